What follows belongs to an exercise in optimizing a design on an open flow for small area, a short achievable clock period and few clock cycles; a production flow would make more cautious choices. The RTL was checked by simulation tests, not by an equivalence proof against the original design. Order is by start time. A run may have started before the one above it ended, and the first run may already hold edits. The series may have gaps, and a smaller design here may also do less where the tests do not look.

File: run.sh
#!/bin/bash
# synth_recipe.tcl (not shown) runs the flow's synth.tcl, then flattens the netlist and writes it again
# the make line also repeats each setting of config.mk as NAME=value (left out here)
make -C /OpenROAD-flow-scripts/flow DESIGN_CONFIG=/design/flow/config.mk WORK_HOME=/design/flow/orfs CLKGATE_MAP_FILE= SYNTH_SCRIPT=/design/flow/synth_recipe.tcl finish
File: config.mk
export PLATFORM = sky130hd
export DESIGN_NAME = bilinear_scaler
export DESIGN_NICKNAME = bilinear_scaler
export VERILOG_FILES = /design/flow/design.v
export SDC_FILE = /design/flow/constraint.sdc
export NUM_CORES = 4
export LEC_CHECK = 0
export CAP_MARGIN = 20
export CORE_MARGIN = 2
export CORE_UTILIZATION = 40
export SLEW_MARGIN = 20
File: constraint.sdc
create_clock -name core_clock -period 13.0 [get_ports {clk}]
set_input_delay 2.6000 -clock core_clock [delete_from_list [all_inputs] [get_ports {clk}]]
set_output_delay 2.6000 -clock core_clock [all_outputs]
set_load 0.01 [all_outputs]
File: design.v
module bilinear_scaler (
    input  wire        clk,
    input  wire        rst,
    input  wire        start,
    input  wire        ch4,
    input  wire [15:0] src_addr,
    input  wire [15:0] dst_addr,
    input  wire [11:0] old_w,
    input  wire [11:0] old_h,
    input  wire [11:0] new_w,
    input  wire [11:0] new_h,
    output reg         busy,
    output reg         done,
    output reg         error,
    output reg         mem_valid,
    output reg         mem_we,
    output reg  [15:0] mem_addr,
    output reg  [7:0]  mem_wdata,
    input  wire        mem_ready,
    input  wire [7:0]  mem_rdata
);
    localparam S_IDLE   = 4'd0;
    localparam S_DIVX   = 4'd1;
    localparam S_DIVY   = 4'd2;
    localparam S_PIXEL  = 4'd3;
    localparam S_READ   = 4'd4;
    localparam S_MAC    = 4'd5;
    localparam S_DIV    = 4'd6;
    localparam S_WRITE  = 4'd7;
    localparam S_NEXT   = 4'd8;
    reg [3:0]  state;
    reg        c4;
    reg [15:0] src_r, dst_r;
    reg [11:0] ow, oh, nw, nh;
    reg [11:0] qx, rxs;    
    reg [11:0] qy, rys;    
    reg [11:0] dv_rem;
    reg [11:0] dv_quo;
    reg [3:0]  dv_cnt;
    reg [11:0] dx, dy;
    reg [11:0] sx, rx;
    reg [11:0] sy, ry;
    reg [15:0] dst_ptr;
    reg [15:0] addr_a, addr_b, addr_c, addr_d;
    reg [23:0] wa, wb, wc, wd;
    reg [23:0] den;
    reg [1:0]  k;
    reg [1:0]  tap;
    reg [7:0]  pa, pb, pc, pd;
    reg [31:0] num;
    reg [7:0]  quo;
    reg [2:0]  bit_i;
    wire [2:0] cn = c4 ? 3'd4 : 3'd3;
    wire [11:0] x1 = (sx + 12'd1 < ow) ? sx + 12'd1 : sx;
    wire [11:0] y1 = (sy + 12'd1 < oh) ? sy + 12'd1 : sy;
    wire [23:0] row0 = sy * ow;
    wire [23:0] row1 = y1 * ow;
    wire [23:0] pix_a = row0 + sx;
    wire [23:0] pix_b = row0 + x1;
    wire [23:0] pix_c = row1 + sx;
    wire [23:0] pix_d = row1 + x1;
    function [15:0] byte_addr;
        input [23:0] pix;
        input        four;
        begin
            byte_addr = four ? {pix[13:0], 2'b00} : pix[15:0] + {pix[14:0], 1'b0};
        end
    endfunction
    wire [11:0] nrx = nw - rx;
    wire [11:0] nry = nh - ry;
    wire [31:0] mac = pa * wa + pb * wb + pc * wc + pd * wd;
    wire [31:0] den_sh = {8'd0, den} << bit_i;
    wire [12:0] rx_sum = rx + rxs;
    wire        rx_wrap = (rx_sum >= {1'b0, nw});
    wire [12:0] ry_sum = ry + rys;
    wire        ry_wrap = (ry_sum >= {1'b0, nh});
    wire [11:0] dv_div = (state == S_DIVX) ? nw : nh;
    wire [11:0] dv_num = (state == S_DIVX) ? ow - 12'd1 : oh - 12'd1;
    wire [12:0] dv_trial = {dv_rem, dv_num[dv_cnt]};
    wire        dv_ge = (dv_trial >= {1'b0, dv_div});
    wire [11:0] dv_rem_n = dv_ge ? dv_trial - {1'b0, dv_div} : dv_trial[11:0];
    wire [11:0] dv_quo_n = {dv_quo[10:0], dv_ge};
    reg  [15:0] tap_addr;
    always @(*) begin
        case (tap)
            2'd0: tap_addr = addr_a;
            2'd1: tap_addr = addr_b;
            2'd2: tap_addr = addr_c;
            default: tap_addr = addr_d;
        endcase
    end
    always @(posedge clk) begin
        if (rst) begin
            state     <= S_IDLE;
            busy      <= 1'b0;
            done      <= 1'b0;
            error     <= 1'b0;
            mem_valid <= 1'b0;
            mem_we    <= 1'b0;
            mem_addr  <= 16'd0;
            mem_wdata <= 8'd0;
        end else begin
            done <= 1'b0;
            case (state)
                S_IDLE: begin
                    if (start) begin
                        c4    <= ch4;
                        src_r <= src_addr;
                        dst_r <= dst_addr;
                        ow    <= old_w;
                        oh    <= old_h;
                        nw    <= new_w;
                        nh    <= new_h;
                        error <= 1'b0;
                        if (old_w == 12'd0 || old_h == 12'd0 ||
                            new_w == 12'd0 || new_h == 12'd0) begin
                            error <= 1'b1;
                            done  <= 1'b1;
                        end else begin
                            busy   <= 1'b1;
                            state  <= S_DIVX;
                            dv_rem <= 12'd0;
                            dv_quo <= 12'd0;
                            dv_cnt <= 4'd11;
                        end
                    end
                end
                S_DIVX, S_DIVY: begin
                    dv_rem <= dv_rem_n;
                    dv_quo <= dv_quo_n;
                    dv_cnt <= dv_cnt - 4'd1;
                    if (dv_cnt == 4'd0) begin
                        dv_rem <= 12'd0;
                        dv_quo <= 12'd0;
                        dv_cnt <= 4'd11;
                        if (state == S_DIVX) begin
                            qx    <= dv_quo_n;
                            rxs   <= dv_rem_n;
                            state <= S_DIVY;
                        end else begin
                            qy      <= dv_quo_n;
                            rys     <= dv_rem_n;
                            den     <= nw * nh;
                            dx      <= 12'd0;
                            dy      <= 12'd0;
                            sx      <= 12'd0;
                            rx      <= 12'd0;
                            sy      <= 12'd0;
                            ry      <= 12'd0;
                            dst_ptr <= dst_r;
                            state   <= S_PIXEL;
                        end
                    end
                end
                S_PIXEL: begin
                    addr_a <= src_r + byte_addr(pix_a, c4);
                    addr_b <= src_r + byte_addr(pix_b, c4);
                    addr_c <= src_r + byte_addr(pix_c, c4);
                    addr_d <= src_r + byte_addr(pix_d, c4);
                    wa <= nrx * nry;
                    wb <= rx * nry;
                    wc <= ry * nrx;
                    wd <= rx * ry;
                    k   <= 2'd0;
                    tap <= 2'd0;
                    state <= S_READ;
                end
                S_READ: begin
                    if (!mem_valid) begin
                        mem_valid <= 1'b1;
                        mem_we    <= 1'b0;
                        mem_addr  <= tap_addr + {14'd0, k};
                    end else if (mem_ready) begin
                        mem_valid <= 1'b0;
                        case (tap)
                            2'd0: pa <= mem_rdata;
                            2'd1: pb <= mem_rdata;
                            2'd2: pc <= mem_rdata;
                            default: pd <= mem_rdata;
                        endcase
                        tap <= tap + 2'd1;
                        if (tap == 2'd3)
                            state <= S_MAC;
                    end
                end
                S_MAC: begin
                    num   <= mac;
                    quo   <= 8'd0;
                    bit_i <= 3'd7;
                    state <= S_DIV;
                end
                S_DIV: begin
                    if (num >= den_sh) begin
                        num <= num - den_sh;
                        quo[bit_i] <= 1'b1;
                    end
                    bit_i <= bit_i - 3'd1;
                    if (bit_i == 3'd0)
                        state <= S_WRITE;
                end
                S_WRITE: begin
                    if (!mem_valid) begin
                        mem_valid <= 1'b1;
                        mem_we    <= 1'b1;
                        mem_addr  <= dst_ptr;
                        mem_wdata <= quo;
                    end else if (mem_ready) begin
                        mem_valid <= 1'b0;
                        mem_we    <= 1'b0;
                        dst_ptr   <= dst_ptr + 16'd1;
                        if ({1'b0, k} == cn - 3'd1) begin
                            state <= S_NEXT;
                        end else begin
                            k     <= k + 2'd1;
                            tap   <= 2'd0;
                            state <= S_READ;
                        end
                    end
                end
                S_NEXT: begin
                    state <= S_PIXEL;
                    if (dx == nw - 12'd1) begin
                        dx <= 12'd0;
                        sx <= 12'd0;
                        rx <= 12'd0;
                        if (dy == nh - 12'd1) begin
                            busy  <= 1'b0;
                            done  <= 1'b1;
                            state <= S_IDLE;
                        end else begin
                            dy <= dy + 12'd1;
                            sy <= sy + qy + {11'd0, ry_wrap};
                            ry <= ry_wrap ? ry_sum - {1'b0, nh} : ry_sum[11:0];
                        end
                    end else begin
                        dx <= dx + 12'd1;
                        sx <= sx + qx + {11'd0, rx_wrap};
                        rx <= rx_wrap ? rx_sum - {1'b0, nw} : rx_sum[11:0];
                    end
                end
                default: state <= S_IDLE;
            endcase
        end
    end
endmodule
==> results of run 1 <==
-- logic make-up (layout without fill, tap and decap cells) --
group / after synthesis / in the layout / share of synthesized area
AND/OR/NAND/NOR: 2981 / 2981 / 0.152
adder cells (fa/ha/maj): 2226 / 2226 / 0.429
XOR/XNOR: 513 / 513 / 0.0509
buffers and inverters: 2198 / 2207 / 0.0929
multiplexers: 90 / 90 / 0.0126
flip-flops: 540 / 540 / 0.178
other: 0 / 6 / 0
AO/OA/AOI/OAI: 1189 / 1189 / 0.0844
-- area by class of cell --
| class | count | area share |
|---|---|---|
| flip-flops and latches | 540 | 0.165 |
| diodes | 6 | 0.000156 |
| clock inverters | 46 | 0.00690 |
| multi-input cells | 6999 | 0.676 |
| inverters | 1824 | 0.0710 |
| clock buffers | 85 | 0.0194 |
| well taps | 2975 | 0.0386 |
| repair buffers | 252 | 0.0233 |
-- sequential cells by signal (all words and copies together) (netlist names), 16 cells and up --
signal	flops
addr_b	16
den	24
addr_d	16
dst_ptr	16
addr_c	16
src_r	16
wa	24
dst_r	16
wd	24
mem_addr	16
num	32
addr_a	16
wc	24
wb	24
-- final timing paths --
kind | slack [ns] | end | from
max | 0.87 | addr_d[15] | sy[7]
min | 0.48 | mem_wdata[6] | mem_wdata[6]
max reg2reg | 0.87 | addr_d[15] | sy[7]
min reg2reg | 0.48 | mem_wdata[6] | mem_wdata[6]
-- worst min-delay path, cell delays in order (launching register included) --
cell and delay (ns):
dfxtp_1 0.30, o21ai_0 0.06, a21oi_1 0.06
-- metrics by stage --
stage | setup slack, ns | util
detailed placement | 1.11 | 0.423
global route | 0.185 | 0.435
CTS | 1.05 | 0.435
global placement | 1.23 | 0.423
finish | 0.871 | 0.435
floorplan | 2.58 | -
-- routing by layer --
layer,vias to the layer above,global-route usage,part of all wire
met3,424,0.0290,0.059
met2,1986,0.392,0.48
met1,34274,0.303,0.42
met5,-,0,0.000050
met4,2,0.0868,0.039
li1,30767,-,-
-- cell usage in the layout (no fill, tap or decap), drive strengths merged, types with 60 or more instances in the layout --
cell,count
clkbuf,85
a21o,82
a21boi,63
o21ai,290
nand3,152
nand2b,69
buf,132
and2,421
fa,1373
a21oi,362
nor2,497
xnor2,364
mux2i,60
nand2,1450
and3,69
ha,853
nor2b,64
nor3,112
xor2,147
o21bai,70
edfxtp,507
inv,1818
clkdlybuf4s50,120
==> metrics.md, run 1 <==
| Metric | Value |
|---|---|
| Status | complete, no violations |
| Drt via density | 5.30 |
| Stages on the worst setup path | 39 |
| Sum Neg Setup Slack | 0 ns |
| Effective utilization at floorplan | 0.402 |
| Yosys cell types | 91 |
| CTS tree | done |
| Final hold vios | 0 |
| Die H | about 480 microns |
| Clock Latency Late Sink | ~0.74 ns |
| Crit start category | register |
| Die ar. | around 230000 sq um |
| Synth area leaders | fa_1, edfxtp_1, ha_1 |
| WP buf/inv | 4 |
| PostCTS Resize Cnt | 0 |
| Vias in the first global route | 70579 |
| Cell taking the most area after synthesis | fa_1 |
| Most common cell in the netlist | inv_1 |
| RSZ-0062 raised after global routing | no |
| Layout Cells excl Fill | 12727 |
| CP max stage delay | 0.76 ns |
| Top-level I/O count | 122 |
| Ys flop type | edfxtp_1 |
| Syn Std Cell Area | 89000 sq um |
| Hold-fix buffers, CTS | 0 |
| Rel. slew slack | 0.206 |
| Syn nets | roughly 12000 |
| Delay-heaviest family, CP | adder cells |
| Yosys reg bits | 540 |
| Number of enable flip-flop cells after synthesis | about 510 |
| Classification of the worst setup path | reg2reg |
| Crit-path slowest cell | edfxtp_1 |
| Final HPWL DP | 209000 microns |
| Wire length per cell | 20.4 microns |
| Chip width | about 480 microns |
| Skew final | 0.0844 ns |
| Cells after synthesis | 9737 |
| Final WL | 259000 microns |
| Tmin final | 12.13 ns |
| Initial antenna violation count | 6 |
| Register area share after synthesis | 0.178 |
| Hold WS | 0.477 ns |
| Global route total overflow | 0 |
| Via count | 67453 |
| Final setup viols | 0 |
| Period Utilization, post-route | 0.933 |
| Proportion of layout cells with a drive suffix above 1 | 0.0352 |
| Placed Area | 93800 sq um |
| Drc violations | 0 |
| Slew @ Worst Pin | around 1.2 ns |
| Core Region | ~220000 sq um |
| Clk slew on worst S/H paths | 0.06 ns |
| Initial DRC Count | about 4700 |
| Critical Path RT | 13.46 ns |
| Synth-to-layout area growth | 8.29% |
| Final instance area | 96400 sq um |
| Min-delay worst type | reg2reg |
| Worst-path fanout max | 16 |
| CTS Buf Count | 72 |
| Sequential cell area | 15900 sq um |
| Fmax | 0.0824 GHz |
| Cell mode on critical path | ha_1 |
| Worst EP arrival | 12.59 ns |
| Final nets | ~12000 |
| Critical Path End Type | register |
| Multi-input combinational cell area | 65200 sq um |
| Mean Syn Cell Area | 9.14 sq um |
| Drt first pass iters | 6 |
| Root buf cell | clkbuf_16 |
| Max cap viols | 0 |
| Max-slew violation count | 0 |
| First-pass GRT wire length | 406000 microns |
| Antenna-violating nets left | 0 |
| Std cell rows | 173 |
| Clock sink count | 540 |
| Reg2Reg Depth | 39 |
| Gr usage total | 0.232 |
| Largest net degree at the start of global routing | 72 |
| Fillcell total | ~22000 |
| Routability congestion estimate | 0.910 |
| Hold Crit Depth | 2 |
| Top cells by count, synth | inv_1, nand2_1, fa_1 |
| Share of the synthesized area in the top cell type | 0.309 |
| Longest Clk Path Bufs | 3 |
| Placed insts | 12584 |
| Port bufs | 121 |
| Syn. warnings | 1 |
| H-tree depth | 3 |
| Async SR Flop Fraction | 0 |
| Post-CTS Setup Bufs | 0 |
Testbench counts, summed over its fixed seeds: cycles 839,179.
Power of run 1 is left out: the tool's default activity adds up to more than one toggle a clock period on the data nets, which glitch-free logic cannot reach.
==> run 2: changes to the inputs <==
==> design.v (replaced) <==
module bilinear_scaler (
    input  wire        clk,
    input  wire        rst,
    input  wire        start,
    input  wire        ch4,
    input  wire [15:0] src_addr,
    input  wire [15:0] dst_addr,
    input  wire [11:0] old_w,
    input  wire [11:0] old_h,
    input  wire [11:0] new_w,
    input  wire [11:0] new_h,
    output reg         busy,
    output reg         done,
    output reg         error,
    output reg         mem_valid,
    output reg         mem_we,
    output reg  [15:0] mem_addr,
    output reg  [7:0]  mem_wdata,
    input  wire        mem_ready,
    input  wire [7:0]  mem_rdata
);
    reg        c4;
    reg [11:0] owm1, ohm1, nw, nh;
    reg [15:0] stride;           
    reg [23:0] den;              
    reg        fetching;         
    reg [12:0] rx, ry;           
    reg [15:0] pix;              
    reg [15:0] row;              
    reg [11:0] xc, yc;           
    reg [1:0]  k;                
    reg [1:0]  ti;               
    reg [1:0]  since;            
    reg        prev_triv;        
    reg [2:0]  inflight;         
    reg [15:0] dptr;
    reg        t_v;
    reg [7:0]  t_d;
    reg [11:0] t_w, t_wy;
    reg        t_hstart, t_endh, t_nstart, t_last, t_triv;
    reg [11:0] o_w, o_wy;
    reg        o_hstart, o_endh, o_nstart, o_last, o_triv;
    reg [19:0] hreg;
    reg        m_v, m_nstart, m_last, m_triv, m_den;
    reg [11:0] m_wy;
    reg [31:0] num;
    reg        b_v, b_triv;
    reg [23:0] dv_r;
    reg [7:0]  dv_l;
    reg [1:0]  dv_cnt;           
    reg        dv_busy;
    wire adv = !mem_valid || mem_ready;
    wire rd_ok = mem_valid && !mem_we;    
    wire        xnorm = (rx >= {1'b0, nw});
    wire        ynorm = (ry >= {1'b0, nh});
    wire        xi = (rx != 13'd0);
    wire        yi = (ry != 13'd0);
    wire        triv = !xi && !yi;
    wire [11:0] nrx = nw - rx[11:0];
    wire [11:0] nry = nh - ry[11:0];
    wire [2:0]  cn1 = c4 ? 3'd3 : 3'd2;       
    wire [15:0] cval = c4 ? 16'd4 : 16'd3;
    reg  [1:0]  ti_next;
    reg         tap_last;
    always @(*) begin
        case (ti)
            2'd0: begin ti_next = xi ? 2'd1 : 2'd2; tap_last = !xi && !yi; end
            2'd1: begin ti_next = 2'd2;             tap_last = !yi;        end
            2'd2: begin ti_next = 2'd3;             tap_last = !xi;        end
            default: begin ti_next = 2'd0;          tap_last = 1'b1;       end
        endcase
    end
    reg  [15:0] toff;
    always @(*) begin
        case (ti)
            2'd0: toff = 16'd0;
            2'd1: toff = cval;
            2'd2: toff = stride;
            default: toff = stride + cval;
        endcase
    end
    wire [15:0] rd_addr = pix + toff + {14'd0, k};
    wire [23:0] dv_r0 = b_v ? num[31:8] : dv_r;
    wire [7:0]  dv_l0 = b_v ? num[7:0]  : dv_l;
    wire [24:0] s1_t  = {dv_r0, dv_l0[7]};
    wire        s1_ge = (s1_t >= {1'b0, den});
    wire [23:0] s1_r  = s1_ge ? s1_t[23:0] - den : s1_t[23:0];
    wire [24:0] s2_t  = {s1_r, dv_l0[6]};
    wire        s2_ge = (s2_t >= {1'b0, den});
    wire [23:0] s2_r  = s2_ge ? s2_t[23:0] - den : s2_t[23:0];
    wire [7:0]  s2_l  = {dv_l0[5:0], s1_ge, s2_ge};
    wire dv_fin = (b_v && b_triv) || (dv_busy && dv_cnt == 2'd0);
    wire [7:0] dv_q = (b_v && b_triv) ? num[7:0] : s2_l;
    wire [12:0] rxa  = rx + {1'b0, owm1};
    wire [13:0] rxb  = {1'b0, rxa} - {2'b0, nw};
    wire [12:0] rya  = ry + {1'b0, ohm1};
    wire [13:0] ryb  = {1'b0, rya} - {2'b0, nh};
    wire can_tap   = fetching && !xnorm && !ynorm &&
                     (!tap_last || prev_triv || since == 2'd3);
    wire last_byte_of_pixel = ({1'b0, k} == cn1);
    always @(posedge clk) begin
        if (rst) begin
            busy      <= 1'b0;
            done      <= 1'b0;
            error     <= 1'b0;
            mem_valid <= 1'b0;
            mem_we    <= 1'b0;
            fetching  <= 1'b0;
            inflight  <= 3'd0;
            t_v       <= 1'b0;
            m_v       <= 1'b0;
            m_den     <= 1'b0;
            b_v       <= 1'b0;
            dv_busy   <= 1'b0;
        end else if (!busy) begin
            done      <= 1'b0;
            mem_valid <= 1'b0;
            if (start) begin
                c4     <= ch4;
                owm1   <= old_w - 12'd1;
                ohm1   <= old_h - 12'd1;
                nw     <= new_w;
                nh     <= new_h;
                stride <= ch4 ? {2'b0, old_w, 2'b0} : {4'b0, old_w} + {3'b0, old_w, 1'b0};
                hreg   <= {8'd0, new_w};
                m_wy   <= new_h;
                m_den  <= 1'b1;
                m_v    <= 1'b0;
                t_v    <= 1'b0;
                b_v    <= 1'b0;
                dv_busy <= 1'b0;
                pix    <= src_addr;
                row    <= src_addr;
                dptr   <= dst_addr;
                rx     <= 13'd0;
                ry     <= 13'd0;
                xc     <= new_w - 12'd1;
                yc     <= new_h - 12'd1;
                k      <= 2'd0;
                ti     <= 2'd0;
                since  <= 2'd3;
                prev_triv <= 1'b1;
                inflight  <= 3'd0;
                error  <= 1'b0;
                if (old_w == 12'd0 || old_h == 12'd0 ||
                    new_w == 12'd0 || new_h == 12'd0) begin
                    error <= 1'b1;
                    done  <= 1'b1;
                end else begin
                    busy     <= 1'b1;
                    fetching <= 1'b1;
                end
            end
        end else if (adv) begin
            t_v <= rd_ok;
            if (rd_ok) begin
                t_d      <= mem_rdata;
                t_w      <= o_w;
                t_wy     <= o_wy;
                t_hstart <= o_hstart;
                t_endh   <= o_endh;
                t_nstart <= o_nstart;
                t_last   <= o_last;
                t_triv   <= o_triv;
            end
            if (t_v)
                hreg <= (t_hstart ? 20'd0 : hreg) + t_d * t_w;
            m_v <= t_v && t_endh;
            m_den <= 1'b0;
            if (t_v && t_endh) begin
                m_wy     <= t_wy;
                m_nstart <= t_nstart;
                m_last   <= t_last;
                m_triv   <= t_triv;
            end
            if (m_den)
                den <= hreg[11:0] * m_wy;
            if (m_v)
                num <= (m_nstart ? 32'd0 : num) + hreg * m_wy;
            b_v <= m_v && m_last;
            if (m_v && m_last)
                b_triv <= m_triv;
            if (b_v && !b_triv) begin
                dv_busy <= 1'b1;
                dv_cnt  <= 2'd2;
            end else if (dv_busy) begin
                dv_cnt <= dv_cnt - 2'd1;
                if (dv_cnt == 2'd0)
                    dv_busy <= 1'b0;
            end
            dv_r <= s2_r;
            dv_l <= s2_l;
            if (since != 2'd3)
                since <= since + 2'd1;
            if (dv_fin) begin
                mem_valid <= 1'b1;
                mem_we    <= 1'b1;
                mem_addr  <= dptr;
                mem_wdata <= dv_q;
                dptr      <= dptr + 16'd1;
                inflight  <= inflight - 3'd1;
            end else if (can_tap) begin
                mem_valid <= 1'b1;
                mem_we    <= 1'b0;
                mem_addr  <= rd_addr;
                o_w       <= triv ? 12'd1 : (ti[0] ? rx[11:0] : nrx);
                o_wy      <= triv ? 12'd1 : (ti[1] ? ry[11:0] : nry);
                o_hstart  <= !ti[0];
                o_endh    <= !xi || ti[0];
                o_nstart  <= !ti[1];
                o_last    <= tap_last;
                o_triv    <= triv;
                ti        <= ti_next;
                if (tap_last) begin
                    since     <= 2'd0;
                    prev_triv <= triv;
                    inflight  <= inflight + 3'd1;
                    ti        <= 2'd0;
                    if (!last_byte_of_pixel) begin
                        k <= k + 2'd1;
                    end else begin
                        k <= 2'd0;
                        if (xc != 12'd0) begin
                            xc <= xc - 12'd1;
                            if (!rxb[13]) begin
                                rx  <= rxb[12:0];
                                pix <= pix + cval;
                            end else begin
                                rx  <= rxa;
                            end
                        end else if (yc != 12'd0) begin
                            yc <= yc - 12'd1;
                            xc <= nw - 12'd1;
                            rx <= 13'd0;
                            if (!ryb[13]) begin
                                ry  <= ryb[12:0];
                                row <= row + stride;
                                pix <= row + stride;
                            end else begin
                                ry  <= rya;
                                pix <= row;
                            end
                        end else begin
                            fetching <= 1'b0;
                        end
                    end
                end
            end else begin
                mem_valid <= 1'b0;
                mem_we    <= 1'b0;
                if (fetching && xnorm) begin
                    rx  <= rx - {1'b0, nw};
                    pix <= pix + cval;
                end else if (fetching && ynorm) begin
                    ry  <= ry - {1'b0, nh};
                    row <= row + stride;
                    pix <= row + stride;
                end
            end
            if (!fetching && inflight == 3'd0 && !dv_fin) begin
                busy      <= 1'b0;
                done      <= 1'b1;
                mem_valid <= 1'b0;
                mem_we    <= 1'b0;
            end
        end
    end
endmodule
==> run 2 against run 1 <==
Against the previous run: via count fell by 55%; cell count fell by 55%; sequential share of layout area rose by 9.7 points; clock skew fell by 0.042 ns; synthesized cell count fell by 56%; critical path type unchanged; highest routed layer is now met4.
==> metrics.md, run 2 <==
| Metric | Value |
|---|---|
| Effective utilization at floorplan | 0.403 (+0.00111) |
| Biggest regs | num x32, den x24, dv_r x24 |
| Worst Hold End | t_w[1] |
| Top-level I/O count | 122 (unchanged) |
| Worst-path fanout max | 39 (+23) |
| Core Region | 102000 sq um (-54%) |
| Antenna-violating nets left | 0 (unchanged) |
| Port bufs | 121 (unchanged) |
| Yosys cell types | 79 (-13%) |
| Slew @ Worst Pin | 1.05 ns (-0.137 ns) |
| Min-delay worst type | reg2reg |
| First-pass GRT wire length | 171000 microns (-58%) |
| Sequential cell area | 11800 sq um (-26%) |
| Fmax | 0.142 GHz (+72%) |
| Period Utilization, post-route | 0.543 (-0.390) |
| Async SR Flop Fraction | 0 (unchanged) |
| Final WL | 107000 microns (-59%) |
| Gr usage total | 0.207 (-0.0251) |
| FF-to-FF setup slack | 5.95 ns (+5.08 ns) |
| Worst R2R End | dv_r[10] |
| Skew final | 0.0422 ns (-0.0422 ns) |
| Hold-fix buffers, CTS | 0 (unchanged) |
| Max cap viols | 0 (unchanged) |
| Max-slew violation count | 0 (unchanged) |
| Rel. slew slack | 0.298 (+0.0914) |
| Register area share after synthesis | 0.288 (+0.110) |
| Yosys reg bits | 398 (-26%) |
| Vias in the first global route | 30960 (-56%) |
| Initial DRC Count | 1821 (-61%) |
| Largest register by flop count | num |
| Critical Path End Type | register |
| Clk slew on worst S/H paths | 0.06 ns (about the same) |
| Tmin final | 7.05 ns (-5.08 ns) |
| Most common cell after layout, fill and taps aside | inv_1 |
| Number of enable flip-flop cells after synthesis | 384 (-24%) |
| Placed insts | 5633 (-55%) |
| Largest net degree at the start of global routing | 67 (-6.9%) |
| Syn Std Cell Area | 41000 sq um (-54%) |
| Synth-to-layout area growth | 10.2% |
| Critical Path RT | 13.36 ns (-0.10 ns) |
| Final HPWL DP | 83800 microns (-60%) |
| Syn. warnings | 1 (unchanged) |
| Die ar. | 105000 sq um (-54%) |
| Final nets | 5138 (-57%) |
| Fillcell total | 9916 (-54%) |
| Layout Cells excl Fill | 5726 (-55%) |
| Top cells by count, synth | inv_1, nand2_1, edfxtp_1 |
| Reg2Reg Depth | 20 (-49%) |
| Critical hold path startpoint | o_w[1] |
| Via count | 30468 (-55%) |
| Global route total overflow | 0 (unchanged) |
| Sum Neg Setup Slack | 0 ns (unchanged) |
| CTS tree | done |
| Cells after synthesis | 4273 (-56%) |
| Die H | 324 microns (-32%) |
| Initial antenna violation count | 2 (-4) |
| Final hold vios | 0 (unchanged) |
| Drt via density | 5.32 (+0.40%) |
| Clock sink count | 398 (-26%) |
| Chip width | 324 microns (-32%) |
| Hold Crit Depth | 0 (-2) |
| Post-CTS Setup Bufs | 0 (unchanged) |
| Std cell rows | 117 (-32%) |
| Drt first pass iters | 6 (unchanged) |
| PostCTS Resize Cnt | 0 (unchanged) |
| Worst EP arrival | 7.41 ns (-5.18 ns) |
| H-tree depth | 2 (-1) |
| Proportion of layout cells with a drive suffix above 1 | 0.0528 (+0.0176) |
| Routability congestion estimate | 0.878 (-3.6%) |
| Clock Latency Late Sink | 0.64 ns (-0.10 ns) |
| Mean Syn Cell Area | 9.59 sq um (+4.9%) |
| Ys flop type | edfxtp_1 |
| Multi-input combinational cell area | 26400 sq um (-59%) |
| CTS Buf Count | 50 (-31%) |
| Wire length per cell | 18.6 microns (-8.6%) |
| Syn nets | 5094 (-58%) |
| Classification of the worst setup path | reg2reg |
| Cell taking the most area after synthesis | edfxtp_1 |
| Most common cell in the netlist | inv_1 |
| RSZ-0062 raised after global routing | no |
| Drc violations | 0 (unchanged) |
| Synth area leaders | edfxtp_1, fa_1, ha_1 |
| Status | complete, no violations |
| Share of the synthesized area in the top cell type | 0.281 (-0.0273) |
| Root buf cell | clkbuf_16 |
| Max reg flops | 32 (unchanged) |
| Crit Reg-Reg Startpoint | b_v |
| Crit start category | register |
| Most frequent cells in the layout | inv_1, nand2_1, edfxtp_1 |
| Ant diodes | 0 (-6) |
| Final setup viols | 0 (unchanged) |
| Longest Clk Path Bufs | 3 (unchanged) |
-- run 2: changes by cell type after synthesis, moves of 134 or more --
cell and delta:
fa_1 -1026, clkbuf_1 -213, nand2_1 -1041, and2_1 -290
nor2_1 -215, ha_1 -472, xnor2_1 -196, a21oi_1 -134
inv_1 -1226
-- run 2: per-layer routing --
| metal | vias up | global-route usage | part of all wire |
|---|---|---|---|
| met1 | 14983 | 0.267 | 0.43 |
| met4 | 0 | 0.0531 | 0.023 |
| met2 | 720 | 0.370 | 0.50 |
| met3 | 134 | 0.0208 | 0.044 |
| met5 | - | 0 | 0 |
| li1 | 14631 | - | - |
-- run 2: final cells by class --
cell class                 instances  share of cell area
multi-input combinational       3139               0.585
sequential                       398               0.262
inverter                         588              0.0489
tap                             1368              0.0379
timing repair buffer             140              0.0300
clock buffer                      61              0.0295
clock inverter                    32             0.00709
-- run 2: kinds of logic after synthesis --
family          after synthesis  synth area share
simple gates               1251             0.145
compound gates              746             0.116
buf+inv                     736            0.0685
fa+ha+maj                   728             0.286
flops                       398             0.288
xor+xnor                    253            0.0541
mux                         161            0.0423
-- run 2: critical path, cell delays in order (launching register included) --
cell      delay (ns)
dfxtp_1         0.34
buf_4           0.42
mux2_2          0.41
ha_1            0.39
o21a_1          0.16
o31ai_1         0.09
a21oi_1         0.34
o21ai_0         0.25
a21oi_1         0.25
o21ba_2         0.79
mux2i_1         0.43
ha_1            0.31
nor2b_1         0.15
o31a_1          0.28
o311a_1         0.41
o21ai_2         0.26
o211ai_1        0.16
a31oi_1         0.26
o21ai_0         0.13
a211o_2         0.55
mux2_1          0.39
-- run 2: how the worst max path moves through the flow --
stage          cells past startpoint  endpoint  start  slack [ns]
3_5_place_dp                      20  dv_r[13]    b_v        5.82
2_1_floorplan                     26  dv_r[10]    b_v        6.82
3_3_place_gp                      20   dv_r[8]    b_v        5.95
4_1_cts                           20  dv_r[10]    b_v        5.78
6_report                          20  dv_r[10]    b_v        5.95
5_1_grt                           20   dv_r[8]    b_v        5.47
-- run 2: through the flow --
step                      setup slack (ns)  instance area, sq um   util  hold WS (ns)
final                                 5.95                 45200  0.444         0.417
after global routing                  5.47                 45200  0.444         0.424
after floorplan                       6.82                 41000      -         0.400
after global placement                5.95                 43500  0.427         0.402
after detailed placement              5.82                 43500  0.428         0.405
after CTS                             5.78                 45100  0.444         0.418
Testbench counts for the RTL of run 2, summed over its fixed seeds: cycles 189,121.
Power of run 2 is not shown: the default activity estimate is doubtful for this run.
==> run 3: changes to the inputs <==
==> design.v (replaced) <==
module bilinear_scaler (
    input  wire        clk,
    input  wire        rst,
    input  wire        start,
    input  wire        ch4,
    input  wire [15:0] src_addr,
    input  wire [15:0] dst_addr,
    input  wire [11:0] old_w,
    input  wire [11:0] old_h,
    input  wire [11:0] new_w,
    input  wire [11:0] new_h,
    output reg         busy,
    output reg         done,
    output reg         error,
    output reg         mem_valid,
    output reg         mem_we,
    output reg  [15:0] mem_addr,
    output reg  [7:0]  mem_wdata,
    input  wire        mem_ready,
    input  wire [7:0]  mem_rdata
);
    reg        c4;
    reg [11:0] owm1, ohm1, nw, nh;
    reg [13:0] dnw, dnh;         
    reg [15:0] stride;           
    reg [15:0] stc;              
    reg [23:0] den;              
    reg [25:0] den3;             
    reg        fetching;         
    reg [12:0] rx, ry;           
    reg [15:0] pa;               
    reg [15:0] row;              
    reg [11:0] xc, yc;           
    reg [1:0]  k;                
    reg [1:0]  ti;               
    reg [1:0]  since;            
    reg        prev_triv;        
    reg [2:0]  inflight;         
    reg [15:0] dptr;
    reg [1:0]  o_ti;
    reg        o_last, o_pf;
    reg        t_v;
    reg [7:0]  t_d;
    reg [1:0]  t_ti;
    reg        t_last, t_pf;
    reg [11:0] mw_nrx, mw_rx, mw_nry, mw_ry;
    reg        mw_triv;
    reg [19:0] m1_s, m1_c;
    reg [11:0] m1_wy;
    reg        m1_v, m1_first, m1_last, m1_triv;
    reg [19:0] tp;
    reg [11:0] m_wy;
    reg        m_v, m_first, m_last, m_triv, m_den;
    reg [31:0] ps, pc;
    reg        p_v, p_first, p_last, p_triv, p_den;
    reg [31:0] num;
    reg        b_v, b_triv, b_den;
    reg [23:0] dv_r;
    reg [7:0]  dv_l;
    reg [1:0]  dv_cnt;
    reg        dv_busy;
    reg        wb_v;             
    reg [7:0]  wb_q;
    wire adv   = !mem_valid || mem_ready;
    wire rd_ok = mem_valid && !mem_we;
    wire        xnorm = (rx >= {1'b0, nw});
    wire        ynorm = (ry >= {1'b0, nh});
    wire        xi = (rx != 13'd0);
    wire        yi = (ry != 13'd0);
    wire        triv = !xi && !yi;
    wire [11:0] nrx = nw - rx[11:0];
    wire [11:0] nry = nh - ry[11:0];
    wire [1:0]  cn1 = c4 ? 2'd3 : 2'd2;       
    wire [15:0] cval = c4 ? 16'd4 : 16'd3;
    reg  [1:0]  ti_next;
    reg         tap_last;
    reg  [15:0] toff;
    always @(*) begin
        case (ti)
            2'd0: begin ti_next = xi ? 2'd1 : 2'd2; tap_last = !xi && !yi; toff = 16'd0;  end
            2'd1: begin ti_next = 2'd2;             tap_last = !yi;        toff = cval;   end
            2'd2: begin ti_next = 2'd3;             tap_last = !xi;        toff = stride; end
            default: begin ti_next = 2'd0;          tap_last = 1'b1;       toff = stc;    end
        endcase
    end
    wire [15:0] rd_addr = pa + toff;
    wire [19:0] m1_s_c, m1_c_c;
    csa_mul8 u_mul8 (.a(t_ti[0] ? mw_rx : mw_nrx), .b(t_d), .s(m1_s_c), .c(m1_c_c));
    wire [31:0] ps_c, pc_c;
    csa_mul u_mul (.a(tp), .b(m_wy), .s(ps_c), .c(pc_c));
    wire [31:0] sum_c = (p_first ? 32'd0 : num) + ps + pc;
    wire [23:0] dv_r0 = dv_r;
    wire [7:0]  dv_l0 = dv_l;
    wire [25:0] q_t   = {dv_r0, dv_l0[7:6]};
    wire [26:0] q_d1  = {1'b0, q_t} - {3'b0, den};
    wire [26:0] q_d2  = {1'b0, q_t} - {2'b0, den, 1'b0};
    wire [26:0] q_d3  = {1'b0, q_t} - {1'b0, den3};
    wire        q_ge1 = !q_d1[26];
    wire        q_ge2 = !q_d2[26];
    wire        q_ge3 = !q_d3[26];
    wire [23:0] s2_r  = q_ge3 ? q_d3[23:0] : q_ge2 ? q_d2[23:0] :
                        q_ge1 ? q_d1[23:0] : q_t[23:0];
    wire [7:0]  s2_l  = {dv_l0[5:0], q_ge2, q_ge3 | (q_ge1 & !q_ge2)};
    wire       dv_fin = (b_v && b_triv) || (dv_busy && dv_cnt == 2'd0);
    wire [7:0] dv_q   = (b_v && b_triv) ? dv_l : s2_l;
    wire [12:0] rxa = rx + {1'b0, owm1};
    wire [13:0] rxb = {1'b0, rx} + dnw;
    wire        rxw = !rxb[13];
    wire [12:0] rya = ry + {1'b0, ohm1};
    wire [13:0] ryb = {1'b0, ry} + dnh;
    wire        ryw = !ryb[13];
    wire can_tap = fetching && !xnorm && !ynorm &&
                   (!tap_last || prev_triv || since == 2'd3);
    wire wr_now  = wb_v && (dv_fin || !can_tap);
    wire last_byte_of_pixel = (k == cn1);
    always @(posedge clk) begin
        if (rst) begin
            busy      <= 1'b0;
            done      <= 1'b0;
            error     <= 1'b0;
            mem_valid <= 1'b0;
            mem_we    <= 1'b0;
            fetching  <= 1'b0;
            inflight  <= 3'd0;
            t_v       <= 1'b0;
            m_v       <= 1'b0;
            m1_v      <= 1'b0;
            m_den     <= 1'b0;
            p_v       <= 1'b0;
            p_den     <= 1'b0;
            b_v       <= 1'b0;
            b_den     <= 1'b0;
            dv_busy   <= 1'b0;
            wb_v      <= 1'b0;
        end else if (!busy) begin
            done      <= 1'b0;
            mem_valid <= 1'b0;
            if (start) begin
                c4     <= ch4;
                owm1   <= old_w - 12'd1;
                ohm1   <= old_h - 12'd1;
                dnw    <= {2'b0, old_w} - 14'd1 - {2'b0, new_w};
                dnh    <= {2'b0, old_h} - 14'd1 - {2'b0, new_h};
                nw     <= new_w;
                nh     <= new_h;
                stride <= ch4 ? {2'b0, old_w, 2'b0} : {4'b0, old_w} + {3'b0, old_w, 1'b0};
                stc    <= ch4 ? {2'b0, old_w, 2'b0} + 16'd4 : {4'b0, old_w} + {3'b0, old_w, 1'b0} + 16'd3;
                tp     <= {8'd0, new_w};
                m_wy   <= new_h;
                m_den  <= 1'b1;
                m_v    <= 1'b0;
                m1_v   <= 1'b0;
                t_v    <= 1'b0;
                p_v    <= 1'b0;
                p_den  <= 1'b0;
                b_v    <= 1'b0;
                b_den  <= 1'b0;
                dv_busy <= 1'b0;
                wb_v   <= 1'b0;
                pa     <= src_addr;
                row    <= src_addr;
                dptr   <= dst_addr;
                rx     <= 13'd0;
                ry     <= 13'd0;
                xc     <= new_w - 12'd1;
                yc     <= new_h - 12'd1;
                k      <= 2'd0;
                ti     <= 2'd0;
                since  <= 2'd3;
                prev_triv <= 1'b1;
                inflight  <= 3'd0;
                error  <= 1'b0;
                if (old_w == 12'd0 || old_h == 12'd0 ||
                    new_w == 12'd0 || new_h == 12'd0) begin
                    error <= 1'b1;
                    done  <= 1'b1;
                end else begin
                    busy     <= 1'b1;
                    fetching <= 1'b1;
                end
            end
        end else if (adv) begin
            t_v <= rd_ok;
            if (rd_ok) begin
                t_d    <= mem_rdata;
                t_ti   <= o_ti;
                t_last <= o_last;
                t_pf   <= o_pf;
            end
            if (rd_ok && o_pf) begin
                mw_nrx  <= triv ? 12'd1 : nrx;
                mw_rx   <= rx[11:0];
                mw_nry  <= triv ? 12'd1 : nry;
                mw_ry   <= ry[11:0];
                mw_triv <= triv;
            end
            if (t_v) begin
                m1_s     <= m1_s_c;
                m1_c     <= m1_c_c;
                m1_wy    <= t_ti[1] ? mw_ry : mw_nry;
                m1_first <= (t_ti == 2'd0);
                m1_last  <= t_last;
                m1_triv  <= mw_triv;
            end
            m1_v <= t_v;
            if (m1_v) begin
                tp      <= m1_s + m1_c;
                m_wy    <= m1_wy;
                m_first <= m1_first;
                m_last  <= m1_last;
                m_triv  <= m1_triv;
            end
            m_v   <= m1_v;
            m_den <= 1'b0;
            ps      <= ps_c;
            pc      <= pc_c;
            p_v     <= m_v;
            p_den   <= m_den;
            p_first <= m_first | m_den;
            p_last  <= m_last;
            p_triv  <= m_triv;
            if ((p_v && !p_last) || p_den)
                num <= sum_c;
            b_v   <= p_v && p_last;
            b_den <= p_den;
            if (p_v && p_last)
                b_triv <= p_triv;
            if (b_den)
                den <= num[23:0];
            den3 <= {2'b0, den} + {1'b0, den, 1'b0};
            if (b_v && !b_triv) begin
                dv_busy <= 1'b1;
                dv_cnt  <= 2'd2;
            end else if (dv_busy) begin
                dv_cnt <= dv_cnt - 2'd1;
                if (dv_cnt == 2'd0)
                    dv_busy <= 1'b0;
            end
            if (p_v && p_last) begin
                dv_r <= sum_c[31:8];
                dv_l <= sum_c[7:0];
            end else begin
                dv_r <= s2_r;
                dv_l <= s2_l;
            end
            if (dv_fin) begin
                wb_v <= 1'b1;
                wb_q <= dv_q;
            end else if (wr_now) begin
                wb_v <= 1'b0;
            end
            if (since != 2'd3)
                since <= since + 2'd1;
            if (wr_now) begin
                mem_valid <= 1'b1;
                mem_we    <= 1'b1;
                mem_addr  <= dptr;
                mem_wdata <= wb_q;
                dptr      <= dptr + 16'd1;
                inflight  <= inflight - 3'd1;
            end else if (can_tap) begin
                mem_valid <= 1'b1;
                mem_we    <= 1'b0;
                mem_addr  <= rd_addr;
                o_ti      <= ti;
                o_last    <= tap_last;
                o_pf      <= (k == 2'd0) && (ti == 2'd0);
                ti        <= ti_next;
                if (tap_last) begin
                    since     <= 2'd0;
                    prev_triv <= triv;
                    inflight  <= inflight + 3'd1;
                    ti        <= 2'd0;
                    if (!last_byte_of_pixel) begin
                        k  <= k + 2'd1;
                        pa <= pa + 16'd1;
                    end else begin
                        k <= 2'd0;
                        if (xc != 12'd0) begin
                            xc <= xc - 12'd1;
                            if (rxw) begin
                                rx <= rxb[12:0];
                                pa <= pa + 16'd1;
                            end else begin
                                rx <= rxa;
                                pa <= pa - {14'd0, cn1};
                            end
                        end else if (yc != 12'd0) begin
                            yc <= yc - 12'd1;
                            xc <= nw - 12'd1;
                            rx <= 13'd0;
                            if (ryw) begin
                                ry  <= ryb[12:0];
                                row <= row + stride;
                                pa  <= row + stride;
                            end else begin
                                ry  <= rya;
                                pa  <= row;
                            end
                        end else begin
                            fetching <= 1'b0;
                        end
                    end
                end
            end else begin
                mem_valid <= 1'b0;
                mem_we    <= 1'b0;
                if (fetching && xnorm) begin
                    rx <= rx - {1'b0, nw};
                    pa <= pa + cval;
                end else if (fetching && ynorm) begin
                    ry  <= ry - {1'b0, nh};
                    row <= row + stride;
                    pa  <= row + stride;
                end
            end
            if (!fetching && inflight == 3'd0 && !wb_v) begin
                busy      <= 1'b0;
                done      <= 1'b1;
                mem_valid <= 1'b0;
                mem_we    <= 1'b0;
            end
        end
    end
endmodule
module csa_mul (
    input  wire [19:0] a,
    input  wire [11:0] b,
    output wire [31:0] s,
    output wire [31:0] c
);
    wire [31:0] r0 = b[0] ? ({12'd0, a} << 0) : 32'd0;
    wire [31:0] r1 = b[1] ? ({12'd0, a} << 1) : 32'd0;
    wire [31:0] r2 = b[2] ? ({12'd0, a} << 2) : 32'd0;
    wire [31:0] r3 = b[3] ? ({12'd0, a} << 3) : 32'd0;
    wire [31:0] r4 = b[4] ? ({12'd0, a} << 4) : 32'd0;
    wire [31:0] r5 = b[5] ? ({12'd0, a} << 5) : 32'd0;
    wire [31:0] r6 = b[6] ? ({12'd0, a} << 6) : 32'd0;
    wire [31:0] r7 = b[7] ? ({12'd0, a} << 7) : 32'd0;
    wire [31:0] r8 = b[8] ? ({12'd0, a} << 8) : 32'd0;
    wire [31:0] r9 = b[9] ? ({12'd0, a} << 9) : 32'd0;
    wire [31:0] r10 = b[10] ? ({12'd0, a} << 10) : 32'd0;
    wire [31:0] r11 = b[11] ? ({12'd0, a} << 11) : 32'd0;
    wire [31:0] s0_0 = r0 ^ r1 ^ r2;
    wire [31:0] c0_0_m = (r0 & r1) | (r0 & r2) | (r1 & r2);
    wire [31:0] c0_0 = {c0_0_m[30:0], 1'b0};
    wire [31:0] s0_1 = r3 ^ r4 ^ r5;
    wire [31:0] c0_1_m = (r3 & r4) | (r3 & r5) | (r4 & r5);
    wire [31:0] c0_1 = {c0_1_m[30:0], 1'b0};
    wire [31:0] s0_2 = r6 ^ r7 ^ r8;
    wire [31:0] c0_2_m = (r6 & r7) | (r6 & r8) | (r7 & r8);
    wire [31:0] c0_2 = {c0_2_m[30:0], 1'b0};
    wire [31:0] s0_3 = r9 ^ r10 ^ r11;
    wire [31:0] c0_3_m = (r9 & r10) | (r9 & r11) | (r10 & r11);
    wire [31:0] c0_3 = {c0_3_m[30:0], 1'b0};
    wire [31:0] s1_0 = s0_0 ^ c0_0 ^ s0_1;
    wire [31:0] c1_0_m = (s0_0 & c0_0) | (s0_0 & s0_1) | (c0_0 & s0_1);
    wire [31:0] c1_0 = {c1_0_m[30:0], 1'b0};
    wire [31:0] s1_1 = c0_1 ^ s0_2 ^ c0_2;
    wire [31:0] c1_1_m = (c0_1 & s0_2) | (c0_1 & c0_2) | (s0_2 & c0_2);
    wire [31:0] c1_1 = {c1_1_m[30:0], 1'b0};
    wire [31:0] s2_0 = s1_0 ^ c1_0 ^ s1_1;
    wire [31:0] c2_0_m = (s1_0 & c1_0) | (s1_0 & s1_1) | (c1_0 & s1_1);
    wire [31:0] c2_0 = {c2_0_m[30:0], 1'b0};
    wire [31:0] s2_1 = c1_1 ^ s0_3 ^ c0_3;
    wire [31:0] c2_1_m = (c1_1 & s0_3) | (c1_1 & c0_3) | (s0_3 & c0_3);
    wire [31:0] c2_1 = {c2_1_m[30:0], 1'b0};
    wire [31:0] s3_0 = s2_0 ^ c2_0 ^ s2_1;
    wire [31:0] c3_0_m = (s2_0 & c2_0) | (s2_0 & s2_1) | (c2_0 & s2_1);
    wire [31:0] c3_0 = {c3_0_m[30:0], 1'b0};
    wire [31:0] s4_0 = s3_0 ^ c3_0 ^ c2_1;
    wire [31:0] c4_0_m = (s3_0 & c3_0) | (s3_0 & c2_1) | (c3_0 & c2_1);
    wire [31:0] c4_0 = {c4_0_m[30:0], 1'b0};
    assign s = s4_0;
    assign c = c4_0;
endmodule
module csa_mul8 (
    input  wire [11:0] a,
    input  wire [7:0] b,
    output wire [19:0] s,
    output wire [19:0] c
);
    wire [19:0] r0 = b[0] ? ({8'd0, a} << 0) : 20'd0;
    wire [19:0] r1 = b[1] ? ({8'd0, a} << 1) : 20'd0;
    wire [19:0] r2 = b[2] ? ({8'd0, a} << 2) : 20'd0;
    wire [19:0] r3 = b[3] ? ({8'd0, a} << 3) : 20'd0;
    wire [19:0] r4 = b[4] ? ({8'd0, a} << 4) : 20'd0;
    wire [19:0] r5 = b[5] ? ({8'd0, a} << 5) : 20'd0;
    wire [19:0] r6 = b[6] ? ({8'd0, a} << 6) : 20'd0;
    wire [19:0] r7 = b[7] ? ({8'd0, a} << 7) : 20'd0;
    wire [19:0] s0_0 = r0 ^ r1 ^ r2;
    wire [19:0] c0_0_m = (r0 & r1) | (r0 & r2) | (r1 & r2);
    wire [19:0] c0_0 = {c0_0_m[18:0], 1'b0};
    wire [19:0] s0_1 = r3 ^ r4 ^ r5;
    wire [19:0] c0_1_m = (r3 & r4) | (r3 & r5) | (r4 & r5);
    wire [19:0] c0_1 = {c0_1_m[18:0], 1'b0};
    wire [19:0] s1_0 = s0_0 ^ c0_0 ^ s0_1;
    wire [19:0] c1_0_m = (s0_0 & c0_0) | (s0_0 & s0_1) | (c0_0 & s0_1);
    wire [19:0] c1_0 = {c1_0_m[18:0], 1'b0};
    wire [19:0] s1_1 = c0_1 ^ r6 ^ r7;
    wire [19:0] c1_1_m = (c0_1 & r6) | (c0_1 & r7) | (r6 & r7);
    wire [19:0] c1_1 = {c1_1_m[18:0], 1'b0};
    wire [19:0] s2_0 = s1_0 ^ c1_0 ^ s1_1;
    wire [19:0] c2_0_m = (s1_0 & c1_0) | (s1_0 & s1_1) | (c1_0 & s1_1);
    wire [19:0] c2_0 = {c2_0_m[18:0], 1'b0};
    wire [19:0] s3_0 = s2_0 ^ c2_0 ^ c1_1;
    wire [19:0] c3_0_m = (s2_0 & c2_0) | (s2_0 & c1_1) | (c2_0 & c1_1);
    wire [19:0] c3_0 = {c3_0_m[18:0], 1'b0};
    assign s = s3_0;
    assign c = c3_0;
endmodule
==> run 3 against run 2 <==
Against the previous run: clock skew shrank 0.014 ns; largest cell class unchanged; cell area grew 20%; worst setup slack gained 1.1 ns; synthesized cell count grew 15%; die area grew 18%; global-route usage shrank 0.11 points; routed wire length grew 21%; critical path type is now in2reg; critical path depth shrank 14; core utilization grew 0.51 points; maximum frequency grew 19%; sequential share of layout area grew 6.2 points; hold slack lost 0.0015 ns.
==> metrics.md, run 3 <==
| Metric | Value |
|---|---|
| Vias in the first global route | 36131 (+17%) |
| PostCTS Resize Cnt | 0 (unchanged) |
| Yosys reg bits | 588 (+48%) |
| Ys flop type | edfxtp_1 |
| Syn. warnings | 1 (unchanged) |
| First-pass GRT wire length | 203000 microns (+19%) |
| Biggest regs | num x32, ps x32 |
| Die ar. | 124000 sq um (+18%) |
| CTS Buf Count | 71 (+42%) |
| Cell taking the most area after synthesis | edfxtp_1 |
| Via count | 35692 (+17%) |
| Status | complete, no violations |
| Clk slew on worst S/H paths | 0.06 ns (about the same) |
| WP buf/inv | 3 (+2) |
| Period Utilization, post-route | 0.455 (-0.0876) |
| Root buf cell | clkbuf_16 |
| Classification of the worst setup path | in2reg |
| Fmax | 0.169 GHz (+19%) |
| Final hold vios | 0 (unchanged) |
| Drt via density | 5.38 (+1.1%) |
| Effective utilization at floorplan | 0.404 (+0.00120) |
| Global route total overflow | 0 (unchanged) |
| Multi-input combinational cell area | 28600 sq um (+8.3%) |
| H-tree depth | 3 (+1) |
| Gr usage total | 0.206 (-0.00112) |
| Std cell rows | 127 (+8.5%) |
| Top-level I/O count | 122 (unchanged) |
| Most common cell in the netlist | edfxtp_1 |
| CTS tree | done |
| Skew final | 0.0278 ns (-0.0143 ns) |
| Mean Syn Cell Area | 9.91 sq um (+3.3%) |
| Top cells by count, synth | edfxtp_1, inv_1, nand2_1 |
| Largest net degree at the start of global routing | 133 (+99%) |
| Final WL | 129000 microns (+21%) |
| Die H | 353 microns (+8.8%) |
| Wire length per cell | 19.4 microns (+4.4%) |
| CP max stage delay | 0.85 ns (+0.06 ns) |
| Post-CTS Setup Bufs | 0 (unchanged) |
| Clock sink count | 588 (+48%) |
| Cells after synthesis | 4903 (+15%) |
| Final HPWL DP | 99400 microns (+19%) |
| Critical Path RT | 13.26 ns (-0.10 ns) |
| Most common cell after layout, fill and taps aside | edfxtp_1 |
| Port bufs | 121 (unchanged) |
| Synth area leaders | edfxtp_1, fa_1, ha_1 |
| Hold-fix buffers, CTS | 0 (unchanged) |
| Drt first pass iters | 6 (unchanged) |
| Syn Std Cell Area | 48600 sq um (+19%) |
| Register area share after synthesis | 0.359 (+0.0712) |
| Worst EP arrival | 6.17 ns (-1.24 ns) |
| Max cap viols | 0 (unchanged) |
| Initial DRC Count | 2253 (+24%) |
| Syn nets | 5680 (+12%) |
| RSZ-0062 raised after global routing | no |
| Critical Path End Type | register |
| Rel. slew slack | 0.251 (-0.0470) |
| Min-delay worst type | reg2reg |
| Async SR Flop Fraction | 0 (unchanged) |
| Routability congestion estimate | 0.905 (+3.1%) |
| Most frequent cells in the layout | edfxtp_1, inv_1, nand2_1 |
| Fillcell total | 11475 (+16%) |
| Yosys cell types | 105 (+33%) |
| Crit-path slowest cell | buf_4 |
| Longest Clk Path Bufs | 3 (unchanged) |
| Final setup viols | 0 (unchanged) |
| Crit start category | primary input |
| Share of the synthesized area in the top cell type | 0.352 (+0.0702) |
| Final nets | 5735 (+12%) |
| Sequential cell area | 17500 sq um (+48%) |
| Number of enable flip-flop cells after synthesis | 569 (+48%) |
| Chip width | 353 microns (+8.8%) |
| Tmin final | 5.91 ns (-1.14 ns) |
| Synth-to-layout area growth | 11.1% |
| Drc violations | 0 (unchanged) |
| Antenna-violating nets left | 0 (unchanged) |
| Worst-path fanout max | 76 (+95%) |
| Proportion of layout cells with a drive suffix above 1 | 0.0502 (-0.00254) |
| Core Region | 120000 sq um (+18%) |
| Crit-path cells | clkdlybuf4s50_1 > nand2b_1 > and2_1 > nand2_1 > inv_4 > buf_4 |
| Max-slew violation count | 0 (unchanged) |
| Delay-heaviest family, CP | buffers and inverters |
| Initial antenna violation count | 7 (+5) |
| Sum Neg Setup Slack | 0 ns (unchanged) |
| Clock Latency Late Sink | 0.64 ns (about the same) |
| Slew @ Worst Pin | 1.09 ns (+0.0393 ns) |
run 3: final timing paths:
kind             start       to  slack [ns]  cells past startpoint
max          mem_ready  den3[0]        7.09                      6
min            o_ti[0]  t_ti[0]        0.42                      0
max reg2reg      rx[1]    xc[8]        8.05                     12
min reg2reg    o_ti[0]  t_ti[0]        0.42                      0
run 3: worst register-to-register path, delay by kind of cell, from the launching register on:
family / cells / cell delay, ns
compound gates: 5 / 1.06
fa+ha+maj: 1 / 0.39
buf+inv: 1 / 0.48
flops: 1 / 0.60
simple gates: 5 / 2.02
run 3: per-layer routing:
layer  part of all wire  track usage
met5            0.00033            0
met1               0.44        0.267
met2               0.49        0.355
met4              0.030       0.0635
met3              0.049       0.0287
run 3: per-stage QoR:
stage                     cell area, sq um  hold slack [ns]   util  std cells  setup slack (ns)
final                                54000            0.415  0.449       6632              7.09
after global routing                 54000            0.425  0.449       6628              6.78
after CTS                            54000            0.418  0.449       6627              7.12
after detailed placement             51500            0.405  0.428       6496              6.45
after global placement               51500            0.402  0.428       6496              6.52
after floorplan                      48600            0.400      -       4903              4.99
run 3: logic make-up after synthesis:
| logic type | count (synthesis) | synth area share |
|---|---|---|
| AND/OR/NAND/NOR | 1511 | 0.152 |
| AO/OA/AOI/OAI | 1017 | 0.135 |
| adder cells (fa/ha/maj) | 684 | 0.221 |
| buffers and inverters | 679 | 0.0533 |
| flip-flops | 588 | 0.359 |
| XOR/XNOR | 334 | 0.0607 |
| multiplexers | 90 | 0.0194 |
run 3: layout make-up:
type / count / area share
multi-input cells: 3636 / 0.530
inverters: 505 / 0.0351
clock buffers: 87 / 0.0356
diodes: 4 / 0.000185
repair buffers: 156 / 0.0279
well taps: 1612 / 0.0373
flip-flops and latches: 588 / 0.324
clock inverters: 44 / 0.0104
Testbench counts for the RTL of run 3, summed over its fixed seeds: cycles 189,067.
Power of run 3 is not shown: the default activity estimate is doubtful for this run.
==> run 4: changes to the inputs <==
==> design.v (replaced) <==
module bilinear_scaler (
    input  wire        clk,
    input  wire        rst,
    input  wire        start,
    input  wire        ch4,
    input  wire [15:0] src_addr,
    input  wire [15:0] dst_addr,
    input  wire [11:0] old_w,
    input  wire [11:0] old_h,
    input  wire [11:0] new_w,
    input  wire [11:0] new_h,
    output reg         busy,
    output reg         done,
    output reg         error,
    output reg         mem_valid,
    output reg         mem_we,
    output reg  [15:0] mem_addr,
    output reg  [7:0]  mem_wdata,
    input  wire        mem_ready,
    input  wire [7:0]  mem_rdata
);
    reg        c4;
    reg [11:0] owm1, ohm1, nw, nh;
    reg [13:0] dnw, dnh;         
    reg [15:0] stride;           
    reg [23:0] den;              
    reg [25:0] den3;             
    reg        fetching;         
    reg [12:0] rx, ry;           
    reg [15:0] pa;               
    reg [15:0] row;              
    reg [15:0] sch;              
    reg [11:0] xc, yc;           
    reg [1:0]  k;                
    reg        par;              
    reg [7:0]  ct0, cb0, ct1, cb1;    
    reg        vt0, vb0, vt1, vb1;
    reg [2:0]  o_tap;            
    reg        mac_hold;         
    reg [3:0]  inflight;         
    reg [15:0] dptr;             
    reg [15:0] dch;              
    reg [5:0]  sv;               
    reg        m_par;
    reg [7:0]  m_p0, m_p1;       
    reg [11:0] m_wx0, m_wx1, m_wy0, m_wy1;
    reg        m_triv, m_lch;
    reg [19:0] ha_s, ha_c;
    reg [19:0] hreg;
    reg [11:0] s_wy0, s_wy1;
    reg        s_triv, s_lch;
    reg [31:0] ps, pc;
    reg [31:0] num;
    reg        a_triv, a_lch;
    reg        den_run;          
    reg [2:0]  den_sv;
    reg        usel;
    reg [23:0] d0_r, d1_r;
    reg [7:0]  d0_l, d1_l;
    reg        d0_triv, d1_triv, d0_lch, d1_lch;
    reg [3:0]  d0_sv, d1_sv;     
    reg [1:0]  qn;
    reg [7:0]  q0, q1;
    reg        q0_lch, q1_lch;
    wire adv   = !mem_valid || mem_ready;
    wire rd_ok = mem_valid && !mem_we;
    wire        xnorm = (rx >= {1'b0, nw});
    wire        ynorm = (ry >= {1'b0, nh});
    wire        xi = (rx != 13'd0);
    wire        yi = (ry != 13'd0);
    wire        triv = !xi && !yi;
    wire [11:0] nrx = nw - rx[11:0];
    wire [11:0] nry = nh - ry[11:0];
    wire [1:0]  cn1 = c4 ? 2'd3 : 2'd2;
    wire [15:0] cval = c4 ? 16'd4 : 16'd3;
    wire va = par ? vt1 : vt0;
    wire vb = par ? vt0 : vt1;
    wire vc = par ? vb1 : vb0;
    wire vd = par ? vb0 : vb1;
    wire arr_a = rd_ok && o_tap[1:0] == 2'd0;
    wire arr_b = rd_ok && o_tap[1:0] == 2'd1;
    wire arr_c = rd_ok && o_tap[1:0] == 2'd2;
    wire arr_d = rd_ok && o_tap[1:0] == 2'd3;
    wire miss_a = !(va || arr_a);
    wire miss_b = xi && !(vb || arr_b);
    wire miss_c = yi && !(vc || arr_c);
    wire miss_d = xi && yi && !(vd || arr_d);
    wire pos_ok = fetching && !xnorm && !ynorm;
    wire any_miss = miss_a || miss_b || miss_c || miss_d;
    wire rd_place = pos_ok && any_miss;
    wire issue    = pos_ok && !any_miss && !mac_hold;
    reg  [1:0]  rtap;
    reg  [15:0] toff;
    always @(*) begin
        if (miss_a)      begin rtap = 2'd0; toff = 16'd0;          end
        else if (miss_b) begin rtap = 2'd1; toff = cval;           end
        else if (miss_c) begin rtap = 2'd2; toff = stride;         end
        else             begin rtap = 2'd3; toff = stride + cval;  end
    end
    wire [15:0] rd_addr = pa + toff;
    wire [12:0] rxa = rx + {1'b0, owm1};
    wire [13:0] rxb = {1'b0, rx} + dnw;
    wire        rxw = !rxb[13];
    wire [12:0] rya = ry + {1'b0, ohm1};
    wire [13:0] ryb = {1'b0, ry} + dnh;
    wire        ryw = !ryb[13];
    wire [7:0] ia = arr_a ? mem_rdata : (par ? ct1 : ct0);
    wire [7:0] ib = arr_b ? mem_rdata : (par ? ct0 : ct1);
    wire [7:0] tc = m_par ? cb1 : cb0;
    wire [7:0] td = m_par ? cb0 : cb1;
    wire [19:0] ha_s_c, ha_c_c;
    csa_mac2 u_h (.p0(m_p0), .p1(m_p1), .w0(m_wx0), .w1(m_wx1),
                  .s(ha_s_c), .c(ha_c_c));
    wire [31:0] ps_c, pc_c;
    csa_mul u_mul (.a(hreg), .b(s_wy0), .s(ps_c), .c(pc_c));
    wire [31:0] sum_c = (sv[4] ? num : 32'd0) + ps + pc;
    wire [25:0] t0  = {d0_r, d0_l[7:6]};
    wire [26:0] t0a = {1'b0, t0} - {3'b0, den};
    wire [26:0] t0b = {1'b0, t0} - {2'b0, den, 1'b0};
    wire [26:0] t0c = {1'b0, t0} - {1'b0, den3};
    wire [23:0] n0_r = !t0c[26] ? t0c[23:0] : !t0b[26] ? t0b[23:0] :
                       !t0a[26] ? t0a[23:0] : t0[23:0];
    wire [7:0]  n0_l = {d0_l[5:0], !t0b[26], !t0c[26] | (!t0a[26] & t0b[26])};
    wire [25:0] t1  = {d1_r, d1_l[7:6]};
    wire [26:0] t1a = {1'b0, t1} - {3'b0, den};
    wire [26:0] t1b = {1'b0, t1} - {2'b0, den, 1'b0};
    wire [26:0] t1c = {1'b0, t1} - {1'b0, den3};
    wire [23:0] n1_r = !t1c[26] ? t1c[23:0] : !t1b[26] ? t1b[23:0] :
                       !t1a[26] ? t1a[23:0] : t1[23:0];
    wire [7:0]  n1_l = {d1_l[5:0], !t1b[26], !t1c[26] | (!t1a[26] & t1b[26])};
    wire       res0 = d0_sv[3];
    wire       res1 = d1_sv[3];
    wire       res_now = res0 || res1;
    wire [7:0] res_q = res0 ? (d0_triv ? d0_l : n0_l) : (d1_triv ? d1_l : n1_l);
    wire       res_lch = res0 ? d0_lch : d1_lch;
    wire wr_now = (qn != 2'd0) && (!rd_place || qn == 2'd2 || (qn == 2'd1 && res_now));
    wire last_px = (xc == 12'd0) && (yc == 12'd0);
    always @(posedge clk) begin
        if (rst) begin
            busy      <= 1'b0;
            done      <= 1'b0;
            error     <= 1'b0;
            mem_valid <= 1'b0;
            mem_we    <= 1'b0;
            fetching  <= 1'b0;
            inflight  <= 4'd0;
            sv        <= 6'd0;
            den_run   <= 1'b0;
            den_sv    <= 3'd0;
            d0_sv     <= 4'd0;
            d1_sv     <= 4'd0;
            qn        <= 2'd0;
        end else if (!busy) begin
            done      <= 1'b0;
            mem_valid <= 1'b0;
            if (start) begin
                c4     <= ch4;
                owm1   <= old_w - 12'd1;
                ohm1   <= old_h - 12'd1;
                dnw    <= {2'b0, old_w} - 14'd1 - {2'b0, new_w};
                dnh    <= {2'b0, old_h} - 14'd1 - {2'b0, new_h};
                nw     <= new_w;
                nh     <= new_h;
                stride <= ch4 ? {2'b0, old_w, 2'b0} : {4'b0, old_w} + {3'b0, old_w, 1'b0};
                hreg   <= {8'd0, new_w};
                s_wy0  <= new_h;
                den_sv <= 3'b001;
                sv     <= 6'd0;
                d0_sv  <= 4'd0;
                d1_sv  <= 4'd0;
                usel   <= 1'b0;
                qn     <= 2'd0;
                pa     <= src_addr;
                row    <= src_addr;
                sch    <= src_addr;
                dptr   <= dst_addr;
                dch    <= dst_addr;
                rx     <= 13'd0;
                ry     <= 13'd0;
                xc     <= new_w - 12'd1;
                yc     <= new_h - 12'd1;
                k      <= 2'd0;
                par    <= 1'b0;
                ct0 <= 8'd0; cb0 <= 8'd0; ct1 <= 8'd0; cb1 <= 8'd0;
                vt0 <= 1'b0; vb0 <= 1'b0; vt1 <= 1'b0; vb1 <= 1'b0;
                mac_hold <= 1'b0;
                inflight <= 4'd0;
                error  <= 1'b0;
                if (old_w == 12'd0 || old_h == 12'd0 ||
                    new_w == 12'd0 || new_h == 12'd0) begin
                    error <= 1'b1;
                    done  <= 1'b1;
                end else begin
                    busy     <= 1'b1;
                    fetching <= 1'b1;
                end
            end
        end else if (adv) begin
            sv <= {sv[4:0], issue};
            if (sv[0]) begin
                m_p0 <= tc;
                m_p1 <= td;
            end
            if (sv[0] || sv[1]) begin
                ha_s <= ha_s_c;
                ha_c <= ha_c_c;
            end
            if (sv[1] || sv[2])
                hreg <= ha_s + ha_c;
            if (sv[1]) begin
                s_wy0  <= m_wy0;
                s_wy1  <= m_wy1;
                s_triv <= m_triv;
                s_lch  <= m_lch;
            end
            if (sv[2])
                s_wy0 <= s_wy1;
            ps <= ps_c;
            pc <= pc_c;
            den_sv <= {den_sv[1:0], 1'b0};
            if (sv[3] || den_sv[1])
                num <= sum_c;
            if (den_sv[2])
                den <= num[23:0];
            den3 <= {2'b0, den} + {1'b0, den, 1'b0};
            if (sv[3]) begin
                a_triv <= s_triv;
                a_lch  <= s_lch;
            end
            d0_sv <= {d0_sv[2:0], sv[4] && !usel};
            d1_sv <= {d1_sv[2:0], sv[4] && usel};
            if (sv[4])
                usel <= !usel;
            if (sv[4] && !usel) begin
                d0_r    <= sum_c[31:8];
                d0_l    <= sum_c[7:0];
                d0_triv <= a_triv;
                d0_lch  <= a_lch;
            end else if (!d0_triv) begin
                d0_r <= n0_r;
                d0_l <= n0_l;
            end
            if (sv[4] && usel) begin
                d1_r    <= sum_c[31:8];
                d1_l    <= sum_c[7:0];
                d1_triv <= a_triv;
                d1_lch  <= a_lch;
            end else if (!d1_triv) begin
                d1_r <= n1_r;
                d1_l <= n1_l;
            end
            case ({res_now, wr_now})
                2'b10: begin
                    if (qn == 2'd0) begin q0 <= res_q; q0_lch <= res_lch; end
                    else            begin q1 <= res_q; q1_lch <= res_lch; end
                    qn <= qn + 2'd1;
                end
                2'b01: begin
                    q0 <= q1; q0_lch <= q1_lch;
                    qn <= qn - 2'd1;
                end
                2'b11: begin
                    if (qn == 2'd1) begin q0 <= res_q; q0_lch <= res_lch; end
                    else begin q0 <= q1; q0_lch <= q1_lch; q1 <= res_q; q1_lch <= res_lch; end
                end
                default: ;
            endcase
            if (rd_ok) begin
                case ({o_tap[1], o_tap[0] ^ o_tap[2]})
                    2'b00: ct0 <= mem_rdata;
                    2'b01: ct1 <= mem_rdata;
                    2'b10: cb0 <= mem_rdata;
                    default: cb1 <= mem_rdata;
                endcase
                case ({o_tap[1], o_tap[0] ^ o_tap[2]})
                    2'b00: vt0 <= 1'b1;
                    2'b01: vt1 <= 1'b1;
                    2'b10: vb0 <= 1'b1;
                    default: vb1 <= 1'b1;
                endcase
            end
            mac_hold <= issue;
            if (wr_now) begin
                mem_valid <= 1'b1;
                mem_we    <= 1'b1;
                mem_addr  <= dptr;
                mem_wdata <= q0;
                if (q0_lch) begin
                    dptr <= dch + 16'd1;
                    dch  <= dch + 16'd1;
                end else begin
                    dptr <= dptr + cval;
                end
            end else if (rd_place) begin
                mem_valid <= 1'b1;
                mem_we    <= 1'b0;
                mem_addr  <= rd_addr;
                o_tap     <= {par, rtap};
            end else begin
                mem_valid <= 1'b0;
                mem_we    <= 1'b0;
            end
            inflight <= inflight + {3'd0, issue} - {3'd0, wr_now};
            if (issue) begin
                m_par  <= par;
                m_p0   <= ia;
                m_p1   <= ib;
                m_wx0  <= triv ? 12'd1 : nrx;
                m_wx1  <= rx[11:0];
                m_wy0  <= triv ? 12'd1 : nry;
                m_wy1  <= ry[11:0];
                m_triv <= triv;
                m_lch  <= last_px;
                if (xc != 12'd0) begin
                    xc <= xc - 12'd1;
                    if (rxw) begin
                        rx  <= rxb[12:0];
                        pa  <= pa + cval;
                        par <= !par;
                        if (par) begin vt1 <= 1'b0; vb1 <= 1'b0; end
                        else     begin vt0 <= 1'b0; vb0 <= 1'b0; end
                    end else begin
                        rx <= rxa;
                    end
                end else begin
                    vt0 <= 1'b0; vb0 <= 1'b0; vt1 <= 1'b0; vb1 <= 1'b0;
                    rx <= 13'd0;
                    xc <= nw - 12'd1;
                    if (yc != 12'd0) begin
                        yc <= yc - 12'd1;
                        if (ryw) begin
                            ry  <= ryb[12:0];
                            row <= row + stride;
                            pa  <= row + stride;
                        end else begin
                            ry  <= rya;
                            pa  <= row;
                        end
                    end else if (k != cn1) begin
                        k   <= k + 2'd1;
                        yc  <= nh - 12'd1;
                        ry  <= 13'd0;
                        sch <= sch + 16'd1;
                        row <= sch + 16'd1;
                        pa  <= sch + 16'd1;
                    end else begin
                        fetching <= 1'b0;
                    end
                end
            end else if (fetching && xnorm) begin
                rx  <= rx - {1'b0, nw};
                pa  <= pa + cval;
                par <= !par;
                if (par) begin vt1 <= 1'b0; vb1 <= 1'b0; end
                else     begin vt0 <= 1'b0; vb0 <= 1'b0; end
            end else if (fetching && ynorm) begin
                ry  <= ry - {1'b0, nh};
                row <= row + stride;
                pa  <= row + stride;
            end
            if (!fetching && inflight == 4'd0) begin
                busy      <= 1'b0;
                done      <= 1'b1;
                mem_valid <= 1'b0;
                mem_we    <= 1'b0;
            end
        end
    end
endmodule
module csa_mul (
    input  wire [19:0] a,
    input  wire [11:0] b,
    output wire [31:0] s,
    output wire [31:0] c
);
    wire [31:0] r0 = b[0] ? ({12'd0, a} << 0) : 32'd0;
    wire [31:0] r1 = b[1] ? ({12'd0, a} << 1) : 32'd0;
    wire [31:0] r2 = b[2] ? ({12'd0, a} << 2) : 32'd0;
    wire [31:0] r3 = b[3] ? ({12'd0, a} << 3) : 32'd0;
    wire [31:0] r4 = b[4] ? ({12'd0, a} << 4) : 32'd0;
    wire [31:0] r5 = b[5] ? ({12'd0, a} << 5) : 32'd0;
    wire [31:0] r6 = b[6] ? ({12'd0, a} << 6) : 32'd0;
    wire [31:0] r7 = b[7] ? ({12'd0, a} << 7) : 32'd0;
    wire [31:0] r8 = b[8] ? ({12'd0, a} << 8) : 32'd0;
    wire [31:0] r9 = b[9] ? ({12'd0, a} << 9) : 32'd0;
    wire [31:0] r10 = b[10] ? ({12'd0, a} << 10) : 32'd0;
    wire [31:0] r11 = b[11] ? ({12'd0, a} << 11) : 32'd0;
    wire [31:0] s0_0 = r0 ^ r1 ^ r2;
    wire [31:0] c0_0_m = (r0 & r1) | (r0 & r2) | (r1 & r2);
    wire [31:0] c0_0 = {c0_0_m[30:0], 1'b0};
    wire [31:0] s0_1 = r3 ^ r4 ^ r5;
    wire [31:0] c0_1_m = (r3 & r4) | (r3 & r5) | (r4 & r5);
    wire [31:0] c0_1 = {c0_1_m[30:0], 1'b0};
    wire [31:0] s0_2 = r6 ^ r7 ^ r8;
    wire [31:0] c0_2_m = (r6 & r7) | (r6 & r8) | (r7 & r8);
    wire [31:0] c0_2 = {c0_2_m[30:0], 1'b0};
    wire [31:0] s0_3 = r9 ^ r10 ^ r11;
    wire [31:0] c0_3_m = (r9 & r10) | (r9 & r11) | (r10 & r11);
    wire [31:0] c0_3 = {c0_3_m[30:0], 1'b0};
    wire [31:0] s1_0 = s0_0 ^ c0_0 ^ s0_1;
    wire [31:0] c1_0_m = (s0_0 & c0_0) | (s0_0 & s0_1) | (c0_0 & s0_1);
    wire [31:0] c1_0 = {c1_0_m[30:0], 1'b0};
    wire [31:0] s1_1 = c0_1 ^ s0_2 ^ c0_2;
    wire [31:0] c1_1_m = (c0_1 & s0_2) | (c0_1 & c0_2) | (s0_2 & c0_2);
    wire [31:0] c1_1 = {c1_1_m[30:0], 1'b0};
    wire [31:0] s2_0 = s1_0 ^ c1_0 ^ s1_1;
    wire [31:0] c2_0_m = (s1_0 & c1_0) | (s1_0 & s1_1) | (c1_0 & s1_1);
    wire [31:0] c2_0 = {c2_0_m[30:0], 1'b0};
    wire [31:0] s2_1 = c1_1 ^ s0_3 ^ c0_3;
    wire [31:0] c2_1_m = (c1_1 & s0_3) | (c1_1 & c0_3) | (s0_3 & c0_3);
    wire [31:0] c2_1 = {c2_1_m[30:0], 1'b0};
    wire [31:0] s3_0 = s2_0 ^ c2_0 ^ s2_1;
    wire [31:0] c3_0_m = (s2_0 & c2_0) | (s2_0 & s2_1) | (c2_0 & s2_1);
    wire [31:0] c3_0 = {c3_0_m[30:0], 1'b0};
    wire [31:0] s4_0 = s3_0 ^ c3_0 ^ c2_1;
    wire [31:0] c4_0_m = (s3_0 & c3_0) | (s3_0 & c2_1) | (c3_0 & c2_1);
    wire [31:0] c4_0 = {c4_0_m[30:0], 1'b0};
    assign s = s4_0;
    assign c = c4_0;
endmodule
module csa_mac2 (
    input  wire [7:0] p0,
    input  wire [7:0] p1,
    input  wire [11:0] w0,
    input  wire [11:0] w1,
    output wire [19:0] s,
    output wire [19:0] c
);
    wire [19:0] r0_0 = p0[0] ? ({8'd0, w0} << 0) : 20'd0;
    wire [19:0] r0_1 = p0[1] ? ({8'd0, w0} << 1) : 20'd0;
    wire [19:0] r0_2 = p0[2] ? ({8'd0, w0} << 2) : 20'd0;
    wire [19:0] r0_3 = p0[3] ? ({8'd0, w0} << 3) : 20'd0;
    wire [19:0] r0_4 = p0[4] ? ({8'd0, w0} << 4) : 20'd0;
    wire [19:0] r0_5 = p0[5] ? ({8'd0, w0} << 5) : 20'd0;
    wire [19:0] r0_6 = p0[6] ? ({8'd0, w0} << 6) : 20'd0;
    wire [19:0] r0_7 = p0[7] ? ({8'd0, w0} << 7) : 20'd0;
    wire [19:0] r1_0 = p1[0] ? ({8'd0, w1} << 0) : 20'd0;
    wire [19:0] r1_1 = p1[1] ? ({8'd0, w1} << 1) : 20'd0;
    wire [19:0] r1_2 = p1[2] ? ({8'd0, w1} << 2) : 20'd0;
    wire [19:0] r1_3 = p1[3] ? ({8'd0, w1} << 3) : 20'd0;
    wire [19:0] r1_4 = p1[4] ? ({8'd0, w1} << 4) : 20'd0;
    wire [19:0] r1_5 = p1[5] ? ({8'd0, w1} << 5) : 20'd0;
    wire [19:0] r1_6 = p1[6] ? ({8'd0, w1} << 6) : 20'd0;
    wire [19:0] r1_7 = p1[7] ? ({8'd0, w1} << 7) : 20'd0;
    wire [19:0] s0_0 = r0_0 ^ r0_1 ^ r0_2;
    wire [19:0] c0_0_m = (r0_0 & r0_1) | (r0_0 & r0_2) | (r0_1 & r0_2);
    wire [19:0] c0_0 = {c0_0_m[18:0], 1'b0};
    wire [19:0] s0_1 = r0_3 ^ r0_4 ^ r0_5;
    wire [19:0] c0_1_m = (r0_3 & r0_4) | (r0_3 & r0_5) | (r0_4 & r0_5);
    wire [19:0] c0_1 = {c0_1_m[18:0], 1'b0};
    wire [19:0] s0_2 = r0_6 ^ r0_7 ^ r1_0;
    wire [19:0] c0_2_m = (r0_6 & r0_7) | (r0_6 & r1_0) | (r0_7 & r1_0);
    wire [19:0] c0_2 = {c0_2_m[18:0], 1'b0};
    wire [19:0] s0_3 = r1_1 ^ r1_2 ^ r1_3;
    wire [19:0] c0_3_m = (r1_1 & r1_2) | (r1_1 & r1_3) | (r1_2 & r1_3);
    wire [19:0] c0_3 = {c0_3_m[18:0], 1'b0};
    wire [19:0] s0_4 = r1_4 ^ r1_5 ^ r1_6;
    wire [19:0] c0_4_m = (r1_4 & r1_5) | (r1_4 & r1_6) | (r1_5 & r1_6);
    wire [19:0] c0_4 = {c0_4_m[18:0], 1'b0};
    wire [19:0] s1_0 = s0_0 ^ c0_0 ^ s0_1;
    wire [19:0] c1_0_m = (s0_0 & c0_0) | (s0_0 & s0_1) | (c0_0 & s0_1);
    wire [19:0] c1_0 = {c1_0_m[18:0], 1'b0};
    wire [19:0] s1_1 = c0_1 ^ s0_2 ^ c0_2;
    wire [19:0] c1_1_m = (c0_1 & s0_2) | (c0_1 & c0_2) | (s0_2 & c0_2);
    wire [19:0] c1_1 = {c1_1_m[18:0], 1'b0};
    wire [19:0] s1_2 = s0_3 ^ c0_3 ^ s0_4;
    wire [19:0] c1_2_m = (s0_3 & c0_3) | (s0_3 & s0_4) | (c0_3 & s0_4);
    wire [19:0] c1_2 = {c1_2_m[18:0], 1'b0};
    wire [19:0] s2_0 = s1_0 ^ c1_0 ^ s1_1;
    wire [19:0] c2_0_m = (s1_0 & c1_0) | (s1_0 & s1_1) | (c1_0 & s1_1);
    wire [19:0] c2_0 = {c2_0_m[18:0], 1'b0};
    wire [19:0] s2_1 = c1_1 ^ s1_2 ^ c1_2;
    wire [19:0] c2_1_m = (c1_1 & s1_2) | (c1_1 & c1_2) | (s1_2 & c1_2);
    wire [19:0] c2_1 = {c2_1_m[18:0], 1'b0};
    wire [19:0] s3_0 = s2_0 ^ c2_0 ^ s2_1;
    wire [19:0] c3_0_m = (s2_0 & c2_0) | (s2_0 & s2_1) | (c2_0 & s2_1);
    wire [19:0] c3_0 = {c3_0_m[18:0], 1'b0};
    wire [19:0] s3_1 = c2_1 ^ c0_4 ^ r1_7;
    wire [19:0] c3_1_m = (c2_1 & c0_4) | (c2_1 & r1_7) | (c0_4 & r1_7);
    wire [19:0] c3_1 = {c3_1_m[18:0], 1'b0};
    wire [19:0] s4_0 = s3_0 ^ c3_0 ^ s3_1;
    wire [19:0] c4_0_m = (s3_0 & c3_0) | (s3_0 & s3_1) | (c3_0 & s3_1);
    wire [19:0] c4_0 = {c4_0_m[18:0], 1'b0};
    wire [19:0] s5_0 = s4_0 ^ c4_0 ^ c3_1;
    wire [19:0] c5_0_m = (s4_0 & c4_0) | (s4_0 & c3_1) | (c4_0 & c3_1);
    wire [19:0] c5_0 = {c5_0_m[18:0], 1'b0};
    assign s = s5_0;
    assign c = c5_0;
endmodule
==> run 4 against run 3 <==
Against the previous run: register-to-register slack got worse by 0.68 ns; non-clock buffer count rose by 14; clock skew rose by 0.025 ns; maximum frequency rose by 5.0%; critical endpoint is now dnw[11].
==> metrics.md, run 4 <==
| Metric | Value |
|---|---|
| Mean Syn Cell Area | 10.0 sq um (+0.97%) |
| Most common cell in the netlist | edfxtp_1 |
| Final WL | 154000 microns (+19%) |
| Top cells by count, synth | edfxtp_1, inv_1, ha_1 |
| Synth-to-layout area growth | 10.3% |
| Clock Latency Late Sink | 0.70 ns (+0.06 ns) |
| CTS tree | done |
| Std cell rows | 140 (+10%) |
| Classification of the worst setup path | in2reg |
| Die H | 388 microns (+10%) |
| Biggest regs | num x32, ps x32 |
| Hold-fix buffers, CTS | 0 (unchanged) |
| Tmin final | 5.63 ns (-0.280 ns) |
| Drt first pass iters | 7 (+1) |
| Slew @ Worst Pin | 1.04 ns (-0.0551 ns) |
| Syn Std Cell Area | 58900 sq um (+21%) |
| Ys flop type | edfxtp_1 |
| PostCTS Resize Cnt | 0 (unchanged) |
| Routability congestion estimate | 0.896 (-1.0%) |
| Initial DRC Count | 3059 (+36%) |
| Rel. slew slack | 0.307 (+0.0559) |
| Syn nets | 6860 (+21%) |
| Syn. warnings | 1 (unchanged) |
| Root buf cell | clkbuf_16 |
| Final HPWL DP | 122000 microns (+23%) |
| Final setup viols | 0 (unchanged) |
| Worst EP arrival | 6.06 ns (-0.11 ns) |
| Final nets | 6905 (+20%) |
| Most common cell after layout, fill and taps aside | edfxtp_1 |
| Longest Clk Path Bufs | 3 (unchanged) |
| Number of enable flip-flop cells after synthesis | 666 (+17%) |
| Crit start category | primary input |
| Proportion of layout cells with a drive suffix above 1 | 0.0443 (-0.00589) |
| Clk slew on worst S/H paths | 0.06 ns (about the same) |
| Drt via density | 5.42 (+0.67%) |
| CTS Buf Count | 82 (+15%) |
| Yosys cell types | 89 (-15%) |
| Wire length per cell | 19.4 microns (about the same) |
| Effective utilization at floorplan | 0.404 (about the same) |
| Initial antenna violation count | 11 (+4) |
| Yosys reg bits | 694 (+18%) |
| Final hold vios | 0 (unchanged) |
| Min-delay worst type | reg2reg |
| Clock sink count | 694 (+18%) |
| Port bufs | 121 (unchanged) |
| Drc violations | 0 (unchanged) |
| Die ar. | 150000 sq um (+21%) |
| Post-CTS Setup Bufs | 0 (unchanged) |
| Async SR Flop Fraction | 0 (unchanged) |
| Status | complete, no violations |
| Critical Path RT | 13.43 ns (+0.17 ns) |
| Share of the synthesized area in the top cell type | 0.340 (-0.0120) |
| First-pass GRT wire length | 242000 microns (+19%) |
| Core Region | 146000 sq um (+21%) |
| Most frequent cells in the layout | edfxtp_1, inv_1, ha_1 |
| Max cap viols | 0 (unchanged) |
| Worst-path fanout max | 5 (-93%) |
| Chip width | 388 microns (+10%) |
| RSZ-0062 raised after global routing | no |
| Critical Path End Type | register |
| Vias in the first global route | 43818 (+21%) |
| Max-slew violation count | 0 (unchanged) |
| Via count | 42915 (+20%) |
| Cells after synthesis | 5885 (+20%) |
| Synth area leaders | edfxtp_1, fa_1, ha_1 |
| Sum Neg Setup Slack | 0 ns (unchanged) |
| Largest net degree at the start of global routing | 124 (-6.8%) |
| Cell taking the most area after synthesis | edfxtp_1 |
| Global route total overflow | 0 (unchanged) |
| Period Utilization, post-route | 0.433 (-0.0215) |
| H-tree depth | 3 (unchanged) |
| Gr usage total | 0.203 (-0.00230) |
| Skew final | 0.0530 ns (+0.0252 ns) |
| Register area share after synthesis | 0.349 (-0.0103) |
| Top-level I/O count | 122 (unchanged) |
| Antenna-violating nets left | 0 (unchanged) |
| Fmax | 0.178 GHz (+5.0%) |
-- run 4: cell types whose count changed after synthesis, moves of 91 or more --
cell and delta:
and2_1 +195, a21oi_1 +111, ha_1 +99, nor2b_1 -91
edfxtp_1 +97, nor2_1 +115, fa_1 +99
-- run 4: worst max-delay path, stage by stage --
cell and delay [ns]:
clkdlybuf4s50_1 0.58, inv_1 0.14, ha_1 0.20, a21boi_0 0.34
xnor2_1 0.17, ha_1 0.34, a21boi_0 0.24, o21ai_0 0.13
a21boi_0 0.28, o21ai_0 0.15, a21boi_0 0.27, o21a_1 0.18
o21ai_0 0.11, a21boi_0 0.22, xor2_1 0.10
-- run 4: path summary, 6_finish.rpt --
path,cells past startpoint,slack [ns],from,endpoint
worst max-delay path,15,7.37,old_w[2],dnw[11]
worst min-delay path,0,0.42,m_wy1[3],s_wy1[3]
worst max register to register,17,7.37,ry[1],inflight[2]
worst min register to register,0,0.42,m_wy1[3],s_wy1[3]
-- run 4: layout make-up --
| cell class | count | area, sq um |
|---|---|---|
| Tap cell | 1917 | 2400 |
| Antenna cell | 6 | 15.0 |
| Fill cell | 13757 | 81000 |
| Timing Repair Buffer | 170 | 1590 |
| Clock inverter | 53 | 557 |
| Sequential cell | 694 | 20600 |
| Clock buffer | 99 | 2180 |
| Inverter | 575 | 2160 |
| Multi-Input combinational cell | 4407 | 35500 |
-- run 4: metrics by stage --
step / setup slack, ns / instances / area [sq um] / hold WS [ns] / utilization
4_1_cts: 7.37 / 7913 / 64900 / 0.416 / 0.445
2_1_floorplan: 5.73 / 5885 / 58900 / 0.400 / -
5_1_grt: 6.94 / 7918 / 64900 / 0.411 / 0.445
3_5_place_dp: 6.69 / 7761 / 62100 / 0.406 / 0.426
6_report: 7.37 / 7921 / 64900 / 0.416 / 0.445
3_3_place_gp: 6.74 / 7761 / 62100 / 0.403 / 0.426
-- run 4: kinds of logic (layout without fill, tap and decap cells) --
group,count (synthesis),count (layout),share of synthesized area
AO/OA/AOI/OAI,1266,1266,0.137
XOR/XNOR,403,403,0.0599
adder cells (fa/ha/maj),882,882,0.237
buffers and inverters,784,897,0.0509
flip-flops,694,694,0.349
multiplexers,135,135,0.0234
other,0,6,0
AND/OR/NAND/NOR,1721,1721,0.143
-- run 4: routing by layer --
metal,GRT usage,routed length [microns],up-vias,share of wire
li1,-,-,20626,-
met1,0.266,67800,21015,0.44
met2,0.345,73500,1077,0.48
met3,0.0285,8290,193,0.054
met4,0.0675,4220,4,0.027
met5,0,26,-,0.00017
Testbench counts for the RTL of run 4, summed over its fixed seeds: cycles 104,732.
Power of run 4 is not shown: the default activity estimate is doubtful for this run.
==> run 5: changes to the inputs <==
--- a/design.v
+++ b/design.v
@@ -60,7 +60,6 @@
     reg        d0_triv, d1_triv, d0_lch, d1_lch;
     reg [3:0]  d0_sv, d1_sv;     
-    reg [1:0]  qn;
-    reg [7:0]  q0, q1;
-    reg        q0_lch, q1_lch;
+    reg [2:0]  qn, qw, qr;
+    reg [8:0]  qd0, qd1, qd2, qd3, qd4, qd5;    
     wire adv   = !mem_valid || mem_ready;
     wire rd_ok = mem_valid && !mem_we;
@@ -89,5 +88,5 @@
     wire any_miss = miss_a || miss_b || miss_c || miss_d;
     wire rd_place = pos_ok && any_miss;
-    wire issue    = pos_ok && !any_miss && !mac_hold;
+    wire issue    = pos_ok && !any_miss && !mac_hold && (inflight != 4'd6);
     reg  [1:0]  rtap;
     reg  [15:0] toff;
@@ -134,6 +133,26 @@
     wire [7:0] res_q = res0 ? (d0_triv ? d0_l : n0_l) : (d1_triv ? d1_l : n1_l);
     wire       res_lch = res0 ? d0_lch : d1_lch;
-    wire wr_now = (qn != 2'd0) && (!rd_place || qn == 2'd2 || (qn == 2'd1 && res_now));
+    wire wr_now = (qn != 3'd0) && (!rd_place || qn[2:1] != 2'b00 || res_now);
+    reg  [8:0] qh;
+    always @(*) begin
+        case (qr)
+            3'd0: qh = qd0;
+            3'd1: qh = qd1;
+            3'd2: qh = qd2;
+            3'd3: qh = qd3;
+            3'd4: qh = qd4;
+            default: qh = qd5;
+        endcase
+    end
     wire last_px = (xc == 12'd0) && (yc == 12'd0);
+    wire load = !busy && start;
+    always @(posedge clk) begin
+        ha_s <= ha_s_c;
+        ha_c <= ha_c_c;
+        hreg <= load ? {8'd0, new_w} : ha_s + ha_c;
+        ps   <= ps_c;
+        pc   <= pc_c;
+        den3 <= {2'b0, den} + {1'b0, den, 1'b0};
+    end
     always @(posedge clk) begin
         if (rst) begin
@@ -150,5 +169,5 @@
             d0_sv     <= 4'd0;
             d1_sv     <= 4'd0;
-            qn        <= 2'd0;
+            qn        <= 3'd0;
         end else if (!busy) begin
             done      <= 1'b0;
@@ -163,5 +182,4 @@
                 nh     <= new_h;
                 stride <= ch4 ? {2'b0, old_w, 2'b0} : {4'b0, old_w} + {3'b0, old_w, 1'b0};
-                hreg   <= {8'd0, new_w};
                 s_wy0  <= new_h;
                 den_sv <= 3'b001;
@@ -170,5 +188,7 @@
                 d1_sv  <= 4'd0;
                 usel   <= 1'b0;
-                qn     <= 2'd0;
+                qn     <= 3'd0;
+                qw     <= 3'd0;
+                qr     <= 3'd0;
                 pa     <= src_addr;
                 row    <= src_addr;
@@ -196,16 +216,10 @@
                 end
             end
-        end else if (adv) begin
-            sv <= {sv[4:0], issue};
+        end else begin
+            sv <= {sv[4:0], issue && adv};
             if (sv[0]) begin
                 m_p0 <= tc;
                 m_p1 <= td;
             end
-            if (sv[0] || sv[1]) begin
-                ha_s <= ha_s_c;
-                ha_c <= ha_c_c;
-            end
-            if (sv[1] || sv[2])
-                hreg <= ha_s + ha_c;
             if (sv[1]) begin
                 s_wy0  <= m_wy0;
@@ -216,6 +230,4 @@
             if (sv[2])
                 s_wy0 <= s_wy1;
-            ps <= ps_c;
-            pc <= pc_c;
             den_sv <= {den_sv[1:0], 1'b0};
             if (sv[3] || den_sv[1])
@@ -223,5 +235,4 @@
             if (den_sv[2])
                 den <= num[23:0];
-            den3 <= {2'b0, den} + {1'b0, den, 1'b0};
             if (sv[3]) begin
                 a_triv <= s_triv;
@@ -250,20 +261,19 @@
                 d1_l <= n1_l;
             end
-            case ({res_now, wr_now})
-                2'b10: begin
-                    if (qn == 2'd0) begin q0 <= res_q; q0_lch <= res_lch; end
-                    else            begin q1 <= res_q; q1_lch <= res_lch; end
-                    qn <= qn + 2'd1;
-                end
-                2'b01: begin
-                    q0 <= q1; q0_lch <= q1_lch;
-                    qn <= qn - 2'd1;
-                end
-                2'b11: begin
-                    if (qn == 2'd1) begin q0 <= res_q; q0_lch <= res_lch; end
-                    else begin q0 <= q1; q0_lch <= q1_lch; q1 <= res_q; q1_lch <= res_lch; end
-                end
-                default: ;
-            endcase
+            if (res_now) begin
+                case (qw)
+                    3'd0: qd0 <= {res_lch, res_q};
+                    3'd1: qd1 <= {res_lch, res_q};
+                    3'd2: qd2 <= {res_lch, res_q};
+                    3'd3: qd3 <= {res_lch, res_q};
+                    3'd4: qd4 <= {res_lch, res_q};
+                    default: qd5 <= {res_lch, res_q};
+                endcase
+                qw <= (qw == 3'd5) ? 3'd0 : qw + 3'd1;
+            end
+            if (adv && wr_now)
+                qr <= (qr == 3'd5) ? 3'd0 : qr + 3'd1;
+            qn <= qn + {2'd0, res_now} - {2'd0, adv && wr_now};
+          if (adv) begin
             if (rd_ok) begin
                 case ({o_tap[1], o_tap[0] ^ o_tap[2]})
@@ -285,6 +295,6 @@
                 mem_we    <= 1'b1;
                 mem_addr  <= dptr;
-                mem_wdata <= q0;
-                if (q0_lch) begin
+                mem_wdata <= qh[7:0];
+                if (qh[8]) begin
                     dptr <= dch + 16'd1;
                     dch  <= dch + 16'd1;
@@ -365,4 +375,5 @@
                 mem_we    <= 1'b0;
             end
+          end
         end
     end
==> run 5 against run 4 <==
Against the previous run: clock skew up 0.0013 ns; critical path depth down 6; critical endpoint is now m_wx1[3]; routed wire length up 3.3%; sequential share of layout area down 0.93 points; synthesized area up 2.3%; hold slack better by 0.0028 ns.
==> metrics.md, run 5 <==
| Metric | Value |
|---|---|
| CP max stage delay | 0.81 ns (+0.23 ns) |
| Final setup viols | 0 (unchanged) |
| Post-synthesis adder-cell area fraction | 0.234 (-0.00261) |
| Clock sink count | 737 (+6.2%) |
| H-tree depth | 3 (unchanged) |
| Ys flop type | edfxtp_1 |
| Largest family of logic cells by synthesized area | adder cells |
| Crit-path cells | nor4_1 > nand4_1 > a31o_2 > a41o_1 > or3_1 > nor4_4 > inv_2 > nor2_4 > buf_4 |
| PostCTS Resize Cnt | 0 (unchanged) |
| Clock Latency Late Sink | 0.72 ns (+0.02 ns) |
| Post-CTS Setup Bufs | 0 (unchanged) |
| Initial DRC Count | 2901 (-5.2%) |
| Die ar. | 154000 sq um (+2.2%) |
| Xor/xnor cell area share of the yosys netlist | 0.0560 (-0.00394) |
| Most frequent cells in the layout | inv_1, edfxtp_1, nand2_1 |
| Drc violations | 0 (unchanged) |
| CTS Buf Count | 86 (+4.9%) |
| Drt first pass iters | 6 (-1) |
| Final nets | 7203 (+4.3%) |
| Drt via density | 5.42 (about the same) |
| Largest net degree at the start of global routing | 62 (-50%) |
| Syn nets | 7167 (+4.5%) |
| Most used routing layer | met2 |
| Synth area leaders | edfxtp_1, fa_1, ha_1 |
| Yosys reg bits | 737 (+6.2%) |
| Worst EP arrival | 6.12 ns (+0.06 ns) |
| Sum Neg Setup Slack | 0 ns (unchanged) |
| Met2 GRT Util | 0.350 (+0.00527) |
| Critical Path End Type | register |
| Met1 GRT Util | 0.278 (+0.0118) |
| Crit-path slowest cell | nor4_4 |
| Gr usage total | 0.208 (+0.00439) |
| Mean Syn Cell Area | 9.74 sq um (-2.6%) |
| Share of the synthesized area in the top cell type | 0.283 (-0.0564) |
| Placed insts | 8144 (+4.9%) |
| Pre-CTS setup slack | 6.82 ns (+0.130 ns) |
| FF-to-FF setup slack | 7.23 ns (-0.14 ns) |
| Period Utilization, post-route | 0.444 (+0.0108) |
| Initial antenna violation count | 5 (-6) |
| Post-synthesis simple-gate area fraction | 0.148 (+0.00463) |
| Effective utilization at floorplan | 0.403 (-0.00106) |
| Async SR Flop Fraction | 0 (unchanged) |
| Die H | 392 microns (+1.1%) |
| Critical Path RT | 13.35 ns (-0.08 ns) |
| Number of enable flip-flop cells after synthesis | 568 (-15%) |
| Routability congestion estimate | 0.895 (about the same) |
| Crit start category | register |
| Std cell rows | 142 (+1.4%) |
| Syn. warnings | 1 (unchanged) |
| Layout Cells excl Fill | 8307 (+4.9%) |
| Hold WS | 0.418 ns (+0.00275 ns) |
| Global route total overflow | 0 (unchanged) |
| Top cells by count, synth | inv_1, edfxtp_1, nand2_1 |
| Min-delay worst type | reg2reg |
| Worst-path fanout max | 27 (+22) |
| Root buf cell | clkbuf_16 |
| First-pass GRT wire length | 253000 microns (+4.4%) |
| Compound-Gate Fraction of Synth Area | 0.152 (+0.0153) |
| Fmax | 0.173 GHz (-2.4%) |
| Tmin final | 5.77 ns (+0.140 ns) |
| Vias in the first global route | 45106 (+2.9%) |
| Final HPWL DP | 125000 microns (+2.5%) |
| Synth-to-layout area growth | 10.4% |
| Port bufs | 121 (unchanged) |
| RSZ-0062 raised after global routing | no |
| Rel. slew slack | 0.244 (-0.0627) |
| Classification of the worst setup path | reg2reg |
| Post-synthesis mux area share | 0.0205 (-0.00295) |
| Clk slew on worst S/H paths | 0.06 ns (about the same) |
| Core Region | 150000 sq um (+2.5%) |
| Slew @ Worst Pin | 1.13 ns (+0.0921 ns) |
| Register area share after synthesis | 0.339 (-0.00970) |
| Max cap viols | 0 (unchanged) |
| Syn Std Cell Area | 60200 sq um (+2.3%) |
| GR Util met3 | 0.0253 (-0.00320) |
| Antenna-violating nets left | 0 (unchanged) |
| Longest Clk Path Bufs | 3 (unchanged) |
| CTS tree | done |
| Via count | 44998 (+4.9%) |
| Status | complete, no violations |
| Final WL | 159000 microns (+3.3%) |
| Most common cell in the netlist | inv_1 |
| Proportion of layout cells with a drive suffix above 1 | 0.0444 (about the same) |
| Final hold vios | 0 (unchanged) |
| Chip width | 392 microns (+1.1%) |
| Wire length per cell | 19.1 microns (-1.5%) |
| Most common cell after layout, fill and taps aside | inv_1 |
| Biggest regs | num x32, ps x32 |
| Hold-fix buffers, CTS | 0 (unchanged) |
| Max-slew violation count | 0 (unchanged) |
| Skew final | 0.0544 ns (+0.00133 ns) |
| Yosys cell types | 84 (-5.6%) |
| Cells after synthesis | 6180 (+5.0%) |
| Top-level I/O count | 122 (unchanged) |
| Post-route setup slack | 7.23 ns (-0.140 ns) |
| Cell taking the most area after synthesis | edfxtp_1 |
==> run 5: cell count changes in the layout (fill, tap and decap cells not counted), sizes merged, moves of 13 or more <==
cell    change
o211ai     +29
o21ai      +61
edfxtp     -98
nand2      +58
xor2       -24
a21oi      -18
dfxtp     +141
mux2i      -18
o31ai      +17
clkbuf     +13
==> run 5: layout make-up <==
| cell class | instances | area, sq um |
|---|---|---|
| clock buffers | 113 | 2400 |
| fillers | 14415 | 83100 |
| flip-flops and latches | 737 | 20400 |
| multi-input cells | 4642 | 36900 |
| clock inverters | 49 | 523 |
| repair buffers | 166 | 1550 |
| well taps | 2016 | 2520 |
| diodes | 1 | 2.50 |
| inverters | 583 | 2190 |
==> run 5: metal layers <==
layer	vias to the layer above	share of wire
li1	21756	-
met1	21949	0.45
met2	1060	0.47
met3	229	0.046
met4	4	0.029
met5	-	0.00014
==> run 5: worst paths after layout <==
kind | from | endpoint | depth (start not counted)
setup / recovery | rx[1] | m_wx1[3] | 9
hold reg to reg | m_wy1[9] | s_wy1[9] | 0
setup reg to reg | rx[1] | m_wx1[3] | 9
hold / removal | m_wy1[9] | s_wy1[9] | 0
==> run 5: logic make-up (layout without fill, tap and decap cells) <==
| kind of cell | Yosys count | in the layout |
|---|---|---|
| mux | 120 | 120 |
| compound gates | 1425 | 1425 |
| fa+ha+maj | 894 | 894 |
| xor+xnor | 385 | 385 |
| other cells | 0 | 1 |
| simple gates | 1818 | 1818 |
| flops | 737 | 737 |
| buf+inv | 801 | 911 |
==> run 5: metrics by stage <==
stage	area, sq um	util
after floorplan	60200	-
final	66500	0.445
after detailed placement	63600	0.425
after global routing	66500	0.445
after global placement	63600	0.425
after CTS	66500	0.445
==> run 5: worst max-delay path, delay by kind of cell, from the launching register on <==
family                 cells  cell delay, ns
DFF                        1            0.58
and+or+nand+nor            5            3.22
buffers and inverters      2            0.86
AOI/OAI and AO/OA          2            0.73
Testbench counts for the RTL of run 5, summed over its fixed seeds: cycles 104,732.
Power of run 5 is not shown: the default activity estimate is doubtful for this run.
==> run 6: changes to the inputs <==
--- a/design.v
+++ b/design.v
@@ -21,4 +21,5 @@
 );
     reg        c4;
+    reg [11:0] ow, oh;           
     reg [11:0] owm1, ohm1, nw, nh;
     reg [13:0] dnw, dnh;         
@@ -64,8 +65,7 @@
     wire adv   = !mem_valid || mem_ready;
     wire rd_ok = mem_valid && !mem_we;
-    wire        xnorm = (rx >= {1'b0, nw});
-    wire        ynorm = (ry >= {1'b0, nh});
-    wire        xi = (rx != 13'd0);
-    wire        yi = (ry != 13'd0);
+    reg         xnorm, ynorm, xi, yi;
+    wire [12:0] rxn = rx - {1'b0, nw};
+    wire [12:0] ryn = ry - {1'b0, nh};
     wire        triv = !xi && !yi;
     wire [11:0] nrx = nw - rx[11:0];
@@ -145,5 +145,7 @@
         endcase
     end
-    wire last_px = (xc == 12'd0) && (yc == 12'd0);
+    wire [3:0] inflight_p1 = inflight + 4'd1;
+    wire [3:0] inflight_m1 = inflight - 4'd1;
+    wire last_px = (xc == 12'd1) && (yc == 12'd1);
     wire load = !busy && start;
     always @(posedge clk) begin
@@ -154,4 +156,9 @@
         pc   <= pc_c;
         den3 <= {2'b0, den} + {1'b0, den, 1'b0};
+        owm1   <= ow - 12'd1;
+        ohm1   <= oh - 12'd1;
+        dnw    <= {2'b0, ow} - 14'd1 - {2'b0, nw};
+        dnh    <= {2'b0, oh} - 14'd1 - {2'b0, nh};
+        stride <= c4 ? {2'b0, ow, 2'b0} : {4'b0, ow} + {3'b0, ow, 1'b0};
     end
     always @(posedge clk) begin
@@ -175,11 +182,8 @@
             if (start) begin
                 c4     <= ch4;
-                owm1   <= old_w - 12'd1;
-                ohm1   <= old_h - 12'd1;
-                dnw    <= {2'b0, old_w} - 14'd1 - {2'b0, new_w};
-                dnh    <= {2'b0, old_h} - 14'd1 - {2'b0, new_h};
+                ow     <= old_w;
+                oh     <= old_h;
                 nw     <= new_w;
                 nh     <= new_h;
-                stride <= ch4 ? {2'b0, old_w, 2'b0} : {4'b0, old_w} + {3'b0, old_w, 1'b0};
                 s_wy0  <= new_h;
                 den_sv <= 3'b001;
@@ -198,6 +202,10 @@
                 rx     <= 13'd0;
                 ry     <= 13'd0;
-                xc     <= new_w - 12'd1;
-                yc     <= new_h - 12'd1;
+                xnorm  <= 1'b0;
+                ynorm  <= 1'b0;
+                xi     <= 1'b0;
+                yi     <= 1'b0;
+                xc     <= new_w;
+                yc     <= new_h;
                 k      <= 2'd0;
                 par    <= 1'b0;
@@ -311,5 +319,8 @@
                 mem_we    <= 1'b0;
             end
-            inflight <= inflight + {3'd0, issue} - {3'd0, wr_now};
+            if (issue && !wr_now)
+                inflight <= inflight_p1;
+            else if (!issue && wr_now)
+                inflight <= inflight_m1;
             if (issue) begin
                 m_par  <= par;
@@ -322,8 +333,10 @@
                 m_triv <= triv;
                 m_lch  <= last_px;
-                if (xc != 12'd0) begin
+                if (xc != 12'd1) begin
                     xc <= xc - 12'd1;
                     if (rxw) begin
                         rx  <= rxb[12:0];
+                        xnorm <= (rxb[12:0] >= {1'b0, nw});
+                        xi  <= (rxb[12:0] != 13'd0);
                         pa  <= pa + cval;
                         par <= !par;
@@ -332,23 +345,29 @@
                     end else begin
                         rx <= rxa;
+                        xi <= (rxa != 13'd0);
                     end
                 end else begin
                     vt0 <= 1'b0; vb0 <= 1'b0; vt1 <= 1'b0; vb1 <= 1'b0;
                     rx <= 13'd0;
-                    xc <= nw - 12'd1;
-                    if (yc != 12'd0) begin
+                    xi <= 1'b0;
+                    xc <= nw;
+                    if (yc != 12'd1) begin
                         yc <= yc - 12'd1;
                         if (ryw) begin
                             ry  <= ryb[12:0];
+                            ynorm <= (ryb[12:0] >= {1'b0, nh});
+                            yi  <= (ryb[12:0] != 13'd0);
                             row <= row + stride;
                             pa  <= row + stride;
                         end else begin
                             ry  <= rya;
+                            yi  <= (rya != 13'd0);
                             pa  <= row;
                         end
                     end else if (k != cn1) begin
                         k   <= k + 2'd1;
-                        yc  <= nh - 12'd1;
+                        yc  <= nh;
                         ry  <= 13'd0;
+                        yi  <= 1'b0;
                         sch <= sch + 16'd1;
                         row <= sch + 16'd1;
@@ -359,5 +378,7 @@
                 end
             end else if (fetching && xnorm) begin
-                rx  <= rx - {1'b0, nw};
+                rx  <= rxn;
+                xnorm <= (rxn >= {1'b0, nw});
+                xi  <= (rxn != 13'd0);
                 pa  <= pa + cval;
                 par <= !par;
@@ -365,5 +386,7 @@
                 else     begin vt0 <= 1'b0; vb0 <= 1'b0; end
             end else if (fetching && ynorm) begin
-                ry  <= ry - {1'b0, nh};
+                ry  <= ryn;
+                ynorm <= (ryn >= {1'b0, nh});
+                yi  <= (ryn != 13'd0);
                 row <= row + stride;
                 pa  <= row + stride;
==> run 6 against run 5 <==
Against the previous run: maximum frequency is 1.3% lower; hold slack better by 0.0016 ns; still clean on timing, DRC and antenna; die area is 2.5% higher; cell area is 3.1% higher; register-to-register slack better by 0.65 ns; highest routed layer unchanged; critical path type is now in2reg; critical endpoint is now dch[7]; core utilization is 0.16 points higher; synthesized area is 2.6% higher.
==> metrics.md, run 6 <==
| Metric | Value |
|---|---|
| Cell taking the most area after synthesis | edfxtp_1 |
| Final Core Density | 0.446 (+0.00160) |
| RSZ-0062 raised after global routing | no |
| Status | complete, no violations |
| Classification of the worst setup path | in2reg |
| Via count | 46629 (+3.6%) |
| Final nets | 7450 (+3.4%) |
| Critical Path RT | 13.42 ns (+0.07 ns) |
| Critical hold path startpoint | m_wy1[10] |
| Syn. warnings | 1 (unchanged) |
| Chip width | 397 microns (+1.3%) |
| Proportion of layout cells with a drive suffix above 1 | 0.0473 (+0.00294) |
| Root buf cell | clkbuf_16 |
| Fmax | 0.171 GHz (-1.3%) |
| Hold Crit Depth | 0 (unchanged) |
| Synth area leaders | edfxtp_1, fa_1, ha_1 |
| Routability congestion estimate | 0.916 (+2.4%) |
| Top-level I/O count | 122 (unchanged) |
| Post-CTS Setup Bufs | 0 (unchanged) |
| Share of the synthesized area in the top cell type | 0.258 (-0.0256) |
| Min-delay worst type | reg2reg |
| Initial DRC Count | 3344 (+15%) |
| Port bufs | 121 (unchanged) |
| H-tree depth | 3 (unchanged) |
| Register area share after synthesis | 0.334 (-0.00557) |
| Mean Syn Cell Area | 9.67 sq um (-0.73%) |
| Delay-heaviest family, CP | buffers and inverters |
| Hold WS | 0.420 ns (+0.00157 ns) |
| Final WL | 166000 microns (+4.1%) |
| CTS Buf Count | 90 (+4.7%) |
| PostCTS Resize Cnt | 0 (unchanged) |
| Initial antenna violation count | 6 (+1) |
| Gr usage total | 0.210 (+0.00224) |
| Clock sink count | 765 (+3.8%) |
| Clk slew on worst S/H paths | 0.06 ns (about the same) |
| Antenna-violating nets left | 0 (unchanged) |
| Drc violations | 0 (unchanged) |
| Worst EP arrival | 6.27 ns (+0.15 ns) |
| Synth-to-layout area growth | 11.0% |
| Syn Std Cell Area | 61800 sq um (+2.6%) |
| Slew @ Worst Pin | 1.09 ns (-0.0362 ns) |
| FF-to-FF setup slack | 7.88 ns (+0.65 ns) |
| Yosys reg bits | 765 (+3.8%) |
| Final instance area | 68600 sq um (+3.1%) |
| First-pass GRT wire length | 263000 microns (+3.8%) |
| Effective utilization at floorplan | 0.402 (-0.000664) |
| Async SR Flop Fraction | 0 (unchanged) |
| Crit-path slowest cell | o22ai_2 |
| Final setup viols | 0 (unchanged) |
| Crit start category | primary input |
| CP max stage delay | 0.94 ns (+0.13 ns) |
| Core Region | 154000 sq um (+2.7%) |
| Cells after synthesis | 6385 (+3.3%) |
| Std cell rows | 144 (+1.4%) |
| Hold-fix buffers, CTS | 0 (unchanged) |
| Rel. slew slack | 0.271 (+0.0270) |
| Final hold vios | 0 (unchanged) |
| Crit Reg-Reg Startpoint | sv[4] |
| Max cap viols | 0 (unchanged) |
| Most frequent cells in the layout | inv_1, ha_1, nand2_1 |
| Largest net degree at the start of global routing | 83 (+34%) |
| Sum Neg Setup Slack | 0 ns (unchanged) |
| Top cells by count, synth | inv_1, ha_1, nand2_1 |
| WP buf/inv | 5 (+3) |
| Most common cell in the netlist | inv_1 |
| Biggest regs | num x32, ps x32 |
| Critical Path End Type | register |
| Skew final | 0.0358 ns (-0.0185 ns) |
| Number of enable flip-flop cells after synthesis | 530 (-6.7%) |
| Placed Area | 65200 sq um (+2.5%) |
| Die ar. | 158000 sq um (+2.5%) |
| Die H | 397 microns (+1.3%) |
| Cell mode on critical path | buf_4 |
| Global route total overflow | 0 (unchanged) |
| CTS tree | done |
| Most common cell after layout, fill and taps aside | inv_1 |
| Worst Hold End | s_wy1[10] |
| Vias in the first global route | 46709 (+3.6%) |
| Period Utilization, post-route | 0.450 (+0.00562) |
| Drt first pass iters | 8 (+2) |
| Final HPWL DP | 130000 microns (+3.8%) |
| Worst R2R End | d1_r[23] |
| Worst-path fanout max | 48 (+78%) |
| Longest Clk Path Bufs | 3 (unchanged) |
| Ys flop type | edfxtp_1 |
| Clock Latency Late Sink | 0.72 ns (about the same) |
| Tmin final | 5.85 ns (+0.0731 ns) |
| Reg2Reg Depth | 14 (+5) |
| Wire length per cell | 19.4 microns (+1.4%) |
| Syn nets | 7420 (+3.5%) |
| Max-slew violation count | 0 (unchanged) |
| Yosys cell types | 87 (+3.6%) |
| Drt via density | 5.46 (+0.84%) |
| Crit-path cells | clkdlybuf4s50_1 > buf_4 > nand2b_1 > inv_2 > buf_4 > nand2_1 > o22ai_2 > nor2b_1 > buf_4 |
-- run 6: cell types whose count changed in the layout (fill, tap and decap cells not counted), sizes merged, moves of 19 or more --
cell / change
nand3: -21
nor2: +50
nor3: +25
nand2: +31
mux2i: +19
o21a: +21
edfxtp: -38
dfxtp: +66
ha: +48
xor2: -19
o21bai: -20
-- run 6: worst reg2reg max path, stage by stage, from the launching register on --
cell	delay, ns
dfxtp_1	0.44
buf_4	0.32
and2_1	0.18
ha_1	0.23
ha_1	0.23
fa_1	0.49
a211oi_1	0.31
o21ai_0	0.16
a31oi_1	0.41
o31ai_1	0.28
a2111oi_0	0.75
nor3_1	0.26
o41ai_2	0.32
xnor2_1	0.24
o22a_1	0.25
-- run 6: area by class of cell --
class / count / area, sq um
timing repair buffer: 171 / 1630
clock inverter: 50 / 805
multi-input combinational: 4815 / 38300
clock buffer: 118 / 2530
tap: 2044 / 2560
sequential: 765 / 20600
inverter: 572 / 2150
fill: 14625 / 85100
antenna: 1 / 2.50
-- run 6: logic make-up (layout without fill, tap and decap cells) --
logic type / count (synthesis) / count (layout) / synth area share
compound gates: 1445 / 1445 / 0.152
xor+xnor: 380 / 380 / 0.0539
simple gates: 1907 / 1907 / 0.150
buf+inv: 805 / 911 / 0.0492
mux: 141 / 141 / 0.0234
flops: 765 / 765 / 0.334
fa+ha+maj: 942 / 942 / 0.238
other cells: 0 / 1 / 0
-- run 6: worst max-delay path by stage --
stage | start | cells after the start | slack [ns] | to
floorplan | rst | 5 | 7.14 | m_lch
global placement | rst | 9 | 6.47 | dch[9]
detailed placement | rst | 9 | 6.43 | dch[11]
CTS | rst | 9 | 7.22 | dch[15]
global route | rst | 9 | 6.97 | dch[12]
finish | rst | 9 | 7.15 | dch[7]
-- run 6: routing by layer --
metal	global-route usage	routed length [microns]
met1	0.278	73100
met2	0.352	78300
met3	0.0269	7880
met4	0.0773	6260
met5	0	37
-- run 6: through the flow --
step	worst slack (ns)	instances
CTS	7.22	8532
detailed placement	6.43	8364
global placement	6.47	8363
finish	7.15	8536
floorplan	7.14	6385
global route	6.97	8535
Testbench counts for the RTL of run 6, summed over its fixed seeds: cycles 104,732.
Power of run 6 is not shown: the default activity estimate is doubtful for this run.
==> run 7: changes to the inputs <==
--- a/design.v
+++ b/design.v
@@ -34,8 +34,11 @@
     reg [11:0] xc, yc;           
     reg [1:0]  k;                
-    reg        par;              
-    reg [7:0]  ct0, cb0, ct1, cb1;    
-    reg        vt0, vb0, vt1, vb1;
-    reg [2:0]  o_tap;            
+    reg [1:0]  par;              
+    reg [7:0]  ct0, cb0, ct1, cb1, ct2, cb2;    
+    reg        vt0, vb0, vt1, vb1, vt2, vb2;
+    reg [1:0]  o_col;            
+    reg        o_bot;            
+    reg [11:0] cl;               
+    reg        upx;              
     reg        mac_hold;         
     reg [3:0]  inflight;         
@@ -43,5 +46,5 @@
     reg [15:0] dch;              
     reg [5:0]  sv;               
-    reg        m_par;
+    reg [1:0]  m_par;
     reg [7:0]  m_p0, m_p1;       
     reg [11:0] m_wx0, m_wx1, m_wy0, m_wy1;
@@ -61,6 +64,7 @@
     reg        d0_triv, d1_triv, d0_lch, d1_lch;
     reg [3:0]  d0_sv, d1_sv;     
-    reg [2:0]  qn, qw, qr;
-    reg [8:0]  qd0, qd1, qd2, qd3, qd4, qd5;    
+    reg [1:0]  qn;
+    reg [7:0]  q0, q1;
+    reg        q0_lch, q1_lch;
     wire adv   = !mem_valid || mem_ready;
     wire rd_ok = mem_valid && !mem_we;
@@ -73,12 +77,23 @@
     wire [1:0]  cn1 = c4 ? 2'd3 : 2'd2;
     wire [15:0] cval = c4 ? 16'd4 : 16'd3;
-    wire va = par ? vt1 : vt0;
-    wire vb = par ? vt0 : vt1;
-    wire vc = par ? vb1 : vb0;
-    wire vd = par ? vb0 : vb1;
-    wire arr_a = rd_ok && o_tap[1:0] == 2'd0;
-    wire arr_b = rd_ok && o_tap[1:0] == 2'd1;
-    wire arr_c = rd_ok && o_tap[1:0] == 2'd2;
-    wire arr_d = rd_ok && o_tap[1:0] == 2'd3;
+    wire [15:0] cval2 = c4 ? 16'd8 : 16'd6;
+    reg  [15:0] stc, stc2;       
+    wire [1:0] pA = par;
+    wire [1:0] pB = (par == 2'd2) ? 2'd0 : par + 2'd1;
+    wire [1:0] pP = (par == 2'd0) ? 2'd2 : par - 2'd1;
+    wire [2:0] vtv = {vt2, vt1, vt0};
+    wire [2:0] vbv = {vb2, vb1, vb0};
+    wire va = vtv[pA];
+    wire vb = vtv[pB];
+    wire vc = vbv[pA];
+    wire vd = vbv[pB];
+    wire vpt = vtv[pP];
+    wire vpb = vbv[pP];
+    wire arr_a = rd_ok && o_col == pA && !o_bot;
+    wire arr_b = rd_ok && o_col == pB && !o_bot;
+    wire arr_c = rd_ok && o_col == pA &&  o_bot;
+    wire arr_d = rd_ok && o_col == pB &&  o_bot;
+    wire arr_pt = rd_ok && o_col == pP && !o_bot;
+    wire arr_pb = rd_ok && o_col == pP &&  o_bot;
     wire miss_a = !(va || arr_a);
     wire miss_b = xi && !(vb || arr_b);
@@ -88,12 +103,18 @@
     wire any_miss = miss_a || miss_b || miss_c || miss_d;
     wire rd_place = pos_ok && any_miss;
-    wire issue    = pos_ok && !any_miss && !mac_hold && (inflight != 4'd6);
-    reg  [1:0]  rtap;
+    wire issue    = pos_ok && !any_miss && !mac_hold;
+    wire pf_need = pos_ok && upx && (cl[11:2] != 10'd0 || cl[1:0] == 2'd3) &&
+                   (!(vpt || arr_pt) || (yi && !(vpb || arr_pb)));
+    wire pf_top  = !(vpt || arr_pt);
+    reg  [1:0]  rcol;
+    reg         rbot;
     reg  [15:0] toff;
     always @(*) begin
-        if (miss_a)      begin rtap = 2'd0; toff = 16'd0;          end
-        else if (miss_b) begin rtap = 2'd1; toff = cval;           end
-        else if (miss_c) begin rtap = 2'd2; toff = stride;         end
-        else             begin rtap = 2'd3; toff = stride + cval;  end
+        if (miss_a)      begin rcol = pA; rbot = 1'b0; toff = 16'd0;  end
+        else if (miss_b) begin rcol = pB; rbot = 1'b0; toff = cval;   end
+        else if (miss_c) begin rcol = pA; rbot = 1'b1; toff = stride; end
+        else if (miss_d) begin rcol = pB; rbot = 1'b1; toff = stc;    end
+        else if (pf_top) begin rcol = pP; rbot = 1'b0; toff = cval2;  end
+        else             begin rcol = pP; rbot = 1'b1; toff = stc2;   end
     end
     wire [15:0] rd_addr = pa + toff;
@@ -104,8 +125,11 @@
     wire [13:0] ryb = {1'b0, ry} + dnh;
     wire        ryw = !ryb[13];
-    wire [7:0] ia = arr_a ? mem_rdata : (par ? ct1 : ct0);
-    wire [7:0] ib = arr_b ? mem_rdata : (par ? ct0 : ct1);
-    wire [7:0] tc = m_par ? cb1 : cb0;
-    wire [7:0] td = m_par ? cb0 : cb1;
+    wire [7:0] cta = (pA == 2'd0) ? ct0 : (pA == 2'd1) ? ct1 : ct2;
+    wire [7:0] ctb = (pB == 2'd0) ? ct0 : (pB == 2'd1) ? ct1 : ct2;
+    wire [7:0] ia = arr_a ? mem_rdata : cta;
+    wire [7:0] ib = arr_b ? mem_rdata : ctb;
+    wire [1:0] mB = (m_par == 2'd2) ? 2'd0 : m_par + 2'd1;
+    wire [7:0] tc = (m_par == 2'd0) ? cb0 : (m_par == 2'd1) ? cb1 : cb2;
+    wire [7:0] td = (mB == 2'd0) ? cb0 : (mB == 2'd1) ? cb1 : cb2;
     wire [19:0] ha_s_c, ha_c_c;
     csa_mac2 u_h (.p0(m_p0), .p1(m_p1), .w0(m_wx0), .w1(m_wx1),
@@ -133,27 +157,9 @@
     wire [7:0] res_q = res0 ? (d0_triv ? d0_l : n0_l) : (d1_triv ? d1_l : n1_l);
     wire       res_lch = res0 ? d0_lch : d1_lch;
-    wire wr_now = (qn != 3'd0) && (!rd_place || qn[2:1] != 2'b00 || res_now);
-    reg  [8:0] qh;
-    always @(*) begin
-        case (qr)
-            3'd0: qh = qd0;
-            3'd1: qh = qd1;
-            3'd2: qh = qd2;
-            3'd3: qh = qd3;
-            3'd4: qh = qd4;
-            default: qh = qd5;
-        endcase
-    end
+    wire wr_now = (qn != 2'd0) && (!rd_place || qn == 2'd2 || (qn == 2'd1 && res_now));
     wire [3:0] inflight_p1 = inflight + 4'd1;
     wire [3:0] inflight_m1 = inflight - 4'd1;
     wire last_px = (xc == 12'd1) && (yc == 12'd1);
-    wire load = !busy && start;
     always @(posedge clk) begin
-        ha_s <= ha_s_c;
-        ha_c <= ha_c_c;
-        hreg <= load ? {8'd0, new_w} : ha_s + ha_c;
-        ps   <= ps_c;
-        pc   <= pc_c;
-        den3 <= {2'b0, den} + {1'b0, den, 1'b0};
         owm1   <= ow - 12'd1;
         ohm1   <= oh - 12'd1;
@@ -161,4 +167,7 @@
         dnh    <= {2'b0, oh} - 14'd1 - {2'b0, nh};
         stride <= c4 ? {2'b0, ow, 2'b0} : {4'b0, ow} + {3'b0, ow, 1'b0};
+        stc    <= stride + cval;
+        stc2   <= stride + cval2;
+        upx    <= (ow <= nw);
     end
     always @(posedge clk) begin
@@ -176,5 +185,5 @@
             d0_sv     <= 4'd0;
             d1_sv     <= 4'd0;
-            qn        <= 3'd0;
+            qn        <= 2'd0;
         end else if (!busy) begin
             done      <= 1'b0;
@@ -188,11 +197,10 @@
                 s_wy0  <= new_h;
                 den_sv <= 3'b001;
+                hreg   <= {8'd0, new_w};
                 sv     <= 6'd0;
                 d0_sv  <= 4'd0;
                 d1_sv  <= 4'd0;
                 usel   <= 1'b0;
-                qn     <= 3'd0;
-                qw     <= 3'd0;
-                qr     <= 3'd0;
+                qn     <= 2'd0;
                 pa     <= src_addr;
                 row    <= src_addr;
@@ -209,7 +217,8 @@
                 yc     <= new_h;
                 k      <= 2'd0;
-                par    <= 1'b0;
-                ct0 <= 8'd0; cb0 <= 8'd0; ct1 <= 8'd0; cb1 <= 8'd0;
-                vt0 <= 1'b0; vb0 <= 1'b0; vt1 <= 1'b0; vb1 <= 1'b0;
+                par    <= 2'd0;
+                cl     <= old_w;
+                ct0 <= 8'd0; cb0 <= 8'd0; ct1 <= 8'd0; cb1 <= 8'd0; ct2 <= 8'd0; cb2 <= 8'd0;
+                vt0 <= 1'b0; vb0 <= 1'b0; vt1 <= 1'b0; vb1 <= 1'b0; vt2 <= 1'b0; vb2 <= 1'b0;
                 mac_hold <= 1'b0;
                 inflight <= 4'd0;
@@ -224,6 +233,12 @@
                 end
             end
-        end else begin
-            sv <= {sv[4:0], issue && adv};
+        end else if (adv) begin
+            sv <= {sv[4:0], issue};
+            ha_s <= ha_s_c;
+            ha_c <= ha_c_c;
+            hreg <= ha_s + ha_c;
+            ps   <= ps_c;
+            pc   <= pc_c;
+            den3 <= {2'b0, den} + {1'b0, den, 1'b0};
             if (sv[0]) begin
                 m_p0 <= tc;
@@ -269,31 +284,28 @@
                 d1_l <= n1_l;
             end
-            if (res_now) begin
-                case (qw)
-                    3'd0: qd0 <= {res_lch, res_q};
-                    3'd1: qd1 <= {res_lch, res_q};
-                    3'd2: qd2 <= {res_lch, res_q};
-                    3'd3: qd3 <= {res_lch, res_q};
-                    3'd4: qd4 <= {res_lch, res_q};
-                    default: qd5 <= {res_lch, res_q};
-                endcase
-                qw <= (qw == 3'd5) ? 3'd0 : qw + 3'd1;
-            end
-            if (adv && wr_now)
-                qr <= (qr == 3'd5) ? 3'd0 : qr + 3'd1;
-            qn <= qn + {2'd0, res_now} - {2'd0, adv && wr_now};
-          if (adv) begin
+            case ({res_now, wr_now})
+                2'b10: begin
+                    if (qn == 2'd0) begin q0 <= res_q; q0_lch <= res_lch; end
+                    else            begin q1 <= res_q; q1_lch <= res_lch; end
+                    qn <= qn + 2'd1;
+                end
+                2'b01: begin
+                    q0 <= q1; q0_lch <= q1_lch;
+                    qn <= qn - 2'd1;
+                end
+                2'b11: begin
+                    if (qn == 2'd1) begin q0 <= res_q; q0_lch <= res_lch; end
+                    else begin q0 <= q1; q0_lch <= q1_lch; q1 <= res_q; q1_lch <= res_lch; end
+                end
+                default: ;
+            endcase
             if (rd_ok) begin
-                case ({o_tap[1], o_tap[0] ^ o_tap[2]})
-                    2'b00: ct0 <= mem_rdata;
-                    2'b01: ct1 <= mem_rdata;
-                    2'b10: cb0 <= mem_rdata;
-                    default: cb1 <= mem_rdata;
-                endcase
-                case ({o_tap[1], o_tap[0] ^ o_tap[2]})
-                    2'b00: vt0 <= 1'b1;
-                    2'b01: vt1 <= 1'b1;
-                    2'b10: vb0 <= 1'b1;
-                    default: vb1 <= 1'b1;
+                case ({o_bot, o_col})
+                    3'b000: begin ct0 <= mem_rdata; vt0 <= 1'b1; end
+                    3'b001: begin ct1 <= mem_rdata; vt1 <= 1'b1; end
+                    3'b010: begin ct2 <= mem_rdata; vt2 <= 1'b1; end
+                    3'b100: begin cb0 <= mem_rdata; vb0 <= 1'b1; end
+                    3'b101: begin cb1 <= mem_rdata; vb1 <= 1'b1; end
+                    default: begin cb2 <= mem_rdata; vb2 <= 1'b1; end
                 endcase
             end
@@ -303,6 +315,6 @@
                 mem_we    <= 1'b1;
                 mem_addr  <= dptr;
-                mem_wdata <= qh[7:0];
-                if (qh[8]) begin
+                mem_wdata <= q0;
+                if (q0_lch) begin
                     dptr <= dch + 16'd1;
                     dch  <= dch + 16'd1;
@@ -310,9 +322,10 @@
                     dptr <= dptr + cval;
                 end
-            end else if (rd_place) begin
+            end else if (rd_place || (pf_need && !issue)) begin
                 mem_valid <= 1'b1;
                 mem_we    <= 1'b0;
                 mem_addr  <= rd_addr;
-                o_tap     <= {par, rtap};
+                o_col     <= rcol;
+                o_bot     <= rbot;
             end else begin
                 mem_valid <= 1'b0;
@@ -340,7 +353,11 @@
                         xi  <= (rxb[12:0] != 13'd0);
                         pa  <= pa + cval;
-                        par <= !par;
-                        if (par) begin vt1 <= 1'b0; vb1 <= 1'b0; end
-                        else     begin vt0 <= 1'b0; vb0 <= 1'b0; end
+                        par <= pB;
+                        cl  <= cl - 12'd1;
+                        case (pA)
+                            2'd0: begin vt0 <= 1'b0; vb0 <= 1'b0; end
+                            2'd1: begin vt1 <= 1'b0; vb1 <= 1'b0; end
+                            default: begin vt2 <= 1'b0; vb2 <= 1'b0; end
+                        endcase
                     end else begin
                         rx <= rxa;
@@ -348,5 +365,6 @@
                     end
                 end else begin
-                    vt0 <= 1'b0; vb0 <= 1'b0; vt1 <= 1'b0; vb1 <= 1'b0;
+                    vt0 <= 1'b0; vb0 <= 1'b0; vt1 <= 1'b0; vb1 <= 1'b0; vt2 <= 1'b0; vb2 <= 1'b0;
+                    cl <= ow;
                     rx <= 13'd0;
                     xi <= 1'b0;
@@ -382,7 +400,11 @@
                 xi  <= (rxn != 13'd0);
                 pa  <= pa + cval;
-                par <= !par;
-                if (par) begin vt1 <= 1'b0; vb1 <= 1'b0; end
-                else     begin vt0 <= 1'b0; vb0 <= 1'b0; end
+                par <= pB;
+                cl  <= cl - 12'd1;
+                case (pA)
+                    2'd0: begin vt0 <= 1'b0; vb0 <= 1'b0; end
+                    2'd1: begin vt1 <= 1'b0; vb1 <= 1'b0; end
+                    default: begin vt2 <= 1'b0; vb2 <= 1'b0; end
+                endcase
             end else if (fetching && ynorm) begin
                 ry  <= ryn;
@@ -398,5 +420,4 @@
                 mem_we    <= 1'b0;
             end
-          end
         end
     end
==> run 7 against run 6 <==
Against the previous run: still clean on timing, DRC and antenna; cell area up 3.2%; global-route usage up 0.22 points; non-clock buffer count up 10; register-to-register slack worse by 1.4 ns; flip-flop and latch count up 20; core utilization about the same; clock skew up 0.0026 ns; die area up 3.8%; critical path depth up 18; maximum frequency down 9.8%; critical path type is now reg2reg.
==> metrics.md, run 7 <==
| Metric | Value |
|---|---|
| Status | complete, no violations |
| RSZ-0062 raised after global routing | no |
| Clk slew on worst S/H paths | 0.07 ns (about the same) |
| Min-delay worst type | reg2reg |
| Crit start category | register |
| Clock Latency Late Sink | 0.70 ns (-0.02 ns) |
| Root buf cell | clkbuf_16 |
| Cells after synthesis | 6519 (+2.1%) |
| Period Utilization, post-route | 0.499 (+0.0489) |
| Proportion of layout cells with a drive suffix above 1 | 0.0498 (+0.00255) |
| Longest Clk Path Bufs | 3 (unchanged) |
| Reg2Reg Depth | 27 (+13) |
| Critical Path End Type | register |
| Via count | 47865 (+2.7%) |
| Drc violations | 0 (unchanged) |
| Slew @ Worst Pin | 1.12 ns (+0.0236 ns) |
| Worst-path fanout max | 41 (-15%) |
| Synth area leaders | edfxtp_1, fa_1, ha_1 |
| Biggest regs | num x32, ps x32 |
| Post-synthesis mux area share | 0.0238 (+0.000344) |
| Post-CTS Setup Bufs | 0 (unchanged) |
| Compound-Gate Fraction of Synth Area | 0.146 (-0.00567) |
| Max cap viols | 0 (unchanged) |
| Synth-to-layout area growth | 10.3% |
| Gr usage total | 0.212 (+0.00224) |
| CP startpoint | par[1] |
| Worst R2R End | mem_addr[14] |
| Chip width | 404 microns (+1.9%) |
| Critical Path RT | 13.52 ns (+0.10 ns) |
| Yosys cell types | 97 (+11%) |
| Port bufs | 121 (unchanged) |
| Final WL | 174000 microns (+4.9%) |
| H-tree depth | 3 (unchanged) |
| Syn Std Cell Area | 64100 sq um (+3.8%) |
| Wire length per cell | 19.9 microns (+2.7%) |
| Die ar. | 164000 sq um (+3.8%) |
| Register area share after synthesis | 0.348 (+0.0142) |
| Skew final | 0.0384 ns (+0.00260 ns) |
| Hold-fix buffers, CTS | 0 (unchanged) |
| Rel. slew slack | 0.254 (-0.0168) |
| Xor/xnor cell area share of the yosys netlist | 0.0575 (+0.00361) |
| Async SR Flop Fraction | 0 (unchanged) |
| FF-to-FF setup slack | 6.52 ns (-1.36 ns) |
| Syn nets | 7564 (+1.9%) |
| Effective utilization at floorplan | 0.404 (+0.00213) |
| Cell taking the most area after synthesis | edfxtp_1 |
| Most frequent cells in the layout | edfxtp_1, inv_1, ha_1 |
| Initial DRC Count | 3801 (+14%) |
| Clock sink count | 785 (+2.6%) |
| Post-synthesis simple-gate area fraction | 0.144 (-0.00575) |
| Initial antenna violation count | 3 (-3) |
| CTS Buf Count | 92 (+2.2%) |
| Core Region | 159000 sq um (+3.3%) |
| First-pass GRT wire length | 274000 microns (+4.3%) |
| Share of the synthesized area in the top cell type | 0.309 (+0.0513) |
| Largest family of logic cells by synthesized area | adder cells |
| Worst EP arrival | 7.01 ns (+0.74 ns) |
| Ys flop type | edfxtp_1 |
| Number of enable flip-flop cells after synthesis | 660 (+25%) |
| Vias in the first global route | 48732 (+4.3%) |
| Crit Reg-Reg Startpoint | par[1] |
| Crit path capture | mem_addr[14] |
| Final nets | 7606 (+2.1%) |
| Classification of the worst setup path | reg2reg |
| Syn. warnings | 1 (unchanged) |
| Routability congestion estimate | 0.943 (+2.9%) |
| Sum Neg Setup Slack | 0 ns (unchanged) |
| Top cells by count, synth | edfxtp_1, inv_1, ha_1 |
| Drt first pass iters | 7 (-1) |
| Global route total overflow | 0 (unchanged) |
| Most common cell in the netlist | edfxtp_1 |
| Final hold vios | 0 (unchanged) |
| Yosys reg bits | 785 (+2.6%) |
| PostCTS Resize Cnt | 0 (unchanged) |
| Final HPWL DP | 138000 microns (+5.9%) |
| Fmax | 0.154 GHz (-9.8%) |
| Top-level I/O count | 122 (unchanged) |
| CTS tree | done |
| Tmin final | 6.48 ns (+0.636 ns) |
| Mean Syn Cell Area | 9.84 sq um (+1.7%) |
| Die H | 404 microns (+1.9%) |
| Std cell rows | 146 (+1.4%) |
| Drt via density | 5.49 (+0.54%) |
| Max-slew violation count | 0 (unchanged) |
| Post-synthesis adder-cell area fraction | 0.231 (-0.00673) |
| Final setup viols | 0 (unchanged) |
| Most common cell after layout, fill and taps aside | edfxtp_1 |
| Largest net degree at the start of global routing | 67 (-19%) |
| Antenna-violating nets left | 0 (unchanged) |
[run 7: cell types whose count changed after synthesis, moves of 25 or more]
cell and change:
edfxtp_1 +130, nor3_1 -25, a21o_1 +28, a21oi_1 +72, inv_1 +31, dfxtp_1 -110, xor2_1 +41
[run 7: per-stage QoR]
step,cells,setup slack (ns),utilization,hold slack (ns),cell area [sq um]
after floorplan,6519,4.57,-,0.372,64100
after global placement,8538,6.62,0.426,0.402,67600
after detailed placement,8538,6.55,0.426,0.406,67600
after CTS,8711,6.53,0.446,0.418,70700
after global routing,8712,5.97,0.446,0.430,70800
final,8715,6.52,0.446,0.417,70800
[run 7: worst max-delay path: stages, from the launching register on]
cell	delay, ns
edfxtp_1	0.55
inv_1	0.14
ha_1	0.15
buf_4	0.36
xor2_1	0.33
nor4_2	0.12
or2_2	0.30
nor2_1	0.75
nand2_1	0.14
a21oi_1	0.16
a21oi_1	0.06
nor2_1	0.12
a21oi_1	0.05
nor2_1	0.13
ha_1	0.17
inv_1	0.06
fa_1	0.43
nor2b_1	0.12
o21ai_0	0.10
a21boi_0	0.29
o21ai_0	0.15
a21oi_1	0.21
o21ai_0	0.12
a21boi_0	0.33
o211ai_1	0.21
a2111o_1	0.41
and3_1	0.19
o31ai_1	0.18
[run 7: area by class of cell]
class / instances / area (sq um)
Antenna cell: 3 / 7.51
Clock buffer: 115 / 2520
Clock inverter: 58 / 567
Fill cell: 15096 / 88000
Inverter: 602 / 2260
Multi-Input combinational cell: 4899 / 38800
Sequential cell: 785 / 22300
Tap cell: 2072 / 2590
Timing Repair Buffer: 181 / 1670
[run 7: cell families after synthesis]
kind of cell / Yosys count
fa+ha+maj: 952
xor+xnor: 421
flops: 785
simple gates: 1897
buf+inv: 835
compound gates: 1482
mux: 147
[run 7: layer usage]
metal / wire length (microns) / vias up / track usage
li1: - / 22921 / -
met1: 78000 / 23541 / 0.289
met2: 81800 / 1180 / 0.355
met3: 9060 / 221 / 0.0263
met4: 4730 / 2 / 0.0587
met5: 13 / - / 0
[run 7: worst min path at each step]
stage	slack (ns)	start	depth (start not counted)	endpoint
after global placement	0.40	m_wy1[4]	0	s_wy1[4]
final	0.42	m_wy1[6]	0	s_wy1[6]
after detailed placement	0.41	m_wy1[6]	0	s_wy1[6]
after CTS	0.42	q0[4]	0	mem_wdata[4]
after floorplan	0.37	stride[0]	0	stc2[0]
after global routing	0.43	m_wy1[7]	0	s_wy1[7]
Testbench counts for the RTL of run 7, summed over its fixed seeds: cycles 101,786.
Power of run 7 is not shown: the default activity estimate is doubtful for this run.
==> run 8: changes to the inputs <==
==> design.v: back to that of run 4 <==
--- a/config.mk
+++ b/config.mk
@@ -8,4 +8,5 @@
 export CAP_MARGIN = 20
 export CORE_MARGIN = 2
-export CORE_UTILIZATION = 40
+export CORE_UTILIZATION = 65
+export PLACE_DENSITY = 0.75
 export SLEW_MARGIN = 20
==> run 8 against run 7 <==
Against the previous run: first-iteration DRC count grew 0.16%; worst setup slack gained 0.78 ns; register-to-register slack gained 1.1 ns; largest cell class unchanged; synthesized area shrank 8.2%; non-clock buffer count shrank 9; synthesized cell count shrank 9.7%; highest routed layer unchanged; count of clock-buffer cells in the layout shrank 4; core utilization grew 26 points; maximum frequency grew 14%; cell count shrank 18%; global-route usage grew 12 points.
==> metrics.md, run 8 <==
| Metric | Value |
|---|---|
| Status | complete, no violations |
| Cell mode on critical path | a21boi_0 |
| Max cap viols | 0 (unchanged) |
| Syn Std Cell Area | 58900 sq um (-8.2%) |
| Worst-path fanout max | 5 (-88%) |
| Vias in the first global route | 44680 (-8.3%) |
| Core Region | 89900 sq um (-43%) |
| Top-level I/O count | 122 (unchanged) |
| Root buf cell | clkbuf_16 |
| Share of the synthesized area in the top cell type | 0.340 (+0.0306) |
| Yosys reg bits | 694 (-12%) |
| Cell taking the most area after synthesis | edfxtp_1 |
| Mean Syn Cell Area | 10.0 sq um (+1.7%) |
| Rel. slew slack | 0.324 (+0.0696) |
| Clock sink count | 694 (-12%) |
| Gr usage total | 0.328 (+0.116) |
| Wire length per cell | 21.3 microns (+6.7%) |
| GR Util met3 | 0.0449 (+0.0186) |
| Initial antenna violation count | 2 (-1) |
| Largest net degree at the start of global routing | 60 (-10%) |
| Via count | 44340 (-7.4%) |
| Hold WS | 0.417 ns (-0.000500 ns) |
| Async SR Flop Fraction | 0 (unchanged) |
| Final hold vios | 0 (unchanged) |
| Multi-input combinational cell area | 35500 sq um (-8.6%) |
| Die ar. | 93000 sq um (-43%) |
| Min-delay worst type | reg2reg |
| Slew @ Worst Pin | 1.01 ns (-0.105 ns) |
| Register area share after synthesis | 0.349 (+0.00107) |
| Syn nets | 6860 (-9.3%) |
| Clk slew on worst S/H paths | 0.06 ns (about the same) |
| Global route total overflow | 0 (unchanged) |
| Antenna-violating nets left | 0 (unchanged) |
| Met1 GRT Util | 0.426 (+0.137) |
| CTS tree | done |
| Fillcell total | 6787 (-55%) |
| Chip width | 305 microns (-25%) |
| Crit start category | primary input |
| RSZ-0062 raised after global routing | no |
| Sum Neg Setup Slack | 0 ns (unchanged) |
| Number of enable flip-flop cells after synthesis | 666 (+0.91%) |
| Clock Latency Late Sink | 0.64 ns (-0.06 ns) |
| Ys flop type | edfxtp_1 |
| Placed insts | 7022 (-18%) |
| Biggest regs | num x32, ps x32 |
| Most common cell after layout, fill and taps aside | edfxtp_1 |
| Yosys cell types | 89 (-8.2%) |
| Post-CTS Setup Bufs | 0 (unchanged) |
| Die H | 305 microns (-25%) |
| Most used routing layer | met2 |
| Final setup viols | 0 (unchanged) |
| Classification of the worst setup path | in2reg |
| Drt via density | 6.19 (+13%) |
| Drt first pass iters | 7 (unchanged) |
| Ant diodes | 0 (-3) |
| Final WL | 152000 microns (-12%) |
| Skew final | 0.0280 ns (-0.0105 ns) |
| First-pass GRT wire length | 241000 microns (-12%) |
| CTS Buf Count | 79 (-14%) |
| Met2 GRT Util | 0.568 (+0.213) |
| Syn. warnings | 1 (unchanged) |
| H-tree depth | 3 (unchanged) |
| Std cell rows | 110 (-25%) |
| Final nets | 6904 (-9.2%) |
| Top cells by count, synth | edfxtp_1, inv_1, ha_1 |
| Period Utilization, post-route | 0.439 (-0.0597) |
| Final Core Density | 0.710 (+0.264) |
| Tmin final | 5.71 ns (-0.776 ns) |
| Hold-fix buffers, CTS | 0 (unchanged) |
| Most frequent cells in the layout | edfxtp_1, inv_1, ha_1 |
| PostCTS Resize Cnt | 0 (unchanged) |
| Layout Cells excl Fill | 7165 (-18%) |
| Final HPWL DP | 119000 microns (-14%) |
| Initial DRC Count | 3807 (+0.16%) |
| Drc violations | 0 (unchanged) |
| Routability congestion estimate | 0.976 (+3.5%) |
| Most common cell in the netlist | edfxtp_1 |
| Proportion of layout cells with a drive suffix above 1 | 0.0434 (-0.00644) |
| Cells after synthesis | 5885 (-9.7%) |
| Max-slew violation count | 0 (unchanged) |
| Fmax | 0.175 GHz (+14%) |
| Synth-to-layout area growth | 8.40% |
| Critical Path End Type | register |
| Worst EP arrival | 6.08 ns (-0.93 ns) |
| Sequential cell area | 20600 sq um (-7.9%) |
| CP max stage delay | 0.58 ns (-0.17 ns) |
| Synth area leaders | edfxtp_1, fa_1, ha_1 |
| Critical Path RT | 13.38 ns (-0.14 ns) |
| Crit-path slowest cell | clkdlybuf4s50_1 |
| Port bufs | 121 (unchanged) |
| Effective utilization at floorplan | 0.655 (+0.251) |
| Crit-path cells | clkdlybuf4s50_1 > inv_1 > ha_1 > a21boi_0 > xnor2_1 > ha_1 > a21boi_0 > o21ai_0 > a21boi_0 > o21ai_0 > a21boi_0 > o21a_1 > o21ai_0 > a21boi_0 > xor2_1 |
| Longest Clk Path Bufs | 3 (unchanged) |
-- run 8: cell count changes after synthesis, moves of 38 or more --
| cell | before | now |
|---|---|---|
| a21oi_1 | 479 | 407 |
| o21ai_0 | 313 | 240 |
| nor2_1 | 472 | 425 |
| dfxtp_1 | 125 | 28 |
| ha_1 | 562 | 494 |
| a21o_1 | 161 | 123 |
| nand2_1 | 531 | 450 |
-- run 8: metal layers --
layer | wire length (microns) | share of wire
met1 | 61900 | 0.41
met2 | 74800 | 0.49
met3 | 10600 | 0.070
met4 | 5030 | 0.033
met5 | 11 | 0.000072
-- run 8: kinds of logic (layout without fill, tap and decap cells) --
| group | after synthesis | after routing | share of synthesized area |
|---|---|---|---|
| and+or+nand+nor | 1721 | 1721 | 0.143 |
| buffers and inverters | 784 | 888 | 0.0509 |
| adders and majority gates | 882 | 882 | 0.237 |
| muxes | 135 | 135 | 0.0234 |
| xor gates and xnor gates | 403 | 403 | 0.0599 |
| DFF | 694 | 694 | 0.349 |
| AOI/OAI and AO/OA | 1266 | 1266 | 0.137 |
-- run 8: area by class of cell --
type	count	area share
clock buffer	111	0.0359
timing repair buffer	172	0.0250
sequential	694	0.322
multi-input combinational	4407	0.556
clock inverter	30	0.00435
inverter	575	0.0339
tap	1176	0.0230
-- run 8: stage by stage --
step | area, sq um | setup slack [ns]
2_1_floorplan | 58900 | 5.73
3_3_place_gp | 61200 | 6.77
3_5_place_dp | 61200 | 6.66
4_1_cts | 63800 | 7.33
5_1_grt | 63800 | 7.00
6_report | 63800 | 7.29
-- run 8: path summary, 6_finish.rpt --
check	cells past startpoint	end	start	slack (ns)
setup / recovery	15	dnw[11]	old_w[2]	7.29
hold / removal	0	mem_wdata[2]	q0[2]	0.42
setup reg to reg	17	inflight[2]	ry[1]	7.59
hold reg to reg	0	mem_wdata[2]	q0[2]	0.42
-- run 8: worst max-delay path: cells and delay by family --
family / cells / cell delay [ns]
AO/OA/AOI/OAI: 9 / 1.90
buffers and inverters: 2 / 0.72
adder cells (fa/ha/maj): 2 / 0.50
XOR/XNOR: 2 / 0.37
Testbench counts for the RTL of run 8, summed over its fixed seeds: cycles 104,732.
Power of run 8 is not shown: the default activity estimate is doubtful for this run.
==> run 9: changes to the inputs <==
--- a/design.v
+++ b/design.v
@@ -21,4 +21,5 @@
 );
     reg        c4;
+    reg [11:0] ow, oh;           
     reg [11:0] owm1, ohm1, nw, nh;
     reg [13:0] dnw, dnh;         
@@ -89,5 +90,8 @@
     wire any_miss = miss_a || miss_b || miss_c || miss_d;
     wire rd_place = pos_ok && any_miss;
-    wire issue    = pos_ok && !any_miss && !mac_hold;
+    wire last_px = (xc == 12'd0) && (yc == 12'd0);
+    wire pipe_empty = (sv[4:0] == 5'd0) && (d0_sv == 4'd0) && (d1_sv == 4'd0);
+    wire byp_ok   = triv && pipe_empty;
+    wire issue    = pos_ok && !any_miss && (byp_ok || !mac_hold);
     reg  [1:0]  rtap;
     reg  [15:0] toff;
@@ -134,6 +138,8 @@
     wire [7:0] res_q = res0 ? (d0_triv ? d0_l : n0_l) : (d1_triv ? d1_l : n1_l);
     wire       res_lch = res0 ? d0_lch : d1_lch;
-    wire wr_now = (qn != 2'd0) && (!rd_place || qn == 2'd2 || (qn == 2'd1 && res_now));
-    wire last_px = (xc == 12'd0) && (yc == 12'd0);
+    wire push_now = res_now || (issue && byp_ok);
+    wire wr_now = (qn != 2'd0) && (!rd_place || qn == 2'd2 || (qn == 2'd1 && (res_now || byp_ok)));
+    wire [7:0] push_q   = res_now ? res_q : ia;
+    wire       push_lch = res_now ? res_lch : last_px;
     always @(posedge clk) begin
         if (rst) begin
@@ -142,49 +148,24 @@
             error     <= 1'b0;
             mem_valid <= 1'b0;
-            mem_we    <= 1'b0;
             fetching  <= 1'b0;
             inflight  <= 4'd0;
             sv        <= 6'd0;
-            den_run   <= 1'b0;
             den_sv    <= 3'd0;
             d0_sv     <= 4'd0;
             d1_sv     <= 4'd0;
             qn        <= 2'd0;
+            mac_hold  <= 1'b0;
         end else if (!busy) begin
             done      <= 1'b0;
             mem_valid <= 1'b0;
+            sv        <= 6'd0;
+            d0_sv     <= 4'd0;
+            d1_sv     <= 4'd0;
+            qn        <= 2'd0;
+            mac_hold  <= 1'b0;
+            inflight  <= 4'd0;
+            den_sv    <= {2'b00, start};
             if (start) begin
-                c4     <= ch4;
-                owm1   <= old_w - 12'd1;
-                ohm1   <= old_h - 12'd1;
-                dnw    <= {2'b0, old_w} - 14'd1 - {2'b0, new_w};
-                dnh    <= {2'b0, old_h} - 14'd1 - {2'b0, new_h};
-                nw     <= new_w;
-                nh     <= new_h;
-                stride <= ch4 ? {2'b0, old_w, 2'b0} : {4'b0, old_w} + {3'b0, old_w, 1'b0};
-                hreg   <= {8'd0, new_w};
-                s_wy0  <= new_h;
-                den_sv <= 3'b001;
-                sv     <= 6'd0;
-                d0_sv  <= 4'd0;
-                d1_sv  <= 4'd0;
-                usel   <= 1'b0;
-                qn     <= 2'd0;
-                pa     <= src_addr;
-                row    <= src_addr;
-                sch    <= src_addr;
-                dptr   <= dst_addr;
-                dch    <= dst_addr;
-                rx     <= 13'd0;
-                ry     <= 13'd0;
-                xc     <= new_w - 12'd1;
-                yc     <= new_h - 12'd1;
-                k      <= 2'd0;
-                par    <= 1'b0;
-                ct0 <= 8'd0; cb0 <= 8'd0; ct1 <= 8'd0; cb1 <= 8'd0;
-                vt0 <= 1'b0; vb0 <= 1'b0; vt1 <= 1'b0; vb1 <= 1'b0;
-                mac_hold <= 1'b0;
-                inflight <= 4'd0;
-                error  <= 1'b0;
+                error <= 1'b0;
                 if (old_w == 12'd0 || old_h == 12'd0 ||
                     new_w == 12'd0 || new_h == 12'd0) begin
@@ -197,15 +178,66 @@
             end
         end else if (adv) begin
-            sv <= {sv[4:0], issue};
+            sv       <= {sv[4:0], issue && !byp_ok};
+            den_sv   <= {den_sv[1:0], 1'b0};
+            d0_sv    <= {d0_sv[2:0], sv[4] && !usel};
+            d1_sv    <= {d1_sv[2:0], sv[4] && usel};
+            mac_hold <= issue && !byp_ok;
+            qn       <= qn + {1'b0, push_now} - {1'b0, wr_now};
+            if (issue && !wr_now)
+                inflight <= inflight + 4'd1;
+            else if (!issue && wr_now)
+                inflight <= inflight - 4'd1;
+            if (wr_now || rd_place)
+                mem_valid <= 1'b1;
+            else
+                mem_valid <= 1'b0;
+            if (issue && last_px && (k == cn1))
+                fetching <= 1'b0;
+            if (!fetching && inflight == 4'd0) begin
+                busy      <= 1'b0;
+                done      <= 1'b1;
+                mem_valid <= 1'b0;
+            end
+        end
+    end
+    always @(posedge clk) begin
+        owm1   <= ow - 12'd1;
+        ohm1   <= oh - 12'd1;
+        dnw    <= {2'b0, ow} - 14'd1 - {2'b0, nw};
+        dnh    <= {2'b0, oh} - 14'd1 - {2'b0, nh};
+        stride <= c4 ? {2'b0, ow, 2'b0} : {4'b0, ow} + {3'b0, ow, 1'b0};
+    end
+    always @(posedge clk) begin
+        if (!busy) begin
+            c4     <= ch4;
+            ow     <= old_w;
+            oh     <= old_h;
+            nw     <= new_w;
+            nh     <= new_h;
+            hreg   <= {8'd0, new_w};
+            s_wy0  <= new_h;
+            usel   <= 1'b0;
+            pa     <= src_addr;
+            row    <= src_addr;
+            sch    <= src_addr;
+            dptr   <= dst_addr;
+            dch    <= dst_addr;
+            rx     <= 13'd0;
+            ry     <= 13'd0;
+            xc     <= new_w - 12'd1;
+            yc     <= new_h - 12'd1;
+            k      <= 2'd0;
+            par    <= 1'b0;
+            ct0 <= 8'd0; cb0 <= 8'd0; ct1 <= 8'd0; cb1 <= 8'd0;
+            vt0 <= 1'b0; vb0 <= 1'b0; vt1 <= 1'b0; vb1 <= 1'b0;
+            mem_we <= 1'b0;
+        end else if (adv) begin
             if (sv[0]) begin
                 m_p0 <= tc;
                 m_p1 <= td;
             end
-            if (sv[0] || sv[1]) begin
-                ha_s <= ha_s_c;
-                ha_c <= ha_c_c;
-            end
-            if (sv[1] || sv[2])
-                hreg <= ha_s + ha_c;
+            ha_s <= ha_s_c;
+            ha_c <= ha_c_c;
+            hreg <= ha_s + ha_c;
             if (sv[1]) begin
                 s_wy0  <= m_wy0;
@@ -218,5 +250,4 @@
             ps <= ps_c;
             pc <= pc_c;
-            den_sv <= {den_sv[1:0], 1'b0};
             if (sv[3] || den_sv[1])
                 num <= sum_c;
@@ -228,6 +259,4 @@
                 a_lch  <= s_lch;
             end
-            d0_sv <= {d0_sv[2:0], sv[4] && !usel};
-            d1_sv <= {d1_sv[2:0], sv[4] && usel};
             if (sv[4])
                 usel <= !usel;
@@ -250,17 +279,15 @@
                 d1_l <= n1_l;
             end
-            case ({res_now, wr_now})
+            case ({push_now, wr_now})
                 2'b10: begin
-                    if (qn == 2'd0) begin q0 <= res_q; q0_lch <= res_lch; end
-                    else            begin q1 <= res_q; q1_lch <= res_lch; end
-                    qn <= qn + 2'd1;
+                    if (qn == 2'd0) begin q0 <= push_q; q0_lch <= push_lch; end
+                    else            begin q1 <= push_q; q1_lch <= push_lch; end
                 end
                 2'b01: begin
                     q0 <= q1; q0_lch <= q1_lch;
-                    qn <= qn - 2'd1;
                 end
                 2'b11: begin
-                    if (qn == 2'd1) begin q0 <= res_q; q0_lch <= res_lch; end
-                    else begin q0 <= q1; q0_lch <= q1_lch; q1 <= res_q; q1_lch <= res_lch; end
+                    if (qn == 2'd1) begin q0 <= push_q; q0_lch <= push_lch; end
+                    else begin q0 <= q1; q0_lch <= q1_lch; q1 <= push_q; q1_lch <= push_lch; end
                 end
                 default: ;
@@ -280,7 +307,5 @@
                 endcase
             end
-            mac_hold <= issue;
             if (wr_now) begin
-                mem_valid <= 1'b1;
                 mem_we    <= 1'b1;
                 mem_addr  <= dptr;
@@ -293,13 +318,8 @@
                 end
             end else if (rd_place) begin
-                mem_valid <= 1'b1;
                 mem_we    <= 1'b0;
                 mem_addr  <= rd_addr;
                 o_tap     <= {par, rtap};
-            end else begin
-                mem_valid <= 1'b0;
-                mem_we    <= 1'b0;
             end
-            inflight <= inflight + {3'd0, issue} - {3'd0, wr_now};
             if (issue) begin
                 m_par  <= par;
@@ -344,6 +364,4 @@
                         row <= sch + 16'd1;
                         pa  <= sch + 16'd1;
-                    end else begin
-                        fetching <= 1'b0;
                     end
                 end
@@ -359,10 +377,4 @@
                 pa  <= row + stride;
             end
-            if (!fetching && inflight == 4'd0) begin
-                busy      <= 1'b0;
-                done      <= 1'b1;
-                mem_valid <= 1'b0;
-                mem_we    <= 1'b0;
-            end
         end
     end
--- a/config.mk
+++ b/config.mk
@@ -8,5 +8,4 @@
 export CAP_MARGIN = 20
 export CORE_MARGIN = 2
-export CORE_UTILIZATION = 65
-export PLACE_DENSITY = 0.75
+export CORE_UTILIZATION = 40
 export SLEW_MARGIN = 20
==> run 9 against run 8 <==
Against the previous run: still clean on timing, DRC and antenna; via count increased by 2.6%; non-clock buffer count rose by 1; count of clock-buffer cells in the layout grew 6; register-to-register slack improved by 0.04 ns; hold slack improved by 0.00072 ns; critical path type is now reg2reg; highest routed layer unchanged.
==> metrics.md, run 9 <==
| Metric | Value |
|---|---|
| Wl on met1 | 71300 microns (+15%) |
| Crit start category | register |
| Biggest regs | num x32, ps x32 |
| Clock sink count | 717 (+3.3%) |
| Max cap viols | 0 (unchanged) |
| CTS Buf Count | 89 (+13%) |
| Top layer in use | met5 |
| Yosys reg bits | 717 (+3.3%) |
| PostCTS Resize Cnt | 0 (unchanged) |
| Critical Path RT | 13.58 ns (+0.20 ns) |
| Top-level I/O count | 122 (unchanged) |
| Fmax | 0.186 GHz (+6.3%) |
| Post-CTS Setup Bufs | 0 (unchanged) |
| Std cell rows | 142 (+29%) |
| Number of enable flip-flop cells after synthesis | 549 (-18%) |
| Placed insts | 8226 (+17%) |
| Clock Latency Late Sink | 0.73 ns (+0.09 ns) |
| Worst EP arrival | 5.95 ns (-0.13 ns) |
| Max-slew violation count | 0 (unchanged) |
| Hold Crit Depth | 0 (unchanged) |
| CP max stage delay | 0.65 ns (+0.07 ns) |
| Mean Syn Cell Area | 9.61 sq um (-3.9%) |
| Largest net degree at the start of global routing | 78 (+30%) |
| Crit-path cells | nor4_1 > nand4_1 > a31o_2 > a311oi_4 > nand3_1 > a221oi_4 > nand2_2 > inv_2 > ha_1 > inv_1 > ha_1 > a21o_1 > a21oi_1 > xnor2_1 > nand2_1 > xor2_1 > nor2_1 |
| Async SR Flop Fraction | 0 (unchanged) |
| Proportion of layout cells with a drive suffix above 1 | 0.0459 (+0.00250) |
| FF-to-FF setup slack | 7.63 ns (+0.04 ns) |
| Layout Cells excl Fill | 8401 (+17%) |
| Cell taking the most area after synthesis | edfxtp_1 |
| Vias in the first global route | 46014 (+3.0%) |
| Via count | 45515 (+2.6%) |
| Critical Path End Type | register |
| Worst-path fanout max | 17 (+12) |
| Yosys cell types | 94 (+5.6%) |
| Top cells by count, synth | inv_1, edfxtp_1, nand2_1 |
| Wire length per cell | 19.7 microns (-7.5%) |
| Cells after synthesis | 6274 (+6.6%) |
| Tmin final | 5.37 ns (-0.336 ns) |
| Delay-heaviest family, CP | simple AND/OR/NAND/NOR gates |
| Antenna-violating nets left | 0 (unchanged) |
| Syn. warnings | 1 (unchanged) |
| CTS tree | done |
| First-pass GRT wire length | 260000 microns (+8.1%) |
| Initial antenna violation count | 12 (+10) |
| Cell mode on critical path | ha_1 |
| Rel. slew slack | 0.147 (-0.177) |
| Post-route setup slack | 7.63 ns (+0.336 ns) |
| Most common cell after layout, fill and taps aside | inv_1 |
| RSZ-0062 raised after global routing | no |
| Die H | 392 microns (+29%) |
| Drc violations | 0 (unchanged) |
| Status | complete, no violations |
| Min-delay worst type | reg2reg |
| Drt via density | 5.42 (-12%) |
| WP buf/inv | 2 (unchanged) |
| Most frequent cells in the layout | inv_1, edfxtp_1, nand2_1 |
| Gr usage total | 0.215 (-0.113) |
| Period Utilization, post-route | 0.413 (-0.0258) |
| Ys flop type | edfxtp_1 |
| Register area share after synthesis | 0.329 (-0.0200) |
| Synth-to-layout area growth | 10.5% |
| Longest Clk Path Bufs | 3 (unchanged) |
| Drt first pass iters | 5 (-2) |
| Routed met2 length | 81000 microns (+8.2%) |
| Synth area leaders | edfxtp_1, fa_1, ha_1 |
| Chip width | 392 microns (+29%) |
| Most common cell in the netlist | inv_1 |
| H-tree depth | 3 (unchanged) |
| Final HPWL DP | 129000 microns (+8.2%) |
| Sum Neg Setup Slack | 0 ns (unchanged) |
| Slew @ Worst Pin | 1.27 ns (+0.257 ns) |
| Effective utilization at floorplan | 0.403 (-0.253) |
| Hold WS | 0.417 ns (+0.000724 ns) |
| Die ar. | 154000 sq um (+65%) |
| Reg2Reg Depth | 17 (unchanged) |
| Pre-CTS setup slack | 7.18 ns (+0.513 ns) |
| Syn Std Cell Area | 60300 sq um (+2.4%) |
| Core Region | 150000 sq um (+67%) |
| Final WL | 165000 microns (+8.4%) |
| Root buf cell | clkbuf_16 |
| Crit-path slowest cell | nand4_1 |
| Final hold vios | 0 (unchanged) |
| Stages on the worst setup path | 17 (+2) |
| Hold-fix buffers, CTS | 0 (unchanged) |
| Syn nets | 7253 (+5.7%) |
| Final nets | 7283 (+5.5%) |
| Share of the synthesized area in the top cell type | 0.273 (-0.0663) |
| Final setup viols | 0 (unchanged) |
| Port bufs | 121 (unchanged) |
| Skew final | 0.0745 ns (+0.0465 ns) |
| Initial DRC Count | 3244 (-15%) |
| Global route total overflow | 0 (unchanged) |
| Met3 WL | 8390 microns (-21%) |
| Clk slew on worst S/H paths | 0.06 ns (about the same) |
| Routability congestion estimate | 0.917 (-6.1%) |
| Classification of the worst setup path | reg2reg |
run 9: cell count changes after synthesis, sizes merged, moves of 23 or more:
cell / previous run / this run
o21ai: 248 / 277
clkbuf: 169 / 197
nand2: 450 / 507
a21oi: 409 / 472
nor2: 428 / 480
and2: 360 / 336
edfxtp: 666 / 549
nor3: 96 / 119
dfxtp: 28 / 168
o211ai: 40 / 69
run 9: path summary, 6_finish.rpt:
check,startpoint,endpoint
max,rx[1],inflight[3]
min,q0[1],mem_wdata[1]
max reg2reg,rx[1],inflight[3]
min reg2reg,q0[1],mem_wdata[1]
run 9: metal layers:
metal	up-vias	track usage
met5	-	0
met2	1087	0.376
li1	22046	-
met3	219	0.0279
met4	12	0.0659
met1	22151	0.276
run 9: final cells by class:
| type | count | area (sq um) |
|---|---|---|
| flip-flops and latches | 717 | 19900 |
| inverters | 565 | 2130 |
| clock buffers | 117 | 2470 |
| clock inverters | 51 | 514 |
| repair buffers | 173 | 1610 |
| well taps | 2016 | 2520 |
| fillers | 14249 | 83200 |
| diodes | 4 | 10.0 |
| multi-input cells | 4758 | 37500 |
run 9: metrics by stage:
stage          cell area [sq um]  utilization
2_1_floorplan              60300            -
3_3_place_gp               63600        0.425
3_5_place_dp               63600        0.425
4_1_cts                    66600        0.445
5_1_grt                    66600        0.445
6_report                   66600        0.445
run 9: cell families after synthesis:
logic type | count (synthesis) | synth area share
buf+inv | 799 | 0.0506
compound gates | 1433 | 0.152
simple gates | 1890 | 0.152
fa+ha+maj | 886 | 0.232
xor+xnor | 392 | 0.0569
mux | 157 | 0.0268
flops | 717 | 0.329
Testbench counts for the RTL of run 9, summed over its fixed seeds: cycles 105,048.
Power of run 9 is not shown: the default activity estimate is doubtful for this run.
==> run 10: changes to the inputs <==
--- a/design.v
+++ b/design.v
@@ -22,5 +22,5 @@
     reg        c4;
     reg [11:0] ow, oh;           
-    reg [11:0] owm1, ohm1, nw, nh;
+    reg [11:0] nw, nh;
     reg [13:0] dnw, dnh;         
     reg [15:0] stride;           
@@ -103,9 +103,9 @@
     end
     wire [15:0] rd_addr = pa + toff;
-    wire [12:0] rxa = rx + {1'b0, owm1};
     wire [13:0] rxb = {1'b0, rx} + dnw;
+    wire [13:0] rxa = rxb + {2'b0, nw};
     wire        rxw = !rxb[13];
-    wire [12:0] rya = ry + {1'b0, ohm1};
     wire [13:0] ryb = {1'b0, ry} + dnh;
+    wire [13:0] rya = ryb + {2'b0, nh};
     wire        ryw = !ryb[13];
     wire [7:0] ia = arr_a ? mem_rdata : (par ? ct1 : ct0);
@@ -202,6 +202,4 @@
     end
     always @(posedge clk) begin
-        owm1   <= ow - 12'd1;
-        ohm1   <= oh - 12'd1;
         dnw    <= {2'b0, ow} - 14'd1 - {2'b0, nw};
         dnh    <= {2'b0, oh} - 14'd1 - {2'b0, nh};
@@ -341,5 +339,5 @@
                         else     begin vt0 <= 1'b0; vb0 <= 1'b0; end
                     end else begin
-                        rx <= rxa;
+                        rx <= rxa[12:0];
                     end
                 end else begin
@@ -354,5 +352,5 @@
                             pa  <= row + stride;
                         end else begin
-                            ry  <= rya;
+                            ry  <= rya[12:0];
                             pa  <= row;
                         end
==> run 10 against run 9 <==
Against the previous run: sequential share of layout area down 0.22 points; flip-flop and latch count down 24; via count up 0.20%; register-to-register slack better by 0.11 ns; global-route usage up 0.27 points; maximum frequency up 2.0%; cell area down 1.7%.
==> metrics.md, run 10 <==
| Metric | Value |
|---|---|
| Core Region | 147000 sq um (-1.5%) |
| RSZ-0062 raised after global routing | no |
| Synth-to-layout area growth | 10.3% |
| Via count | 45605 (+0.20%) |
| Final WL | 166000 microns (+0.69%) |
| Most common cell after layout, fill and taps aside | edfxtp_1 |
| Sum Neg Setup Slack | 0 ns (unchanged) |
| Slew @ Worst Pin | 1.15 ns (-0.122 ns) |
| Final hold vios | 0 (unchanged) |
| Max-slew violation count | 0 (unchanged) |
| Vias in the first global route | 46360 (+0.75%) |
| Cell taking the most area after synthesis | edfxtp_1 |
| H-tree depth | 3 (unchanged) |
| CTS tree | done |
| Async SR Flop Fraction | 0 (unchanged) |
| Most frequent cells in the layout | edfxtp_1, inv_1, nand2_1, ha_1, nor2_1 |
| Std cell rows | 141 (-0.70%) |
| Hold-fix buffers, CTS | 0 (unchanged) |
| Yosys reg bits | 693 (-3.3%) |
| Skew final | 0.0600 ns (-0.0145 ns) |
| Hold Crit Depth | 0 (unchanged) |
| Antenna-violating nets left | 0 (unchanged) |
| Syn nets | 7153 (-1.4%) |
| Biggest regs | num x32, ps x32 |
| Number of enable flip-flop cells after synthesis | 549 (unchanged) |
| Period Utilization, post-route | 0.405 (-0.00811) |
| Classification of the worst setup path | reg2reg |
| Drt first pass iters | 5 (unchanged) |
| Tmin final | 5.27 ns (-0.105 ns) |
| Fmax | 0.190 GHz (+2.0%) |
| Global route total overflow | 0 (unchanged) |
| Worst EP arrival | 5.61 ns (-0.34 ns) |
| Top cells by count, synth | edfxtp_1, inv_1, ha_1, nand2_1, nor2_1 |
| Ant diodes | 0 (-4) |
| Yosys cell types | 88 (-6.4%) |
| First-pass GRT wire length | 261000 microns (+0.38%) |
| Ys flop type | edfxtp_1 |
| PostCTS Resize Cnt | 0 (unchanged) |
| Initial antenna violation count | 1 (-11) |
| Min-delay worst type | reg2reg |
| Die H | 389 microns (-0.77%) |
| Root buf cell | clkbuf_16 |
| Proportion of layout cells with a drive suffix above 1 | 0.0470 (+0.00109) |
| Port bufs | 121 (unchanged) |
| Final HPWL DP | 131000 microns (+1.7%) |
| Clock Latency Late Sink | 0.72 ns (about the same) |
| Drt via density | 5.56 (+2.6%) |
| CTS Buf Count | 85 (-4.5%) |
| Status | complete, no violations |
| Largest net degree at the start of global routing | 89 (+14%) |
| Syn. warnings | 1 (unchanged) |
| Syn Std Cell Area | 59400 sq um (-1.6%) |
| Chip width | 389 microns (-0.77%) |
| Mean Syn Cell Area | 9.61 sq um (about the same) |
| Drc violations | 0 (unchanged) |
| Cells after synthesis | 6180 (-1.5%) |
| Worst-path fanout max | 29 (+12) |
| Clk slew on worst S/H paths | 0.06 ns (about the same) |
| Final nets | 7177 (-1.5%) |
| Rel. slew slack | 0.234 (+0.0873) |
| Crit start category | register |
| Die ar. | 152000 sq um (-1.5%) |
| Reg2Reg Depth | 11 (-6) |
| Register area share after synthesis | 0.326 (-0.00288) |
| Share of the synthesized area in the top cell type | 0.278 (+0.00432) |
| Clock sink count | 693 (-3.3%) |
| Critical Path End Type | register |
| Initial DRC Count | 3306 (+1.9%) |
| Top-level I/O count | 122 (unchanged) |
| Max cap viols | 0 (unchanged) |
| Post-CTS Setup Bufs | 0 (unchanged) |
| Most common cell in the netlist | edfxtp_1 |
| Critical Path RT | 13.35 ns (-0.23 ns) |
| Effective utilization at floorplan | 0.403 (about the same) |
| Longest Clk Path Bufs | 3 (unchanged) |
| Hold WS | 0.416 ns (-0.00192 ns) |
| Final setup viols | 0 (unchanged) |
| Wire length per cell | 20.3 microns (+3.1%) |
| Routability congestion estimate | 0.937 (+2.2%) |
| Synth area leaders | edfxtp_1, fa_1, ha_1 |
| Gr usage total | 0.218 (+0.00268) |
## run 10: critical path, stage by stage (launching register included)
cell and delay [ns]:
dfxtp_1 0.40, nor4_1 0.55, nand4_1 0.43, a31o_1 0.50
a311o_1 0.46, nor4b_4 0.30, nand2_2 0.10, clkinv_2 0.37
buf_4 0.47, nand2_2 0.13, or3_1 0.54, nand2_1 0.61
## run 10: area by class of cell
type	instances	area (sq um)
fill	14006	82000
multi-input combinational	4705	37100
sequential	693	19400
tap	1930	2410
clock buffer	104	2330
inverter	550	2070
timing repair buffer	169	1580
clock inverter	55	594
## run 10: logic make-up after synthesis
group,share of synthesized area
adders and majority gates,0.234
AOI/OAI and AO/OA,0.148
DFF,0.326
and+or+nand+nor,0.155
xor gates and xnor gates,0.0569
buffers and inverters,0.0498
muxes,0.0292
## run 10: stage by stage
step	worst slack (ns)	cells	util	instance area, sq um
2_1_floorplan	6.38	6180	-	59400
5_1_grt	7.41	8206	0.444	65500
4_1_cts	7.77	8206	0.444	65500
3_3_place_gp	7.65	8047	0.424	62600
3_5_place_dp	7.61	8047	0.424	62600
6_report	7.73	8206	0.444	65500
## run 10: metal layers
metal | part of all wire | vias to the layer above | GRT usage | wire (microns)
li1 | - | 21664 | - | -
met1 | 0.44 | 22416 | 0.291 | 73900
met2 | 0.47 | 1266 | 0.370 | 78800
met3 | 0.050 | 259 | 0.0196 | 8350
met4 | 0.031 | 0 | 0.0732 | 5240
met5 | 0 | - | 0 | 0
## run 10: worst paths after layout
path | from | to | slack (ns)
hold / removal | q0[2] | mem_wdata[2] | 0.42
setup reg to reg | rx[1] | sch[9] | 7.73
hold reg to reg | q0[2] | mem_wdata[2] | 0.42
setup / recovery | rx[1] | sch[9] | 7.73
Testbench counts for the RTL of run 10, summed over its fixed seeds: cycles 105,048.
Power of run 10 is not shown: the default activity estimate is doubtful for this run.
==> run 11: changes to the inputs <==
--- a/design.v
+++ b/design.v
@@ -66,8 +66,7 @@
     wire adv   = !mem_valid || mem_ready;
     wire rd_ok = mem_valid && !mem_we;
-    wire        xnorm = (rx >= {1'b0, nw});
-    wire        ynorm = (ry >= {1'b0, nh});
-    wire        xi = (rx != 13'd0);
-    wire        yi = (ry != 13'd0);
+    reg         xnorm, ynorm, xi, yi;
+    wire [12:0] rxn = rx - {1'b0, nw};
+    wire [12:0] ryn = ry - {1'b0, nh};
     wire        triv = !xi && !yi;
     wire [11:0] nrx = nw - rx[11:0];
@@ -139,5 +138,5 @@
     wire       res_lch = res0 ? d0_lch : d1_lch;
     wire push_now = res_now || (issue && byp_ok);
-    wire wr_now = (qn != 2'd0) && (!rd_place || qn == 2'd2 || (qn == 2'd1 && (res_now || byp_ok)));
+    wire wr_now = (qn != 2'd0) && (!rd_place || qn == 2'd2);
     wire [7:0] push_q   = res_now ? res_q : ia;
     wire       push_lch = res_now ? res_lch : last_px;
@@ -223,4 +222,8 @@
             rx     <= 13'd0;
             ry     <= 13'd0;
+            xnorm  <= 1'b0;
+            ynorm  <= 1'b0;
+            xi     <= 1'b0;
+            yi     <= 1'b0;
             xc     <= new_w - 12'd1;
             yc     <= new_h - 12'd1;
@@ -334,4 +337,6 @@
                     if (rxw) begin
                         rx  <= rxb[12:0];
+                        xnorm <= (rxb[12:0] >= {1'b0, nw});
+                        xi  <= (rxb[12:0] != 13'd0);
                         pa  <= pa + cval;
                         par <= !par;
@@ -340,8 +345,10 @@
                     end else begin
                         rx <= rxa[12:0];
+                        xi <= (rxa[12:0] != 13'd0);
                     end
                 end else begin
                     vt0 <= 1'b0; vb0 <= 1'b0; vt1 <= 1'b0; vb1 <= 1'b0;
                     rx <= 13'd0;
+                    xi <= 1'b0;
                     xc <= nw - 12'd1;
                     if (yc != 12'd0) begin
@@ -349,8 +356,11 @@
                         if (ryw) begin
                             ry  <= ryb[12:0];
+                            ynorm <= (ryb[12:0] >= {1'b0, nh});
+                            yi  <= (ryb[12:0] != 13'd0);
                             row <= row + stride;
                             pa  <= row + stride;
                         end else begin
                             ry  <= rya[12:0];
+                            yi  <= (rya[12:0] != 13'd0);
                             pa  <= row;
                         end
@@ -359,4 +369,5 @@
                         yc  <= nh - 12'd1;
                         ry  <= 13'd0;
+                        yi  <= 1'b0;
                         sch <= sch + 16'd1;
                         row <= sch + 16'd1;
@@ -365,5 +376,7 @@
                 end
             end else if (fetching && xnorm) begin
-                rx  <= rx - {1'b0, nw};
+                rx  <= rxn;
+                xnorm <= (rxn >= {1'b0, nw});
+                xi  <= (rxn != 13'd0);
                 pa  <= pa + cval;
                 par <= !par;
@@ -371,5 +384,7 @@
                 else     begin vt0 <= 1'b0; vb0 <= 1'b0; end
             end else if (fetching && ynorm) begin
-                ry  <= ry - {1'b0, nh};
+                ry  <= ryn;
+                ynorm <= (ryn >= {1'b0, nh});
+                yi  <= (ryn != 13'd0);
                 row <= row + stride;
                 pa  <= row + stride;
==> run 11 against run 10 <==
Against the previous run: count of clock-buffer cells in the layout grew 9; highest routed layer is now met5; maximum frequency grew 4.2%; first-iteration DRC count shrank 13%; routed wire length shrank 0.28%; worst setup slack gained 0.21 ns; clock skew grew 0.020 ns; non-clock buffer count shrank 3; cell count grew 4.0%.
==> metrics.md, run 11 <==
| Metric | Value |
|---|---|
| Largest family of logic cells by synthesized area | adder cells |
| Mean Syn Cell Area | 9.54 sq um (-0.75%) |
| Core Region | 152000 sq um (+2.9%) |
| Initial DRC Count | 2880 (-13%) |
| Compound-Gate Fraction of Synth Area | 0.149 (+0.000957) |
| Max-slew violation count | 0 (unchanged) |
| Ys flop type | edfxtp_1 |
| Worst R2R End | inflight[3] |
| PostCTS Resize Cnt | 0 (unchanged) |
| Max cap viols | 0 (unchanged) |
| Longest Clk Path Bufs | 3 (unchanged) |
| Placed insts | 8374 (+4.1%) |
| Post-synthesis simple-gate area fraction | 0.162 (+0.00681) |
| Crit-path slowest cell | buf_4 |
| Share of the synthesized area in the top cell type | 0.270 (-0.00774) |
| Syn nets | 7426 (+3.8%) |
| Final WL | 166000 microns (-0.28%) |
| Layout Cells excl Fill | 8532 (+4.0%) |
| Top cells by count, synth | inv_1, edfxtp_1, ha_1 |
| Slew @ Worst Pin | 1.04 ns (-0.111 ns) |
| Yosys reg bits | 697 (+0.58%) |
| Xor/xnor cell area share of the yosys netlist | 0.0553 (-0.00159) |
| Reg2Reg Depth | 17 (+6) |
| Initial antenna violation count | 11 (+10) |
| Hold WS | 0.414 ns (-0.00134 ns) |
| Critical Path RT | 13.58 ns (+0.23 ns) |
| Final hold vios | 0 (unchanged) |
| Chip width | 395 microns (+1.4%) |
| CTS tree | done |
| Crit-path cells | clkdlybuf4s50_1 > nand2b_1 > buf_4 > nand2_1 > inv_6 > buf_4 > nand3_1 > o21ai_0 |
| Synth-to-layout area growth | 10.0% |
| Crit start category | primary input |
| Clock sink count | 697 (+0.58%) |
| CP startpoint | mem_ready |
| Syn Std Cell Area | 61100 sq um (+2.9%) |
| H-tree depth | 3 (unchanged) |
| Classification of the worst setup path | in2reg |
| Top-level I/O count | 122 (unchanged) |
| Post-CTS Setup Bufs | 0 (unchanged) |
| Synth area leaders | edfxtp_1, fa_1, ha_1 |
| Final setup viols | 0 (unchanged) |
| Worst Hold End | s_wy1[8] |
| Rel. slew slack | 0.291 (+0.0574) |
| Critical Path End Type | register |
| Clk slew on worst S/H paths | 0.06 ns (about the same) |
| Hold-fix buffers, CTS | 0 (unchanged) |
| Cells after synthesis | 6405 (+3.6%) |
| Most frequent cells in the layout | inv_1, edfxtp_1, ha_1 |
| Skew final | 0.0804 ns (+0.0204 ns) |
| Final nets | 7451 (+3.8%) |
| FF-to-FF setup slack | 8.05 ns (+0.32 ns) |
| Cell taking the most area after synthesis | edfxtp_1 |
| Period Utilization, post-route | 0.389 (-0.0164) |
| Final HPWL DP | 130000 microns (-0.56%) |
| CP max stage delay | 0.87 ns (+0.26 ns) |
| Tmin final | 5.05 ns (-0.213 ns) |
| Post-synthesis mux area share | 0.0246 (-0.00467) |
| Crit Reg-Reg Startpoint | o_tap[1] |
| Worst EP arrival | 5.63 ns (+0.02 ns) |
| Min-delay worst type | reg2reg |
| Gr usage total | 0.212 (-0.00606) |
| Fmax | 0.198 GHz (+4.2%) |
| First-pass GRT wire length | 262000 microns (+0.41%) |
| Post-synthesis adder-cell area fraction | 0.238 (+0.00330) |
| Die H | 395 microns (+1.4%) |
| Wire length per cell | 19.4 microns (-4.1%) |
| Status | complete, no violations |
| Effective utilization at floorplan | 0.403 (about the same) |
| Cell mode on critical path | buf_4 |
| Fillcell total | 14791 (+5.6%) |
| Drc violations | 0 (unchanged) |
| Global route total overflow | 0 (unchanged) |
| Port bufs | 121 (unchanged) |
| Root buf cell | clkbuf_16 |
| Drt first pass iters | 6 (+1) |
| Antenna-violating nets left | 0 (unchanged) |
| Yosys cell types | 100 (+14%) |
| Die ar. | 156000 sq um (+2.8%) |
| Clock Latency Late Sink | 0.71 ns (about the same) |
| RSZ-0062 raised after global routing | no |
| CTS Buf Count | 84 (-1.2%) |
| Register area share after synthesis | 0.318 (-0.00778) |
| Hold Crit Depth | 0 (unchanged) |
| Biggest regs | num x32, ps x32 |
| Std cell rows | 143 (+1.4%) |
| Sum Neg Setup Slack | 0 ns (unchanged) |
| Routability congestion estimate | 0.892 (-4.8%) |
| Largest net degree at the start of global routing | 77 (-13%) |
| Vias in the first global route | 47191 (+1.8%) |
| Worst-path fanout max | 76 (+160%) |
| Most common cell in the netlist | inv_1 |
| Number of enable flip-flop cells after synthesis | 549 (unchanged) |
| Async SR Flop Fraction | 0 (unchanged) |
| Syn. warnings | 1 (unchanged) |
| Proportion of layout cells with a drive suffix above 1 | 0.0446 (-0.00240) |
| Via count | 46345 (+1.6%) |
| Critical hold path startpoint | m_wy1[8] |
| Drt via density | 5.43 (-2.3%) |
| Most common cell after layout, fill and taps aside | inv_1 |
## run 11: changes by cell type after synthesis, sizes merged, moves of 19 or more
cell / before / now
and2: 345 / 399
clkbuf: 202 / 181
ha: 492 / 540
inv: 548 / 614
mux2i: 133 / 114
nand2: 494 / 463
nor2: 486 / 524
nor3: 94 / 128
o211ai: 35 / 63
o21ai: 279 / 250
xnor2: 229 / 254
xor2: 157 / 132
## run 11: how the worst max path moves through the flow
stage | endpoint | slack, ns | cells after the start
6_report | hreg[17] | 7.95 | 8
5_1_grt | q0[2] | 7.64 | 13
4_1_cts | hreg[17] | 7.97 | 8
3_5_place_dp | hreg[17] | 7.25 | 8
3_3_place_gp | hreg[17] | 7.30 | 8
2_1_floorplan | q1[0] | 6.06 | 5
## run 11: per-stage QoR
step                 util  cell area (sq um)  setup slack [ns]
finish              0.443              67200              7.95
global placement    0.424              64300              7.30
CTS                 0.443              67200              7.97
floorplan               -              61100              6.06
global route        0.443              67200              7.64
detailed placement  0.424              64300              7.25
## run 11: layout make-up
type / count / area [sq um] / share of cell area
diodes: 1 / 2.50 / 0.0000372
repair buffers: 166 / 1550 / 0.0230
inverters: 615 / 2320 / 0.0345
clock inverters: 44 / 542 / 0.00806
flip-flops and latches: 697 / 19500 / 0.289
clock buffers: 113 / 2340 / 0.0349
well taps: 2030 / 2540 / 0.0378
multi-input cells: 4866 / 38500 / 0.572
## run 11: worst max-delay path, delay by kind of cell
| family | cells | cell delay [ns] |
|---|---|---|
| buffers and inverters | 4 | 2.23 |
| AO/OA/AOI/OAI | 1 | 0.22 |
| AND/OR/NAND/NOR | 3 | 0.45 |
## run 11: kinds of logic after synthesis
group                      count (synthesis)
DFF                                      697
xor gates and xnor gates                 386
muxes                                    146
buffers and inverters                    842
and+or+nand+nor                         1997
adders and majority gates                928
AOI/OAI and AO/OA                       1409
## run 11: per-layer routing
metal | up-vias | track usage | wire (microns)
li1 | 22452 | - | -
met1 | 22623 | 0.264 | 70900
met2 | 980 | 0.378 | 82900
met3 | 278 | 0.0269 | 6470
met4 | 12 | 0.0687 | 5520
met5 | - | 0 | 81
Testbench counts for the RTL of run 11, summed over its fixed seeds: cycles 102,712.
Power of run 11 is not shown: the default activity estimate is doubtful for this run.
==> run 12: changes to the inputs <==
--- a/design.v
+++ b/design.v
@@ -66,7 +66,8 @@
     wire adv   = !mem_valid || mem_ready;
     wire rd_ok = mem_valid && !mem_we;
-    reg         xnorm, ynorm, xi, yi;
-    wire [12:0] rxn = rx - {1'b0, nw};
-    wire [12:0] ryn = ry - {1'b0, nh};
+    wire        xnorm = (rx >= {1'b0, nw});
+    wire        ynorm = (ry >= {1'b0, nh});
+    wire        xi = (rx != 13'd0);
+    wire        yi = (ry != 13'd0);
     wire        triv = !xi && !yi;
     wire [11:0] nrx = nw - rx[11:0];
@@ -222,8 +223,4 @@
             rx     <= 13'd0;
             ry     <= 13'd0;
-            xnorm  <= 1'b0;
-            ynorm  <= 1'b0;
-            xi     <= 1'b0;
-            yi     <= 1'b0;
             xc     <= new_w - 12'd1;
             yc     <= new_h - 12'd1;
@@ -337,6 +334,4 @@
                     if (rxw) begin
                         rx  <= rxb[12:0];
-                        xnorm <= (rxb[12:0] >= {1'b0, nw});
-                        xi  <= (rxb[12:0] != 13'd0);
                         pa  <= pa + cval;
                         par <= !par;
@@ -345,10 +340,8 @@
                     end else begin
                         rx <= rxa[12:0];
-                        xi <= (rxa[12:0] != 13'd0);
                     end
                 end else begin
                     vt0 <= 1'b0; vb0 <= 1'b0; vt1 <= 1'b0; vb1 <= 1'b0;
                     rx <= 13'd0;
-                    xi <= 1'b0;
                     xc <= nw - 12'd1;
                     if (yc != 12'd0) begin
@@ -356,11 +349,8 @@
                         if (ryw) begin
                             ry  <= ryb[12:0];
-                            ynorm <= (ryb[12:0] >= {1'b0, nh});
-                            yi  <= (ryb[12:0] != 13'd0);
                             row <= row + stride;
                             pa  <= row + stride;
                         end else begin
                             ry  <= rya[12:0];
-                            yi  <= (rya[12:0] != 13'd0);
                             pa  <= row;
                         end
@@ -369,5 +359,4 @@
                         yc  <= nh - 12'd1;
                         ry  <= 13'd0;
-                        yi  <= 1'b0;
                         sch <= sch + 16'd1;
                         row <= sch + 16'd1;
@@ -376,7 +365,5 @@
                 end
             end else if (fetching && xnorm) begin
-                rx  <= rxn;
-                xnorm <= (rxn >= {1'b0, nw});
-                xi  <= (rxn != 13'd0);
+                rx  <= rx - {1'b0, nw};
                 pa  <= pa + cval;
                 par <= !par;
@@ -384,7 +371,5 @@
                 else     begin vt0 <= 1'b0; vb0 <= 1'b0; end
             end else if (fetching && ynorm) begin
-                ry  <= ryn;
-                ynorm <= (ryn >= {1'b0, nh});
-                yi  <= (ryn != 13'd0);
+                ry  <= ry - {1'b0, nh};
                 row <= row + stride;
                 pa  <= row + stride;
==> run 12 against run 11 <==
Against the previous run: non-clock buffer count grew 12; still clean on timing, DRC and antenna; count of clock-buffer cells in the layout fell by 9; die area decreased by 2.8%; sequential share of layout area increased by 0.72 points; clock skew is 0.020 ns lower; critical path depth rose by 13; flip-flop and latch count down 4; hold slack gained 0.0013 ns; critical path type is now reg2reg; core utilization is essentially flat; register-to-register slack lost 0.63 ns.
==> metrics.md, run 12 <==
| Metric | Value |
|---|---|
| Die ar. | 151000 sq um (-2.8%) |
| Syn Std Cell Area | 59400 sq um (-2.8%) |
| Ys flop type | edfxtp_1 |
| Fmax | 0.179 GHz (-9.5%) |
| Crit-path cells | inv_1 > ha_1 > nand2b_1 > a21oi_1 > o2111ai_1 > a21boi_0 > o221a_2 > nor4_1 > and2_1 > nor2_1 > buf_4 > inv_1 > ha_1 > inv_1 > ha_1 > a21o_1 > a21oi_1 > xnor2_1 > nand2_1 > xor2_1 > nor2_1 |
| Async SR Flop Fraction | 0 (unchanged) |
| Min-delay worst type | reg2reg |
| Placed insts | 8033 (-4.1%) |
| Routability congestion estimate | 0.946 (+6.1%) |
| Drt first pass iters | 6 (unchanged) |
| Worst EP arrival | 6.13 ns (+0.50 ns) |
| Worst-path fanout max | 25 (-67%) |
| Synth-to-layout area growth | 10.1% (about the same) |
| Status | complete, no violations |
| Core Region | 147000 sq um (-2.8%) |
| WP buf/inv | 4 (unchanged) |
| PostCTS Resize Cnt | 0 (unchanged) |
| Final WL | 176000 microns (+6.4%) |
| Clock sink count | 693 (-0.57%) |
| Initial DRC Count | 3520 (+22%) |
| Post-CTS Setup Bufs | 0 (unchanged) |
| Max cap viols | 0 (unchanged) |
| Effective utilization at floorplan | 0.402 (about the same) |
| Cell taking the most area after synthesis | edfxtp_1 |
| Drc violations | 0 (unchanged) |
| Longest Clk Path Bufs | 3 (unchanged) |
| Max-slew violation count | 0 (unchanged) |
| Final Core Density | 0.443 (about the same) |
| Std cell rows | 141 (-1.4%) |
| Critical Path End Type | register |
| Delay-heaviest family, CP | simple AND/OR/NAND/NOR gates |
| Port bufs | 121 (unchanged) |
| Crit-path slowest cell | nor4_1 |
| First-pass GRT wire length | 272000 microns (+3.5%) |
| Syn nets | 7129 (-4.0%) |
| Fillcell total | 14038 (-5.1%) |
| Root buf cell | clkbuf_16 |
| Wire length per cell | 21.5 microns (+11%) |
| Final hold vios | 0 (unchanged) |
| Register area share after synthesis | 0.326 (+0.00789) |
| Critical Path RT | 13.55 ns (-0.03 ns) |
| Gr usage total | 0.230 (+0.0178) |
| Biggest regs | num x32, ps x32 |
| Share of the synthesized area in the top cell type | 0.278 (+0.00783) |
| Final HPWL DP | 139000 microns (+6.5%) |
| Most common cell in the netlist | edfxtp_1 |
| Period Utilization, post-route | 0.429 (+0.0406) |
| Drt via density | 5.60 (+3.1%) |
| Crit start category | register |
| Most frequent cells in the layout | edfxtp_1, inv_1, ha_1 |
| Cells after synthesis | 6156 (-3.9%) |
| CP max stage delay | 0.76 ns (-0.11 ns) |
| Number of enable flip-flop cells after synthesis | 549 (unchanged) |
| Clock Latency Late Sink | 0.73 ns (+0.02 ns) |
| Sequential cell area | 19400 sq um (-0.41%) |
| Synth area leaders | edfxtp_1, fa_1, ha_1 |
| Mean Syn Cell Area | 9.64 sq um (+1.1%) |
| Proportion of layout cells with a drive suffix above 1 | 0.0463 (+0.00173) |
| Tmin final | 5.58 ns (+0.528 ns) |
| Yosys reg bits | 693 (-0.57%) |
| Skew final | 0.0608 ns (-0.0196 ns) |
| Via count | 45894 (-0.97%) |
| Final setup viols | 0 (unchanged) |
| Global route total overflow | 0 (unchanged) |
| Yosys cell types | 93 (-7.0%) |
| Top-level I/O count | 122 (unchanged) |
| Hold-fix buffers, CTS | 0 (unchanged) |
| Most common cell after layout, fill and taps aside | edfxtp_1 |
| H-tree depth | 3 (unchanged) |
| Initial antenna violation count | 15 (+4) |
| Final nets | 7162 (-3.9%) |
| Vias in the first global route | 46398 (-1.7%) |
| Multi-input combinational cell area | 37200 sq um (-3.4%) |
| Layout Cells excl Fill | 8192 (-4.0%) |
| RSZ-0062 raised after global routing | no |
| Die H | 389 microns (-1.4%) |
| Slew @ Worst Pin | 1.12 ns (+0.0871 ns) |
| Antenna-violating nets left | 0 (unchanged) |
| CTS Buf Count | 83 (-1.2%) |
| Clk slew on worst S/H paths | 0.06 ns (about the same) |
| Classification of the worst setup path | reg2reg |
| Largest net degree at the start of global routing | 82 (+6.5%) |
| CTS tree | done |
| Chip width | 389 microns (-1.4%) |
| Top cells by count, synth | edfxtp_1, inv_1, ha_1 |
| Syn. warnings | 1 (unchanged) |
| Sum Neg Setup Slack | 0 ns (unchanged) |
| Rel. slew slack | 0.243 (-0.0481) |
run 12: cells by family after synthesis:
group | share of synthesized area
simple gates | 0.153
compound gates | 0.153
fa+ha+maj | 0.235
buf+inv | 0.0490
flops | 0.326
xor+xnor | 0.0572
mux | 0.0266
run 12: per-stage QoR:
step	setup slack (ns)	hold WS, ns	instance area, sq um
after detailed placement	7.45	0.405	62600
final	7.42	0.416	65300
after global placement	7.48	0.402	62600
after floorplan	6.15	0.400	59400
after CTS	7.45	0.416	65300
after global routing	6.90	0.425	65300
run 12: worst paths after layout:
| check | from | cells past startpoint | endpoint | slack, ns |
|---|---|---|---|---|
| worst min register to register | m_wy1[5] | 0 | s_wy1[5] | 0.42 |
| worst max-delay path | nw[1] | 21 | inflight[3] | 7.42 |
| worst max register to register | nw[1] | 21 | inflight[3] | 7.42 |
| worst min-delay path | m_wy1[5] | 0 | s_wy1[5] | 0.42 |
run 12: worst reg2reg max path, cell delays in order (launching register included):
cell and delay, ns:
edfxtp_1 0.49, inv_1 0.28, ha_1 0.31, nand2b_1 0.11, a21oi_1 0.12, o2111ai_1 0.27, a21boi_0 0.18, o221a_2 0.38
nor4_1 0.76, and2_1 0.29, nor2_1 0.05, buf_4 0.20, inv_1 0.60, ha_1 0.27, inv_1 0.09, ha_1 0.29
a21o_1 0.18, a21oi_1 0.17, xnor2_1 0.14, nand2_1 0.08, xor2_1 0.14, nor2_1 0.05
run 12: layout make-up:
class,count,area share
clock inverters,50,0.00808
flip-flops and latches,693,0.297
inverters,537,0.0310
well taps,1930,0.0370
repair buffers,178,0.0251
diodes,4,0.000153
clock buffers,104,0.0335
multi-input cells,4696,0.569
run 12: per-layer routing:
metal | up-vias | track usage | routed length [microns]
met5 | - | 0 | 46
met4 | 6 | 0.0826 | 5890
met3 | 294 | 0.0291 | 8680
met2 | 1260 | 0.405 | 87300
met1 | 22595 | 0.287 | 74500
li1 | 21739 | - | -
Testbench counts for the RTL of run 12, summed over its fixed seeds: cycles 102,712.
Power of run 12 is not shown: the default activity estimate is doubtful for this run.
==> run 13: changes to the inputs <==
--- a/design.v
+++ b/design.v
@@ -66,8 +66,11 @@
     wire adv   = !mem_valid || mem_ready;
     wire rd_ok = mem_valid && !mem_we;
-    wire        xnorm = (rx >= {1'b0, nw});
-    wire        ynorm = (ry >= {1'b0, nh});
-    wire        xi = (rx != 13'd0);
-    wire        yi = (ry != 13'd0);
+    reg         xnorm, ynorm, xi, yi;
+    wire [12:0] rxn = rx - {1'b0, nw};
+    wire [12:0] ryn = ry - {1'b0, nh};
+    wire [13:0] rxn2c = {1'b0, rx} - {1'b0, nw, 1'b0};
+    wire        xn2 = !rxn2c[13];
+    wire [12:0] rxn2 = rxn2c[12:0];
+    wire [15:0] cval2 = c4 ? 16'd8 : 16'd6;
     wire        triv = !xi && !yi;
     wire [11:0] nrx = nw - rx[11:0];
@@ -223,4 +226,8 @@
             rx     <= 13'd0;
             ry     <= 13'd0;
+            xnorm  <= 1'b0;
+            ynorm  <= 1'b0;
+            xi     <= 1'b0;
+            yi     <= 1'b0;
             xc     <= new_w - 12'd1;
             yc     <= new_h - 12'd1;
@@ -334,4 +341,6 @@
                     if (rxw) begin
                         rx  <= rxb[12:0];
+                        xnorm <= (rxb[12:0] >= {1'b0, nw});
+                        xi  <= (rxb[12:0] != 13'd0);
                         pa  <= pa + cval;
                         par <= !par;
@@ -340,8 +349,10 @@
                     end else begin
                         rx <= rxa[12:0];
+                        xi <= (rxa[12:0] != 13'd0);
                     end
                 end else begin
                     vt0 <= 1'b0; vb0 <= 1'b0; vt1 <= 1'b0; vb1 <= 1'b0;
                     rx <= 13'd0;
+                    xi <= 1'b0;
                     xc <= nw - 12'd1;
                     if (yc != 12'd0) begin
@@ -349,8 +360,11 @@
                         if (ryw) begin
                             ry  <= ryb[12:0];
+                            ynorm <= (ryb[12:0] >= {1'b0, nh});
+                            yi  <= (ryb[12:0] != 13'd0);
                             row <= row + stride;
                             pa  <= row + stride;
                         end else begin
                             ry  <= rya[12:0];
+                            yi  <= (rya[12:0] != 13'd0);
                             pa  <= row;
                         end
@@ -359,4 +373,5 @@
                         yc  <= nh - 12'd1;
                         ry  <= 13'd0;
+                        yi  <= 1'b0;
                         sch <= sch + 16'd1;
                         row <= sch + 16'd1;
@@ -364,6 +379,14 @@
                     end
                 end
+            end else if (fetching && xnorm && xn2) begin
+                rx  <= rxn2;
+                xnorm <= (rxn2 >= {1'b0, nw});
+                xi  <= (rxn2 != 13'd0);
+                pa  <= pa + cval2;
+                vt0 <= 1'b0; vb0 <= 1'b0; vt1 <= 1'b0; vb1 <= 1'b0;
             end else if (fetching && xnorm) begin
-                rx  <= rx - {1'b0, nw};
+                rx  <= rxn;
+                xnorm <= (rxn >= {1'b0, nw});
+                xi  <= (rxn != 13'd0);
                 pa  <= pa + cval;
                 par <= !par;
@@ -371,5 +394,7 @@
                 else     begin vt0 <= 1'b0; vb0 <= 1'b0; end
             end else if (fetching && ynorm) begin
-                ry  <= ry - {1'b0, nh};
+                ry  <= ryn;
+                ynorm <= (ryn >= {1'b0, nh});
+                yi  <= (ryn != 13'd0);
                 row <= row + stride;
                 pa  <= row + stride;
==> run 13 against run 12 <==
Against the previous run: core utilization is 0.19 points lower; maximum frequency is 1.8% higher; still clean; count of clock-buffer cells in the layout is 8 higher; via count is 4.9% higher; flip-flop and latch count is 4 higher.
==> metrics.md, run 13 <==
| Metric | Value |
|---|---|
| Register area share after synthesis | 0.311 (-0.0149) |
| Via count | 48132 (+4.9%) |
| Proportion of layout cells with a drive suffix above 1 | 0.0432 (-0.00312) |
| Hold-fix buffers, CTS | 0 (unchanged) |
| CTS tree | done |
| Die ar. | 159000 sq um (+5.2%) |
| Most common cell in the netlist | inv_1 |
| Multi-input combinational cell area | 39800 sq um (+7.1%) |
| Cell taking the most area after synthesis | edfxtp_1 |
| H-tree depth | 3 (unchanged) |
| Clock sink count | 697 (+0.58%) |
| Effective utilization at floorplan | 0.401 (-0.00126) |
| Sum Neg Setup Slack | 0 ns (unchanged) |
| Worst EP arrival | 5.78 ns (-0.35 ns) |
| Drc violations | 0 (unchanged) |
| RSZ-0062 raised after global routing | no |
| Gr usage total | 0.218 (-0.0112) |
| Number of enable flip-flop cells after synthesis | 549 (unchanged) |
| Max-slew violation count | 0 (unchanged) |
| CTS Buf Count | 86 (+3.6%) |
| Drt first pass iters | 8 (+2) |
| Hold Crit Depth | 0 (unchanged) |
| Initial antenna violation count | 15 (unchanged) |
| Antenna-violating nets left | 0 (unchanged) |
| Rel. slew slack | 0.227 (-0.0160) |
| Max cap viols | 0 (unchanged) |
| WP buf/inv | 3 (-1) |
| Final setup viols | 0 (unchanged) |
| Core Region | 156000 sq um (+5.5%) |
| Crit start category | primary input |
| Critical Path RT | 13.29 ns (-0.26 ns) |
| Synth area leaders | edfxtp_1, fa_1, ha_1 |
| Largest net degree at the start of global routing | 92 (+12%) |
| Routed met2 length | 85500 microns (-2.1%) |
| Top-level I/O count | 122 (unchanged) |
| Clk slew on worst S/H paths | 0.06 ns (about the same) |
| Final nets | 7664 (+7.0%) |
| Yosys reg bits | 697 (+0.58%) |
| Biggest regs | num x32, ps x32 |
| Critical Path End Type | register |
| Fmax | 0.182 GHz (+1.8%) |
| Syn Std Cell Area | 62500 sq um (+5.2%) |
| Syn nets | 7632 (+7.1%) |
| Wl on met1 | 74900 microns (+0.60%) |
| Period Utilization, post-route | 0.422 (-0.00746) |
| Vias in the first global route | 48400 (+4.3%) |
| Classification of the worst setup path | in2reg |
| Met3 WL | 8140 microns (-6.3%) |
| Crit-path cells | clkdlybuf4s50_1 > nand2b_1 > nand2_1 > inv_6 > buf_4 |
| Clock Latency Late Sink | 0.72 ns (about the same) |
| Slew @ Worst Pin | 1.16 ns (+0.0330 ns) |
| Final HPWL DP | 138000 microns (-0.29%) |
| Status | complete, no violations |
| Post-CTS Setup Bufs | 0 (unchanged) |
| Stages on the worst setup path | 5 (-76%) |
| Share of the synthesized area in the top cell type | 0.264 (-0.0138) |
| Std cell rows | 145 (+2.8%) |
| Reg2Reg Depth | 12 (-43%) |
| Sequential cell area | 19500 sq um (+0.41%) |
| First-pass GRT wire length | 274000 microns (+0.76%) |
| Drt via density | 5.50 (-1.8%) |
| Skew final | 0.0677 ns (+0.00691 ns) |
| Fillcell total | 14985 (+6.7%) |
| Most frequent cells in the layout | inv_1, ha_1, edfxtp_1 |
| Yosys cell types | 100 (+7.5%) |
| Final hold vios | 0 (unchanged) |
| PostCTS Resize Cnt | 0 (unchanged) |
| Worst-path fanout max | 91 (+260%) |
| Routability congestion estimate | 0.903 (-4.6%) |
| Die H | 399 microns (+2.5%) |
| Wire length per cell | 19.9 microns (-7.6%) |
| Initial DRC Count | 3427 (-2.6%) |
| Port bufs | 121 (unchanged) |
| Min-delay worst type | reg2reg |
| Most common cell after layout, fill and taps aside | inv_1 |
| Longest Clk Path Bufs | 3 (unchanged) |
| Global route total overflow | 0 (unchanged) |
| Ys flop type | edfxtp_1 |
| Final WL | 174000 microns (-1.3%) |
| Top cells by count, synth | inv_1, ha_1, edfxtp_1 |
| Cells after synthesis | 6583 (+6.9%) |
| Tmin final | 5.48 ns (-0.0970 ns) |
| Crit-path slowest cell | inv_6 |
| CP max stage delay | 0.96 ns (+0.20 ns) |
| Syn. warnings | 1 (unchanged) |
| Chip width | 399 microns (+2.5%) |
| Mean Syn Cell Area | 9.49 sq um (-1.6%) |
| Root buf cell | clkbuf_16 |
| Top layer in use | met5 |
| Synth-to-layout area growth | 9.94% |
| Async SR Flop Fraction | 0 (unchanged) |
| Delay-heaviest family, CP | buffers and inverters |
-- run 13: cell types whose count changed in the layout (fill, tap and decap cells not counted), sizes merged, moves of 25 or more --
cell    previous run  this run
inv              543       648
a21oi            441       504
o211ai            47        72
nor2             473       511
o21ai            302       276
and2             337       403
mux2i             98       126
ha               492       565
-- run 13: metal layers --
metal	GRT usage	up-vias
li1	-	23166
met1	0.280	23577
met2	0.381	1138
met3	0.0247	249
met4	0.0744	2
met5	0	-
-- run 13: worst paths after layout --
path / slack, ns / endpoint / start
worst max-delay path: 7.52 / ps[4] / mem_ready
worst min-delay path: 0.41 / den[4] / num[4]
worst max register to register: 7.92 / par / o_tap[1]
worst min register to register: 0.41 / den[4] / num[4]
-- run 13: area by class of cell --
type,instances,share of cell area
multi-input combinational,5015,0.579
sequential,697,0.283
tap,2058,0.0375
inverter,643,0.0353
clock buffer,112,0.0335
timing repair buffer,172,0.0232
clock inverter,47,0.00754
antenna,6,0.000219
-- run 13: cell families (layout without fill, tap and decap cells) --
| group | Yosys count | in the layout | share of synthesized area |
|---|---|---|---|
| compound gates | 1545 | 1545 | 0.162 |
| xor+xnor | 393 | 393 | 0.0551 |
| buf+inv | 871 | 974 | 0.0529 |
| simple gates | 1961 | 1961 | 0.154 |
| fa+ha+maj | 956 | 956 | 0.239 |
| mux | 160 | 160 | 0.0263 |
| flops | 697 | 697 | 0.311 |
| other cells | 0 | 6 | 0 |
-- run 13: through the flow --
stage | util | area, sq um | hold slack [ns] | instances | worst slack (ns)
6_report | 0.441 | 68700 | 0.411 | 8750 | 7.52
5_1_grt | 0.441 | 68700 | 0.422 | 8747 | 7.35
3_3_place_gp | 0.423 | 65800 | 0.401 | 8585 | 6.98
3_5_place_dp | 0.423 | 65800 | 0.405 | 8585 | 6.91
2_1_floorplan | - | 62500 | 0.400 | 6583 | 6.19
4_1_cts | 0.441 | 68600 | 0.397 | 8744 | 7.63
Testbench counts for the RTL of run 13, summed over its fixed seeds: cycles 101,240.
Power of run 13 is not shown: the default activity estimate is doubtful for this run.
==> run 14: changes to the inputs <==
--- a/design.v
+++ b/design.v
@@ -21,5 +21,4 @@
 );
     reg        c4;
-    reg [11:0] ow, oh;           
     reg [11:0] nw, nh;
     reg [13:0] dnw, dnh;         
@@ -69,8 +68,4 @@
     wire [12:0] rxn = rx - {1'b0, nw};
     wire [12:0] ryn = ry - {1'b0, nh};
-    wire [13:0] rxn2c = {1'b0, rx} - {1'b0, nw, 1'b0};
-    wire        xn2 = !rxn2c[13];
-    wire [12:0] rxn2 = rxn2c[12:0];
-    wire [15:0] cval2 = c4 ? 16'd8 : 16'd6;
     wire        triv = !xi && !yi;
     wire [11:0] nrx = nw - rx[11:0];
@@ -205,13 +200,9 @@
     end
     always @(posedge clk) begin
-        dnw    <= {2'b0, ow} - 14'd1 - {2'b0, nw};
-        dnh    <= {2'b0, oh} - 14'd1 - {2'b0, nh};
-        stride <= c4 ? {2'b0, ow, 2'b0} : {4'b0, ow} + {3'b0, ow, 1'b0};
-    end
-    always @(posedge clk) begin
         if (!busy) begin
             c4     <= ch4;
-            ow     <= old_w;
-            oh     <= old_h;
+            dnw    <= {2'b0, old_w} - 14'd1 - {2'b0, new_w};
+            dnh    <= {2'b0, old_h} - 14'd1 - {2'b0, new_h};
+            stride <= ch4 ? {2'b0, old_w, 2'b0} : {4'b0, old_w} + {3'b0, old_w, 1'b0};
             nw     <= new_w;
             nh     <= new_h;
@@ -379,10 +370,4 @@
                     end
                 end
-            end else if (fetching && xnorm && xn2) begin
-                rx  <= rxn2;
-                xnorm <= (rxn2 >= {1'b0, nw});
-                xi  <= (rxn2 != 13'd0);
-                pa  <= pa + cval2;
-                vt0 <= 1'b0; vb0 <= 1'b0; vt1 <= 1'b0; vb1 <= 1'b0;
             end else if (fetching && xnorm) begin
                 rx  <= rxn;
==> run 14 against run 13 <==
Against the previous run: routed wire length shrank 4.1%; die area is 3.2% lower; first-iteration DRC count is 6.9% lower; sequential share of layout area increased by 0.38 points; synthesized area down 3.2%; critical path depth rose by 8; flip-flop and latch count fell by 24; hold slack improved by 0.0045 ns; maximum frequency down 1.6%; critical endpoint is now row[4].
==> metrics.md, run 14 <==
| Metric | Value |
|---|---|
| Status | complete, no violations |
| Wire length per cell | 19.7 microns (-1.2%) |
| Max-slew violation count | 0 (unchanged) |
| Yosys cell types | 95 (-5.0%) |
| Top-level I/O count | 122 (unchanged) |
| Mean Syn Cell Area | 9.50 sq um (+0.14%) |
| Placed Area | 63800 sq um (-3.1%) |
| Final hold vios | 0 (unchanged) |
| Routability congestion estimate | 0.913 (+1.2%) |
| Proportion of layout cells with a drive suffix above 1 | 0.0448 (+0.00158) |
| Effective utilization at floorplan | 0.403 (+0.00187) |
| CTS tree | done |
| Worst-path fanout max | 44 (-52%) |
| Via count | 46178 (-4.1%) |
| Max cap viols | 0 (unchanged) |
| Multi-input combinational cell area | 38200 sq um (-4.0%) |
| Met3 WL | 6940 microns (-15%) |
| Classification of the worst setup path | reg2reg |
| Final instance area | 66700 sq um (-2.9%) |
| Number of enable flip-flop cells after synthesis | 567 (+3.3%) |
| Critical Path End Type | register |
| Top layer in use | met5 |
| Top cells by count, synth | inv_1, edfxtp_1, ha_1 |
| Final setup viols | 0 (unchanged) |
| Die H | 393 microns (-1.6%) |
| H-tree depth | 3 (unchanged) |
| Cell taking the most area after synthesis | edfxtp_1 |
| Die ar. | 154000 sq um (-3.2%) |
| Final HPWL DP | 132000 microns (-4.7%) |
| Routed met2 length | 82800 microns (-3.2%) |
| Drt via density | 5.44 (-1.1%) |
| Fmax | 0.179 GHz (-1.6%) |
| Register area share after synthesis | 0.317 (+0.00538) |
| Fillcell total | 14558 (-2.8%) |
| Most common cell after layout, fill and taps aside | inv_1 |
| Antenna-violating nets left | 0 (unchanged) |
| Global route total overflow | 0 (unchanged) |
| Post-CTS Setup Bufs | 0 (unchanged) |
| Cells after synthesis | 6362 (-3.4%) |
| PostCTS Resize Cnt | 0 (unchanged) |
| Drc violations | 0 (unchanged) |
| RSZ-0062 raised after global routing | no |
| Longest Clk Path Bufs | 3 (unchanged) |
| Vias in the first global route | 46865 (-3.2%) |
| Clock sink count | 673 (-3.4%) |
| Most frequent cells in the layout | inv_1, edfxtp_1, ha_1 |
| CP max stage delay | 0.87 ns (-0.09 ns) |
| Crit-path cells | nor3b_2 > nor2b_1 > buf_4 > a211o_1 > nand4_1 > nand2b_2 > buf_4 > inv_2 > buf_4 > nand2_2 > o21ai_0 > and3_1 > nand2b_1 |
| Final WL | 167000 microns (-4.1%) |
| Drt first pass iters | 6 (-2) |
| Yosys reg bits | 673 (-3.4%) |
| Sum Neg Setup Slack | 0 ns (unchanged) |
| Syn. warnings | 1 (unchanged) |
| Chip width | 393 microns (-1.6%) |
| Sequential cell area | 19200 sq um (-1.5%) |
| Initial antenna violation count | 3 (-12) |
| Syn nets | 7384 (-3.2%) |
| Skew final | 0.0648 ns (-0.00287 ns) |
| Core Region | 150000 sq um (-3.7%) |
| Tmin final | 5.57 ns (+0.0891 ns) |
| Final nets | 7427 (-3.1%) |
| Period Utilization, post-route | 0.429 (+0.00685) |
| Clk slew on worst S/H paths | 0.06 ns (about the same) |
| Layout Cells excl Fill | 8489 (-3.0%) |
| Root buf cell | clkbuf_16 |
| Worst EP arrival | 5.88 ns (+0.10 ns) |
| Most common cell in the netlist | inv_1 |
| Ys flop type | edfxtp_1 |
| Biggest regs | num x32, ps x32 |
| CTS Buf Count | 82 (-4.7%) |
| Critical Path RT | 13.31 ns (+0.02 ns) |
| Async SR Flop Fraction | 0 (unchanged) |
| Cell mode on critical path | buf_4 |
| Ant diodes | 0 (-6) |
| Crit start category | register |
| Std cell rows | 142 (-2.1%) |
| Syn Std Cell Area | 60400 sq um (-3.2%) |
| Min-delay worst type | reg2reg |
| Synth area leaders | edfxtp_1, fa_1, ha_1 |
| Share of the synthesized area in the top cell type | 0.282 (+0.0177) |
| Rel. slew slack | 0.253 (+0.0255) |
| Hold-fix buffers, CTS | 0 (unchanged) |
| Synth-to-layout area growth | 10.3% |
| WP buf/inv | 4 (+1) |
| Port bufs | 121 (unchanged) |
| Placed insts | 8337 (-2.9%) |
| Largest net degree at the start of global routing | 88 (-4.3%) |
| Clock Latency Late Sink | 0.70 ns (-0.02 ns) |
| Gr usage total | 0.217 (-0.00182) |
| Final Core Density | 0.445 (+0.00368) |
| Slew @ Worst Pin | 1.09 ns (-0.0638 ns) |
| Wl on met1 | 72200 microns (-3.6%) |
| Initial DRC Count | 3189 (-6.9%) |
| Crit-path slowest cell | and3_1 |
| Delay-heaviest family, CP | simple AND/OR/NAND/NOR gates |
| First-pass GRT wire length | 262000 microns (-4.1%) |
## run 14: cell count changes after synthesis, moves of 18 or more
| cell | change |
|---|---|
| a21o_1 | -25 |
| dfxtp_1 | -42 |
| edfxtp_1 | +18 |
| ha_1 | -24 |
| mux2i_1 | -23 |
| nor2_1 | -49 |
| o211ai_1 | -31 |
| o21ai_0 | +55 |
| o21ai_1 | -29 |
| xor2_1 | -21 |
## run 14: layer usage
metal / GRT usage / up-vias
met1: 0.276 / 22480
met4: 0.0669 / 4
met5: 0 / -
li1: - / 22370
met2: 0.384 / 1076
met3: 0.0222 / 248
## run 14: logic make-up after synthesis
kind of cell | count (synthesis) | share of synthesized area
multiplexers | 129 | 0.0219
XOR/XNOR | 388 | 0.0562
adder cells (fa/ha/maj) | 929 | 0.240
AO/OA/AOI/OAI | 1460 | 0.152
buffers and inverters | 841 | 0.0527
AND/OR/NAND/NOR | 1942 | 0.159
flip-flops | 673 | 0.317
## run 14: worst paths after layout
kind                                      to  slack, ns      start  depth (start not counted)
worst max register to register        row[4]       7.43  mem_valid                         13
worst min register to register  mem_wdata[4]       0.42      q0[4]                          0
worst max-delay path                  row[4]       7.43  mem_valid                         13
worst min-delay path            mem_wdata[4]       0.42      q0[4]                          0
## run 14: worst register-to-register path: stages, from the launching register on
cell      delay, ns
dfxtp_1        0.43
nor3b_2        0.48
nor2b_1        0.19
buf_4          0.23
a211o_1        0.25
nand4_1        0.20
nand2b_2       0.24
buf_4          0.31
inv_2          0.10
buf_4          0.54
nand2_2        0.32
o21ai_0        0.21
and3_1         0.87
nand2b_1       0.83
## run 14: stage by stage
stage	setup slack, ns	hold slack, ns
floorplan	6.28	0.400
global placement	6.86	0.401
detailed placement	6.85	0.405
CTS	7.47	0.419
global route	7.04	0.422
finish	7.43	0.416
## run 14: final cells by class
class	count	area share
Sequential cell	673	0.287
Multi-Input combinational cell	4848	0.573
Timing Repair Buffer	169	0.0236
Tap cell	2016	0.0378
Clock inverter	50	0.00955
Inverter	631	0.0357
Clock buffer	102	0.0336
Testbench counts for the RTL of run 14, summed over its fixed seeds: cycles 102,712.
Power of run 14 is not shown: the default activity estimate is doubtful for this run.

==> what the ideal ports hide <==
No port has a modelled driver above. Below, the same layouts with a new extraction and two added sets of constraints. Step 1 sets driving cells, clkbuf_16 on the clock port and buf_2 on the other inputs (assumed; they add their load-dependent delay and slew). Step 2 adds t to the input delays and takes it off the output delays; t is the mean of the earliest and latest rising clock arrival at the registers after step 1. Input paths then give back, and output paths get back, about the clock's delay inside the block. Slacks: no drivers / after step 1 / after step 2; pairs: no drivers / after step 1.
run	shift t [ns]	setup slack, ns	slew at the worst register clock pin (ns)
run 1	0.774	0.871 / 0.871 / 0.871	0.07 / 0.07
run 2	0.690	5.947 / 5.947 / 5.947	0.07 / 0.07
run 3	0.706	7.086 / 7.096 / 6.390	0.07 / 0.07
run 4	0.747	7.366 / 7.370 / 6.668	0.07 / 0.07
run 5	0.770	7.226 / 7.226 / 6.833	0.07 / 0.07
run 6	0.782	7.153 / 7.205 / 6.422	0.07 / 0.07
run 7	0.760	6.517 / 6.517 / 6.517	0.07 / 0.07
run 8	0.699	7.293 / 7.342 / 6.643	0.07 / 0.07
run 9	0.774	7.629 / 7.629 / 7.053	0.08 / 0.08
run 10	0.769	7.734 / 7.734 / 7.507	0.07 / 0.07
run 11	0.754	7.947 / 7.938 / 7.185	0.06 / 0.06
run 12	0.780	7.418 / 7.418 / 7.391	0.07 / 0.07
run 13	0.770	7.515 / 7.481 / 6.711	0.07 / 0.07
run 14	0.750	7.426 / 7.426 / 6.831	0.06 / 0.06
After both steps every run listed still meets setup and hold. For run 13, which loses most, drivers alone change the setup slack by -0.034 ns; drivers and shift together by -0.804 ns.
